Context: an optimization exercise on an open-source flow, tuned for small area, a short achievable clock period and few clock cycles. The choices shown serve that exercise and are no tape-out recipe. Only simulation tests tie the RTL to the original design; equivalence was not proved. Order is by start time. A run may have started before the one above it ended, and the first run may already hold edits. Not every run is shown, and edits may drop behaviour that the tests do not exercise.

<file path="flow/design.v">
module bitsync_decoder (
    input  wire         clk,
    input  wire         rst,
    input  wire         ev_valid,
    input  wire         ev_resync,
    input  wire         ev_feed,
    input  wire         ev_bit,
    output wire         ev_ready,
    input  wire         forward_invalid,
    output wire         out_valid,
    output wire         out_record,
    output wire         out_crc_ok,
    output reg  [3:0]   out_kind,
    output wire [287:0] out_msg,
    output wire [15:0]  out_crc_calc,
    output wire [15:0]  out_crc_rx,
    output reg  [31:0]  cnt_attempt,
    output reg  [31:0]  cnt_pass,
    output reg  [31:0]  cnt_abandon
);
    localparam [15:0] SYNC_WORD = 16'hD391;
    localparam [8:0]  FORCE_B1  = 9'd280;
    localparam [8:0]  FORCE_B2  = 9'd288;
    localparam [1:0] ST_ACCEPT = 2'd0;    
    localparam [1:0] ST_VIT    = 2'd1;    
    localparam [1:0] ST_DESCR  = 2'd2;    
    localparam [1:0] ST_DONE   = 2'd3;    
    reg  [1:0]  state;
    reg         sync;
    reg  [15:0] sreg;
    reg  [31:0] grp;
    reg  [4:0]  grpfill;
    reg  [4:0]  ngrp;
    reg  [31:0] symw;           
    reg  [3:0]  step;
    reg  [7:0]  cost [0:7];
    reg  [31:0] hist [0:7];
    reg  [8:0]  nbits;
    reg  [5:0]  nout;
    reg  [7:0]  msg [0:35];
    reg  [8:0]  lfsr;
    reg  [15:0] crc;
    reg  [5:0]  didx;
    integer j;
    integer di, ai, mi, ci;
    wire [31:0] grp_next = {grp[30:0], ev_bit};
    reg  [31:0] deint;
    always @* begin
        deint = 32'd0;
        for (di = 0; di < 16; di = di + 1) begin
            deint[31 - 2*di] = grp_next[(di / 4) * 2 + (di % 4) * 8 + 1];
            deint[30 - 2*di] = grp_next[(di / 4) * 2 + (di % 4) * 8];
        end
    end
    wire [1:0] rsym = symw[31:30];
    reg  [7:0]  cost_nx [0:7];
    reg  [31:0] hist_nx [0:7];
    reg  [2:0]  q0, q1;
    reg         u;
    reg  [1:0]  e0, e1;
    reg  [1:0]  d0, d1;
    reg  [8:0]  s0, s1;
    reg  [7:0]  m0, m1;
    always @* begin
        for (ai = 0; ai < 8; ai = ai + 1) begin
            u  = ai[0];
            q0 = ai[3:1];
            q1 = ai[3:1] + 3'd4;
            e0 = {u ^ q0[1] ^ q0[2], u ^ q0[0] ^ q0[1] ^ q0[2]};
            e1 = {u ^ q1[1] ^ q1[2], u ^ q1[0] ^ q1[1] ^ q1[2]};
            d0 = rsym ^ e0;
            d1 = rsym ^ e1;
            s0 = {1'b0, cost[q0]} + d0[0] + d0[1];
            s1 = {1'b0, cost[q1]} + d1[0] + d1[1];
            m0 = s0[8] ? 8'd255 : s0[7:0];
            m1 = s1[8] ? 8'd255 : s1[7:0];
            if (m0 <= m1) begin
                cost_nx[ai] = m0;
                hist_nx[ai] = {hist[q0][30:0], u};
            end else begin
                cost_nx[ai] = m1;
                hist_nx[ai] = {hist[q1][30:0], u};
            end
        end
    end
    wire [8:0] nbits_nx = nbits + 9'd1;
    wire       emit     = (nbits_nx - {nout, 3'b000}) == 9'd32;
    wire       forced   = (nbits_nx == FORCE_B1) || (nbits_nx == FORCE_B2);
    wire       flush    = (nbits_nx == FORCE_B2);
    reg  [2:0] argmin;
    reg  [7:0] minv;
    always @* begin
        argmin = 3'd0;
        minv   = cost_nx[0];
        for (mi = 1; mi < 8; mi = mi + 1) begin
            if (cost_nx[mi] < minv) begin
                minv   = cost_nx[mi];
                argmin = mi[2:0];
            end
        end
    end
    wire [2:0] sel = forced ? 3'd0 : argmin;
    wire [7:0] dbyte = msg[didx] ^ lfsr[7:0];
    reg  [8:0]  lfsr_nx;
    reg  [15:0] crc_nx;
    always @* begin
        lfsr_nx = lfsr;
        for (ci = 0; ci < 8; ci = ci + 1)
            lfsr_nx = {lfsr_nx[0] ^ lfsr_nx[5], lfsr_nx[8:1]};
        crc_nx = crc;
        for (ci = 7; ci >= 0; ci = ci - 1) begin
            if (crc_nx[15] ^ dbyte[ci])
                crc_nx = {crc_nx[14:0], 1'b0} ^ 16'h8005;
            else
                crc_nx = {crc_nx[14:0], 1'b0};
        end
    end
    wire [15:0] rxcrc  = {msg[32], msg[33]};
    wire        crc_ok = (crc == rxcrc);
    wire        accept  = (state == ST_ACCEPT) && ev_valid;
    wire        hunting = ev_resync || !sync;
    wire [15:0] sreg_nx = {(ev_resync ? 15'd0 : sreg[14:0]), ev_bit};
    always @(posedge clk) begin
        if (rst) begin
            state       <= ST_ACCEPT;
            cnt_attempt <= 32'd0;
            cnt_pass    <= 32'd0;
            cnt_abandon <= 32'd0;
            sync        <= 1'b0;
            sreg        <= 16'd0;
            grpfill     <= 5'd0;
            ngrp        <= 5'd0;
            nbits       <= 9'd0;
            nout        <= 6'd0;
            lfsr        <= 9'h1FF;
            crc         <= 16'hFFFF;
            for (j = 0; j < 8; j = j + 1)
                cost[j] <= (j == 0) ? 8'd0 : 8'd255;
        end else begin
            case (state)
            ST_ACCEPT: if (accept) begin
                if (ev_resync) begin
                    if (sync)
                        cnt_abandon <= cnt_abandon + 32'd1;
                    sync    <= 1'b0;
                    sreg    <= 16'd0;
                    grpfill <= 5'd0;
                    ngrp    <= 5'd0;
                    nbits   <= 9'd0;
                    nout    <= 6'd0;
                    lfsr    <= 9'h1FF;
                    crc     <= 16'hFFFF;
                    for (j = 0; j < 8; j = j + 1)
                        cost[j] <= (j == 0) ? 8'd0 : 8'd255;
                end
                if (ev_feed) begin
                    if (hunting) begin
                        sreg <= sreg_nx;
                        if (sreg_nx == SYNC_WORD)
                            sync <= 1'b1;
                    end else begin
                        grp <= grp_next;
                        if (grpfill == 5'd31) begin
                            grpfill <= 5'd0;
                            symw    <= deint;
                            step    <= 4'd0;
                            state   <= ST_VIT;
                        end else begin
                            grpfill <= grpfill + 5'd1;
                        end
                    end
                end
            end
            ST_VIT: begin
                for (j = 0; j < 8; j = j + 1) begin
                    cost[j] <= cost_nx[j];
                    hist[j] <= hist_nx[j];
                end
                symw  <= {symw[29:0], 2'b00};
                nbits <= nbits_nx;
                if (emit) begin
                    msg[nout] <= hist_nx[sel][31:24];
                    nout      <= nout + 6'd1;
                end
                if (flush) begin
                    msg[33] <= hist_nx[0][23:16];
                    msg[34] <= hist_nx[0][15:8];
                    msg[35] <= hist_nx[0][7:0];
                    nout    <= 6'd36;
                end
                step <= step + 4'd1;
                if (step == 4'd15) begin
                    ngrp <= ngrp + 5'd1;
                    if (ngrp == 5'd17) begin
                        didx  <= 6'd0;
                        state <= ST_DESCR;
                    end else begin
                        state <= ST_ACCEPT;
                    end
                end
            end
            ST_DESCR: begin
                msg[didx] <= dbyte;
                lfsr      <= lfsr_nx;
                if (didx < 6'd32)
                    crc <= crc_nx;
                didx <= didx + 6'd1;
                if (didx == 6'd35) begin
                    cnt_attempt <= cnt_attempt + 32'd1;
                    if (crc_ok)
                        cnt_pass <= cnt_pass + 32'd1;
                    state <= ST_DONE;
                end
            end
            ST_DONE: begin
                sync    <= 1'b0;
                sreg    <= 16'd0;
                grpfill <= 5'd0;
                ngrp    <= 5'd0;
                nbits   <= 9'd0;
                nout    <= 6'd0;
                lfsr    <= 9'h1FF;
                crc     <= 16'hFFFF;
                for (j = 0; j < 8; j = j + 1)
                    cost[j] <= (j == 0) ? 8'd0 : 8'd255;
                state <= ST_ACCEPT;
            end
            endcase
        end
    end
    assign ev_ready     = (state == ST_ACCEPT);
    assign out_valid    = (state == ST_DONE);
    assign out_crc_ok   = crc_ok;
    assign out_record   = crc_ok | forward_invalid;
    assign out_crc_calc = crc;
    assign out_crc_rx   = rxcrc;
    genvar g;
    generate
        for (g = 0; g < 36; g = g + 1) begin : g_out_msg
            assign out_msg[287 - 8*g -: 8] = msg[g];
        end
    endgenerate
    always @* begin
        case (msg[4])
            8'h01, 8'h02, 8'h03: out_kind = 4'd1;    
            8'h04:               out_kind = 4'd2;    
            8'h05:               out_kind = 4'd3;    
            8'h06:               out_kind = 4'd4;    
            8'h07:               out_kind = 4'd5;    
            8'h08, 8'h12:        out_kind = 4'd6;    
            8'h09, 8'h15:        out_kind = 4'd7;    
            8'h0A:               out_kind = 4'd8;    
            8'h0B:               out_kind = 4'd9;    
            8'h10, 8'h11:        out_kind = 4'd10;   
            8'h13, 8'h14:        out_kind = 4'd11;   
            default:             out_kind = 4'd0;    
        endcase
    end
endmodule
</file>
<file path="flow/run.sh">
#!/bin/bash
# synth_recipe.tcl (not shown) runs the flow's synth.tcl, then flattens the netlist and writes it again
# the make line also repeats each setting of config.mk as NAME=value (left out here)
make -C /OpenROAD-flow-scripts/flow DESIGN_CONFIG=/design/flow/config.mk WORK_HOME=/design/flow/orfs CLKGATE_MAP_FILE= SYNTH_SCRIPT=/design/flow/synth_recipe.tcl finish
</file>
<file path="flow/config.mk">
export PLATFORM = sky130hd
export DESIGN_NAME = bitsync_decoder
export DESIGN_NICKNAME = bitsync_decoder
export VERILOG_FILES = /design/flow/design.v
export SDC_FILE = /design/flow/constraint.sdc
export NUM_CORES = 4
export LEC_CHECK = 0
export CAP_MARGIN = 20
export CORE_MARGIN = 2
export CORE_UTILIZATION = 40
export SLEW_MARGIN = 20
</file>
<file path="flow/constraint.sdc">
create_clock -name core_clock -period 17.0 [get_ports {clk}]
set_input_delay 3.4000 -clock core_clock [delete_from_list [all_inputs] [get_ports {clk}]]
set_output_delay 3.4000 -clock core_clock [all_outputs]
set_load 0.01 [all_outputs]
</file>
==> flow_metrics.env, run 1 <==
export IMPL_crit_required_ns=17.42
export IMPL_path_clk_slew_ns=0.06
export IMPL_met3_usage=0.05844
export IMPL_gr_usage_all_layers=0.2265
export IMPL_slowest_stage="fa_2"
export IMPL_vias=35150
export IMPL_grt_util_met1=0.2979
export IMPL_worstPathArrival_ns=16.55
export IMPL_ys_async_sr_fraction=0
export IMPL_synth_xor_area_frac=0.03674
export IMPL_cp_common_cell="ha_1"
export IMPL_fin_crit_sh=0.9491
export IMPL_yosysSeqAreaShare=0.5705
export IMPL_crit_path_end_kind="flip-flop"
export IMPL_timing_hold_violations_final=0
export IMPL_synthAdderAreaFrac=0.04322
export IMPL_clock_fmax_mhz=61.98
export IMPL_outcome="timing/DRC/antenna clean"
export IMPL_core_area_sq_mm=0.1257
export IMPL_initial_core_util=0.4039
export IMPL_clock_sinks=1043
export IMPL_placed_cells_incl_taps=6082
export IMPL_io_buffers=430
export IMPL_hold_path_class="reg2reg"
export IMPL_tritoncts="done"
export IMPL_min_from="grp[27]"
export IMPL_worstSkewPairLatency_ns=0.77
export IMPL_yosysTopAreaCell="edfxtp_1"
export IMPL_yosys_top_cells_count="edfxtp_1 (808), nand2_1 (446), nor2_1 (431), dfxtp_1 (235), mux2_2 (175)"
export IMPL_syn_area_sq_mm=0.05078
export IMPL_synth_comb_area_leader="multiplexers"
export IMPL_globalplace_congestion=0.9292
export IMPL_syn_instance_count=4101
export IMPL_yosysWarnings=5
export IMPL_worst_r2r_path_depth=85
export IMPL_cp_start_kind="flip-flop"
export IMPL_slew_viol_final=0
export IMPL_crit_path_max_incr_delay_ns=0.44
export IMPL_synth_most_common_cell="edfxtp_1"
export IMPL_min_path_cells=0
export IMPL_ys_top_cells_by_area="edfxtp_1 (48%), dfxtp_1 (9.3%), mux4_2 (7.5%), mux2_2 (3.9%), ha_1 (3.5%)"
export IMPL_grt_max_degree=100
export IMPL_grt_overflow_total=0
export IMPL_synth_mux_area_frac=0.1267
export IMPL_cts_root_buf="clkbuf_16"
export IMPL_criticalPathCategory="reg2reg"
export IMPL_drive_gt1_frac=0.1633
export IMPL_die_area_sq_mm=0.1298
export IMPL_routed_via_density=5.563
export IMPL_cts_hold_buf=0
export IMPL_grt_pass1_vias=34030
export IMPL_syn2layout_area_growth_pct=21.09
export IMPL_drtIter0Drc=3425
export IMPL_dpl_hpwl_mm=107.8
export IMPL_dr_pass1_iters=6
export IMPL_grt_met2_usage=0.3654
export IMPL_r2r_end="msg[4][7]"
export IMPL_pin_count=431
export IMPL_synthDistinctLibCells=99
export IMPL_fin_nets=4742
export IMPL_row_count=130
export IMPL_timing_hold_worst_endpoint="grp[28]"
export IMPL_top_usage_layer="met2"
export IMPL_h_tree_depth=3
export IMPL_synth_compound_area_frac=0.07055
export IMPL_ys_ff_latch=1043
export IMPL_crit_path_max_fanout=61
export IMPL_clockBufferDepth=3
export IMPL_finClkSkew_ns=0.09778
export IMPL_setup_viol=0
export IMPL_tightest_slew_ns=1.110
export IMPL_instances_no_fill=6319
export IMPL_fin_crit_ns=16.13
export IMPL_r2r_start="symw[31]"
export IMPL_r2r_setup_slack_ns=0.87
export IMPL_drv_cap=0
export IMPL_ant_nets=0
export IMPL_drcViolationCount=0
export IMPL_antenna_found_initial=15
export IMPL_finalWirelength_mm=151.6
export IMPL_die_w_um=360.3
export IMPL_die_h_um=360.3
export IMPL_ys_flop_type="edfxtp_1"
export IMPL_wire_per_inst_um=23.99
export IMPL_slew_headroom=0.2524
export IMPL_numCtsBuffers=108
export IMPL_grt_pass1_wl_mm=221.8
export IMPL_synth_top_area_frac=0.4778
export IMPL_synth_edf_count=808
export IMPL_syn_area_per_cell_sq_um=12.38
export IMPL_utilization=0.4890
export IMPL_synth_simple_area_share=0.1262
==> critical path, delay by kind of cell, from the launching register on <==
family,cells,cell delay (ns)
AOI/OAI and AO/OA,32,5.96
adders and majority gates,10,2.78
DFF,1,0.40
and+or+nand+nor,31,4.52
muxes,3,0.75
buffers and inverters,9,1.38
==> repair_timing <==
action,in CTS,in global routing
setup endpoints to repair,352,512
gates cloned,0,4
gates resized for setup,11,55
pin swaps,2,19
setup buffers,1,25
==> cell families (layout without fill, tap and decap cells) <==
family | count (synthesis) | after routing
other | 0 | 3
adders and majority gates | 163 | 163
muxes | 410 | 410
and+or+nand+nor | 1391 | 1394
AOI/OAI and AO/OA | 554 | 555
buffers and inverters | 327 | 888
xor gates and xnor gates | 213 | 213
DFF | 1043 | 1043
==> through the flow <==
step	TNS [ns]	setup slack [ns]	hold slack, ns	cell area (sq um)
2_1_floorplan	0	0.002888	0.4180	50890
3_3_place_gp	0	0.03097	0.4251	57320
3_5_place_dp	-72.71	-0.4049	0.4285	57320
4_1_cts	0	0.01319	0.4380	61010
5_1_grt	-15.73	-0.1231	0.4470	61480
6_report	0	0.8656	0.4350	61490
==> layer usage <==
layer	routed length [um]	part of all wire
met2	71280	0.47
met4	5114	0.034
met3	13140	0.087
met5	46	0.00030
met1	62040	0.41
==> area by class of cell <==
cell class	instances	area [sq um]
clock inverters	57	701.9
clock buffers	146	2957
flip-flops and latches	1043	28980
multi-input cells	2735	20880
well taps	1650	2064
diodes	3	7.507
inverters	114	440.4
repair buffers	571	5455
fillers	10980	64250
==> sequential cells by signal, indices dropped and copies added, names as in the netlist, 6 cells and up, named ones only <==
register     flops
hist           224
cnt_attempt     32
nout             6
nbits            9
symw            32
msg            512
didx             6
cost            64
crc             16
cnt_pass        32
sreg            15
grp             31
lfsr             9
cnt_abandon     32
==> worst max path at each step <==
stage             start          to  slack [ns]  cells past startpoint
2_1_floorplan  symw[31]  msg[33][2]       0.003                     93
3_3_place_gp   symw[31]  msg[30][6]        0.03                     85
3_5_place_dp   symw[31]  msg[30][0]       -0.40                     81
4_1_cts        symw[31]  msg[20][2]        0.01                     83
5_1_grt        symw[31]   msg[4][7]       -0.12                     88
6_report       symw[31]   msg[4][7]        0.87                     85
==> cells in the final DEF, fill, tap and decap left out, types with 70 or more instances in the layout <==
cell type / Yosys / routed
buf_4: 19 / 133
o22ai_1: 70 / 70
xor2_1: 141 / 141
inv_1: 112 / 108
mux4_2: 168 / 168
a21oi_1: 153 / 142
xnor2_1: 72 / 72
nand2b_1: 95 / 95
clkbuf_16: 0 / 109
nand2_1: 446 / 441
nor2_1: 431 / 420
mux2_2: 175 / 175
dfxtp_1: 235 / 232
o21ai_0: 106 / 99
edfxtp_1: 808 / 808
ha_1: 141 / 140
clkdlybuf4s50_1: 0 / 429
nand3_1: 139 / 138
Testbench counts, summed over its fixed seeds: cycles 59,688.
Power of run 1 is not shown: the default activity estimate is doubtful for this run.
==> inputs of run 2 (changes only) <==
==> flow/design.v (replaced) <==
module bitsync_decoder (
    input  wire         clk,
    input  wire         rst,
    input  wire         ev_valid,
    input  wire         ev_resync,
    input  wire         ev_feed,
    input  wire         ev_bit,
    output wire         ev_ready,
    input  wire         forward_invalid,
    output wire         out_valid,
    output wire         out_record,
    output wire         out_crc_ok,
    output reg  [3:0]   out_kind,
    output wire [287:0] out_msg,
    output wire [15:0]  out_crc_calc,
    output wire [15:0]  out_crc_rx,
    output reg  [31:0]  cnt_attempt,
    output reg  [31:0]  cnt_pass,
    output reg  [31:0]  cnt_abandon
);
    reg         sync;
    reg  [4:0]  cnt5;       
    reg         par;        
    reg  [31:0] gb;         
    reg         fe;         
    reg  [3:0]  kf;         
    reg         sv;         
    reg  [1:0]  rsym;
    reg  [4:0]  ngrp;       
    reg  [2:0]  rel  [0:7];
    reg  [28:0] hist [0:7];   
    reg         e1, e2, e2_first, fin1, ov;
    reg  [4:0]  e1_idx;
    reg  [7:0]  b_r;
    reg  [255:0] msg;       
    reg  [15:0] crc;
    reg         ok_r, rec_r;
    integer s;
    reg         ab_r;
    assign ev_ready = ~ab_r;
    wire        acc      = ev_valid & ~ab_r;
    wire        hunt_eff = ev_resync | ~sync;
    wire        abandon  = acc & ev_resync & sync;
    wire        lk_feed  = acc & ev_feed & ~hunt_eff;
    wire        last_grp = (ngrp == 5'd17);
    wire        grp_done = lk_feed & (cnt5 == 5'd31);
    wire        abort    = abandon & ~(last_grp & (fe | sv));
    wire [3:0]  jst = ev_resync ? 4'd0 : cnt5[3:0];
    reg  [4:0]  kmp;
    always @* begin
        case (jst)
            4'd0:  kmp = ev_bit ? 5'd1  : 5'd0;
            4'd1:  kmp = ev_bit ? 5'd2  : 5'd0;
            4'd2:  kmp = ev_bit ? 5'd2  : 5'd3;
            4'd3:  kmp = ev_bit ? 5'd4  : 5'd0;
            4'd4:  kmp = ev_bit ? 5'd2  : 5'd5;
            4'd5:  kmp = ev_bit ? 5'd1  : 5'd6;
            4'd6:  kmp = ev_bit ? 5'd7  : 5'd0;
            4'd7:  kmp = ev_bit ? 5'd8  : 5'd0;
            4'd8:  kmp = ev_bit ? 5'd9  : 5'd3;
            4'd9:  kmp = ev_bit ? 5'd2  : 5'd10;
            4'd10: kmp = ev_bit ? 5'd4  : 5'd11;
            4'd11: kmp = ev_bit ? 5'd12 : 5'd0;
            4'd12: kmp = ev_bit ? 5'd2  : 5'd13;
            4'd13: kmp = ev_bit ? 5'd1  : 5'd14;
            4'd14: kmp = ev_bit ? 5'd1  : 5'd15;
            default: kmp = ev_bit ? 5'd16 : 5'd0;
        endcase
    end
    always @(posedge clk) begin
        if (rst) begin
            sync <= 1'b0;
            cnt5 <= 5'd0;
            par  <= 1'b0;
        end else if (acc) begin
            if (ev_feed & hunt_eff) begin
                sync <= (kmp == 5'd16);
                cnt5 <= (kmp == 5'd16) ? 5'd0 : kmp;
            end else if (ev_resync) begin
                sync <= 1'b0;
                cnt5 <= 5'd0;
            end else if (lk_feed) begin
                cnt5 <= cnt5 + 5'd1;
                if (cnt5 == 5'd31) begin
                    par <= ~par;
                    if (last_grp)
                        sync <= 1'b0;
                end
            end
        end
    end
    wire [3:0] wm  = cnt5[4:1];
    wire [3:0] wsl = par ? {~wm[1:0], ~wm[3:2]} : wm;
    always @(posedge clk)
        if (lk_feed)
            gb[{wsl, ~cnt5[0]}] <= ev_bit;
    wire [3:0] rsl = par ? {~kf[1:0], ~kf[3:2]} : kf;
    always @(posedge clk)
        rsym <= {gb[{rsl, 1'b1}], gb[{rsl, 1'b0}]};
    always @(posedge clk) begin
        if (rst) begin
            fe   <= 1'b0;
            sv   <= 1'b0;
            kf   <= 4'd0;
            ngrp <= 5'd0;
        end else begin
            sv <= fe & ~abort;
            if (abort) begin
                fe   <= 1'b0;
                ngrp <= 5'd0;
            end else begin
                if (grp_done) begin
                    fe <= 1'b1;
                    kf <= 4'd0;
                end else if (fe) begin
                    kf <= kf + 4'd1;
                    if (kf == 4'd15)
                        fe <= 1'b0;
                end
                if (sv && kf == 4'd0)
                    ngrp <= last_grp ? 5'd0 : ngrp + 5'd1;
            end
        end
    end
    wire        early = (ngrp == 5'd0) && (kf == 4'd1 || kf == 4'd2 || kf == 4'd3);
    function [2:0] sat7;
        input [2:0] r;
        input [1:0] d;
        reg   [3:0] t;
        begin
            t    = {1'b0, r} + {2'b00, d};
            sat7 = t[3] ? 3'd7 : t[2:0];
        end
    endfunction
    reg  [2:0]  ra, rb;
    reg  [2:0]  a0, a1, a2, b0, b1, b2;
    reg         c0, c1, c2;
    reg  [1:0]  e0;
    reg         x0, x2;
    reg  [7:0]  dec;
    reg  [2:0]  cand   [0:7];
    reg  [2:0]  rel_nx [0:7];
    reg  [28:0] hist_nx [0:7];
    reg         z_even, z_odd, delta;
    integer j;
    always @* begin
        for (j = 0; j < 4; j = j + 1) begin
            ra = rel[j];
            rb = rel[j + 4];
            a0 = ra;  a1 = sat7(ra, 2'd1);  a2 = sat7(ra, 2'd2);
            b0 = rb;  b1 = sat7(rb, 2'd1);  b2 = sat7(rb, 2'd2);
            c0 = ~early & ~(a0 <= b2);
            c1 = ~early & ~(a1 <= b1);
            c2 = ~early & ~(a2 <= b0);
            e0 = {j[1] ^ j[2], j[0] ^ j[1] ^ j[2]};
            x0 = (rsym == e0);
            x2 = (rsym == ~e0);
            dec[2*j]     = x0 ? c0 : x2 ? c2 : c1;
            dec[2*j + 1] = x0 ? c2 : x2 ? c0 : c1;
            cand[2*j]     = dec[2*j]     ? (x0 ? b2 : x2 ? b0 : b1) : (x0 ? a0 : x2 ? a2 : a1);
            cand[2*j + 1] = dec[2*j + 1] ? (x0 ? b0 : x2 ? b2 : b1) : (x0 ? a2 : x2 ? a0 : a1);
            hist_nx[2*j]     = dec[2*j]     ? {hist[j + 4][27:0], 1'b1} : {hist[j][27:0], 1'b0};
            hist_nx[2*j + 1] = dec[2*j + 1] ? {hist[j + 4][27:0], 1'b1} : {hist[j][27:0], 1'b0};
        end
        z_even = (rel[0] == 3'd0) | (rel[2] == 3'd0) | (rel[4] == 3'd0) | (rel[6] == 3'd0);
        z_odd  = (rel[1] == 3'd0) | (rel[3] == 3'd0) | (rel[5] == 3'd0) | (rel[7] == 3'd0);
        delta  = (rsym[1] ^ rsym[0]) ? ~z_odd : ~z_even;
        for (s = 0; s < 8; s = s + 1)
            rel_nx[s] = cand[s] - {2'b00, delta};
    end
    wire init_cost = sync & (ngrp == 5'd0) & ~fe & ~sv;
    always @(posedge clk) begin
        if (sv) begin
            for (s = 0; s < 8; s = s + 1) begin
                rel[s]  <= rel_nx[s];
                hist[s] <= hist_nx[s];
            end
        end else if (init_cost) begin
            for (s = 0; s < 8; s = s + 1)
                rel[s] <= (s == 0) ? 3'd0 : 3'd7;
        end
    end
    wire em15 = sv & (kf == 4'd0) & (ngrp != 5'd0) & ~last_grp;
    wire em7  = sv & (kf == 4'd8) & (ngrp >= 5'd2);
    wire [4:0] g2 = {ngrp[3:0], 1'b0};
    reg [2:0] amin;
    always @* begin
        amin = 3'd0;
        for (s = 7; s >= 0; s = s - 1)
            if (rel[s] == 3'd0)
                amin = s[2:0];
    end
    wire [2:0] sel = (e1_idx == 5'd31) ? 3'd0 : amin;
    reg [7:0] wsm;
    always @* begin
        case (e1_idx)
            5'd0:  wsm = 8'hff; 5'd1:  wsm = 8'he1; 5'd2:  wsm = 8'h1d; 5'd3:  wsm = 8'h9a;
            5'd4:  wsm = 8'hed; 5'd5:  wsm = 8'h85; 5'd6:  wsm = 8'h33; 5'd7:  wsm = 8'h24;
            5'd8:  wsm = 8'hea; 5'd9:  wsm = 8'h7a; 5'd10: wsm = 8'hd2; 5'd11: wsm = 8'h39;
            5'd12: wsm = 8'h70; 5'd13: wsm = 8'h97; 5'd14: wsm = 8'h57; 5'd15: wsm = 8'h0a;
            5'd16: wsm = 8'h54; 5'd17: wsm = 8'h7d; 5'd18: wsm = 8'h2d; 5'd19: wsm = 8'hd8;
            5'd20: wsm = 8'h6d; 5'd21: wsm = 8'h0d; 5'd22: wsm = 8'hba; 5'd23: wsm = 8'h8f;
            5'd24: wsm = 8'h67; 5'd25: wsm = 8'h59; 5'd26: wsm = 8'hc7; 5'd27: wsm = 8'ha2;
            5'd28: wsm = 8'hbf; 5'd29: wsm = 8'h34; 5'd30: wsm = 8'hca; default: wsm = 8'h18;
        endcase
    end
    reg [15:0] crc_in, crc_nx;
    integer ci;
    always @* begin
        crc_in = e2_first ? 16'hFFFF : crc;
        crc_nx = crc_in;
        for (ci = 7; ci >= 0; ci = ci - 1) begin
            if (crc_nx[15] ^ b_r[ci])
                crc_nx = {crc_nx[14:0], 1'b0} ^ 16'h8005;
            else
                crc_nx = {crc_nx[14:0], 1'b0};
        end
    end
    wire [31:0] tail = {hist[0], 3'b000} ^ 32'h305393df;
    wire [15:0] rx   = tail[31:16];
    wire        ok   = (crc == rx);
    always @(posedge clk) begin
        if (rst) begin
            e1   <= 1'b0;
            e2   <= 1'b0;
            fin1 <= 1'b0;
            ov   <= 1'b0;
        end else begin
            e1   <= em15 | em7;
            e2   <= e1;
            fin1 <= sv & (kf == 4'd0) & last_grp;
            ov   <= fin1;
        end
        e1_idx   <= em7 ? g2 - 5'd3 : g2 - 5'd2;
        b_r      <= hist[sel][28:21] ^ wsm;
        e2_first <= (e1_idx == 5'd0);
        if (e2) begin
            msg <= {msg[247:0], b_r};
            crc <= crc_nx;
        end
        if (fin1) begin
            out_kind <= kind;
            ok_r  <= ok;
            rec_r <= ok | forward_invalid;
        end
    end
    always @(posedge clk) begin
        if (rst)
            ab_r <= 1'b0;
        else
            ab_r <= abandon;
    end
    always @(posedge clk) begin
        if (rst) begin
            cnt_attempt <= 32'd0;
            cnt_pass    <= 32'd0;
            cnt_abandon <= 32'd0;
        end else begin
            if (fin1) begin
                cnt_attempt <= cnt_attempt + 32'd1;
                if (ok)
                    cnt_pass <= cnt_pass + 32'd1;
            end
            if (ab_r)
                cnt_abandon <= cnt_abandon + 32'd1;
        end
    end
    assign out_valid    = ov;
    assign out_crc_ok   = ok_r;
    assign out_record   = rec_r;
    assign out_crc_calc = crc;
    assign out_crc_rx   = rx;
    assign out_msg      = {msg, tail};
    reg [3:0] kind;
    always @* begin
        case (msg[223:216])
            8'h01, 8'h02, 8'h03: kind = 4'd1;    
            8'h04:               kind = 4'd2;    
            8'h05:               kind = 4'd3;    
            8'h06:               kind = 4'd4;    
            8'h07:               kind = 4'd5;    
            8'h08, 8'h12:        kind = 4'd6;    
            8'h09, 8'h15:        kind = 4'd7;    
            8'h0A:               kind = 4'd8;    
            8'h0B:               kind = 4'd9;    
            8'h10, 8'h11:        kind = 4'd10;   
            8'h13, 8'h14:        kind = 4'd11;   
            default:             kind = 4'd0;    
        endcase
    end
endmodule
==> run 2 against run 1 <==
  * Non-clock buffer count fell by 119
  * Sequential share of layout area rose by 2.0 points
  * Register-to-register slack improved by 12 ns
  * First-iteration DRC count fell by 55%
  * Flip-flop and latch count fell by 334
  * Clock-buffer cell count fell by 42
  * Clock skew fell by 0.066 ns
  * Maximum frequency rose to 3.0 times the previous value
  * Hold slack got worse by 0.0024 ns
  * Synthesized area fell by 35%
  * Cell count fell by 34%
  * Largest cell class unchanged
  * Utilization rose by 0.59 points
==> flow_metrics.env, run 2 <==
export IMPL_synth_mux_area_frac=0.09166
export IMPL_cts_root_buf="clkbuf_16"
export IMPL_setup_viol=0
export IMPL_final_common_cell="edfxtp_1"
export IMPL_cp_start_kind="flip-flop"
export IMPL_crit_required_ns=13.60
export IMPL_syn_area_per_cell_sq_um=12.54
export IMPL_syn2layout_area_growth_pct=23.14
export IMPL_crit_path_max_fanout=6
export IMPL_yosysWarnings=6
export IMPL_die_w_um=290.5
export IMPL_synth_top_area_frac=0.5175
export IMPL_globalplace_congestion=0.8500
export IMPL_grt_pass1_vias=22050
export IMPL_fin_crit_ns=5.425
export IMPL_final_fill_count=7044
export IMPL_yosysTopAreaCell="edfxtp_1"
export IMPL_slew_viol_final=0
export IMPL_regMostFlops="msg"
export IMPL_grt_overflow_total=0
export IMPL_clockBufferDepth=3
export IMPL_min_path_cells=1
export IMPL_worst_r2r_path_depth=16
export IMPL_clock_fmax_mhz=184.4
export IMPL_gr_usage_all_layers=0.1979
export IMPL_worstSkewPairLatency_ns=0.63
export IMPL_r2r_start="rel[2][1]"
export IMPL_crit_path_end_kind="output port"
export IMPL_synth_compound_area_frac=0.08123
export IMPL_r2r_setup_slack_ns=12.81
export IMPL_numCtsBuffers=78
export IMPL_finClkSkew_ns=0.03159
export IMPL_postCtsSetupRepairBufs=0
export IMPL_cpLargestDelayFamily="flip-flops"
export IMPL_criticalPathCategory="reg2out"
export IMPL_row_count=105
export IMPL_drv_cap=0
export IMPL_r2r_end="rel[4][2]"
export IMPL_top_regs="msg (256), hist (232)"
export IMPL_synth_xor_area_frac=0.03623
export IMPL_vias=22140
export IMPL_clock_sinks=709
export IMPL_layout_common_cells="edfxtp_1 (566), clkdlybuf4s50_1 (425), mux2_2 (202)"
export IMPL_antenna_found_initial=1
export IMPL_syn_area_sq_mm=0.03284
export IMPL_synth_simple_area_share=0.1133
export IMPL_fin_nets=3111
export IMPL_worstPathArrival_ns=2.02
export IMPL_tritoncts="done"
export IMPL_synth_most_common_cell="edfxtp_1"
export IMPL_grt_max_degree=191
export IMPL_h_tree_depth=3
export IMPL_ys_ff_latch=709
export IMPL_initial_core_util=0.4019
export IMPL_largest_reg_flops=256
export IMPL_io_buffers=427
export IMPL_synthDistinctLibCells=96
export IMPL_dpl_hpwl_mm=59.74
export IMPL_timing_hold_worst_endpoint="b_r[3]"
export IMPL_core_area_sq_mm=0.08172
export IMPL_outcome="timing/DRC/antenna clean"
export IMPL_path_clk_slew_ns=0.06
export IMPL_tightest_slew_ns=1.123
export IMPL_synth_comb_area_leader="simple AND/OR/NAND/NOR gates"
export IMPL_grt_pass1_wl_mm=132.1
export IMPL_wire_per_inst_um=20.71
export IMPL_die_h_um=290.5
export IMPL_seqCellArea_sq_mm=0.01987
export IMPL_ant_nets=0
export IMPL_slowest_stage="edfxtp_1"
export IMPL_ys_flop_type="edfxtp_1"
export IMPL_timing_hold_violations_final=0
export IMPL_syn_instance_count=2618
export IMPL_yosysSeqAreaShare=0.6047
export IMPL_yosys_top_cells_count="edfxtp_1 (566), mux2_2 (202), nand2_1 (201), nor2_1 (201), dfxtp_1 (143)"
export IMPL_multi_input_area_sq_mm=0.01196
export IMPL_synthAdderAreaFrac=0.03810
export IMPL_fin_crit_sh=0.3191
export IMPL_drtIter0Drc=1546
export IMPL_min_from="wsm[3]"
export IMPL_final_setup_tns_ns=0
export IMPL_hold_path_class="reg2reg"
export IMPL_ys_top_cells_by_area="edfxtp_1 (52%), dfxtp_1 (8.7%), mux2_2 (6.9%), ha_1 (3.8%), xnor2_1 (2.4%)"
export IMPL_ys_async_sr_fraction=0
export IMPL_finalWirelength_mm=85.74
export IMPL_cts_hold_buf=0
export IMPL_routed_via_density=5.347
export IMPL_pin_count=431
export IMPL_rsz0062_at_grt="no"
export IMPL_cp_buffers_inverters=1
export IMPL_cts_resized=0
export IMPL_drcViolationCount=0
export IMPL_worstPathCellList="clkdlybuf4s50_1"
export IMPL_slew_headroom=0.2512
export IMPL_drive_gt1_frac=0.1313
export IMPL_crit_path_max_incr_delay_ns=0.73
export IMPL_die_area_sq_mm=0.08441
export IMPL_synth_edf_count=566
export IMPL_dr_pass1_iters=6
-- run 2: cell count changes in the layout (fill, tap and decap cells not counted), moves of 66 or more --
| cell | before | now |
|---|---|---|
| dfxtp_1 | 232 | 141 |
| nand2_1 | 441 | 201 |
| buf_4 | 133 | 23 |
| mux4_2 | 168 | 8 |
| nor2_1 | 420 | 200 |
| nand3_1 | 138 | 72 |
| edfxtp_1 | 808 | 566 |
| xor2_1 | 141 | 44 |
-- run 2: area by class of cell --
type,instances,area share
antenna,1,0.00006188
clock buffer,104,0.05120
clock inverter,41,0.009467
inverter,90,0.008353
multi-input combinational,1673,0.2956
sequential,709,0.4912
tap,1070,0.03310
timing repair buffer,452,0.1109
-- run 2: routing by layer --
metal,GRT usage,share of wire,wire (um),up-vias
met5,0,0,0,-
met4,0.06053,0.026,2268,0
met3,0.03212,0.056,4760,123
met2,0.3425,0.50,42470,684
met1,0.2547,0.42,36240,10940
li1,-,-,-,10390
-- run 2: through the flow --
step           area [sq um]  std cells  setup slack, ns  utilization  hold slack [ns]
3_5_place_dp          37960       3992            10.91       0.4645           0.4293
5_1_grt               40440       4139            11.48       0.4949           0.4414
2_1_floorplan         32850       2620            8.890            -           0.4138
3_3_place_gp          37940       3991            10.98       0.4643           0.4249
6_report              40440       4140            11.58       0.4949           0.4326
4_1_cts               40410       4137            11.45       0.4945           0.4367
-- run 2: kinds of logic after synthesis --
| group | after synthesis |
|---|---|
| AOI/OAI and AO/OA | 427 |
| other | 1 |
| xor gates and xnor gates | 135 |
| DFF | 709 |
| and+or+nand+nor | 745 |
| muxes | 263 |
| buffers and inverters | 238 |
| adders and majority gates | 100 |
-- run 2: worst max path at each step --
stage	slack, ns	endpoint	depth (start not counted)	startpoint
2_1_floorplan	8.89	wsm[7]	10	sv
3_3_place_gp	10.98	cnt5[1]	7	ev_bit
3_5_place_dp	10.91	cnt5[1]	7	ev_bit
4_1_cts	11.45	out_msg[30]	1	hist[0][27]
5_1_grt	11.48	out_msg[30]	1	hist[0][27]
6_report	11.58	out_msg[30]	1	hist[0][27]
Testbench counts for the RTL of run 2, summed over its fixed seeds: cycles 39,040.
Power of run 2 is not shown: the default activity estimate is doubtful for this run.
==> inputs of run 3 (changes only) <==
--- a/flow/design.v
+++ b/flow/design.v
@@ -36,35 +36,47 @@
     reg  [15:0] crc;
     reg         ok_r, rec_r;
     integer s;
-    reg         ab_r;
-    assign ev_ready = ~ab_r;
-    wire        acc      = ev_valid & ~ab_r;
-    wire        hunt_eff = ev_resync | ~sync;
-    wire        abandon  = acc & ev_resync & sync;
-    wire        lk_feed  = acc & ev_feed & ~hunt_eff;
+    reg         rdy, i_acc, i_rs, i_fd, i_bit;
+    assign ev_ready = rdy;
+    always @(posedge clk) begin
+        if (rst) begin
+            rdy   <= 1'b1;
+            i_acc <= 1'b0;
+        end else begin
+            rdy   <= ~(ev_valid & rdy & ev_resync);
+            i_acc <= ev_valid & rdy;
+        end
+        i_rs  <= ev_resync;
+        i_fd  <= ev_feed;
+        i_bit <= ev_bit;
+    end
+    wire        acc      = i_acc;
+    wire        hunt_eff = i_rs | ~sync;
+    wire        abandon  = acc & i_rs & sync;
+    wire        lk_feed  = acc & i_fd & ~hunt_eff;
     wire        last_grp = (ngrp == 5'd17);
     wire        grp_done = lk_feed & (cnt5 == 5'd31);
     wire        abort    = abandon & ~(last_grp & (fe | sv));
-    wire [3:0]  jst = ev_resync ? 4'd0 : cnt5[3:0];
+    wire [3:0]  jst = i_rs ? 4'd0 : cnt5[3:0];
     reg  [4:0]  kmp;
     always @* begin
         case (jst)
-            4'd0:  kmp = ev_bit ? 5'd1  : 5'd0;
-            4'd1:  kmp = ev_bit ? 5'd2  : 5'd0;
-            4'd2:  kmp = ev_bit ? 5'd2  : 5'd3;
-            4'd3:  kmp = ev_bit ? 5'd4  : 5'd0;
-            4'd4:  kmp = ev_bit ? 5'd2  : 5'd5;
-            4'd5:  kmp = ev_bit ? 5'd1  : 5'd6;
-            4'd6:  kmp = ev_bit ? 5'd7  : 5'd0;
-            4'd7:  kmp = ev_bit ? 5'd8  : 5'd0;
-            4'd8:  kmp = ev_bit ? 5'd9  : 5'd3;
-            4'd9:  kmp = ev_bit ? 5'd2  : 5'd10;
-            4'd10: kmp = ev_bit ? 5'd4  : 5'd11;
-            4'd11: kmp = ev_bit ? 5'd12 : 5'd0;
-            4'd12: kmp = ev_bit ? 5'd2  : 5'd13;
-            4'd13: kmp = ev_bit ? 5'd1  : 5'd14;
-            4'd14: kmp = ev_bit ? 5'd1  : 5'd15;
-            default: kmp = ev_bit ? 5'd16 : 5'd0;
+            4'd0:  kmp = i_bit ? 5'd1  : 5'd0;
+            4'd1:  kmp = i_bit ? 5'd2  : 5'd0;
+            4'd2:  kmp = i_bit ? 5'd2  : 5'd3;
+            4'd3:  kmp = i_bit ? 5'd4  : 5'd0;
+            4'd4:  kmp = i_bit ? 5'd2  : 5'd5;
+            4'd5:  kmp = i_bit ? 5'd1  : 5'd6;
+            4'd6:  kmp = i_bit ? 5'd7  : 5'd0;
+            4'd7:  kmp = i_bit ? 5'd8  : 5'd0;
+            4'd8:  kmp = i_bit ? 5'd9  : 5'd3;
+            4'd9:  kmp = i_bit ? 5'd2  : 5'd10;
+            4'd10: kmp = i_bit ? 5'd4  : 5'd11;
+            4'd11: kmp = i_bit ? 5'd12 : 5'd0;
+            4'd12: kmp = i_bit ? 5'd2  : 5'd13;
+            4'd13: kmp = i_bit ? 5'd1  : 5'd14;
+            4'd14: kmp = i_bit ? 5'd1  : 5'd15;
+            default: kmp = i_bit ? 5'd16 : 5'd0;
         endcase
     end
     always @(posedge clk) begin
@@ -73,10 +85,10 @@
             cnt5 <= 5'd0;
             par  <= 1'b0;
         end else if (acc) begin
-            if (ev_feed & hunt_eff) begin
+            if (i_fd & hunt_eff) begin
                 sync <= (kmp == 5'd16);
                 cnt5 <= (kmp == 5'd16) ? 5'd0 : kmp;
-            end else if (ev_resync) begin
+            end else if (i_rs) begin
                 sync <= 1'b0;
                 cnt5 <= 5'd0;
             end else if (lk_feed) begin
@@ -93,7 +105,7 @@
     wire [3:0] wsl = par ? {~wm[1:0], ~wm[3:2]} : wm;
     always @(posedge clk)
         if (lk_feed)
-            gb[{wsl, ~cnt5[0]}] <= ev_bit;
+            gb[{wsl, ~cnt5[0]}] <= i_bit;
     wire [3:0] rsl = par ? {~kf[1:0], ~kf[3:2]} : kf;
     always @(posedge clk)
         rsym <= {gb[{rsl, 1'b1}], gb[{rsl, 1'b0}]};
@@ -245,12 +257,6 @@
         end
     end
     always @(posedge clk) begin
-        if (rst)
-            ab_r <= 1'b0;
-        else
-            ab_r <= abandon;
-    end
-    always @(posedge clk) begin
         if (rst) begin
             cnt_attempt <= 32'd0;
             cnt_pass    <= 32'd0;
@@ -261,7 +267,7 @@
                 if (ok)
                     cnt_pass <= cnt_pass + 32'd1;
             end
-            if (ab_r)
+            if (abandon)
                 cnt_abandon <= cnt_abandon + 32'd1;
         end
     end
==> flow/flow/run.sh (new file) <==
#!/bin/bash
# Standard ORFS layout; only the port buffers are plain sky130 buffers
# (sky130_fd_sc_hd__buf_2) instead of the delay buffer buffer_ports picks.
set -euo pipefail
export BUFFER_PORTS_ARGS="-buffer_cell sky130_fd_sc_hd__buf_2"
bash standard.sh > standard_flow.log 2>&1
==> flow/standard.sh (new file) <==
#!/bin/bash
# synth_recipe.tcl (not shown) runs the flow's synth.tcl, then flattens the netlist and writes it again
# the make line also repeats each setting of config.mk as NAME=value (left out here)
make -C /OpenROAD-flow-scripts/flow DESIGN_CONFIG=/design/flow/config.mk WORK_HOME=/design/flow/orfs CLKGATE_MAP_FILE= SYNTH_SCRIPT=/design/flow/synth_recipe.tcl "${@:-finish}"
removed: flow/run.sh
==> run 3 against run 2 <==
  * Utilization down 2.2 points
  * Largest cell class unchanged
  * Via count decreased by 3.2%
  * Register-to-register slack improved by 0.08 ns
  * Maximum frequency up 9.5%
  * Clock-buffer cell count rose by 7
  * Die area down 1.6%
  * Sequential share of layout area up 3.4 points
  * Synthesized cell count down 2.6%
  * Clock skew decreased by 0.0022 ns
  * Hold slack barely moved
  * Wire length down 6.1%
==> flow_metrics.env, run 3 <==
export IMPL_postCtsSetupRepairBufs=0
export IMPL_syn_area_per_cell_sq_um=12.67
export IMPL_crit_required_ns=13.60
export IMPL_ys_async_sr_fraction=0
export IMPL_utilization=0.4728
export IMPL_drtIter0Drc=1625
export IMPL_drv_cap=0
export IMPL_wire_per_inst_um=19.81
export IMPL_ant_nets=0
export IMPL_yosysWarnings=6
export IMPL_numCtsBuffers=79
export IMPL_layout_common_cells="edfxtp_1 (566), buf_2 (426), mux2_2 (222)"
export IMPL_clockBufferDepth=3
export IMPL_die_w_um=288.2
export IMPL_core_area_sq_mm=0.08029
export IMPL_crit_path_max_fanout=6
export IMPL_top_usage_layer="met2"
export IMPL_finalWirelength_mm=80.54
export IMPL_met3_usage=0.03152
export IMPL_yosysSeqAreaShare=0.6171
export IMPL_initial_core_util=0.4024
export IMPL_cts_root_buf="clkbuf_16"
export IMPL_gr_usage_all_layers=0.1854
export IMPL_globalplace_congestion=0.8534
export IMPL_dr_pass1_iters=8
export IMPL_syn_instance_count=2549
export IMPL_worstPathCellList="buf_2"
export IMPL_worstPathArrival_ns=1.55
export IMPL_synth_top_area_frac=0.5261
export IMPL_final_setup_tns_ns=0
export IMPL_routed_via_density=5.273
export IMPL_crit_path_max_incr_delay_ns=0.69
export IMPL_final_common_cell="edfxtp_1"
export IMPL_fin_crit_ns=4.953
export IMPL_fin_crit_sh=0.2913
export IMPL_ys_ff_latch=713
export IMPL_slowest_stage="edfxtp_1"
export IMPL_pin_count=431
export IMPL_path_clk_slew_ns=0.06
export IMPL_cp_start_kind="flip-flop"
export IMPL_synth_most_common_cell="edfxtp_1"
export IMPL_cp_buffers_inverters=1
export IMPL_die_area_sq_mm=0.08306
export IMPL_rsz0062_at_grt="no"
export IMPL_cpLargestDelayFamily="flip-flops"
export IMPL_cts_resized=0
export IMPL_tritoncts="done"
export IMPL_synthDistinctLibCells=84
export IMPL_row_count=104
export IMPL_worstSkewPairLatency_ns=0.63
export IMPL_top_regs="msg (256), hist (232)"
export IMPL_synth_edf_count=566
export IMPL_grt_max_degree=189
export IMPL_slew_headroom=0.2556
export IMPL_regMostFlops="msg"
export IMPL_ys_flop_type="edfxtp_1"
export IMPL_drive_gt1_frac=0.2772
export IMPL_cts_hold_buf=0
export IMPL_criticalPathCategory="reg2out"
export IMPL_tightest_slew_ns=1.117
export IMPL_syn_area_sq_mm=0.03231
export IMPL_grt_pass1_vias=20750
export IMPL_timing_hold_violations_final=0
export IMPL_dpl_hpwl_mm=56.02
export IMPL_clock_sinks=713
export IMPL_h_tree_depth=3
export IMPL_io_buffers=427
export IMPL_finClkSkew_ns=0.02936
export IMPL_grt_overflow_total=0
export IMPL_grt_met2_usage=0.3218
export IMPL_grt_util_met1=0.2375
export IMPL_yosysTopAreaCell="edfxtp_1"
export IMPL_ys_top_cells_by_area="edfxtp_1 (53%), dfxtp_1 (9.1%), mux2_2 (7.7%), ha_1 (3.9%), nand2_1 (2.4%)"
export IMPL_outcome="timing/DRC/antenna clean"
export IMPL_num_antenna_cells=0
export IMPL_antenna_found_initial=0
export IMPL_setup_viol=0
export IMPL_largest_reg_flops=256
export IMPL_vias=21430
export IMPL_crit_path_end_kind="output port"
export IMPL_fin_nets=3051
export IMPL_slew_viol_final=0
export IMPL_yosys_top_cells_count="edfxtp_1 (566), mux2_2 (222), nand2_1 (203), nor2_1 (193), dfxtp_1 (147)"
export IMPL_syn2layout_area_growth_pct=17.50
export IMPL_drcViolationCount=0
export IMPL_hold_path_class="reg2reg"
export IMPL_clock_fmax_mhz=201.9
export IMPL_die_h_um=288.2
export IMPL_grt_pass1_wl_mm=121.2
## run 3: cell types whose count changed in the layout (fill, tap and decap cells not counted), sizes merged, moves of 13 or more
cell,before,now
buf,27,452
clkdlybuf4s50,425,0
nand4,45,29
xor2,44,60
xnor2,91,78
## run 3: path summary, 6_finish.rpt
check                   end  slack (ns)  depth (start not counted)         from
max reg2reg          wsm[5]       12.89                         11      ngrp[0]
min reg2reg          b_r[2]        0.43                          1       wsm[2]
min                  b_r[2]        0.43                          1       wsm[2]
max          out_crc_rx[11]       12.05                          1  hist[0][24]
## run 3: through the flow
stage / cell area (sq um) / std cells / setup slack [ns] / hold WS (ns)
after global placement: 35400 / 3923 / 12.10 / 0.4197
final: 37960 / 4065 / 12.05 / 0.4331
after CTS: 37960 / 4065 / 11.93 / 0.4295
after detailed placement: 35400 / 3923 / 12.06 / 0.4263
after floorplan: 32320 / 2551 / 8.932 / 0.4095
after global routing: 37960 / 4065 / 11.96 / 0.4446
## run 3: kinds of logic (layout without fill, tap and decap cells)
kind of cell,after synthesis,count (layout),share of synthesized area
AO/OA/AOI/OAI,413,413,0.07866
XOR/XNOR,139,139,0.03834
adder cells (fa/ha/maj),100,100,0.03873
buffers and inverters,235,689,0.03214
flip-flops,713,713,0.6171
multiplexers,268,268,0.09473
other,1,3,0.0001161
AND/OR/NAND/NOR,680,680,0.1001
## run 3: area by class of cell
cell class / instances / area (sq um)
Clock inverter: 31 / 355.3
Sequential cell: 713 / 19950
Tap cell: 1060 / 1326
Timing Repair Buffer: 452 / 2340
Clock buffer: 111 / 2205
Fill cell: 7123 / 42330
Inverter: 95 / 356.6
Multi-Input combinational cell: 1603 / 11430
## run 3: layer usage
metal  wire length, um  up-vias  part of all wire
met5                 0        -                 0
met3              4536      127             0.056
met1             33930    10540              0.42
met4              1944        0             0.024
li1                  -    10110                 -
met2             40130      654              0.50
Testbench counts for the RTL of run 3, summed over its fixed seeds: cycles 39,048.
Power of run 3 is not shown: the default activity estimate is doubtful for this run.
==> inputs of run 4 (changes only) <==
==> flow/flow/run.sh (replaced) <==
#!/bin/bash
# Standard ORFS layout; only the port buffers are plain sky130 buffers
# (sky130_fd_sc_hd__buf_1) instead of the delay buffer buffer_ports picks.
set -euo pipefail
export BUFFER_PORTS_ARGS="-buffer_cell sky130_fd_sc_hd__buf_1"
bash standard.sh > standard_flow.log 2>&1
==> run 4 against run 3 <==
  * Wire length is 0.74% lower
  * Cell count hardly changed
  * Hold slack hardly changed
  * Global-route usage is 0.14 points lower
  * Synthesized cell count stayed put
  * Flip-flop and latch count stayed put
  * Synthesized area stayed put
  * Register-to-register slack worse by 0.15 ns
  * Via count is 0.56% higher
  * Non-clock buffer count stayed put
  * Cell area is 1.2% lower
  * Maximum frequency is 0.58% higher
==> flow_metrics.env, run 4 <==
export IMPL_gr_usage_all_layers=0.1841
export IMPL_wire_per_inst_um=19.65
export IMPL_crit_path_end_kind="output port"
export IMPL_row_count=104
export IMPL_top_regs="msg (256), hist (232)"
export IMPL_ys_flop_type="edfxtp_1"
export IMPL_numCtsBuffers=79
export IMPL_synth_comb_area_leader="simple AND/OR/NAND/NOR gates"
export IMPL_finClkSkew_ns=0.03665
export IMPL_r2r_start="ngrp[0]"
export IMPL_pin_count=431
export IMPL_synth_simple_area_share=0.1001
export IMPL_timing_hold_violations_final=0
export IMPL_io_buffers=427
export IMPL_largest_reg_flops=256
export IMPL_finalWirelength_mm=79.95
export IMPL_fin_crit_sh=0.2897
export IMPL_vias=21550
export IMPL_yosysTopAreaCell="edfxtp_1"
export IMPL_slowest_stage="edfxtp_1"
export IMPL_drive_gt1_frac=0.1360
export IMPL_fin_crit_ns=4.924
export IMPL_ys_top_cells_by_area="edfxtp_1 (53%), dfxtp_1 (9.1%), mux2_2 (7.7%), ha_1 (3.9%), nand2_1 (2.4%)"
export IMPL_syn_instance_count=2549
export IMPL_drcViolationCount=0
export IMPL_hold_path_class="reg2reg"
export IMPL_ys_async_sr_fraction=0
export IMPL_antenna_found_initial=0
export IMPL_drv_cap=0
export IMPL_worst_r2r_path_depth=10
export IMPL_postCtsSetupRepairBufs=0
export IMPL_yosys_top_cells_count="edfxtp_1 (566), mux2_2 (222), nand2_1 (203), nor2_1 (193), dfxtp_1 (147)"
export IMPL_ys_ff_latch=713
export IMPL_crit_required_ns=13.60
export IMPL_h_tree_depth=3
export IMPL_yosysWarnings=6
export IMPL_tritoncts="done"
export IMPL_grt_pass1_vias=20910
export IMPL_dpl_hpwl_mm=55.78
export IMPL_cp_start_kind="flip-flop"
export IMPL_cp_buffers_inverters=1
export IMPL_yosysSeqAreaShare=0.6171
export IMPL_cts_hold_buf=0
export IMPL_min_from="wsm[7]"
export IMPL_path_clk_slew_ns=0.06
export IMPL_synth_mux_area_frac=0.09473
export IMPL_synthAdderAreaFrac=0.03873
export IMPL_rsz0062_at_grt="no"
export IMPL_cts_root_buf="clkbuf_16"
export IMPL_syn2layout_area_growth_pct=16.15
export IMPL_cpLargestDelayFamily="flip-flops"
export IMPL_synth_compound_area_frac=0.07865
export IMPL_outcome="timing/DRC/antenna clean"
export IMPL_crit_path_max_incr_delay_ns=0.70
export IMPL_fin_nets=3051
export IMPL_die_area_sq_mm=0.08306
export IMPL_grt_pass1_wl_mm=120.3
export IMPL_ant_nets=0
export IMPL_routed_via_density=5.297
export IMPL_drtIter0Drc=1455
export IMPL_path_depth=1
export IMPL_initial_core_util=0.4024
export IMPL_worstSetupStartpoint="hist[0][24]"
export IMPL_clock_fmax_mhz=203.1
export IMPL_syn_area_per_cell_sq_um=12.67
export IMPL_slew_viol_final=0
export IMPL_layout_common_cells="edfxtp_1 (566), buf_1 (426), mux2_2 (222)"
export IMPL_grt_max_degree=111
export IMPL_synth_xor_area_frac=0.03834
export IMPL_worstPathCellList="buf_1"
export IMPL_worstSkewPairLatency_ns=0.62
export IMPL_slew_headroom=0.2590
export IMPL_synth_most_common_cell="edfxtp_1"
export IMPL_tightest_slew_ns=1.104
export IMPL_synthDistinctLibCells=84
export IMPL_regMostFlops="msg"
export IMPL_syn_area_sq_mm=0.03231
export IMPL_worstPathArrival_ns=1.52
export IMPL_die_h_um=288.2
export IMPL_die_w_um=288.2
export IMPL_grt_overflow_total=0
export IMPL_cts_resized=0
export IMPL_globalplace_congestion=0.8712
export IMPL_synth_top_area_frac=0.5261
export IMPL_crit_path_max_fanout=6
export IMPL_clockBufferDepth=3
export IMPL_clock_sinks=713
export IMPL_core_area_sq_mm=0.08029
export IMPL_dr_pass1_iters=7
export IMPL_setup_viol=0
export IMPL_criticalPathCategory="reg2out"
export IMPL_final_common_cell="edfxtp_1"
export IMPL_synth_edf_count=566
export IMPL_final_setup_tns_ns=0
export IMPL_min_path_cells=1
## run 4: cell counts after synthesis
No cell type changed its count.
## run 4: path summary, 6_finish.rpt
kind                       to  slack, ns
hold reg to reg        b_r[7]       0.43
hold / removal         b_r[7]       0.43
setup / recovery  out_msg[27]      12.08
setup reg to reg       wsm[7]      12.74
## run 4: layer usage
layer,wire [um],global-route usage,share of wire
met1,33510,0.2333,0.42
met2,39230,0.3172,0.49
met3,4767,0.03120,0.060
met4,2437,0.06606,0.030
met5,0,0,0
## run 4: final cells by class
cell class,count,area [sq um]
clock inverters,44,581.8
flip-flops and latches,713,19950
inverters,95,356.6
well taps,1060,1326
multi-input cells,1603,11430
fillers,7250,42760
diodes,1,2.502
repair buffers,452,1798
clock buffers,101,2081
## run 4: cells by family (layout without fill, tap and decap cells)
family | count (synthesis) | count (layout)
mux | 268 | 268
xor+xnor | 139 | 139
buf+inv | 235 | 692
compound gates | 413 | 413
other cells | 1 | 4
simple gates | 680 | 680
flops | 713 | 713
fa+ha+maj | 100 | 100
## run 4: worst reg2reg max path, stage by stage (launching register included)
cell	delay, ns
dfxtp_1	0.86
inv_1	0.41
ha_1	0.31
nor2b_1	0.15
o31ai_4	0.70
inv_1	0.42
ha_1	0.39
nand2_1	0.09
a21oi_1	0.08
a311oi_1	0.54
a211oi_1	0.17
## run 4: stage by stage
stage                     hold slack (ns)  setup WS, ns  cell area [sq um]    util  std cells
after floorplan                    0.4095         8.932              32320       -       2551
after global placement             0.4184         12.19              34860  0.4341       3923
after detailed placement           0.4220         12.15              34860  0.4341       3923
after CTS                          0.4367         11.98              37520  0.4673       4068
after global routing               0.4470         12.00              37520  0.4674       4068
final                              0.4326         12.08              37520  0.4674       4069
Power of run 4 is not shown: the default activity estimate is doubtful for this run.
==> inputs of run 5 (changes only) <==
--- a/flow/design.v
+++ b/flow/design.v
@@ -152,7 +152,6 @@
     reg  [7:0]  dec;
     reg  [2:0]  cand   [0:7];
     reg  [2:0]  rel_nx [0:7];
-    reg  [28:0] hist_nx [0:7];
     reg         z_even, z_odd, delta;
     integer j;
     always @* begin
@@ -171,8 +170,6 @@
             dec[2*j + 1] = x0 ? c2 : x2 ? c0 : c1;
             cand[2*j]     = dec[2*j]     ? (x0 ? b2 : x2 ? b0 : b1) : (x0 ? a0 : x2 ? a2 : a1);
             cand[2*j + 1] = dec[2*j + 1] ? (x0 ? b0 : x2 ? b2 : b1) : (x0 ? a2 : x2 ? a0 : a1);
-            hist_nx[2*j]     = dec[2*j]     ? {hist[j + 4][27:0], 1'b1} : {hist[j][27:0], 1'b0};
-            hist_nx[2*j + 1] = dec[2*j + 1] ? {hist[j + 4][27:0], 1'b1} : {hist[j][27:0], 1'b0};
         end
         z_even = (rel[0] == 3'd0) | (rel[2] == 3'd0) | (rel[4] == 3'd0) | (rel[6] == 3'd0);
         z_odd  = (rel[1] == 3'd0) | (rel[3] == 3'd0) | (rel[5] == 3'd0) | (rel[7] == 3'd0);
@@ -181,12 +178,20 @@
             rel_nx[s] = cand[s] - {2'b00, delta};
     end
     wire init_cost = sync & (ngrp == 5'd0) & ~fe & ~sv;
+    reg [28:0] hist_d [0:7];
+    always @* begin
+        for (s = 0; s < 8; s = s + 1)
+            hist_d[s] = ({29{sv & ~dec[s]}} & {hist[s >> 1][27:0], 1'b0})
+                      | ({29{sv &  dec[s]}} & {hist[(s >> 1) + 4][27:0], 1'b1})
+                      | ({29{~sv}} & hist[s]);
+    end
+    always @(posedge clk)
+        for (s = 0; s < 8; s = s + 1)
+            hist[s] <= hist_d[s];
     always @(posedge clk) begin
         if (sv) begin
-            for (s = 0; s < 8; s = s + 1) begin
+            for (s = 0; s < 8; s = s + 1)
                 rel[s]  <= rel_nx[s];
-                hist[s] <= hist_nx[s];
-            end
         end else if (init_cost) begin
             for (s = 0; s < 8; s = s + 1)
                 rel[s] <= (s == 0) ? 3'd0 : 3'd7;
--- a/flow/config.mk
+++ b/flow/config.mk
@@ -7,5 +7,6 @@
 export LEC_CHECK = 0
 export CAP_MARGIN = 20
 export CORE_MARGIN = 2
-export CORE_UTILIZATION = 40
+export CORE_UTILIZATION = 60
+export PLACE_DENSITY = 0.7
 export SLEW_MARGIN = 20
==> run 5 against run 4 <==
  * Still clean
  * First-iteration DRC count rose by 29%
  * Flip-flop and latch count did not move
  * Global-route usage rose by 10 points
  * Register-to-register slack improved by 0.07 ns
  * Die area fell by 34%
  * Cell area fell by 3.6%
  * Hold slack got worse by 0.0050 ns
  * Synthesized cell count rose by 20%
  * Utilization rose by 22 points
  * Highest routed layer unchanged
==> flow_metrics.env, run 5 <==
export IMPL_outcome="timing/DRC/antenna clean"
export IMPL_row_count=84
export IMPL_final_common_cell="nor2_1"
export IMPL_synth_simple_area_share=0.1277
export IMPL_fin_crit_sh=0.2935
export IMPL_grt_pass1_wl_mm=123.8
export IMPL_drive_gt1_frac=0.05830
export IMPL_syn2layout_area_growth_pct=13.86
export IMPL_yosysWarnings=6
export IMPL_synth_xor_area_frac=0.04218
export IMPL_drtIter0Drc=1879
export IMPL_slew_viol_final=0
export IMPL_grt_overflow_total=0
export IMPL_criticalPathCategory="reg2out"
export IMPL_syn_area_per_cell_sq_um=10.38
export IMPL_fin_nets=3511
export IMPL_min_from="msg[34]"
export IMPL_dpl_hpwl_mm=56.75
export IMPL_synth_edf_count=334
export IMPL_ys_ff_latch=713
export IMPL_gr_usage_all_layers=0.2868
export IMPL_clock_sinks=713
export IMPL_routed_via_density=5.769
export IMPL_yosys_top_cells_count="nor2_1 (482), dfxtp_1 (379), a21oi_1 (363), edfxtp_1 (334), mux2i_1 (224)"
export IMPL_dr_pass1_iters=5
export IMPL_crit_required_ns=13.60
export IMPL_regMostFlops="msg"
export IMPL_yosysSeqAreaShare=0.5545
export IMPL_timing_hold_worst_endpoint="msg[42]"
export IMPL_syn_instance_count=3061
export IMPL_die_area_sq_mm=0.05481
export IMPL_wire_per_inst_um=19.76
export IMPL_globalplace_congestion=0.8715
export IMPL_clockBufferDepth=3
export IMPL_finalWirelength_mm=82.04
export IMPL_numCtsBuffers=74
export IMPL_core_area_sq_mm=0.05245
export IMPL_path_clk_slew_ns=0.07
export IMPL_grt_pass1_vias=22130
export IMPL_finClkSkew_ns=0.02225
export IMPL_crit_path_max_incr_delay_ns=0.43
export IMPL_vias=23960
export IMPL_ys_top_cells_by_area="edfxtp_1 (32%), dfxtp_1 (24%), mux2i_1 (7.1%), a21oi_1 (5.7%), nor2_1 (5.7%)"
export IMPL_worstPathArrival_ns=1.59
export IMPL_cp_start_kind="flip-flop"
export IMPL_final_setup_tns_ns=0
export IMPL_grt_max_degree=280
export IMPL_io_buffers=427
export IMPL_num_antenna_cells=0
export IMPL_slowest_stage="buf_1"
export IMPL_antenna_found_initial=0
export IMPL_r2r_start="ngrp[0]"
export IMPL_cts_root_buf="clkbuf_16"
export IMPL_drcViolationCount=0
export IMPL_min_path_cells=0
export IMPL_hold_path_class="reg2reg"
export IMPL_syn_area_sq_mm=0.03177
export IMPL_clock_fmax_mhz=200.5
export IMPL_slew_headroom=0.2800
export IMPL_timing_hold_violations_final=0
export IMPL_crit_path_max_fanout=5
export IMPL_synth_most_common_cell="nor2_1"
export IMPL_r2r_end="wsm[4]"
export IMPL_setup_viol=0
export IMPL_cts_resized=0
export IMPL_postCtsSetupRepairBufs=0
export IMPL_initial_core_util=0.6058
export IMPL_largest_reg_flops=256
export IMPL_layout_common_cells="nor2_1 (481), buf_1 (426), dfxtp_1 (377)"
export IMPL_top_regs="msg (256), hist (232)"
export IMPL_die_w_um=234.1
export IMPL_worstPathCellList="inv_1 > buf_1"
export IMPL_die_h_um=234.1
export IMPL_pin_count=431
export IMPL_drv_cap=0
export IMPL_synth_compound_area_frac=0.1147
export IMPL_fin_crit_ns=4.989
export IMPL_ant_nets=0
export IMPL_r2r_setup_slack_ns=12.81
export IMPL_worst_r2r_path_depth=11
export IMPL_synth_top_area_frac=0.3157
export IMPL_ys_flop_type="dfxtp_1"
export IMPL_synth_comb_area_leader="simple AND/OR/NAND/NOR gates"
export IMPL_h_tree_depth=3
export IMPL_worstSkewPairLatency_ns=0.62
export IMPL_synthDistinctLibCells=73
export IMPL_tightest_slew_ns=1.080
export IMPL_crit_path_end_kind="output port"
export IMPL_rsz0062_at_grt="no"
export IMPL_ys_async_sr_fraction=0
export IMPL_cts_hold_buf=0
export IMPL_synth_mux_area_frac=0.08227
export IMPL_synthAdderAreaFrac=0.03938
export IMPL_yosysTopAreaCell="edfxtp_1"
export IMPL_tritoncts="done"
-- run 5: cell types whose count changed after synthesis, sizes merged, moves of 15 or more --
cell / before / now
nor2: 193 / 483
a21oi: 118 / 364
dfxtp: 147 / 379
buf: 45 / 81
o21ai: 147 / 114
mux2: 222 / 17
edfxtp: 566 / 334
nand2b: 30 / 15
mux2i: 38 / 224
-- run 5: how the worst max path moves through the flow --
stage	from	endpoint	slack (ns)	cells after the start
2_1_floorplan	e2	crc[0]	10.10	0
5_1_grt	hist[0][25]	out_msg[28]	11.97	2
3_3_place_gp	rst	ngrp[2]	12.20	4
3_5_place_dp	rst	ngrp[2]	12.14	4
6_report	hist[0][25]	out_msg[28]	12.01	2
4_1_cts	hist[0][25]	out_msg[28]	11.98	2
-- run 5: cell families after synthesis --
group / after synthesis
XOR/XNOR: 153
buffers and inverters: 277
AND/OR/NAND/NOR: 930
flip-flops: 713
other: 1
AO/OA/AOI/OAI: 638
multiplexers: 249
adder cells (fa/ha/maj): 100
-- run 5: area by class of cell --
type | count | area [sq um]
clock buffer | 105 | 2111
clock inverter | 32 | 397.9
fill | 3941 | 16270
inverter | 89 | 334.1
multi-input combinational | 2073 | 13030
sequential | 713 | 17620
tap | 688 | 860.8
timing repair buffer | 453 | 1818
-- run 5: per-layer routing --
layer	wire (um)	track usage
met3	5865	0.05885
met2	39590	0.4746
met5	0	0
met4	2266	0.08979
met1	34320	0.3793
-- run 5: critical path, delay by kind of cell (launching register included) --
| kind | cells | cell delay, ns |
|---|---|---|
| buf+inv | 2 | 0.63 |
| flops | 1 | 0.33 |
-- run 5: stage by stage --
step                hold slack, ns  instance area, sq um  setup WS [ns]  utilization  instances
detailed placement          0.4253                 33660          12.14       0.6418       4016
finish                      0.4276                 36170          12.01       0.6897       4153
CTS                         0.4384                 36170          11.98       0.6897       4153
floorplan                   0.3896                 31780          10.10            -       3063
global route                0.4458                 36170          11.97       0.6897       4153
global placement            0.4192                 33660          12.20       0.6418       4016
Testbench counts for the RTL of run 5, summed over its fixed seeds: cycles 39,048.
Power of run 5 is not shown: the default activity estimate is doubtful for this run.
==> inputs of run 6 (changes only) <==
--- a/flow/config.mk
+++ b/flow/config.mk
@@ -8,5 +8,6 @@
 export CAP_MARGIN = 20
 export CORE_MARGIN = 2
 export CORE_UTILIZATION = 60
+export CTS_BUF_LIST = sky130_fd_sc_hd__clkbuf_8
 export PLACE_DENSITY = 0.7
 export SLEW_MARGIN = 20
==> run 6 against run 5 <==
  * Clock-buffer cell count is 25 higher
  * Highest routed layer unchanged
  * First-iteration DRC count is 7.8% higher
  * Synthesized cell count stayed put
  * Synthesized area stayed put
  * Wire length is 0.83% lower
  * Flip-flop and latch count stayed put
  * Maximum frequency is 1.7% lower
  * Sequential share of layout area is 0.33 points higher
  * Utilization is 0.47 points lower
  * Worst setup slack worse by 0.087 ns
  * Cell area is 0.67% lower
==> flow_metrics.env, run 6 <==
export IMPL_cts_hold_buf=0
export IMPL_crit_path_max_incr_delay_ns=0.43
export IMPL_drv_cap=0
export IMPL_initial_core_util=0.6058
export IMPL_rsz0062_at_grt="no"
export IMPL_utilization=0.6851
export IMPL_worstSetupEndpoint="out_msg[28]"
export IMPL_crit_path_max_fanout=5
export IMPL_tightest_slew_ns=1.160
export IMPL_cts_root_buf="clkbuf_8"
export IMPL_crit_path_end_kind="output port"
export IMPL_synthDistinctLibCells=73
export IMPL_drtIter0Drc=2025
export IMPL_ant_nets=0
export IMPL_syn2layout_area_growth_pct=13.10
export IMPL_ys_async_sr_fraction=0
export IMPL_antenna_found_initial=1
export IMPL_layout_common_cells="nor2_1 (481), buf_1 (426), dfxtp_1 (377)"
export IMPL_final_common_cell="nor2_1"
export IMPL_worstSkewPairLatency_ns=0.72
export IMPL_globalplace_congestion=0.8715
export IMPL_fin_nets=3548
export IMPL_die_area_sq_mm=0.05481
export IMPL_io_buffers=427
export IMPL_timing_hold_violations_final=0
export IMPL_slew_headroom=0.2263
export IMPL_placed_cells_incl_taps=4016
export IMPL_slowest_stage="buf_1"
export IMPL_grt_pass1_vias=22240
export IMPL_hold_path_class="reg2reg"
export IMPL_syn_area_sq_mm=0.03177
export IMPL_postCtsSetupRepairBufs=0
export IMPL_yosys_top_cells_count="nor2_1 (482), dfxtp_1 (379), a21oi_1 (363), edfxtp_1 (334), mux2i_1 (224)"
export IMPL_finalWirelength_mm=81.36
export IMPL_crit_required_ns=13.60
export IMPL_worstSetupStartpoint="hist[0][25]"
export IMPL_grt_max_degree=280
export IMPL_synth_most_common_cell="nor2_1"
export IMPL_gr_usage_all_layers=0.2846
export IMPL_top_regs="msg (256), hist (232)"
export IMPL_r2r_setup_slack_ns=12.72
export IMPL_die_w_um=234.1
export IMPL_grt_overflow_total=0
export IMPL_routed_via_density=5.690
export IMPL_path_clk_slew_ns=0.06
export IMPL_row_count=84
export IMPL_place_ws_ns=12.14
export IMPL_final_fill_count=4024
export IMPL_slew_viol_final=0
export IMPL_ys_top_cells_by_area="edfxtp_1 (32%), dfxtp_1 (24%), mux2i_1 (7.1%), a21oi_1 (5.7%), nor2_1 (5.7%)"
export IMPL_fin_crit_sh=0.2985
export IMPL_dpl_hpwl_mm=56.75
export IMPL_yosysWarnings=6
export IMPL_final_setup_tns_ns=0
export IMPL_numCtsBuffers=111
export IMPL_clockBufferDepth=3
export IMPL_clock_sinks=713
export IMPL_cts_resized=0
export IMPL_outcome="timing/DRC/antenna clean"
export IMPL_ys_ff_latch=713
export IMPL_drcViolationCount=0
export IMPL_grt_pass1_wl_mm=123.2
export IMPL_synth_top_area_frac=0.3157
export IMPL_ys_flop_type="dfxtp_1"
export IMPL_die_h_um=234.1
export IMPL_syn_instance_count=3061
export IMPL_worstPathCellList="inv_1 > buf_1"
export IMPL_setup_ws_ns=11.92
export IMPL_dr_pass1_iters=5
export IMPL_tritoncts="done"
export IMPL_fin_crit_ns=5.075
export IMPL_yosysSeqAreaShare=0.5545
export IMPL_worst_r2r_path_depth=11
export IMPL_clock_fmax_mhz=197.0
export IMPL_vias=24050
export IMPL_worstPathArrival_ns=1.68
export IMPL_instances_no_fill=4226
export IMPL_yosysTopAreaCell="edfxtp_1"
export IMPL_finClkSkew_ns=0.03101
export IMPL_synth_edf_count=334
export IMPL_criticalPathCategory="reg2out"
export IMPL_pin_count=431
export IMPL_regMostFlops="msg"
export IMPL_wire_per_inst_um=19.25
export IMPL_drive_gt1_frac=0.06955
export IMPL_cp_start_kind="flip-flop"
export IMPL_setup_viol=0
export IMPL_min_path_cells=1
export IMPL_syn_area_per_cell_sq_um=10.38
export IMPL_largest_reg_flops=256
export IMPL_r2r_start="ngrp[0]"
export IMPL_core_area_sq_mm=0.05245
export IMPL_h_tree_depth=3
export IMPL_r2r_end="wsm[4]"
## run 6: cell counts after synthesis
Identical to the previous run, type by type.
## run 6: layout make-up
cell class              instances  area [sq um]  share of cell area
flip-flops and latches        713         17620              0.4905
multi-input cells            2073         13030              0.3626
repair buffers                453          1818             0.05060
clock buffers                 130          1789             0.04980
well taps                     688         860.8             0.02396
clock inverters                79         473.0             0.01316
inverters                      89         334.1            0.009298
diodes                          1         2.502          0.00006965
## run 6: layer usage
| metal | vias up | track usage | part of all wire |
|---|---|---|---|
| li1 | 11580 | - | - |
| met1 | 11480 | 0.3791 | 0.42 |
| met2 | 822 | 0.4662 | 0.48 |
| met3 | 166 | 0.05776 | 0.074 |
| met4 | 0 | 0.09355 | 0.029 |
| met5 | - | 0 | 0 |
## run 6: worst min-delay path by stage
| stage | startpoint | end | slack (ns) |
|---|---|---|---|
| after floorplan | e1_idx[1] | e2_first | 0.39 |
| after global placement | e1 | e2 | 0.42 |
| after detailed placement | wsm[2] | b_r[2] | 0.43 |
| after CTS | wsm[0] | b_r[0] | 0.44 |
| after global routing | msg[161] | msg[169] | 0.45 |
| final | wsm[0] | b_r[0] | 0.43 |
## run 6: through the flow
| stage | instance area (sq um) | hold WS, ns |
|---|---|---|
| after floorplan | 31780 | 0.3896 |
| after global routing | 35930 | 0.4473 |
| after global placement | 33660 | 0.4192 |
| after detailed placement | 33660 | 0.4253 |
| final | 35930 | 0.4314 |
| after CTS | 35920 | 0.4372 |
## run 6: critical path: cells and delay by family, from the launching register on
kind / cells / cell delay, ns
flops: 1 / 0.33
buf+inv: 2 / 0.63
## run 6: cell families (layout without fill, tap and decap cells)
group	Yosys count	after routing	synth area share
XOR/XNOR	153	153	0.04218
flip-flops	713	713	0.5545
AO/OA/AOI/OAI	638	638	0.1147
multiplexers	249	249	0.08227
buffers and inverters	277	751	0.03911
AND/OR/NAND/NOR	930	930	0.1277
adder cells (fa/ha/maj)	100	100	0.03938
other	1	4	0.0001180
Power of run 6 is not shown: the default activity estimate is doubtful for this run.
==> inputs of run 7 (changes only) <==
--- a/flow/design.v
+++ b/flow/design.v
@@ -234,6 +234,7 @@
         end
     end
     wire [31:0] tail = {hist[0], 3'b000} ^ 32'h305393df;
+    reg  [31:3] tail_r;     
     wire [15:0] rx   = tail[31:16];
     wire        ok   = (crc == rx);
     always @(posedge clk) begin
@@ -256,6 +257,7 @@
             crc <= crc_nx;
         end
         if (fin1) begin
+            tail_r   <= tail[31:3];
             out_kind <= kind;
             ok_r  <= ok;
             rec_r <= ok | forward_invalid;
@@ -280,8 +282,8 @@
     assign out_crc_ok   = ok_r;
     assign out_record   = rec_r;
     assign out_crc_calc = crc;
-    assign out_crc_rx   = rx;
-    assign out_msg      = {msg, tail};
+    assign out_crc_rx   = tail_r[31:16];
+    assign out_msg      = {msg, tail_r, tail[2:0]};
     reg [3:0] kind;
     always @* begin
         case (msg[223:216])
--- a/flow/config.mk
+++ b/flow/config.mk
@@ -8,6 +8,6 @@
 export CAP_MARGIN = 20
 export CORE_MARGIN = 2
 export CORE_UTILIZATION = 60
-export CTS_BUF_LIST = sky130_fd_sc_hd__clkbuf_8
+export CTS_CLUSTER_SIZE = 30
 export PLACE_DENSITY = 0.7
 export SLEW_MARGIN = 20
==> run 7 against run 6 <==
  * Largest cell class unchanged
  * Sequential share of layout area grew 0.27 points
  * First-iteration DRC count shrank 8.7%
  * Utilization is 0.76 points higher
  * Hold slack worse by 0.029 ns
  * Still clean on timing, DRC and antenna
  * Highest routed layer unchanged
  * Critical endpoint is now out_crc_calc[10]
  * Maximum frequency up 5.4%
  * Register-to-register slack improved by 0.04 ns
  * Critical path type unchanged
  * Global-route usage rose by 0.24 points
==> flow_metrics.env, run 7 <==
export IMPL_h_tree_depth=3
export IMPL_grt_pass1_wl_mm=128.5
export IMPL_finalWirelength_mm=83.50
export IMPL_finClkSkew_ns=0.02889
export IMPL_vias=24410
export IMPL_top_regs="msg (256), hist (232)"
export IMPL_clock_sinks=742
export IMPL_cts_resized=0
export IMPL_clockBufferDepth=3
export IMPL_postCtsSetupRepairBufs=0
export IMPL_worstSkewPairLatency_ns=0.62
export IMPL_pin_count=431
export IMPL_clock_fmax_mhz=207.8
export IMPL_criticalPathCategory="reg2out"
export IMPL_drive_gt1_frac=0.06596
export IMPL_globalplace_congestion=0.9030
export IMPL_ys_ff_latch=742
export IMPL_syn_area_per_cell_sq_um=10.73
export IMPL_synth_top_area_frac=0.3305
export IMPL_io_buffers=427
export IMPL_slew_headroom=0.2622
export IMPL_drtIter0Drc=1848
export IMPL_cts_root_buf="clkbuf_16"
export IMPL_hold_path_class="reg2reg"
export IMPL_grt_util_met1=0.3759
export IMPL_regMostFlops="msg"
export IMPL_worstPathCellList="buf_1"
export IMPL_ys_top_cells_by_area="edfxtp_1 (33%), dfxtp_1 (23%), mux2i_1 (7.8%), a21oi_1 (5.1%), nor2_1 (4.8%)"
export IMPL_crit_path_max_incr_delay_ns=0.49
export IMPL_grt_met2_usage=0.4869
export IMPL_tritoncts="done"
export IMPL_die_area_sq_mm=0.05685
export IMPL_num_antenna_cells=0
export IMPL_synthDistinctLibCells=77
export IMPL_worstPathArrival_ns=1.41
export IMPL_ys_flop_type="dfxtp_1"
export IMPL_worstSetupStartpoint="crc[10]"
export IMPL_antenna_found_initial=0
export IMPL_dr_pass1_iters=7
export IMPL_yosysSeqAreaShare=0.5606
export IMPL_fin_crit_ns=4.813
export IMPL_synth_most_common_cell="nor2_1"
export IMPL_die_w_um=238.4
export IMPL_cp_buffers_inverters=1
export IMPL_r2r_setup_slack_ns=12.76
export IMPL_outcome="timing/DRC/antenna clean"
export IMPL_path_clk_slew_ns=0.06
export IMPL_largest_reg_flops=256
export IMPL_final_common_cell="buf_1"
export IMPL_fin_nets=3546
export IMPL_initial_core_util=0.6092
export IMPL_gr_usage_all_layers=0.2870
export IMPL_slowest_stage="edfxtp_1"
export IMPL_syn2layout_area_growth_pct=13.70
export IMPL_drcViolationCount=0
export IMPL_yosys_top_cells_count="nor2_1 (420), dfxtp_1 (379), edfxtp_1 (363), a21oi_1 (339), mux2i_1 (256)"
export IMPL_final_setup_tns_ns=0
export IMPL_met3_usage=0.04153
export IMPL_grt_max_degree=126
export IMPL_wire_per_inst_um=19.89
export IMPL_setup_viol=0
export IMPL_ant_nets=0
export IMPL_slew_viol_final=0
export IMPL_numCtsBuffers=77
export IMPL_tightest_slew_ns=1.107
export IMPL_dpl_hpwl_mm=59.13
export IMPL_crit_path_end_kind="output port"
export IMPL_fin_crit_sh=0.2831
export IMPL_ys_async_sr_fraction=0
export IMPL_timing_hold_violations_final=0
export IMPL_row_count=85
export IMPL_syn_instance_count=3072
export IMPL_top_usage_layer="met2"
export IMPL_crit_required_ns=13.60
export IMPL_routed_via_density=5.814
export IMPL_yosysWarnings=6
export IMPL_rsz0062_at_grt="no"
export IMPL_die_h_um=238.4
export IMPL_drv_cap=0
export IMPL_cpLargestDelayFamily="flip-flops"
export IMPL_r2r_start="rel[6][0]"
export IMPL_grt_pass1_vias=22850
export IMPL_cts_hold_buf=0
export IMPL_grt_overflow_total=0
export IMPL_min_from="e1_idx[1]"
export IMPL_synth_edf_count=363
export IMPL_layout_common_cells="buf_1 (426), nor2_1 (419), dfxtp_1 (376)"
export IMPL_crit_path_max_fanout=4
export IMPL_core_area_sq_mm=0.05413
export IMPL_cp_start_kind="flip-flop"
export IMPL_yosysTopAreaCell="edfxtp_1"
export IMPL_syn_area_sq_mm=0.03298
==> run 7: changes by cell type after synthesis, moves of 14 or more <==
cell      change
nor4_1       +16
edfxtp_1     +29
nand2_1      -24
nand2b_1     +14
mux2i_1      +32
nor2_1       -62
o21ai_0      +14
a21oi_1      -24
buf_4        -19
a211oi_1     -15
xor2_1       -15
==> run 7: cell type report <==
cell class                      instances  area [sq um]
Clock inverter                         43         429.2
Tap cell                              696         870.8
Multi-Input combinational cell       2075         13490
Clock buffer                           99          2051
Timing Repair Buffer                  457          1836
Inverter                               86         322.8
Fill cell                            4141         16640
Sequential cell                       742         18500
==> run 7: final timing paths <==
| check | depth (start not counted) | to |
|---|---|---|
| worst max-delay path | 1 | out_crc_calc[10] |
| worst min-delay path | 1 | e2_first |
| worst max register to register | 14 | rel[5][2] |
| worst min register to register | 1 | e2_first |
==> run 7: per-stage QoR <==
step / utilization / cell area (sq um) / hold WS (ns) / std cells / setup WS [ns]
after CTS: 0.6925 / 37490 / 0.4060 / 4197 / 12.15
after detailed placement: 0.6467 / 35010 / 0.3993 / 4055 / 11.94
after global placement: 0.6467 / 35010 / 0.3990 / 4055 / 11.98
final: 0.6927 / 37500 / 0.4025 / 4198 / 12.19
after floorplan: - / 32990 / 0.3817 / 3074 / 10.10
after global routing: 0.6927 / 37500 / 0.4367 / 4198 / 12.13
==> run 7: routing by layer <==
layer  vias to the layer above  share of wire
li1                      11760              -
met1                     11770           0.43
met2                       721           0.49
met3                       149          0.049
met4                         0          0.034
met5                         -              0
==> run 7: cell families after synthesis <==
family / synth area share
buffers and inverters: 0.03346
DFF: 0.5606
adders and majority gates: 0.03794
xor gates and xnor gates: 0.03559
and+or+nand+nor: 0.1271
AOI/OAI and AO/OA: 0.1117
muxes: 0.09341
other: 0.0001137
Testbench counts for the RTL of run 7, summed over its fixed seeds: cycles 39,048.
Power of run 7 is not shown: the default activity estimate is doubtful for this run.
==> inputs of run 8 (changes only) <==
--- a/flow/config.mk
+++ b/flow/config.mk
@@ -8,6 +8,5 @@
 export CAP_MARGIN = 20
 export CORE_MARGIN = 2
 export CORE_UTILIZATION = 60
-export CTS_CLUSTER_SIZE = 30
 export PLACE_DENSITY = 0.7
 export SLEW_MARGIN = 20
==> run 8 against run 7 <==
  * Still clean
  * Hold slack did not move
  * Die area did not move
  * Synthesized cell count stayed put
==> flow_metrics.env, run 8 <==
export IMPL_r2r_setup_slack_ns=12.76
export IMPL_cts_resized=0
export IMPL_die_w_um=238.4
export IMPL_ant_nets=0
export IMPL_die_h_um=238.4
export IMPL_slew_viol_final=0
export IMPL_crit_path_max_incr_delay_ns=0.49
export IMPL_timing_hold_worst_endpoint="e2_first"
export IMPL_grt_pass1_wl_mm=128.5
export IMPL_io_buffers=427
export IMPL_clock_sinks=742
export IMPL_worstSkewPairLatency_ns=0.62
export IMPL_criticalPathCategory="reg2out"
export IMPL_tritoncts="done"
export IMPL_syn_instance_count=3072
export IMPL_crit_required_ns=13.60
export IMPL_syn_area_per_cell_sq_um=10.73
export IMPL_synth_edf_count=363
export IMPL_clock_fmax_mhz=207.8
export IMPL_crit_path_end_kind="output port"
export IMPL_worst_r2r_path_depth=14
export IMPL_grt_overflow_total=0
export IMPL_multi_input_area_sq_mm=0.01349
export IMPL_seqCellArea_sq_mm=0.01850
export IMPL_ys_ff_latch=742
export IMPL_layout_common_cells="buf_1 (426), nor2_1 (419), dfxtp_1 (376)"
export IMPL_final_common_cell="buf_1"
export IMPL_finalWirelength_mm=83.50
export IMPL_grt_pass1_vias=22850
export IMPL_slowest_stage="edfxtp_1"
export IMPL_hold_slack_ns=0.4025
export IMPL_min_from="e1_idx[1]"
export IMPL_cts_hold_buf=0
export IMPL_core_area_sq_mm=0.05413
export IMPL_numCtsBuffers=77
export IMPL_r2r_start="rel[6][0]"
export IMPL_pin_count=431
export IMPL_worstPathArrival_ns=1.41
export IMPL_yosysTopAreaCell="edfxtp_1"
export IMPL_slew_headroom=0.2622
export IMPL_drcViolationCount=0
export IMPL_clockBufferDepth=3
export IMPL_ys_async_sr_fraction=0
export IMPL_dpl_hpwl_mm=59.13
export IMPL_num_antenna_cells=0
export IMPL_final_fill_count=4141
export IMPL_cpLargestDelayFamily="flip-flops"
export IMPL_h_tree_depth=3
export IMPL_wire_per_inst_um=19.89
export IMPL_hold_path_class="reg2reg"
export IMPL_ys_top_cells_by_area="edfxtp_1 (33%), dfxtp_1 (23%), mux2i_1 (7.8%), a21oi_1 (5.1%), nor2_1 (4.8%)"
export IMPL_routed_via_density=5.814
export IMPL_globalplace_congestion=0.9030
export IMPL_cp_buffers_inverters=1
export IMPL_outcome="timing/DRC/antenna clean"
export IMPL_drv_cap=0
export IMPL_r2r_end="rel[5][2]"
export IMPL_top_regs="msg (256), hist (232)"
export IMPL_vias=24410
export IMPL_largest_reg_flops=256
export IMPL_drtIter0Drc=1848
export IMPL_synth_top_area_frac=0.3305
export IMPL_yosysWarnings=6
export IMPL_synthDistinctLibCells=77
export IMPL_dr_pass1_iters=7
export IMPL_final_setup_tns_ns=0
export IMPL_cts_root_buf="clkbuf_16"
export IMPL_initial_core_util=0.6092
export IMPL_worstPathCellList="buf_1"
export IMPL_gr_usage_all_layers=0.2870
export IMPL_min_path_cells=1
export IMPL_path_clk_slew_ns=0.06
export IMPL_fin_nets=3546
export IMPL_finClkSkew_ns=0.02889
export IMPL_setup_viol=0
export IMPL_rsz0062_at_grt="no"
export IMPL_regMostFlops="msg"
export IMPL_fin_crit_sh=0.2831
export IMPL_syn2layout_area_growth_pct=13.70
export IMPL_drive_gt1_frac=0.06596
export IMPL_synth_most_common_cell="nor2_1"
export IMPL_antenna_found_initial=0
export IMPL_syn_area_sq_mm=0.03298
export IMPL_yosys_top_cells_count="nor2_1 (420), dfxtp_1 (379), edfxtp_1 (363), a21oi_1 (339), mux2i_1 (256)"
export IMPL_ys_flop_type="dfxtp_1"
export IMPL_yosysSeqAreaShare=0.5606
export IMPL_cp_start_kind="flip-flop"
export IMPL_timing_hold_violations_final=0
export IMPL_row_count=85
export IMPL_die_area_sq_mm=0.05685
export IMPL_tightest_slew_ns=1.107
export IMPL_crit_path_max_fanout=4
export IMPL_grt_max_degree=126
export IMPL_fin_crit_ns=4.813
export IMPL_postCtsSetupRepairBufs=0
-- run 8: how the worst max path moves through the flow --
stage | start | to | slack, ns | cells past startpoint
5_1_grt | crc[10] | out_crc_calc[10] | 12.13 | 1
3_3_place_gp | rst | cnt_pass[16] | 11.98 | 5
3_5_place_dp | rst | cnt_pass[18] | 11.94 | 5
2_1_floorplan | e2 | crc[0] | 10.10 | 0
4_1_cts | crc[8] | out_crc_calc[8] | 12.15 | 1
6_report | crc[10] | out_crc_calc[10] | 12.19 | 1
-- run 8: area by class of cell --
class                           count  area share
Inverter                           86    0.008609
Timing Repair Buffer              457     0.04895
Multi-Input combinational cell   2075      0.3598
Sequential cell                   742      0.4933
Tap cell                          696     0.02322
Clock buffer                       99     0.05469
Clock inverter                     43     0.01145
-- run 8: logic make-up after synthesis --
group / after synthesis / synth area share
buffers and inverters: 257 / 0.03346
xor gates and xnor gates: 134 / 0.03559
DFF: 742 / 0.5606
muxes: 293 / 0.09341
and+or+nand+nor: 917 / 0.1271
adders and majority gates: 100 / 0.03794
AOI/OAI and AO/OA: 628 / 0.1117
other: 1 / 0.0001137
-- run 8: through the flow --
step	util	setup WS [ns]	instances	instance area, sq um
3_3_place_gp	0.6467	11.98	4055	35010
4_1_cts	0.6925	12.15	4197	37490
5_1_grt	0.6927	12.13	4198	37500
3_5_place_dp	0.6467	11.94	4055	35010
2_1_floorplan	-	10.10	3074	32990
6_report	0.6927	12.19	4198	37500
-- run 8: layer usage --
metal	vias up	track usage	share of wire
met1	11770	0.3759	0.43
met3	149	0.04153	0.049
met2	721	0.4869	0.49
met5	-	0	0
met4	0	0.1044	0.034
li1	11760	-	-
Power of run 8 is not shown: the default activity estimate is doubtful for this run.
==> inputs of run 9 (changes only) <==
--- a/flow/design.v
+++ b/flow/design.v
@@ -30,7 +30,7 @@
     reg  [2:0]  rel  [0:7];
     reg  [28:0] hist [0:7];   
     reg         e1, e2, e2_first, fin1, ov;
-    reg  [4:0]  e1_idx;
+    reg  [4:0]  nbyte;      
     reg  [7:0]  b_r;
     reg  [255:0] msg;       
     reg  [15:0] crc;
@@ -150,11 +150,13 @@
     reg  [1:0]  e0;
     reg         x0, x2;
     reg  [7:0]  dec;
-    reg  [2:0]  cand   [0:7];
     reg  [2:0]  rel_nx [0:7];
     reg         z_even, z_odd, delta;
     integer j;
     always @* begin
+        z_even = (rel[0] == 3'd0) | (rel[2] == 3'd0) | (rel[4] == 3'd0) | (rel[6] == 3'd0);
+        z_odd  = (rel[1] == 3'd0) | (rel[3] == 3'd0) | (rel[5] == 3'd0) | (rel[7] == 3'd0);
+        delta  = (rsym[1] ^ rsym[0]) ? ~z_odd : ~z_even;
         for (j = 0; j < 4; j = j + 1) begin
             ra = rel[j];
             rb = rel[j + 4];
@@ -168,14 +170,11 @@
             x2 = (rsym == ~e0);
             dec[2*j]     = x0 ? c0 : x2 ? c2 : c1;
             dec[2*j + 1] = x0 ? c2 : x2 ? c0 : c1;
-            cand[2*j]     = dec[2*j]     ? (x0 ? b2 : x2 ? b0 : b1) : (x0 ? a0 : x2 ? a2 : a1);
-            cand[2*j + 1] = dec[2*j + 1] ? (x0 ? b0 : x2 ? b2 : b1) : (x0 ? a2 : x2 ? a0 : a1);
+            a0 = a0 - {2'b00, delta};  a1 = a1 - {2'b00, delta};  a2 = a2 - {2'b00, delta};
+            b0 = b0 - {2'b00, delta};  b1 = b1 - {2'b00, delta};  b2 = b2 - {2'b00, delta};
+            rel_nx[2*j]     = dec[2*j]     ? (x0 ? b2 : x2 ? b0 : b1) : (x0 ? a0 : x2 ? a2 : a1);
+            rel_nx[2*j + 1] = dec[2*j + 1] ? (x0 ? b0 : x2 ? b2 : b1) : (x0 ? a2 : x2 ? a0 : a1);
         end
-        z_even = (rel[0] == 3'd0) | (rel[2] == 3'd0) | (rel[4] == 3'd0) | (rel[6] == 3'd0);
-        z_odd  = (rel[1] == 3'd0) | (rel[3] == 3'd0) | (rel[5] == 3'd0) | (rel[7] == 3'd0);
-        delta  = (rsym[1] ^ rsym[0]) ? ~z_odd : ~z_even;
-        for (s = 0; s < 8; s = s + 1)
-            rel_nx[s] = cand[s] - {2'b00, delta};
     end
     wire init_cost = sync & (ngrp == 5'd0) & ~fe & ~sv;
     reg [28:0] hist_d [0:7];
@@ -199,7 +198,6 @@
     end
     wire em15 = sv & (kf == 4'd0) & (ngrp != 5'd0) & ~last_grp;
     wire em7  = sv & (kf == 4'd8) & (ngrp >= 5'd2);
-    wire [4:0] g2 = {ngrp[3:0], 1'b0};
     reg [2:0] amin;
     always @* begin
         amin = 3'd0;
@@ -207,10 +205,10 @@
             if (rel[s] == 3'd0)
                 amin = s[2:0];
     end
-    wire [2:0] sel = (e1_idx == 5'd31) ? 3'd0 : amin;
+    wire [2:0] sel = (nbyte == 5'd31) ? 3'd0 : amin;
     reg [7:0] wsm;
     always @* begin
-        case (e1_idx)
+        case (nbyte)
             5'd0:  wsm = 8'hff; 5'd1:  wsm = 8'he1; 5'd2:  wsm = 8'h1d; 5'd3:  wsm = 8'h9a;
             5'd4:  wsm = 8'hed; 5'd5:  wsm = 8'h85; 5'd6:  wsm = 8'h33; 5'd7:  wsm = 8'h24;
             5'd8:  wsm = 8'hea; 5'd9:  wsm = 8'h7a; 5'd10: wsm = 8'hd2; 5'd11: wsm = 8'h39;
@@ -249,9 +247,12 @@
             fin1 <= sv & (kf == 4'd0) & last_grp;
             ov   <= fin1;
         end
-        e1_idx   <= em7 ? g2 - 5'd3 : g2 - 5'd2;
+        if (init_cost)
+            nbyte <= 5'd0;
+        else if (e1)
+            nbyte <= nbyte + 5'd1;
         b_r      <= hist[sel][28:21] ^ wsm;
-        e2_first <= (e1_idx == 5'd0);
+        e2_first <= (nbyte == 5'd0);
         if (e2) begin
             msg <= {msg[247:0], b_r};
             crc <= crc_nx;
==> run 9 against run 8 <==
  * Still clean on timing, DRC and antenna
  * Critical path depth is the same
  * Sequential share of layout area fell by 0.96 points
  * Die area is 2.1% higher
  * Register-to-register slack improved by 0.36 ns
  * Wire length is 3.4% higher
==> flow_metrics.env, run 9 <==
export IMPL_io_buffers=427
export IMPL_worstSetupStartpoint="crc[15]"
export IMPL_syn_area_sq_mm=0.03370
export IMPL_synth_edf_count=363
export IMPL_gr_usage_all_layers=0.2860
export IMPL_r2r_setup_slack_ns=13.12
export IMPL_synth_comb_area_leader="simple AND/OR/NAND/NOR gates"
export IMPL_timing_hold_violations_final=0
export IMPL_core_area_sq_mm=0.05531
export IMPL_fin_crit_ns=5.060
export IMPL_finalWirelength_mm=86.34
export IMPL_finClkSkew_ns=0.01861
export IMPL_synthAdderAreaFrac=0.04864
export IMPL_worst_r2r_path_depth=13
export IMPL_globalplace_congestion=0.8699
export IMPL_cpLargestDelayFamily="buffers and inverters"
export IMPL_worstSetupEndpoint="out_crc_calc[15]"
export IMPL_final_common_cell="nor2_1"
export IMPL_place_ws_ns=12.17
export IMPL_worstSkewPairLatency_ns=0.64
export IMPL_setup_viol=0
export IMPL_yosys_top_cells_count="nor2_1 (448), dfxtp_1 (379), edfxtp_1 (363), a21oi_1 (359), mux2i_1 (261)"
export IMPL_drtIter0Drc=2129
export IMPL_hold_path_class="reg2reg"
export IMPL_synth_top_area_frac=0.3235
export IMPL_syn2layout_area_growth_pct=13.48
export IMPL_die_w_um=241.0
export IMPL_h_tree_depth=3
export IMPL_ys_async_sr_fraction=0
export IMPL_worstPathArrival_ns=1.66
export IMPL_utilization=0.6914
export IMPL_seqCellArea_sq_mm=0.01850
export IMPL_syn_instance_count=3093
export IMPL_ant_nets=0
export IMPL_wire_per_inst_um=20.24
export IMPL_yosysWarnings=5
export IMPL_num_antenna_cells=0
export IMPL_crit_path_max_fanout=4
export IMPL_grt_overflow_total=0
export IMPL_dpl_hpwl_mm=60.82
export IMPL_slew_viol_final=0
export IMPL_numCtsBuffers=77
export IMPL_routed_via_density=5.773
export IMPL_vias=24630
export IMPL_yosysTopAreaCell="edfxtp_1"
export IMPL_clock_sinks=742
export IMPL_cp_start_kind="flip-flop"
export IMPL_tritoncts="done"
export IMPL_ys_ff_latch=742
export IMPL_drive_gt1_frac=0.06566
export IMPL_top_usage_layer="met2"
export IMPL_cts_hold_buf=0
export IMPL_fin_nets=3592
export IMPL_pin_count=431
export IMPL_path_depth=1
export IMPL_drv_cap=0
export IMPL_synth_xor_area_frac=0.04678
export IMPL_grt_util_met1=0.3885
export IMPL_grt_max_degree=121
export IMPL_die_h_um=241.0
export IMPL_multi_input_area_sq_mm=0.01402
export IMPL_criticalPathCategory="reg2out"
export IMPL_final_setup_tns_ns=0
export IMPL_crit_path_max_incr_delay_ns=0.56
export IMPL_fin_crit_sh=0.2977
export IMPL_syn_area_per_cell_sq_um=10.89
export IMPL_grt_met2_usage=0.4518
export IMPL_ys_top_cells_by_area="edfxtp_1 (32%), dfxtp_1 (23%), mux2i_1 (7.8%), a21oi_1 (5.3%), nor2_1 (5.0%)"
export IMPL_r2r_start="rel[1][1]"
export IMPL_dr_pass1_iters=6
export IMPL_slew_headroom=0.3302
export IMPL_clock_fmax_mhz=197.6
export IMPL_slowest_stage="buf_1"
export IMPL_clockBufferDepth=3
export IMPL_crit_path_end_kind="output port"
export IMPL_r2r_end="rel[2][0]"
export IMPL_die_area_sq_mm=0.05807
export IMPL_drcViolationCount=0
export IMPL_grt_pass1_wl_mm=129.1
export IMPL_synth_compound_area_frac=0.1046
export IMPL_grt_pass1_vias=22930
export IMPL_synth_mux_area_frac=0.09190
export IMPL_initial_core_util=0.6093
export IMPL_synthDistinctLibCells=82
export IMPL_regMostFlops="msg"
export IMPL_outcome="timing/DRC/antenna clean"
export IMPL_synth_most_common_cell="nor2_1"
export IMPL_row_count=86
export IMPL_ys_flop_type="dfxtp_1"
export IMPL_cp_buffers_inverters=1
export IMPL_antenna_found_initial=2
export IMPL_tightest_slew_ns=1.005
export IMPL_path_clk_slew_ns=0.06
export IMPL_worstPathCellList="buf_1"
export IMPL_met3_usage=0.05593
export IMPL_top_regs="msg (256), hist (232)"
export IMPL_postCtsSetupRepairBufs=0
export IMPL_setup_ws_ns=11.94
export IMPL_rsz0062_at_grt="no"
export IMPL_cts_resized=0
export IMPL_yosysSeqAreaShare=0.5486
export IMPL_crit_required_ns=13.60
export IMPL_final_fill_count=4140
export IMPL_cts_root_buf="clkbuf_16"
export IMPL_largest_reg_flops=256
export IMPL_layout_common_cells="nor2_1 (447), buf_1 (426), dfxtp_1 (376)"
export IMPL_synth_simple_area_share=0.1207
==> run 9: cell types whose count changed in the layout (fill, tap and decap cells not counted), moves of 9 or more <==
| cell | previous run | this run |
|---|---|---|
| nand2_1 | 182 | 128 |
| mux2_2 | 28 | 18 |
| nand2b_1 | 29 | 19 |
| nor4_1 | 20 | 7 |
| and2_1 | 5 | 14 |
| o21ai_0 | 125 | 74 |
| nor2_1 | 419 | 447 |
| xor2_1 | 59 | 102 |
| or3_1 | 28 | 13 |
| a21oi_1 | 339 | 359 |
| ha_1 | 100 | 131 |
==> run 9: metrics by stage <==
| stage | cell area, sq um | std cells | hold slack, ns |
|---|---|---|---|
| after detailed placement | 35600 | 4122 | 0.4255 |
| after global routing | 38240 | 4266 | 0.4491 |
| after CTS | 38220 | 4265 | 0.4392 |
| after global placement | 35600 | 4122 | 0.4213 |
| after floorplan | 33700 | 3095 | 0.4095 |
| final | 38240 | 4266 | 0.4353 |
==> run 9: cell type report <==
class / count / area share
clock buffer: 104 / 0.05654
clock inverter: 39 / 0.01188
inverter: 91 / 0.008933
multi-input combinational: 2087 / 0.3665
sequential: 742 / 0.4837
tap: 748 / 0.02447
timing repair buffer: 455 / 0.04794
==> run 9: cell families after synthesis <==
group / Yosys count
and+or+nand+nor: 881
DFF: 742
AOI/OAI and AO/OA: 599
muxes: 293
buffers and inverters: 266
xor gates and xnor gates: 180
adders and majority gates: 131
other: 1
==> run 9: routing by layer <==
metal  wire length, um  vias to the layer above
met4              3191                        4
met3              6182                      158
met5                26                        -
met2             39890                      820
li1                  -                    11740
met1             37050                    11900
==> run 9: how the worst min path moves through the flow <==
stage                     startpoint  endpoint  slack, ns  cells past startpoint
after detailed placement      wsm[2]    b_r[2]       0.43                      1
after CTS                     wsm[2]    b_r[2]       0.44                      1
final                         wsm[2]    b_r[2]       0.44                      1
after global routing        msg[244]  msg[252]       0.45                      0
after floorplan               wsm[1]    b_r[1]       0.41                      1
after global placement        wsm[2]    b_r[2]       0.42                      1
Testbench counts for the RTL of run 9, summed over its fixed seeds: cycles 39,048.
Power of run 9 is not shown: the default activity estimate is doubtful for this run.
==> inputs of run 10 (changes only) <==
--- a/flow/design.v
+++ b/flow/design.v
@@ -29,9 +29,8 @@
     reg  [4:0]  ngrp;       
     reg  [2:0]  rel  [0:7];
     reg  [28:0] hist [0:7];   
-    reg         e1, e2, e2_first, fin1, ov;
-    reg  [4:0]  nbyte;      
-    reg  [7:0]  b_r;
+    reg         e1, fin1, ov;
+    reg  [4:0]  e1_idx;
     reg  [255:0] msg;       
     reg  [15:0] crc;
     reg         ok_r, rec_r;
@@ -150,13 +149,11 @@
     reg  [1:0]  e0;
     reg         x0, x2;
     reg  [7:0]  dec;
+    reg  [2:0]  cand   [0:7];
     reg  [2:0]  rel_nx [0:7];
     reg         z_even, z_odd, delta;
     integer j;
     always @* begin
-        z_even = (rel[0] == 3'd0) | (rel[2] == 3'd0) | (rel[4] == 3'd0) | (rel[6] == 3'd0);
-        z_odd  = (rel[1] == 3'd0) | (rel[3] == 3'd0) | (rel[5] == 3'd0) | (rel[7] == 3'd0);
-        delta  = (rsym[1] ^ rsym[0]) ? ~z_odd : ~z_even;
         for (j = 0; j < 4; j = j + 1) begin
             ra = rel[j];
             rb = rel[j + 4];
@@ -170,11 +167,14 @@
             x2 = (rsym == ~e0);
             dec[2*j]     = x0 ? c0 : x2 ? c2 : c1;
             dec[2*j + 1] = x0 ? c2 : x2 ? c0 : c1;
-            a0 = a0 - {2'b00, delta};  a1 = a1 - {2'b00, delta};  a2 = a2 - {2'b00, delta};
-            b0 = b0 - {2'b00, delta};  b1 = b1 - {2'b00, delta};  b2 = b2 - {2'b00, delta};
-            rel_nx[2*j]     = dec[2*j]     ? (x0 ? b2 : x2 ? b0 : b1) : (x0 ? a0 : x2 ? a2 : a1);
-            rel_nx[2*j + 1] = dec[2*j + 1] ? (x0 ? b0 : x2 ? b2 : b1) : (x0 ? a2 : x2 ? a0 : a1);
+            cand[2*j]     = dec[2*j]     ? (x0 ? b2 : x2 ? b0 : b1) : (x0 ? a0 : x2 ? a2 : a1);
+            cand[2*j + 1] = dec[2*j + 1] ? (x0 ? b0 : x2 ? b2 : b1) : (x0 ? a2 : x2 ? a0 : a1);
         end
+        z_even = (rel[0] == 3'd0) | (rel[2] == 3'd0) | (rel[4] == 3'd0) | (rel[6] == 3'd0);
+        z_odd  = (rel[1] == 3'd0) | (rel[3] == 3'd0) | (rel[5] == 3'd0) | (rel[7] == 3'd0);
+        delta  = (rsym[1] ^ rsym[0]) ? ~z_odd : ~z_even;
+        for (s = 0; s < 8; s = s + 1)
+            rel_nx[s] = cand[s] - {2'b00, delta};
     end
     wire init_cost = sync & (ngrp == 5'd0) & ~fe & ~sv;
     reg [28:0] hist_d [0:7];
@@ -198,6 +198,7 @@
     end
     wire em15 = sv & (kf == 4'd0) & (ngrp != 5'd0) & ~last_grp;
     wire em7  = sv & (kf == 4'd8) & (ngrp >= 5'd2);
+    wire [4:0] g2 = {ngrp[3:0], 1'b0};
     reg [2:0] amin;
     always @* begin
         amin = 3'd0;
@@ -205,10 +206,10 @@
             if (rel[s] == 3'd0)
                 amin = s[2:0];
     end
-    wire [2:0] sel = (nbyte == 5'd31) ? 3'd0 : amin;
+    wire [2:0] sel = (e1_idx == 5'd31) ? 3'd0 : amin;
     reg [7:0] wsm;
     always @* begin
-        case (nbyte)
+        case (e1_idx)
             5'd0:  wsm = 8'hff; 5'd1:  wsm = 8'he1; 5'd2:  wsm = 8'h1d; 5'd3:  wsm = 8'h9a;
             5'd4:  wsm = 8'hed; 5'd5:  wsm = 8'h85; 5'd6:  wsm = 8'h33; 5'd7:  wsm = 8'h24;
             5'd8:  wsm = 8'hea; 5'd9:  wsm = 8'h7a; 5'd10: wsm = 8'hd2; 5'd11: wsm = 8'h39;
@@ -219,47 +220,40 @@
             5'd28: wsm = 8'hbf; 5'd29: wsm = 8'h34; 5'd30: wsm = 8'hca; default: wsm = 8'h18;
         endcase
     end
+    wire [7:0] byte_e = hist[sel][28:21] ^ wsm;    
     reg [15:0] crc_in, crc_nx;
     integer ci;
     always @* begin
-        crc_in = e2_first ? 16'hFFFF : crc;
+        crc_in = (e1_idx == 5'd0) ? 16'hFFFF : crc;
         crc_nx = crc_in;
         for (ci = 7; ci >= 0; ci = ci - 1) begin
-            if (crc_nx[15] ^ b_r[ci])
+            if (crc_nx[15] ^ byte_e[ci])
                 crc_nx = {crc_nx[14:0], 1'b0} ^ 16'h8005;
             else
                 crc_nx = {crc_nx[14:0], 1'b0};
         end
     end
     wire [31:0] tail = {hist[0], 3'b000} ^ 32'h305393df;
-    reg  [31:3] tail_r;     
     wire [15:0] rx   = tail[31:16];
     wire        ok   = (crc == rx);
     always @(posedge clk) begin
         if (rst) begin
             e1   <= 1'b0;
-            e2   <= 1'b0;
             fin1 <= 1'b0;
             ov   <= 1'b0;
         end else begin
             e1   <= em15 | em7;
-            e2   <= e1;
             fin1 <= sv & (kf == 4'd0) & last_grp;
             ov   <= fin1;
         end
-        if (init_cost)
-            nbyte <= 5'd0;
-        else if (e1)
-            nbyte <= nbyte + 5'd1;
-        b_r      <= hist[sel][28:21] ^ wsm;
-        e2_first <= (nbyte == 5'd0);
-        if (e2) begin
-            msg <= {msg[247:0], b_r};
+        e1_idx   <= em7 ? g2 - 5'd3 : g2 - 5'd2;
+        if (e1) begin
+            msg <= {msg[247:0], byte_e};
             crc <= crc_nx;
+            if (e1_idx == 5'd4)
+                out_kind <= kind;
         end
         if (fin1) begin
-            tail_r   <= tail[31:3];
-            out_kind <= kind;
             ok_r  <= ok;
             rec_r <= ok | forward_invalid;
         end
@@ -283,11 +277,11 @@
     assign out_crc_ok   = ok_r;
     assign out_record   = rec_r;
     assign out_crc_calc = crc;
-    assign out_crc_rx   = tail_r[31:16];
-    assign out_msg      = {msg, tail_r, tail[2:0]};
+    assign out_crc_rx   = rx;
+    assign out_msg      = {msg, tail};
     reg [3:0] kind;
     always @* begin
-        case (msg[223:216])
+        case (byte_e)
             8'h01, 8'h02, 8'h03: kind = 4'd1;    
             8'h04:               kind = 4'd2;    
             8'h05:               kind = 4'd3;    
==> run 10 against run 9 <==
  * Clock skew is 0.0028 ns lower
  * Still clean on timing, DRC and antenna
  * Worst setup slack better by 0.095 ns
  * Critical endpoint is now out_msg[30]
  * Maximum frequency is 1.9% higher
  * Wire length is 3.0% lower
  * Sequential share of layout area is 0.10 points lower
  * Synthesized area is 5.8% lower
  * Die area is 5.7% lower
  * Cell area is 5.6% lower
  * Flip-flop and latch count is 39 lower
==> flow_metrics.env, run 10 <==
export IMPL_num_antenna_cells=0
export IMPL_final_area_sq_mm=0.03610
export IMPL_outcome="timing/DRC/antenna clean"
export IMPL_syn_area_per_cell_sq_um=10.41
export IMPL_rsz0062_at_grt="no"
export IMPL_syn_instance_count=3049
export IMPL_tightest_slew_ns=1.110
export IMPL_gr_usage_all_layers=0.2945
export IMPL_drtIter0Drc=1941
export IMPL_die_area_sq_mm=0.05477
export IMPL_min_path_cells=0
export IMPL_vias=24070
export IMPL_place_ws_ns=12.19
export IMPL_grt_pass1_vias=21970
export IMPL_die_h_um=234.0
export IMPL_largest_reg_flops=256
export IMPL_dpl_hpwl_mm=59.03
export IMPL_cts_resized=0
export IMPL_io_buffers=427
export IMPL_numCtsBuffers=73
export IMPL_core_area_sq_mm=0.05245
export IMPL_yosysTopAreaCell="edfxtp_1"
export IMPL_crit_path_max_fanout=7
export IMPL_crit_path_end_kind="output port"
export IMPL_synth_most_common_cell="nor2_1"
export IMPL_routed_via_density=5.814
export IMPL_setup_ws_ns=12.03
export IMPL_ys_flop_type="dfxtp_1"
export IMPL_yosysWarnings=6
export IMPL_die_w_um=234.0
export IMPL_fin_nets=3500
export IMPL_cp_start_kind="flip-flop"
export IMPL_ys_ff_latch=703
export IMPL_worstPathArrival_ns=1.57
export IMPL_worstPathCellList="buf_1"
export IMPL_grt_max_degree=210
export IMPL_crit_required_ns=13.60
export IMPL_dr_pass1_iters=5
export IMPL_clock_sinks=703
export IMPL_drcViolationCount=0
export IMPL_fin_crit_sh=0.2921
export IMPL_syn2layout_area_growth_pct=13.70
export IMPL_place_area_sq_mm=0.03370
export IMPL_ant_nets=0
export IMPL_finClkSkew_ns=0.01578
export IMPL_globalplace_congestion=0.9629
export IMPL_yosys_top_cells_count="nor2_1 (473), a21oi_1 (378), dfxtp_1 (369), edfxtp_1 (334), mux2i_1 (213)"
export IMPL_h_tree_depth=3
export IMPL_criticalPathCategory="reg2out"
export IMPL_ys_top_cells_by_area="edfxtp_1 (32%), dfxtp_1 (23%), mux2i_1 (6.7%), a21oi_1 (6.0%), nor2_1 (5.6%)"
export IMPL_regMostFlops="msg"
export IMPL_cp_buffers_inverters=1
export IMPL_worst_r2r_path_depth=13
export IMPL_initial_core_util=0.6054
export IMPL_fin_crit_ns=4.966
export IMPL_clockBufferDepth=3
export IMPL_row_count=84
export IMPL_synth_top_area_frac=0.3159
export IMPL_pin_count=431
export IMPL_layout_common_cells="nor2_1 (472), buf_1 (426), a21oi_1 (377)"
export IMPL_slew_viol_final=0
export IMPL_finalWirelength_mm=83.78
export IMPL_crit_path_max_incr_delay_ns=0.74
export IMPL_worstSkewPairLatency_ns=0.62
export IMPL_antenna_found_initial=0
export IMPL_path_depth=1
export IMPL_tritoncts="done"
export IMPL_ys_async_sr_fraction=0
export IMPL_slew_headroom=0.2549
export IMPL_clock_fmax_mhz=201.4
export IMPL_final_setup_tns_ns=0
export IMPL_yosysSeqAreaShare=0.5486
export IMPL_drive_gt1_frac=0.06663
export IMPL_top_regs="msg (256), hist (232)"
export IMPL_final_common_cell="nor2_1"
export IMPL_grt_pass1_wl_mm=125.7
export IMPL_cpLargestDelayFamily="flip-flops"
export IMPL_setup_viol=0
export IMPL_synthDistinctLibCells=79
export IMPL_postCtsSetupRepairBufs=0
export IMPL_drv_cap=0
export IMPL_grt_overflow_total=0
export IMPL_syn_area_sq_mm=0.03175
export IMPL_path_clk_slew_ns=0.06
export IMPL_cts_root_buf="clkbuf_16"
export IMPL_wire_per_inst_um=20.24
export IMPL_synth_edf_count=334
export IMPL_cts_hold_buf=0
export IMPL_slowest_stage="dfxtp_1"
export IMPL_timing_hold_violations_final=0
export IMPL_hold_path_class="reg2reg"
export IMPL_utilization=0.6883
[run 10: changes by cell type after synthesis, moves of 21 or more]
| cell | change |
|---|---|
| nor2_1 | +25 |
| ha_1 | -31 |
| nand2_1 | +61 |
| o21ai_0 | +42 |
| buf_6 | -21 |
| clkbuf_1 | +37 |
| xor2_1 | -25 |
| edfxtp_1 | -29 |
| mux2i_1 | -48 |
[run 10: final timing paths]
path	endpoint	slack, ns	start
max reg2reg	crc[15]	12.36	rel[6][1]
max	out_msg[30]	12.03	hist[0][27]
min reg2reg	msg[136]	0.44	msg[128]
min	msg[136]	0.44	msg[128]
[run 10: area by class of cell]
cell class              instances  area [sq um]
clock buffers                 105          2101
clock inverters                29         290.3
fillers                      4035         16350
inverters                      92         345.3
multi-input cells            2066         13230
flip-flops and latches        703         17420
well taps                     688         860.8
repair buffers                457          1848
[run 10: metrics by stage]
| step | hold WS [ns] | std cells |
|---|---|---|
| after floorplan | 0.4468 | 3051 |
| after global placement | 0.4295 | 4006 |
| after detailed placement | 0.4309 | 4006 |
| after CTS | 0.4381 | 4140 |
| after global routing | 0.4488 | 4140 |
| final | 0.4402 | 4140 |
[run 10: routing by layer]
metal / wire length, um / part of all wire / vias to the layer above / GRT usage
li1: - / - / 11480 / -
met1: 36280 / 0.43 / 11580 / 0.4107
met2: 39020 / 0.47 / 881 / 0.4686
met3: 6117 / 0.073 / 129 / 0.05192
met4: 2362 / 0.028 / 0 / 0.09395
met5: 0 / 0 / - / 0
[run 10: kinds of logic (layout without fill, tap and decap cells)]
group,after synthesis,count (layout),synth area share
AOI/OAI and AO/OA,653,653,0.1180
xor gates and xnor gates,147,147,0.04394
adders and majority gates,100,100,0.03941
buffers and inverters,282,683,0.03937
DFF,703,703,0.5486
muxes,247,247,0.08240
other,1,3,0.0001181
and+or+nand+nor,916,916,0.1282
Testbench counts for the RTL of run 10, summed over its fixed seeds: cycles 39,048.
Power of run 10 is not shown: the default activity estimate is doubtful for this run.
==> inputs of run 11 (changes only) <==
--- a/flow/config.mk
+++ b/flow/config.mk
@@ -7,6 +7,6 @@
 export LEC_CHECK = 0
 export CAP_MARGIN = 20
 export CORE_MARGIN = 2
-export CORE_UTILIZATION = 60
-export PLACE_DENSITY = 0.7
+export CORE_UTILIZATION = 70
+export PLACE_DENSITY = 0.8
 export SLEW_MARGIN = 20
==> run 11 against run 10 <==
  * First-iteration DRC count increased by 37%
  * Non-clock buffer count decreased by 2
  * Die area decreased by 14%
  * Clock-buffer cell count increased by 1
  * Maximum frequency increased by 1.0%
  * Sequential share of layout area increased by 0.30 points
  * Highest routed layer is now met5
==> flow_metrics.env, run 11 <==
export IMPL_setup_viol=0
export IMPL_clock_fmax_mhz=203.4
export IMPL_postCtsSetupRepairBufs=0
export IMPL_grt_pass1_wl_mm=129.3
export IMPL_io_buffers=427
export IMPL_synth_top_area_frac=0.3159
export IMPL_row_count=78
export IMPL_path_clk_slew_ns=0.06
export IMPL_antenna_found_initial=1
export IMPL_slew_viol_final=0
export IMPL_synthDistinctLibCells=79
export IMPL_h_tree_depth=3
export IMPL_grt_util_met1=0.4554
export IMPL_worstPathCellList="buf_1"
export IMPL_cts_hold_buf=0
export IMPL_clock_sinks=703
export IMPL_timing_hold_worst_endpoint="i_acc"
export IMPL_met3_usage=0.06639
export IMPL_dpl_hpwl_mm=55.82
export IMPL_min_from="rdy"
export IMPL_grt_met2_usage=0.5665
export IMPL_wire_per_inst_um=20.80
export IMPL_synth_most_common_cell="nor2_1"
export IMPL_criticalPathCategory="reg2out"
export IMPL_r2r_start="rel[6][1]"
export IMPL_numCtsBuffers=71
export IMPL_top_regs="msg (256), hist (232)"
export IMPL_min_path_cells=2
export IMPL_worstSkewPairLatency_ns=0.62
export IMPL_yosysSeqAreaShare=0.5486
export IMPL_clockBufferDepth=3
export IMPL_hold_path_class="reg2reg"
export IMPL_largest_reg_flops=256
export IMPL_multi_input_area_sq_mm=0.01323
export IMPL_fin_crit_ns=4.916
export IMPL_layout_common_cells="nor2_1 (471), buf_1 (426), a21oi_1 (378)"
export IMPL_yosysWarnings=6
export IMPL_drive_gt1_frac=0.06326
export IMPL_ys_async_sr_fraction=0
export IMPL_syn_instance_count=3049
export IMPL_timing_hold_violations_final=0
export IMPL_r2r_setup_slack_ns=12.51
export IMPL_rsz0062_at_grt="no"
export IMPL_cp_buffers_inverters=1
export IMPL_drcViolationCount=0
export IMPL_ys_ff_latch=703
export IMPL_syn_area_sq_mm=0.03175
export IMPL_slew_headroom=0.2713
export IMPL_finClkSkew_ns=0.02389
export IMPL_initial_core_util=0.7042
export IMPL_tritoncts="done"
export IMPL_crit_path_max_fanout=7
export IMPL_globalplace_congestion=0.9225
export IMPL_yosys_top_cells_count="nor2_1 (473), a21oi_1 (378), dfxtp_1 (369), edfxtp_1 (334), mux2i_1 (213)"
export IMPL_syn_area_per_cell_sq_um=10.41
export IMPL_grt_max_degree=218
export IMPL_grt_overflow_total=0
export IMPL_drtIter0Drc=2660
export IMPL_regMostFlops="msg"
export IMPL_top_usage_layer="met2"
export IMPL_seqCellArea_sq_mm=0.01742
export IMPL_crit_required_ns=13.60
export IMPL_worst_r2r_path_depth=13
export IMPL_gr_usage_all_layers=0.3489
export IMPL_cts_root_buf="clkbuf_16"
export IMPL_ant_nets=0
export IMPL_finalWirelength_mm=84.16
export IMPL_final_setup_tns_ns=0
export IMPL_worstPathArrival_ns=1.52
export IMPL_yosysTopAreaCell="edfxtp_1"
export IMPL_die_area_sq_mm=0.04708
export IMPL_num_antenna_cells=0
export IMPL_crit_path_end_kind="output port"
export IMPL_ys_top_cells_by_area="edfxtp_1 (32%), dfxtp_1 (23%), mux2i_1 (6.7%), a21oi_1 (6.0%), nor2_1 (5.6%)"
export IMPL_drv_cap=0
export IMPL_die_w_um=217.0
export IMPL_syn2layout_area_growth_pct=13.01
export IMPL_crit_path_max_incr_delay_ns=0.68
export IMPL_synth_edf_count=334
export IMPL_cts_resized=0
export IMPL_fin_nets=3496
export IMPL_fin_crit_sh=0.2892
export IMPL_final_fill_count=2876
export IMPL_grt_pass1_vias=22910
export IMPL_pin_count=431
export IMPL_final_common_cell="nor2_1"
export IMPL_core_area_sq_mm=0.04509
export IMPL_r2r_end="crc[15]"
export IMPL_slowest_stage="dfxtp_1"
export IMPL_die_h_um=217.0
export IMPL_tightest_slew_ns=1.093
export IMPL_routed_via_density=6.064
export IMPL_cpLargestDelayFamily="flip-flops"
export IMPL_vias=24530
export IMPL_outcome="timing/DRC/antenna clean"
export IMPL_ys_flop_type="dfxtp_1"
export IMPL_cp_start_kind="flip-flop"
export IMPL_dr_pass1_iters=6
run 11: changes by cell type in the layout (fill, tap and decap cells not counted), sizes merged:
cell,previous run,this run
buf,456,454
bufinv,4,3
clkbuf,106,107
clkinv,20,17
inv,95,94
run 11: per-stage QoR:
step                      hold slack [ns]  setup slack (ns)  cells  utilization  instance area, sq um
after floorplan                    0.4468             9.559   3051            -                 31760
after global placement             0.4269             12.22   3915       0.7446                 33570
after detailed placement           0.4304             12.18   3916       0.7447                 33580
after CTS                          0.4459             12.06   4046       0.7958                 35880
after global routing               0.4575             12.05   4046       0.7958                 35880
final                              0.4408             12.08   4046       0.7958                 35880
run 11: final cells by class:
type,instances,share of cell area
Sequential cell,703,0.4856
Multi-Input combinational cell,2066,0.3687
Clock buffer,106,0.05695
Timing Repair Buffer,455,0.05098
Tap cell,600,0.02092
Inverter,92,0.009625
Clock inverter,24,0.007184
run 11: how the worst max path moves through the flow:
stage | from | endpoint | slack, ns | cells past startpoint
final | hist[0][23] | out_msg[26] | 12.08 | 1
after global routing | hist[0][23] | out_msg[26] | 12.05 | 1
after CTS | hist[0][23] | out_msg[26] | 12.06 | 1
after detailed placement | rst | ngrp[2] | 12.18 | 4
after global placement | rst | ngrp[2] | 12.22 | 4
after floorplan | e1 | out_kind[0] | 9.56 | 1
run 11: per-layer routing:
metal | share of wire | wire, um | vias up
met2 | 0.47 | 39690 | 1167
met1 | 0.40 | 33930 | 11680
met4 | 0.046 | 3860 | 2
met5 | 0.00015 | 13 | -
met3 | 0.079 | 6669 | 217
li1 | - | - | 11460
run 11: cells by family (layout without fill, tap and decap cells):
group | Yosys count | count (layout) | share of synthesized area
muxes | 247 | 247 | 0.08240
xor gates and xnor gates | 147 | 147 | 0.04394
buffers and inverters | 282 | 677 | 0.03937
AOI/OAI and AO/OA | 653 | 653 | 0.1180
adders and majority gates | 100 | 100 | 0.03941
other | 1 | 3 | 0.0001181
and+or+nand+nor | 916 | 916 | 0.1282
DFF | 703 | 703 | 0.5486
Power of run 11 is not shown: the default activity estimate is doubtful for this run.
==> inputs of run 12 (changes only) <==
--- a/flow/config.mk
+++ b/flow/config.mk
@@ -7,6 +7,8 @@
 export LEC_CHECK = 0
 export CAP_MARGIN = 20
 export CORE_MARGIN = 2
-export CORE_UTILIZATION = 70
-export PLACE_DENSITY = 0.8
+export CORE_UTILIZATION = 60
+export CTS_CLUSTER_DIAMETER = 70
+export CTS_CLUSTER_SIZE = 24
+export PLACE_DENSITY = 0.7
 export SLEW_MARGIN = 20
==> run 12 against run 11 <==
  * Hold slack better by 0.0088 ns
  * Global-route usage down 6.1 points
  * Maximum frequency down 0.90%
  * Utilization down 13 points
  * Largest cell class unchanged
==> flow_metrics.env, run 12 <==
export IMPL_outcome="timing/DRC/antenna clean"
export IMPL_instances_no_fill=4085
export IMPL_cp_buffers_inverters=1
export IMPL_regMostFlops="msg"
export IMPL_ys_flop_type="dfxtp_1"
export IMPL_yosysSeqAreaShare=0.5486
export IMPL_cpLargestDelayFamily="flip-flops"
export IMPL_slew_headroom=0.2707
export IMPL_vias=23680
export IMPL_synth_top_area_frac=0.3159
export IMPL_timing_hold_violations_final=0
export IMPL_cts_resized=0
export IMPL_path_clk_slew_ns=0.09
export IMPL_slew_viol_final=0
export IMPL_grt_max_degree=210
export IMPL_cts_hold_buf=0
export IMPL_fin_crit_sh=0.2918
export IMPL_dpl_hpwl_mm=59.03
export IMPL_gr_usage_all_layers=0.2876
export IMPL_ys_top_cells_by_area="edfxtp_1 (32%), dfxtp_1 (23%), mux2i_1 (6.7%), a21oi_1 (6.0%), nor2_1 (5.6%)"
export IMPL_core_area_sq_mm=0.05245
export IMPL_placed_cells_incl_taps=4006
export IMPL_row_count=84
export IMPL_crit_required_ns=13.60
export IMPL_fin_crit_ns=4.960
export IMPL_wire_per_inst_um=20.16
export IMPL_criticalPathCategory="reg2out"
export IMPL_syn_instance_count=3049
export IMPL_finalWirelength_mm=82.36
export IMPL_drtIter0Drc=2201
export IMPL_tritoncts="done"
export IMPL_h_tree_depth=2
export IMPL_largest_reg_flops=256
export IMPL_clock_sinks=703
export IMPL_die_w_um=234.0
export IMPL_syn2layout_area_growth_pct=10.73
export IMPL_crit_path_max_fanout=7
export IMPL_hold_path_class="reg2reg"
export IMPL_grt_pass1_vias=21520
export IMPL_routed_via_density=5.798
export IMPL_top_regs="msg (256), hist (232)"
export IMPL_numCtsBuffers=42
export IMPL_drive_gt1_frac=0.05448
export IMPL_die_area_sq_mm=0.05477
export IMPL_crit_path_end_kind="output port"
export IMPL_setup_viol=0
export IMPL_yosysWarnings=6
export IMPL_final_fill_count=4154
export IMPL_layout_common_cells="nor2_1 (472), buf_1 (426), a21oi_1 (377)"
export IMPL_crit_path_max_incr_delay_ns=0.75
export IMPL_clockBufferDepth=3
export IMPL_pin_count=431
export IMPL_cp_start_kind="flip-flop"
export IMPL_initial_core_util=0.6054
export IMPL_multi_input_area_sq_mm=0.01323
export IMPL_worstSkewPairLatency_ns=0.61
export IMPL_hold_slack_ns=0.4496
export IMPL_fin_nets=3470
export IMPL_slowest_stage="dfxtp_1"
export IMPL_dr_pass1_iters=6
export IMPL_ys_ff_latch=703
export IMPL_synth_edf_count=334
export IMPL_ys_async_sr_fraction=0
export IMPL_io_buffers=427
export IMPL_drcViolationCount=0
export IMPL_finClkSkew_ns=0.02980
export IMPL_final_common_cell="nor2_1"
export IMPL_worstPathArrival_ns=1.56
export IMPL_postCtsSetupRepairBufs=0
export IMPL_yosys_top_cells_count="nor2_1 (473), a21oi_1 (378), dfxtp_1 (369), edfxtp_1 (334), mux2i_1 (213)"
export IMPL_synth_most_common_cell="nor2_1"
export IMPL_ant_nets=0
export IMPL_syn_area_per_cell_sq_um=10.41
export IMPL_clock_fmax_mhz=201.6
export IMPL_syn_area_sq_mm=0.03175
export IMPL_tightest_slew_ns=1.087
export IMPL_grt_overflow_total=0
export IMPL_worstPathCellList="buf_1"
export IMPL_die_h_um=234.0
export IMPL_globalplace_congestion=0.9629
export IMPL_grt_pass1_wl_mm=123.4
export IMPL_rsz0062_at_grt="no"
export IMPL_seqCellArea_sq_mm=0.01742
export IMPL_yosysTopAreaCell="edfxtp_1"
export IMPL_antenna_found_initial=0
export IMPL_drv_cap=0
export IMPL_synthDistinctLibCells=79
export IMPL_cts_root_buf="clkbuf_16"
export IMPL_final_setup_tns_ns=0
==> run 12: logic make-up (layout without fill, tap and decap cells) <==
logic type / after synthesis / after routing / share of synthesized area
simple gates: 916 / 916 / 0.1282
flops: 703 / 703 / 0.5486
compound gates: 653 / 653 / 0.1180
buf+inv: 282 / 627 / 0.03937
mux: 247 / 247 / 0.08240
xor+xnor: 147 / 147 / 0.04394
fa+ha+maj: 100 / 100 / 0.03941
other cells: 1 / 4 / 0.0001181
==> run 12: final timing paths <==
check	endpoint	from	slack (ns)	cells after the start
setup / recovery	out_msg[30]	hist[0][27]	12.04	1
hold / removal	msg[37]	msg[29]	0.45	0
setup reg to reg	crc[15]	rel[6][1]	12.42	13
hold reg to reg	msg[37]	msg[29]	0.45	0
==> run 12: area by class of cell <==
type	instances	share of cell area
Timing Repair Buffer	458	0.05314
Tap cell	688	0.02449
Sequential cell	703	0.4956
Inverter	92	0.009823
Clock inverter	19	0.006798
Multi-Input combinational cell	2066	0.3763
Antenna cell	1	0.00007118
Clock buffer	58	0.03370
==> run 12: layer usage <==
metal / wire [um] / GRT usage / vias up
met3: 5831 / 0.03818 / 103
met4: 2036 / 0.07911 / 0
met1: 36190 / 0.4078 / 11310
met2: 38300 / 0.4653 / 886
li1: - / - / 11390
met5: 0 / 0 / -
==> run 12: through the flow <==
stage	utilization	setup WS, ns	instance area, sq um
final	0.6703	12.04	35160
after global routing	0.6703	11.98	35150
after CTS	0.6697	12.02	35120
after detailed placement	0.6426	12.19	33700
after global placement	0.6426	12.21	33700
after floorplan	-	9.559	31760
Power of run 12 is not shown: the default activity estimate is doubtful for this run.
==> inputs of run 13 (changes only) <==
--- a/flow/config.mk
+++ b/flow/config.mk
@@ -7,8 +7,6 @@
 export LEC_CHECK = 0
 export CAP_MARGIN = 20
 export CORE_MARGIN = 2
-export CORE_UTILIZATION = 60
-export CTS_CLUSTER_DIAMETER = 70
-export CTS_CLUSTER_SIZE = 24
-export PLACE_DENSITY = 0.7
+export CORE_UTILIZATION = 78
+export PLACE_DENSITY = 0.88
 export SLEW_MARGIN = 20
==> run 13 against run 12 <==
  * Register-to-register slack worse by 0.51 ns
  * Wire length is 30% higher
  * Worst setup slack worse by 0.19 ns
  * Flip-flop and latch count did not move
  * Highest routed layer is now met5
  * Maximum frequency down 3.6%
  * Cell count decreased by 2.8%
  * Via count rose by 17%
  * Non-clock buffer count down 5
  * Synthesized area did not move
  * Clock-buffer cell count increased by 40
  * Still clean
==> flow_metrics.env, run 13 <==
export IMPL_crit_path_end_kind="output port"
export IMPL_synth_most_common_cell="nor2_1"
export IMPL_final_area_sq_mm=0.03572
export IMPL_die_h_um=205.8
export IMPL_cp_start_kind="flip-flop"
export IMPL_yosysTopAreaCell="edfxtp_1"
export IMPL_finalWirelength_mm=107.4
export IMPL_synth_top_area_frac=0.3159
export IMPL_setup_viol=0
export IMPL_tightest_slew_ns=1.171
export IMPL_crit_required_ns=13.60
export IMPL_dr_pass1_iters=13
export IMPL_drive_gt1_frac=0.06254
export IMPL_syn_area_sq_mm=0.03175
export IMPL_final_setup_tns_ns=0
export IMPL_clock_sinks=703
export IMPL_path_clk_slew_ns=0.07
export IMPL_fin_nets=3493
export IMPL_ant_nets=0
export IMPL_antenna_found_initial=14
export IMPL_crit_path_max_fanout=4
export IMPL_grt_max_degree=279
export IMPL_core_area_sq_mm=0.03991
export IMPL_worstSkewPairLatency_ns=0.64
export IMPL_yosys_top_cells_count="nor2_1 (473), a21oi_1 (378), dfxtp_1 (369), edfxtp_1 (334), mux2i_1 (213)"
export IMPL_gr_usage_all_layers=0.5020
export IMPL_grt_pass1_wl_mm=158.5
export IMPL_clockBufferDepth=3
export IMPL_worstPathArrival_ns=1.75
export IMPL_grt_overflow_total=0
export IMPL_die_w_um=205.8
export IMPL_top_regs="msg (256), hist (232)"
export IMPL_postCtsSetupRepairBufs=0
export IMPL_grt_pass1_vias=26020
export IMPL_synthDistinctLibCells=79
export IMPL_slew_headroom=0.2197
export IMPL_drcViolationCount=0
export IMPL_regMostFlops="msg"
export IMPL_tritoncts="done"
export IMPL_final_common_cell="nor2_1"
export IMPL_io_buffers=427
export IMPL_initial_core_util=0.7954
export IMPL_drtIter0Drc=4978
export IMPL_layout_common_cells="nor2_1 (471), buf_1 (426), a21oi_1 (378)"
export IMPL_slew_viol_final=0
export IMPL_cts_root_buf="clkbuf_16"
export IMPL_criticalPathCategory="reg2out"
export IMPL_ys_top_cells_by_area="edfxtp_1 (32%), dfxtp_1 (23%), mux2i_1 (6.7%), a21oi_1 (6.0%), nor2_1 (5.6%)"
export IMPL_wire_per_inst_um=27.04
export IMPL_hold_path_class="reg2reg"
export IMPL_place_ws_ns=12.18
export IMPL_fin_crit_ns=5.145
export IMPL_ys_flop_type="dfxtp_1"
export IMPL_r2r_start="rel[5][1]"
export IMPL_yosysWarnings=6
export IMPL_yosysSeqAreaShare=0.5486
export IMPL_finClkSkew_ns=0.03411
export IMPL_dpl_hpwl_mm=62.98
export IMPL_cts_hold_buf=0
export IMPL_timing_hold_violations_final=0
export IMPL_syn_area_per_cell_sq_um=10.41
export IMPL_worstSetupStartpoint="hist[0][25]"
export IMPL_outcome="timing/DRC/antenna clean"
export IMPL_die_area_sq_mm=0.04233
export IMPL_clock_fmax_mhz=194.3
export IMPL_cts_resized=0
export IMPL_globalplace_congestion=0.9198
export IMPL_routed_via_density=6.968
export IMPL_pin_count=431
export IMPL_largest_reg_flops=256
export IMPL_syn2layout_area_growth_pct=12.50
export IMPL_synth_edf_count=334
export IMPL_setup_ws_ns=11.85
export IMPL_drv_cap=0
export IMPL_ys_async_sr_fraction=0
export IMPL_h_tree_depth=3
export IMPL_row_count=73
export IMPL_rsz0062_at_grt="no"
export IMPL_ys_ff_latch=703
export IMPL_min_from="msg[246]"
export IMPL_syn_instance_count=3049
export IMPL_vias=27660
export IMPL_place_area_sq_mm=0.03347
export IMPL_numCtsBuffers=70
export IMPL_fin_crit_sh=0.3027
run 13: cell count changes in the layout (fill, tap and decap cells not counted), sizes merged:
cell and change:
clkbuf +40, clkinv +15, inv -11, diode +6, buf -5, bufinv +3
run 13: critical path, stage by stage, from the launching register on:
cell,delay (ns)
dfxtp_1,0.37
inv_1,0.17
buf_1,0.58
run 13: worst paths after layout:
check                           cells past startpoint              to  slack (ns)
worst max-delay path                                2  out_crc_rx[12]       11.85
worst min-delay path                                0        msg[254]        0.45
worst min register to register                      0        msg[254]        0.45
worst max register to register                     12     hist[2][28]       11.91
run 13: final cells by class:
cell class	count	area, sq um
fillers	1694	4195
repair buffers	453	1838
clock buffers	98	1961
flip-flops and latches	703	17420
diodes	7	17.52
multi-input cells	2066	13240
well taps	525	656.9
clock inverters	26	235.2
inverters	92	345.3
run 13: logic make-up (layout without fill, tap and decap cells):
logic type,Yosys count,in the layout,synth area share
and+or+nand+nor,916,916,0.1282
DFF,703,703,0.5486
AOI/OAI and AO/OA,653,653,0.1180
buffers and inverters,282,669,0.03937
muxes,247,247,0.08240
xor gates and xnor gates,147,147,0.04394
adders and majority gates,100,100,0.03941
other,1,10,0.0001181
run 13: through the flow:
step                  util  instances  hold slack (ns)
floorplan                -       3051           0.4468
global placement    0.8387       3838           0.4294
detailed placement  0.8387       3838           0.4318
CTS                 0.8937       3962           0.4484
global route        0.8946       3965           0.4528
finish              0.8949       3970           0.4479
run 13: metal layers:
metal	global-route usage	vias up	routed length [um]
met3	0.2265	895	16080
met2	0.7569	2704	47540
li1	-	11410	-
met4	0.3726	16	10180
met1	0.5567	12640	33310
met5	0.04524	-	249
Power of run 13 is not shown: the default activity estimate is doubtful for this run.
==> inputs of run 14 (changes only) <==
--- a/flow/config.mk
+++ b/flow/config.mk
@@ -7,6 +7,8 @@
 export LEC_CHECK = 0
 export CAP_MARGIN = 20
 export CORE_MARGIN = 2
-export CORE_UTILIZATION = 78
-export PLACE_DENSITY = 0.88
+export CORE_UTILIZATION = 70
+export CTS_CLUSTER_DIAMETER = 70
+export CTS_CLUSTER_SIZE = 24
+export PLACE_DENSITY = 0.8
 export SLEW_MARGIN = 20
==> run 14 against run 13 <==
  * Still clean on timing, DRC and antenna
  * Register-to-register slack gained 0.52 ns
  * Cell area down 2.3%
  * Synthesized area stayed put
  * Synthesized cell count unchanged
  * Non-clock buffer count up 2
  * Sequential share of layout area rose by 1.2 points
  * First-iteration DRC count is 50% lower
  * Critical path depth decreased by 1
  * Clock-buffer cell count down 41
  * Utilization shrank 12 points
  * Worst setup slack improved by 0.26 ns
  * Largest cell class unchanged
==> flow_metrics.env, run 14 <==
export IMPL_outcome="timing/DRC/antenna clean"
export IMPL_fin_nets=3465
export IMPL_num_antenna_cells=0
export IMPL_drcViolationCount=0
export IMPL_crit_path_max_fanout=7
export IMPL_h_tree_depth=2
export IMPL_yosysWarnings=6
export IMPL_cts_resized=0
export IMPL_synthDistinctLibCells=79
export IMPL_top_regs="msg (256), hist (232)"
export IMPL_layout_common_cells="nor2_1 (471), buf_1 (426), a21oi_1 (378)"
export IMPL_slowest_stage="dfxtp_1"
export IMPL_final_setup_tns_ns=0
export IMPL_syn_area_sq_mm=0.03175
export IMPL_path_clk_slew_ns=0.09
export IMPL_worstPathCellList="buf_1"
export IMPL_clock_fmax_mhz=204.6
export IMPL_dpl_hpwl_mm=55.82
export IMPL_worstSetupEndpoint="out_msg[26]"
export IMPL_multi_input_area_sq_mm=0.01323
export IMPL_drv_cap=0
export IMPL_drtIter0Drc=2509
export IMPL_vias=24060
export IMPL_criticalPathCategory="reg2out"
export IMPL_syn_instance_count=3049
export IMPL_fin_crit_ns=4.889
export IMPL_utilization=0.7738
export IMPL_timing_hold_violations_final=0
export IMPL_initial_core_util=0.7042
export IMPL_regMostFlops="msg"
export IMPL_grt_pass1_wl_mm=123.8
export IMPL_synth_top_area_frac=0.3159
export IMPL_ys_flop_type="dfxtp_1"
export IMPL_cpLargestDelayFamily="flip-flops"
export IMPL_final_fill_count=3057
export IMPL_grt_overflow_total=0
export IMPL_die_area_sq_mm=0.04708
export IMPL_row_count=78
export IMPL_syn2layout_area_growth_pct=9.884
export IMPL_gr_usage_all_layers=0.3321
export IMPL_pin_count=431
export IMPL_cts_hold_buf=0
export IMPL_wire_per_inst_um=20.23
export IMPL_grt_pass1_vias=21950
export IMPL_fin_crit_sh=0.2876
export IMPL_numCtsBuffers=40
export IMPL_globalplace_congestion=0.9225
export IMPL_synth_most_common_cell="nor2_1"
export IMPL_synth_edf_count=334
export IMPL_yosysTopAreaCell="edfxtp_1"
export IMPL_core_area_sq_mm=0.04509
export IMPL_yosys_top_cells_count="nor2_1 (473), a21oi_1 (378), dfxtp_1 (369), edfxtp_1 (334), mux2i_1 (213)"
export IMPL_antenna_found_initial=0
export IMPL_io_buffers=427
export IMPL_worstPathArrival_ns=1.49
export IMPL_tightest_slew_ns=1.099
export IMPL_worstSetupStartpoint="hist[0][23]"
export IMPL_r2r_end="crc[0]"
export IMPL_tritoncts="done"
export IMPL_finalWirelength_mm=80.67
export IMPL_cts_root_buf="clkbuf_16"
export IMPL_crit_required_ns=13.60
export IMPL_grt_util_met1=0.4434
export IMPL_dr_pass1_iters=6
export IMPL_ys_async_sr_fraction=0
export IMPL_ant_nets=0
export IMPL_die_h_um=217.0
export IMPL_ys_top_cells_by_area="edfxtp_1 (32%), dfxtp_1 (23%), mux2i_1 (6.7%), a21oi_1 (6.0%), nor2_1 (5.6%)"
export IMPL_clockBufferDepth=3
export IMPL_seqCellArea_sq_mm=0.01742
export IMPL_postCtsSetupRepairBufs=0
export IMPL_worst_r2r_path_depth=13
export IMPL_grt_met2_usage=0.5404
export IMPL_r2r_start="rel[6][1]"
export IMPL_cp_buffers_inverters=1
export IMPL_setup_viol=0
export IMPL_path_depth=1
export IMPL_clock_sinks=703
export IMPL_final_common_cell="nor2_1"
export IMPL_hold_path_class="reg2reg"
export IMPL_slew_headroom=0.2631
export IMPL_worstSkewPairLatency_ns=0.60
export IMPL_rsz0062_at_grt="no"
export IMPL_routed_via_density=6.032
export IMPL_slew_viol_final=0
export IMPL_die_w_um=217.0
export IMPL_grt_max_degree=218
export IMPL_crit_path_max_incr_delay_ns=0.69
export IMPL_syn_area_per_cell_sq_um=10.41
export IMPL_finClkSkew_ns=0.02737
export IMPL_yosysSeqAreaShare=0.5486
export IMPL_cp_start_kind="flip-flop"
export IMPL_ys_ff_latch=703
export IMPL_met3_usage=0.05577
export IMPL_drive_gt1_frac=0.05195
export IMPL_r2r_setup_slack_ns=12.43
export IMPL_crit_path_end_kind="output port"
export IMPL_largest_reg_flops=256
export IMPL_top_usage_layer="met2"
run 14: changes by cell type in the layout (fill, tap and decap cells not counted), moves of 3 or more:
cell       previous run  this run
buf_4                21        27
clkbuf_16            73        43
diode_2               7         0
buf_6                 3         0
clkbuf_1             21        13
inv_12                0         3
clkinv_2             12         1
bufinv_16             3         0
inv_6                 1         4
clkbuf_8              4         1
clkinv_1              6         1
run 14: worst min path at each step:
stage                     start           to  slack, ns  cells after the start
detailed placement     msg[183]     msg[191]       0.43                      0
CTS                         rdy        i_acc       0.45                      2
finish                 msg[130]     msg[138]       0.45                      0
floorplan           hist[5][28]  hist[5][28]       0.45                      2
global route            msg[95]     msg[103]       0.46                      0
global placement        msg[15]      msg[23]       0.43                      0
run 14: final cells by class:
cell class              instances  area share
repair buffers                455     0.05243
inverters                      92    0.009899
multi-input cells            2066      0.3792
flip-flops and latches        703      0.4994
clock buffers                  57     0.03264
well taps                     600     0.02152
clock inverters                15    0.004878
run 14: stage by stage:
step / hold slack [ns] / worst slack, ns / instance area (sq um) / std cells
after floorplan: 0.4468 / 9.559 / 31760 / 3051
after CTS: 0.4515 / 12.08 / 34890 / 3988
final: 0.4470 / 12.11 / 34890 / 3988
after detailed placement: 0.4304 / 12.18 / 33580 / 3916
after global placement: 0.4269 / 12.22 / 33570 / 3915
after global routing: 0.4642 / 12.05 / 34890 / 3988
run 14: worst reg2reg max path, cell delays in order (launching register included):
cell      delay (ns)
edfxtp_1        0.48
inv_1           0.18
ha_1            0.19
nor2b_1         0.37
nor4_2          0.12
nor3_2          0.88
nand3_1         0.17
a32oi_1         0.27
o22ai_2         0.14
xor2_2          0.34
inv_2           0.14
xnor3_1         0.44
xnor3_2         0.48
xnor2_1         0.14
run 14: kinds of logic after synthesis:
| group | count (synthesis) | synth area share |
|---|---|---|
| flops | 703 | 0.5486 |
| fa+ha+maj | 100 | 0.03941 |
| mux | 247 | 0.08240 |
| other cells | 1 | 0.0001181 |
| simple gates | 916 | 0.1282 |
| xor+xnor | 147 | 0.04394 |
| compound gates | 653 | 0.1180 |
| buf+inv | 282 | 0.03937 |
run 14: per-layer routing:
layer / part of all wire / vias up
met3: 0.078 / 174
li1: - / 11380
met5: 0 / -
met4: 0.044 / 0
met1: 0.41 / 11420
met2: 0.47 / 1083
Power of run 14 is not shown: the default activity estimate is doubtful for this run.
==> inputs of run 15 (changes only) <==
==> flow/flow/run.sh (replaced) <==
#!/bin/bash
# Standard ORFS layout with two changes: the port buffers are plain sky130
# buffers (sky130_fd_sc_hd__buf_1) instead of the delay buffer buffer_ports
# picks, and clock tree synthesis clusters up to 24 sinks within 70 um per
# leaf buffer and adds no dummy loads.
set -euo pipefail
export BUFFER_PORTS_ARGS="-buffer_cell sky130_fd_sc_hd__buf_1"
export CTS_ARGS="-sink_clustering_enable -repair_clock_nets -sink_clustering_size 24 -sink_clustering_max_diameter 70 -dont_use_dummy_load"
bash standard.sh > standard_flow.log 2>&1
--- a/flow/config.mk
+++ b/flow/config.mk
@@ -8,7 +8,5 @@
 export CAP_MARGIN = 20
 export CORE_MARGIN = 2
 export CORE_UTILIZATION = 70
-export CTS_CLUSTER_DIAMETER = 70
-export CTS_CLUSTER_SIZE = 24
 export PLACE_DENSITY = 0.8
 export SLEW_MARGIN = 20
==> run 15 against run 14 <==
  * Cell area shrank 0.88%
  * Via count is essentially flat
  * Non-clock buffer count is the same
  * Still clean
  * Synthesized area is the same
  * Register-to-register slack gained 0.06 ns
==> flow_metrics.env, run 15 <==
export IMPL_cts_hold_buf=0
export IMPL_hold_path_class="reg2reg"
export IMPL_yosysSeqAreaShare=0.5486
export IMPL_wl_met1_mm=33.42
export IMPL_rsz0062_at_grt="no"
export IMPL_ys_flop_type="dfxtp_1"
export IMPL_slew_headroom=0.2764
export IMPL_setup_viol=0
export IMPL_r2r_setup_slack_ns=12.49
export IMPL_clock_fmax_mhz=205.4
export IMPL_slew_viol_final=0
export IMPL_synth_top_area_frac=0.3159
export IMPL_finClkSkew_ns=0.06495
export IMPL_grt_overflow_total=0
export IMPL_instances_no_fill=3956
export IMPL_antenna_found_initial=0
export IMPL_tritoncts="done"
export IMPL_fin_crit_sh=0.2864
export IMPL_cp_start_kind="flip-flop"
export IMPL_dr_pass1_iters=5
export IMPL_vias=24070
export IMPL_placed_cells_incl_taps=3916
export IMPL_cpLargestDelayFamily="flip-flops"
export IMPL_postCtsSetupRepairBufs=0
export IMPL_numCtsBuffers=40
export IMPL_timing_hold_violations_final=0
export IMPL_worstSkewPairLatency_ns=0.59
export IMPL_hold_slack_ns=0.4447
export IMPL_die_area_sq_mm=0.04708
export IMPL_drv_cap=0
export IMPL_routed_via_density=6.085
export IMPL_initial_core_util=0.7042
export IMPL_outcome="timing/DRC/antenna clean"
export IMPL_clock_sinks=703
export IMPL_highest_layer="met4"
export IMPL_syn2layout_area_growth_pct=8.914
export IMPL_synth_edf_count=334
export IMPL_crit_required_ns=13.60
export IMPL_grt_pass1_vias=21720
export IMPL_criticalPathCategory="reg2out"
export IMPL_drtIter0Drc=2522
export IMPL_syn_area_per_cell_sq_um=10.41
export IMPL_die_h_um=217.0
export IMPL_slowest_stage="dfxtp_1"
export IMPL_largest_reg_flops=256
export IMPL_layout_common_cells="nor2_1 (471), buf_1 (426), a21oi_1 (378)"
export IMPL_yosys_top_cells_count="nor2_1 (473), a21oi_1 (378), dfxtp_1 (369), edfxtp_1 (334), mux2i_1 (213)"
export IMPL_row_count=78
export IMPL_yosysWarnings=6
export IMPL_drcViolationCount=0
export IMPL_ys_top_cells_by_area="edfxtp_1 (32%), dfxtp_1 (23%), mux2i_1 (6.7%), a21oi_1 (6.0%), nor2_1 (5.6%)"
export IMPL_clockBufferDepth=3
export IMPL_io_buffers=427
export IMPL_met3_length_mm=5.774
export IMPL_worstPathCellList="buf_1"
export IMPL_final_setup_tns_ns=0
export IMPL_path_clk_slew_ns=0.07
export IMPL_grt_pass1_wl_mm=123.0
export IMPL_globalplace_congestion=0.9225
export IMPL_syn_area_sq_mm=0.03175
export IMPL_synth_most_common_cell="nor2_1"
export IMPL_fin_nets=3465
export IMPL_dpl_hpwl_mm=55.82
export IMPL_drive_gt1_frac=0.04678
export IMPL_core_area_sq_mm=0.04509
export IMPL_syn_instance_count=3049
export IMPL_num_antenna_cells=0
export IMPL_gr_usage_all_layers=0.3301
export IMPL_yosysTopAreaCell="edfxtp_1"
export IMPL_ys_async_sr_fraction=0
export IMPL_crit_path_max_incr_delay_ns=0.70
export IMPL_worstPathArrival_ns=1.47
export IMPL_pin_count=431
export IMPL_wire_per_inst_um=20.27
export IMPL_crit_path_end_kind="output port"
export IMPL_wl_met2_mm=37.98
export IMPL_h_tree_depth=2
export IMPL_synthDistinctLibCells=79
export IMPL_cp_buffers_inverters=1
export IMPL_ant_nets=0
export IMPL_top_regs="msg (256), hist (232)"
export IMPL_finalWirelength_mm=80.18
export IMPL_regMostFlops="msg"
export IMPL_ys_ff_latch=703
export IMPL_die_w_um=217.0
export IMPL_tightest_slew_ns=1.085
export IMPL_grt_max_degree=218
export IMPL_cts_root_buf="clkbuf_16"
export IMPL_final_common_cell="nor2_1"
export IMPL_crit_path_max_fanout=7
export IMPL_cts_resized=0
export IMPL_fin_crit_ns=4.869
[run 15: cell count changes in the layout (fill, tap and decap cells not counted), sizes merged]
cell	delta
clkinv	-3
clkinvlp	-1
clkbuf	-17
inv	-11
[run 15: final timing paths]
kind,from,to,cells after the start
max,hist[0][23],out_msg[26],1
min,rdy,i_acc,2
max reg2reg,rel[6][1],crc[15],13
min reg2reg,rdy,i_acc,2
[run 15: cells by family (layout without fill, tap and decap cells)]
kind of cell	after synthesis	in the layout	share of synthesized area
xor gates and xnor gates	147	147	0.04394
other	1	3	0.0001181
buffers and inverters	282	587	0.03937
AOI/OAI and AO/OA	653	653	0.1180
adders and majority gates	100	100	0.03941
muxes	247	247	0.08240
DFF	703	703	0.5486
and+or+nand+nor	916	916	0.1282
[run 15: layout make-up]
| type | count | area [sq um] |
|---|---|---|
| clock buffers | 40 | 1001 |
| inverters | 92 | 345.3 |
| fillers | 3103 | 10510 |
| repair buffers | 455 | 1829 |
| well taps | 600 | 750.7 |
| flip-flops and latches | 703 | 17420 |
| multi-input cells | 2066 | 13230 |
[run 15: routing by layer]
metal	vias to the layer above	global-route usage
met5	-	0
met1	11570	0.4453
li1	11340	-
met3	142	0.05059
met4	0	0.1253
met2	1027	0.5424
[run 15: stage by stage]
step                area [sq um]  setup WS (ns)    util
global route               34580          12.11  0.7669
floorplan                  31760          9.559       -
CTS                        34580          12.11  0.7669
global placement           33570          12.22  0.7446
detailed placement         33580          12.18  0.7447
finish                     34580          12.13  0.7669
Power of run 15 is not shown: the default activity estimate is doubtful for this run.
==> inputs of run 16 (changes only) <==
==> flow/flow/run.sh (replaced) <==
#!/bin/bash
# Standard ORFS layout with two changes: the port buffers are plain sky130
# buffers (sky130_fd_sc_hd__buf_1) instead of the delay buffer buffer_ports
# picks, and clock tree synthesis clusters sinks (-sink_clustering_size 30 -sink_clustering_max_diameter 80) per
# leaf buffer and adds no dummy loads.
set -euo pipefail
export BUFFER_PORTS_ARGS="-buffer_cell sky130_fd_sc_hd__buf_1"
export CTS_ARGS="-sink_clustering_enable -repair_clock_nets -sink_clustering_size 30 -sink_clustering_max_diameter 80 -dont_use_dummy_load"
bash standard.sh > standard_flow.log 2>&1
==> run 16 against run 15 <==
  * Die area is the same
  * Still clean
  * Clock skew grew 0.019 ns
  * Global-route usage shrank 0.15 points
  * Utilization shrank 0.49 points
  * Wire length shrank 0.31%
  * Worst setup slack lost 0.060 ns
  * Non-clock buffer count is the same
  * Maximum frequency shrank 1.2%
  * Synthesized area is the same
==> flow_metrics.env, run 16 <==
export IMPL_ys_ff_latch=703
export IMPL_fin_nets=3456
export IMPL_grt_pass1_wl_mm=123.3
export IMPL_slowest_stage="dfxtp_1"
export IMPL_postCtsSetupRepairBufs=0
export IMPL_cpLargestDelayFamily="flip-flops"
export IMPL_finalWirelength_mm=79.93
export IMPL_initial_core_util=0.7042
export IMPL_met3_length_mm=5.624
export IMPL_wl_met1_mm=33.24
export IMPL_gr_usage_all_layers=0.3286
export IMPL_fin_crit_sh=0.2900
export IMPL_finClkSkew_ns=0.08368
export IMPL_timing_hold_violations_final=0
export IMPL_yosys_top_cells_count="nor2_1 (473), a21oi_1 (378), dfxtp_1 (369), edfxtp_1 (334), mux2i_1 (213)"
export IMPL_ys_top_cells_by_area="edfxtp_1 (32%), dfxtp_1 (23%), mux2i_1 (6.7%), a21oi_1 (6.0%), nor2_1 (5.6%)"
export IMPL_r2r_setup_slack_ns=12.49
export IMPL_io_buffers=427
export IMPL_routed_via_density=6.081
export IMPL_grt_max_degree=218
export IMPL_dpl_hpwl_mm=55.82
export IMPL_grt_pass1_vias=21810
export IMPL_final_common_cell="nor2_1"
export IMPL_clock_fmax_mhz=202.9
export IMPL_regMostFlops="msg"
export IMPL_syn_area_sq_mm=0.03175
export IMPL_synth_edf_count=334
export IMPL_tightest_slew_ns=1.076
export IMPL_crit_path_end_kind="output port"
export IMPL_antenna_found_initial=0
export IMPL_worstPathCellList="buf_1"
export IMPL_ant_nets=0
export IMPL_fin_crit_ns=4.929
export IMPL_clockBufferDepth=3
export IMPL_row_count=78
export IMPL_drive_gt1_frac=0.04422
export IMPL_worstSkewPairLatency_ns=0.64
export IMPL_largest_reg_flops=256
export IMPL_syn2layout_area_growth_pct=8.213
export IMPL_layout_common_cells="nor2_1 (471), buf_1 (426), a21oi_1 (378)"
export IMPL_worst_r2r_path_depth=13
export IMPL_crit_path_max_fanout=7
export IMPL_highest_layer="met4"
export IMPL_setup_viol=0
export IMPL_cts_resized=0
export IMPL_slew_viol_final=0
export IMPL_syn_instance_count=3049
export IMPL_cp_buffers_inverters=1
export IMPL_syn_area_per_cell_sq_um=10.41
export IMPL_crit_path_max_incr_delay_ns=0.69
export IMPL_vias=24010
export IMPL_cp_start_kind="flip-flop"
export IMPL_drtIter0Drc=2507
export IMPL_globalplace_congestion=0.9225
export IMPL_clock_sinks=703
export IMPL_core_area_sq_mm=0.04509
export IMPL_outcome="timing/DRC/antenna clean"
export IMPL_die_h_um=217.0
export IMPL_seqCellArea_sq_mm=0.01742
export IMPL_cts_hold_buf=0
export IMPL_top_regs="msg (256), hist (232)"
export IMPL_grt_overflow_total=0
export IMPL_numCtsBuffers=31
export IMPL_criticalPathCategory="reg2out"
export IMPL_slew_headroom=0.2780
export IMPL_final_fill_count=3137
export IMPL_yosysSeqAreaShare=0.5486
export IMPL_h_tree_depth=1
export IMPL_worstPathArrival_ns=1.53
export IMPL_tritoncts="done"
export IMPL_ys_flop_type="dfxtp_1"
export IMPL_die_w_um=217.0
export IMPL_yosysWarnings=6
export IMPL_wire_per_inst_um=20.25
export IMPL_yosysTopAreaCell="edfxtp_1"
export IMPL_dr_pass1_iters=6
export IMPL_min_path_cells=0
export IMPL_path_clk_slew_ns=0.10
export IMPL_synthDistinctLibCells=79
export IMPL_synth_most_common_cell="nor2_1"
export IMPL_pin_count=431
export IMPL_rsz0062_at_grt="no"
export IMPL_hold_path_class="reg2reg"
export IMPL_die_area_sq_mm=0.04708
export IMPL_final_setup_tns_ns=0
export IMPL_path_depth=1
export IMPL_ys_async_sr_fraction=0
export IMPL_multi_input_area_sq_mm=0.01323
export IMPL_synth_top_area_frac=0.3159
export IMPL_drv_cap=0
export IMPL_crit_required_ns=13.60
export IMPL_cts_root_buf="clkbuf_16"
export IMPL_drcViolationCount=0
export IMPL_wl_met2_mm=37.82
==> run 16: per-layer routing <==
layer,vias to the layer above,track usage
met4,0,0.1142
li1,11320,-
met2,1051,0.5444
met3,157,0.04542
met5,-,0
met1,11480,0.4470
==> run 16: worst paths after layout <==
| check | endpoint | start |
|---|---|---|
| min reg2reg | msg[13] | msg[5] |
| max | out_msg[26] | hist[0][23] |
| min | msg[13] | msg[5] |
| max reg2reg | crc[15] | rel[6][1] |
==> run 16: final cells by class <==
type | instances | area share
well taps | 600 | 0.02185
inverters | 92 | 0.01005
multi-input cells | 2066 | 0.3850
repair buffers | 455 | 0.05324
flip-flops and latches | 703 | 0.5072
diodes | 1 | 0.00007284
clock buffers | 31 | 0.02258
==> run 16: cell families after synthesis <==
family          synth area share
fa+ha+maj                0.03941
other cells            0.0001181
flops                     0.5486
buf+inv                  0.03937
mux                      0.08240
compound gates            0.1180
simple gates              0.1282
xor+xnor                 0.04394
==> run 16: per-stage QoR <==
step / instances / setup WS [ns] / util / hold WS, ns / instance area [sq um]
2_1_floorplan: 3051 / 9.559 / - / 0.4468 / 31760
3_3_place_gp: 3915 / 12.22 / 0.7446 / 0.4269 / 33570
3_5_place_dp: 3916 / 12.18 / 0.7447 / 0.4304 / 33580
4_1_cts: 3947 / 12.03 / 0.7619 / 0.4332 / 34350
5_1_grt: 3947 / 12.02 / 0.7619 / 0.4408 / 34350
6_report: 3948 / 12.07 / 0.7620 / 0.4334 / 34360
Power of run 16 is not shown: the default activity estimate is doubtful for this run.
==> inputs of run 17 (changes only) <==
==> flow/flow/run.sh (replaced) <==
#!/bin/bash
# Standard ORFS layout with two changes: the port buffers are plain sky130
# buffers (sky130_fd_sc_hd__buf_1) instead of the delay buffer buffer_ports
# picks, and clock tree synthesis clusters sinks (-sink_clustering_size 24 -sink_clustering_max_diameter 70) per
# leaf buffer and adds no dummy loads.
set -euo pipefail
export BUFFER_PORTS_ARGS="-buffer_cell sky130_fd_sc_hd__buf_1"
export CTS_ARGS="-sink_clustering_enable -repair_clock_nets -sink_clustering_size 24 -sink_clustering_max_diameter 70 -dont_use_dummy_load"
bash standard.sh > standard_flow.log 2>&1
--- a/flow/config.mk
+++ b/flow/config.mk
@@ -7,6 +7,6 @@
 export LEC_CHECK = 0
 export CAP_MARGIN = 20
 export CORE_MARGIN = 2
-export CORE_UTILIZATION = 70
-export PLACE_DENSITY = 0.8
+export CORE_UTILIZATION = 73
+export PLACE_DENSITY = 0.82
 export SLEW_MARGIN = 20
==> run 17 against run 16 <==
  * Maximum frequency is 1.1% lower
  * Global-route usage increased by 2.5 points
  * Synthesized cell count unchanged
  * Clock skew fell by 0.033 ns
  * Worst setup slack lost 0.056 ns
  * Non-clock buffer count fell by 3
  * Via count grew 0.62%
  * Synthesized area unchanged
  * Cell count fell by 0.25%
  * Still clean
  * Clock-buffer cell count rose by 9
  * Critical path depth did not move
  * Critical path type unchanged
==> flow_metrics.env, run 17 <==
export IMPL_outcome="timing/DRC/antenna clean"
export IMPL_ys_top_cells_by_area="edfxtp_1 (32%), dfxtp_1 (23%), mux2i_1 (6.7%), a21oi_1 (6.0%), nor2_1 (5.6%)"
export IMPL_seqCellArea_sq_mm=0.01742
export IMPL_ys_flop_type="dfxtp_1"
export IMPL_rsz0062_at_grt="no"
export IMPL_syn2layout_area_growth_pct=8.922
export IMPL_min_from="msg[24]"
export IMPL_instances_no_fill=3938
export IMPL_antenna_found_initial=0
export IMPL_globalplace_congestion=0.9822
export IMPL_clock_fmax_mhz=200.6
export IMPL_crit_path_max_incr_delay_ns=0.67
export IMPL_yosys_top_cells_count="nor2_1 (473), a21oi_1 (378), dfxtp_1 (369), edfxtp_1 (334), mux2i_1 (213)"
export IMPL_setup_viol=0
export IMPL_finClkSkew_ns=0.05042
export IMPL_tritoncts="done"
export IMPL_final_common_cell="nor2_1"
export IMPL_io_buffers=427
export IMPL_worstSkewPairLatency_ns=0.61
export IMPL_num_antenna_cells=0
export IMPL_fin_crit_ns=4.986
export IMPL_synth_top_area_frac=0.3159
export IMPL_clock_sinks=703
export IMPL_yosysSeqAreaShare=0.5486
export IMPL_syn_instance_count=3049
export IMPL_grt_pass1_vias=22540
export IMPL_grt_max_degree=307
export IMPL_drtIter0Drc=2431
export IMPL_cp_buffers_inverters=1
export IMPL_regMostFlops="msg"
export IMPL_final_setup_tns_ns=0
export IMPL_final_fill_count=2685
export IMPL_grt_overflow_total=0
export IMPL_synth_most_common_cell="nor2_1"
export IMPL_synth_edf_count=334
export IMPL_row_count=76
export IMPL_finalWirelength_mm=82.12
export IMPL_pin_count=431
export IMPL_tightest_slew_ns=1.127
export IMPL_drv_cap=0
export IMPL_crit_path_end_kind="output port"
export IMPL_worstPathArrival_ns=1.59
export IMPL_cp_start_kind="flip-flop"
export IMPL_crit_path_max_fanout=7
export IMPL_worstPathCellList="buf_1"
export IMPL_dr_pass1_iters=8
export IMPL_placed_cells_incl_taps=3897
export IMPL_synthDistinctLibCells=79
export IMPL_largest_reg_flops=256
export IMPL_layout_common_cells="nor2_1 (471), buf_1 (426), a21oi_1 (377)"
export IMPL_cts_hold_buf=0
export IMPL_criticalPathCategory="reg2out"
export IMPL_clockBufferDepth=3
export IMPL_final_area_sq_mm=0.03458
export IMPL_top_regs="msg (256), hist (232)"
export IMPL_syn_area_per_cell_sq_um=10.41
export IMPL_die_h_um=212.5
export IMPL_hold_path_class="reg2reg"
export IMPL_ant_nets=0
export IMPL_multi_input_area_sq_mm=0.01323
export IMPL_initial_core_util=0.7387
export IMPL_path_clk_slew_ns=0.09
export IMPL_die_area_sq_mm=0.04518
export IMPL_r2r_start="rel[6][0]"
export IMPL_postCtsSetupRepairBufs=0
export IMPL_numCtsBuffers=40
export IMPL_slew_viol_final=0
export IMPL_syn_area_sq_mm=0.03175
export IMPL_cts_root_buf="clkbuf_16"
export IMPL_ys_ff_latch=703
export IMPL_dpl_hpwl_mm=57.18
export IMPL_fin_nets=3462
export IMPL_die_w_um=212.5
export IMPL_cpLargestDelayFamily="flip-flops"
export IMPL_core_area_sq_mm=0.04298
export IMPL_yosysTopAreaCell="edfxtp_1"
export IMPL_vias=24160
export IMPL_h_tree_depth=2
export IMPL_yosysWarnings=6
export IMPL_slowest_stage="dfxtp_1"
export IMPL_wire_per_inst_um=20.85
export IMPL_grt_pass1_wl_mm=124.4
export IMPL_gr_usage_all_layers=0.3531
export IMPL_ys_async_sr_fraction=0
export IMPL_cts_resized=0
export IMPL_routed_via_density=6.135
export IMPL_worstSetupStartpoint="hist[0][27]"
export IMPL_place_area_sq_mm=0.03354
export IMPL_slew_headroom=0.2490
export IMPL_drcViolationCount=0
export IMPL_crit_required_ns=13.60
export IMPL_drive_gt1_frac=0.04623
export IMPL_fin_crit_sh=0.2933
export IMPL_timing_hold_violations_final=0
==> run 17: cell counts after synthesis <==
Identical to the previous run, type by type.
==> run 17: path summary, 6_finish.rpt <==
kind,to,slack (ns),cells after the start
hold / removal,msg[32],0.43,0
setup reg to reg,crc[0],12.21,12
hold reg to reg,msg[32],0.43,0
setup / recovery,out_msg[30],12.01,1
==> run 17: cell type report <==
cell class	count	share of cell area
Clock buffer	40	0.02894
Inverter	92	0.009986
Multi-Input combinational cell	2066	0.3826
Sequential cell	703	0.5039
Tap cell	585	0.02117
Timing Repair Buffer	452	0.05340
==> run 17: cell families (layout without fill, tap and decap cells) <==
family / Yosys count / count (layout) / share of synthesized area
AOI/OAI and AO/OA: 653 / 653 / 0.1180
xor gates and xnor gates: 147 / 147 / 0.04394
adders and majority gates: 100 / 100 / 0.03941
buffers and inverters: 282 / 584 / 0.03937
DFF: 703 / 703 / 0.5486
muxes: 247 / 247 / 0.08240
other: 1 / 3 / 0.0001181
and+or+nand+nor: 916 / 916 / 0.1282
==> run 17: worst reg2reg max path, delay by kind of cell, from the launching register on <==
family / cells / cell delay [ns]
XOR/XNOR: 4 / 1.83
AND/OR/NAND/NOR: 4 / 1.48
flip-flops: 1 / 0.50
AO/OA/AOI/OAI: 2 / 0.43
adder cells (fa/ha/maj): 1 / 0.18
buffers and inverters: 1 / 0.16
==> run 17: metal layers <==
metal | global-route usage | wire length, um | vias to the layer above | share of wire
met5 | 0 | 0 | - | 0
met4 | 0.1994 | 4885 | 0 | 0.059
met3 | 0.08626 | 7571 | 258 | 0.092
met2 | 0.5618 | 38190 | 1124 | 0.47
met1 | 0.4438 | 31470 | 11450 | 0.38
li1 | - | - | 11330 | -
==> run 17: metrics by stage <==
stage | setup slack (ns) | utilization | hold WS (ns)
finish | 12.01 | 0.8046 | 0.4296
global route | 11.85 | 0.8046 | 0.4446
CTS | 12.01 | 0.8037 | 0.4284
detailed placement | 12.19 | 0.7804 | 0.4301
global placement | 12.23 | 0.7804 | 0.4283
floorplan | 9.559 | - | 0.4468
Power of run 17 is not shown: the default activity estimate is doubtful for this run.
==> inputs of run 18 (changes only) <==
--- a/flow/design.v
+++ b/flow/design.v
@@ -235,6 +235,7 @@
     end
     wire [31:0] tail = {hist[0], 3'b000} ^ 32'h305393df;
     wire [15:0] rx   = tail[31:16];
+    reg  [15:0] rx_r;       
     wire        ok   = (crc == rx);
     always @(posedge clk) begin
         if (rst) begin
@@ -254,6 +255,7 @@
                 out_kind <= kind;
         end
         if (fin1) begin
+            rx_r  <= rx;
             ok_r  <= ok;
             rec_r <= ok | forward_invalid;
         end
@@ -277,8 +279,8 @@
     assign out_crc_ok   = ok_r;
     assign out_record   = rec_r;
     assign out_crc_calc = crc;
-    assign out_crc_rx   = rx;
-    assign out_msg      = {msg, tail};
+    assign out_crc_rx   = rx_r;
+    assign out_msg      = {msg, rx_r, tail[15:0]};
     reg [3:0] kind;
     always @* begin
         case (byte_e)
==> flow/flow/run.sh (replaced) <==
#!/bin/bash
# Standard ORFS layout with two changes: the port buffers are plain sky130
# buffers (sky130_fd_sc_hd__buf_1) instead of the delay buffer buffer_ports
# picks, and clock tree synthesis clusters up to 24 sinks within 70 um per
# leaf buffer and adds no dummy loads.
set -euo pipefail
export BUFFER_PORTS_ARGS="-buffer_cell sky130_fd_sc_hd__buf_1"
export CTS_ARGS="-sink_clustering_enable -repair_clock_nets -sink_clustering_size 24 -sink_clustering_max_diameter 70 -dont_use_dummy_load"
bash standard.sh > standard_flow.log 2>&1
--- a/flow/config.mk
+++ b/flow/config.mk
@@ -7,6 +7,6 @@
 export LEC_CHECK = 0
 export CAP_MARGIN = 20
 export CORE_MARGIN = 2
-export CORE_UTILIZATION = 73
-export PLACE_DENSITY = 0.82
+export CORE_UTILIZATION = 70
+export PLACE_DENSITY = 0.8
 export SLEW_MARGIN = 20
==> run 18 against run 17 <==
  * Worst setup slack better by 0.20 ns
  * Hold slack better by 0.011 ns
  * First-iteration DRC count shrank 2.6%
  * Global-route usage shrank 2.3 points
  * Critical path depth unchanged
  * Non-clock buffer count increased by 8
  * Cell area up 1.6%
  * Flip-flop and latch count grew 16
  * Synthesized cell count about the same
  * Die area increased by 5.6%
  * Utilization down 3.1 points
==> flow_metrics.env, run 18 <==
export IMPL_grt_overflow_total=0
export IMPL_drtIter0Drc=2367
export IMPL_wire_per_inst_um=20.48
export IMPL_ant_nets=0
export IMPL_path_clk_slew_ns=0.09
export IMPL_fin_crit_sh=0.2815
export IMPL_r2r_start="rel[3][1]"
export IMPL_tightest_slew_ns=1.131
export IMPL_dpl_hpwl_mm=58.30
export IMPL_min_path_cells=0
export IMPL_h_tree_depth=2
export IMPL_largest_reg_flops=256
export IMPL_crit_required_ns=13.60
export IMPL_clock_fmax_mhz=209.0
export IMPL_slew_viol_final=0
export IMPL_gr_usage_all_layers=0.3302
export IMPL_final_setup_tns_ns=0
export IMPL_cts_root_buf="clkbuf_16"
export IMPL_globalplace_congestion=0.9117
export IMPL_min_from="msg[69]"
export IMPL_core_area_sq_mm=0.04538
export IMPL_timing_hold_worst_endpoint="msg[77]"
export IMPL_vias=24060
export IMPL_top_regs="msg (256), hist (232)"
export IMPL_ys_async_sr_fraction=0
export IMPL_worstSkewPairLatency_ns=0.60
export IMPL_grt_max_degree=119
export IMPL_synth_most_common_cell="nor2_1"
export IMPL_grt_pass1_wl_mm=124.1
export IMPL_final_common_cell="nor2_1"
export IMPL_postCtsSetupRepairBufs=0
export IMPL_crit_path_end_kind="output port"
export IMPL_met3_length_mm=5.312
export IMPL_synth_simple_area_share=0.1247
export IMPL_cp_start_kind="flip-flop"
export IMPL_crit_path_max_fanout=2
export IMPL_yosys_top_cells_count="nor2_1 (473), a21oi_1 (374), dfxtp_1 (369), edfxtp_1 (350), mux2i_1 (224)"
export IMPL_fin_nets=3474
export IMPL_worstSetupStartpoint="msg[37]"
export IMPL_syn_area_sq_mm=0.03217
export IMPL_finClkSkew_ns=0.04961
export IMPL_dr_pass1_iters=5
export IMPL_cpLargestDelayFamily="flip-flops"
export IMPL_worstPathCellList="buf_1"
export IMPL_timing_hold_violations_final=0
export IMPL_routed_via_density=6.067
export IMPL_syn2layout_area_growth_pct=9.183
export IMPL_yosysWarnings=6
export IMPL_highest_layer="met4"
export IMPL_synthAdderAreaFrac=0.03889
export IMPL_synth_compound_area_frac=0.1151
export IMPL_synth_mux_area_frac=0.08580
export IMPL_clock_sinks=719
export IMPL_cts_resized=0
export IMPL_die_h_um=218.4
export IMPL_hold_path_class="reg2reg"
export IMPL_die_w_um=218.4
export IMPL_synth_xor_area_frac=0.04337
export IMPL_synthDistinctLibCells=82
export IMPL_fin_crit_ns=4.786
export IMPL_regMostFlops="msg"
export IMPL_syn_area_per_cell_sq_um=10.55
export IMPL_die_area_sq_mm=0.04769
export IMPL_clockBufferDepth=3
export IMPL_r2r_end="crc[15]"
export IMPL_ys_top_cells_by_area="edfxtp_1 (33%), dfxtp_1 (23%), mux2i_1 (7.0%), a21oi_1 (5.8%), nor2_1 (5.5%)"
export IMPL_rsz0062_at_grt="no"
export IMPL_syn_instance_count=3048
export IMPL_antenna_found_initial=0
export IMPL_drv_cap=0
export IMPL_synth_comb_area_leader="simple AND/OR/NAND/NOR gates"
export IMPL_cp_buffers_inverters=1
export IMPL_slew_headroom=0.2436
export IMPL_pin_count=431
export IMPL_drive_gt1_frac=0.04725
export IMPL_cts_hold_buf=0
export IMPL_ys_ff_latch=719
export IMPL_tritoncts="done"
export IMPL_drcViolationCount=0
export IMPL_slowest_stage="edfxtp_1"
export IMPL_synth_edf_count=350
export IMPL_row_count=78
export IMPL_io_buffers=427
export IMPL_numCtsBuffers=39
export IMPL_initial_core_util=0.7089
export IMPL_ys_flop_type="dfxtp_1"
export IMPL_yosysSeqAreaShare=0.5563
export IMPL_worstPathArrival_ns=1.39
export IMPL_synth_top_area_frac=0.3267
export IMPL_crit_path_max_incr_delay_ns=0.59
export IMPL_layout_common_cells="nor2_1 (472), buf_1 (426), a21oi_1 (374)"
export IMPL_num_antenna_cells=0
export IMPL_wl_met1_mm=33.44
export IMPL_criticalPathCategory="reg2out"
export IMPL_outcome="timing/DRC/antenna clean"
export IMPL_yosysTopAreaCell="edfxtp_1"
export IMPL_finalWirelength_mm=81.21
export IMPL_grt_pass1_vias=22310
export IMPL_wl_met2_mm=38.98
export IMPL_setup_viol=0
export IMPL_worst_r2r_path_depth=13
export IMPL_r2r_setup_slack_ns=12.33
[run 18: changes by cell type after synthesis, sizes merged, moves of 5 or more]
| cell | delta |
|---|---|
| buf | -14 |
| and3 | -5 |
| nor4 | -5 |
| o211ai | -7 |
| o21ai | -6 |
| mux2i | +11 |
| nor2b | -9 |
| nand2b | +6 |
| edfxtp | +16 |
| clkbuf | +8 |
[run 18: final cells by class]
| cell class | count | area (sq um) |
|---|---|---|
| Clock buffer | 39 | 975.9 |
| Fill cell | 3083 | 10260 |
| Inverter | 89 | 334.1 |
| Multi-Input combinational cell | 2058 | 13270 |
| Sequential cell | 719 | 17900 |
| Tap cell | 600 | 750.7 |
| Timing Repair Buffer | 460 | 1889 |
[run 18: logic make-up (layout without fill, tap and decap cells)]
family,after synthesis,count (layout)
xor+xnor,146,146
mux,261,261
compound gates,639,639
other cells,1,3
buf+inv,273,588
simple gates,909,909
fa+ha+maj,100,100
flops,719,719
[run 18: through the flow]
stage	util	std cells	hold slack (ns)	worst slack [ns]	instance area [sq um]
after CTS	0.7729	3963	0.4463	12.20	35070
after floorplan	-	3050	0.4506	9.559	32180
after global placement	0.7514	3924	0.4268	12.23	34100
final	0.7740	3965	0.4410	12.21	35120
after global routing	0.7740	3965	0.4594	11.97	35120
after detailed placement	0.7514	3924	0.4297	12.17	34100
[run 18: worst max path at each step]
stage / to / slack (ns) / depth (start not counted)
3_3_place_gp: ngrp[2] / 12.23 / 4
6_report: out_msg[69] / 12.21 / 1
2_1_floorplan: out_kind[0] / 9.56 / 1
3_5_place_dp: ngrp[2] / 12.17 / 4
5_1_grt: crc[15] / 11.97 / 13
4_1_cts: out_crc_calc[8] / 12.20 / 1
[run 18: metal layers]
metal	global-route usage	up-vias
li1	-	11360
met1	0.4346	11580
met2	0.5453	935
met3	0.05567	180
met4	0.1358	0
met5	0	-
Testbench counts for the RTL of run 18, summed over its fixed seeds: cycles 39,048.
Power of run 18 is not shown: the default activity estimate is doubtful for this run.
==> inputs of run 19 (changes only) <==
--- a/flow/design.v
+++ b/flow/design.v
@@ -235,7 +235,6 @@
     end
     wire [31:0] tail = {hist[0], 3'b000} ^ 32'h305393df;
     wire [15:0] rx   = tail[31:16];
-    reg  [15:0] rx_r;       
     wire        ok   = (crc == rx);
     always @(posedge clk) begin
         if (rst) begin
@@ -255,7 +254,6 @@
                 out_kind <= kind;
         end
         if (fin1) begin
-            rx_r  <= rx;
             ok_r  <= ok;
             rec_r <= ok | forward_invalid;
         end
@@ -279,8 +277,8 @@
     assign out_crc_ok   = ok_r;
     assign out_record   = rec_r;
     assign out_crc_calc = crc;
-    assign out_crc_rx   = rx_r;
-    assign out_msg      = {msg, rx_r, tail[15:0]};
+    assign out_crc_rx   = rx;
+    assign out_msg      = {msg, tail};
     reg [3:0] kind;
     always @* begin
         case (byte_e)
--- a/flow/config.mk
+++ b/flow/config.mk
@@ -8,5 +8,5 @@
 export CAP_MARGIN = 20
 export CORE_MARGIN = 2
 export CORE_UTILIZATION = 70
-export PLACE_DENSITY = 0.8
+export PLACE_DENSITY = 0.74
 export SLEW_MARGIN = 20
==> run 19 against run 18 <==
  * Synthesized cell count barely moved
  * Global-route usage rose by 1.1 points
  * Non-clock buffer count is 3 lower
  * Clock-buffer cell count grew 1
  * Cell count decreased by 0.18%
  * Sequential share of layout area shrank 0.63 points
  * Clock skew increased by 0.0053 ns
  * Critical path depth increased by 1
  * Cell area decreased by 1.5%
  * Via count rose by 0.77%
  * Largest cell class unchanged
==> flow_metrics.env, run 19 <==
export IMPL_crit_required_ns=13.60
export IMPL_die_h_um=217.0
export IMPL_globalplace_congestion=0.9228
export IMPL_final_fill_count=3105
export IMPL_yosysWarnings=6
export IMPL_yosysSeqAreaShare=0.5486
export IMPL_num_antenna_cells=0
export IMPL_final_common_cell="nor2_1"
export IMPL_ys_async_sr_fraction=0
export IMPL_hold_path_class="reg2reg"
export IMPL_synth_xor_area_frac=0.04394
export IMPL_vias=24240
export IMPL_ant_nets=0
export IMPL_rsz0062_at_grt="no"
export IMPL_h_tree_depth=2
export IMPL_syn_area_per_cell_sq_um=10.41
export IMPL_multi_input_area_sq_mm=0.01323
export IMPL_row_count=78
export IMPL_ys_ff_latch=703
export IMPL_grt_pass1_wl_mm=126.4
export IMPL_crit_path_end_kind="output port"
export IMPL_place_ws_ns=12.18
export IMPL_seqCellArea_sq_mm=0.01742
export IMPL_slew_headroom=0.2334
export IMPL_synthDistinctLibCells=79
export IMPL_numCtsBuffers=40
export IMPL_r2r_end="crc[0]"
export IMPL_top_regs="msg (256), hist (232)"
export IMPL_timing_hold_worst_endpoint="msg[251]"
export IMPL_r2r_start="rel[0][1]"
export IMPL_synth_edf_count=334
export IMPL_finClkSkew_ns=0.05493
export IMPL_die_area_sq_mm=0.04708
export IMPL_worstSkewPairLatency_ns=0.60
export IMPL_fin_nets=3467
export IMPL_worstPathArrival_ns=1.62
export IMPL_antenna_found_initial=0
export IMPL_fin_crit_sh=0.2953
export IMPL_cp_start_kind="flip-flop"
export IMPL_finalWirelength_mm=82.32
export IMPL_cts_hold_buf=0
export IMPL_syn_area_sq_mm=0.03175
export IMPL_cts_resized=0
export IMPL_gr_usage_all_layers=0.3412
export IMPL_drcViolationCount=0
export IMPL_grt_max_degree=274
export IMPL_fin_crit_ns=5.019
export IMPL_wire_per_inst_um=20.80
export IMPL_synthAdderAreaFrac=0.03941
export IMPL_setup_ws_ns=11.98
export IMPL_crit_path_max_fanout=4
export IMPL_r2r_setup_slack_ns=12.06
export IMPL_die_w_um=217.0
export IMPL_synth_compound_area_frac=0.1180
export IMPL_synth_mux_area_frac=0.08240
export IMPL_yosys_top_cells_count="nor2_1 (473), a21oi_1 (378), dfxtp_1 (369), edfxtp_1 (334), mux2i_1 (213)"
export IMPL_dr_pass1_iters=6
export IMPL_yosysTopAreaCell="edfxtp_1"
export IMPL_io_buffers=427
export IMPL_clockBufferDepth=3
export IMPL_criticalPathCategory="reg2out"
export IMPL_cts_root_buf="clkbuf_16"
export IMPL_core_area_sq_mm=0.04509
export IMPL_clock_sinks=703
export IMPL_dpl_hpwl_mm=58.92
export IMPL_initial_core_util=0.7042
export IMPL_routed_via_density=6.125
export IMPL_drtIter0Drc=2463
export IMPL_postCtsSetupRepairBufs=0
export IMPL_clock_fmax_mhz=199.2
export IMPL_syn2layout_area_growth_pct=9.017
export IMPL_grt_pass1_vias=22290
export IMPL_setup_viol=0
export IMPL_synth_simple_area_share=0.1282
export IMPL_largest_reg_flops=256
export IMPL_syn_instance_count=3049
export IMPL_regMostFlops="msg"
export IMPL_drive_gt1_frac=0.04765
export IMPL_pin_count=431
export IMPL_synth_comb_area_leader="simple AND/OR/NAND/NOR gates"
export IMPL_outcome="timing/DRC/antenna clean"
export IMPL_timing_hold_violations_final=0
export IMPL_drv_cap=0
export IMPL_slew_viol_final=0
export IMPL_synth_most_common_cell="nor2_1"
export IMPL_synth_top_area_frac=0.3159
export IMPL_tightest_slew_ns=1.150
export IMPL_ys_flop_type="dfxtp_1"
export IMPL_min_path_cells=0
export IMPL_grt_overflow_total=0
export IMPL_layout_common_cells="nor2_1 (471), buf_1 (426), a21oi_1 (378)"
export IMPL_final_setup_tns_ns=0
export IMPL_worst_r2r_path_depth=12
export IMPL_min_from="msg[243]"
export IMPL_tritoncts="done"
export IMPL_ys_top_cells_by_area="edfxtp_1 (32%), dfxtp_1 (23%), mux2i_1 (6.7%), a21oi_1 (6.0%), nor2_1 (5.6%)"
export IMPL_path_clk_slew_ns=0.10
[run 19: through the flow]
step                      instances  cell area [sq um]  hold slack, ns  utilization
after floorplan                3051              31760          0.4468            -
after global placement         3915              33570          0.4295       0.7446
after detailed placement       3915              33570          0.4301       0.7446
after CTS                      3955              34570          0.4525       0.7668
after global routing           3958              34610          0.4604       0.7676
final                          3958              34610          0.4519       0.7676
[run 19: worst max-delay path by stage]
stage | startpoint | cells past startpoint | to
4_1_cts | hist[0][25] | 2 | out_crc_rx[12]
6_report | hist[0][25] | 2 | out_crc_rx[12]
2_1_floorplan | e1 | 1 | out_kind[0]
3_5_place_dp | rst | 4 | ngrp[2]
5_1_grt | rel[7][1] | 12 | crc[0]
3_3_place_gp | rst | 4 | ngrp[2]
[run 19: layer usage]
metal  wire length (um)  up-vias  global-route usage  part of all wire
met2              38770     1178              0.5583              0.47
met4               3480        0              0.1384             0.042
met3               7062      216             0.06052             0.086
li1                   -    11350                   -                 -
met1              33010    11500              0.4535              0.40
met5                  0        -                   0                 0
[run 19: worst max-delay path: stages (launching register included)]
cell and delay (ns):
dfxtp_1 0.39, inv_1 0.25, buf_1 0.38
[run 19: cell families (layout without fill, tap and decap cells)]
kind of cell / after synthesis / in the layout
AOI/OAI and AO/OA: 653 / 653
xor gates and xnor gates: 147 / 147
adders and majority gates: 100 / 100
buffers and inverters: 282 / 589
DFF: 703 / 703
muxes: 247 / 247
other: 1 / 3
and+or+nand+nor: 916 / 916
[run 19: cell type report]
cell class / count / area share
Clock buffer: 40 / 0.02892
Multi-Input combinational cell: 2066 / 0.3823
Tap cell: 600 / 0.02169
Inverter: 92 / 0.009977
Sequential cell: 703 / 0.5034
Timing Repair Buffer: 457 / 0.05372
Testbench counts for the RTL of run 19, summed over its fixed seeds: cycles 39,048.
Power of run 19 is not shown: the default activity estimate is doubtful for this run.

## re-timing with driven ports
No port has a modelled driver above. Below, the same layouts with a new extraction and two added sets of constraints. Step 1 sets driving cells, clkbuf_16 on the clock port and buf_2 on the other inputs (assumed; they add their load-dependent delay and slew). Step 2 moves the port delays by t, midway between the first and last clock arrival at a register: inputs arrive t later, outputs are due t later. That takes back most of the time a late clock gives input paths. a / b / c = ideal / step 1 / step 2; a / b = the first two.
run	shift t [ns]	slack for setup (ns)	hold slack, ns	cell pins on the clock port's net
run 1	0.790	0.866 / 0.866 / 0.866	0.435 / 0.435 / 0.435	1
run 2	0.689	11.576 / 11.507 / 11.263	0.433 / 0.433 / 0.433	1
run 3	0.684	12.047 / 11.981 / 12.028	0.433 / 0.433 / 0.433	1
run 4	0.673	12.076 / 12.009 / 12.319	0.433 / 0.433 / 0.433	1
run 5	0.678	12.011 / 11.945 / 12.323	0.428 / 0.428 / 0.428	1
run 6	0.764	11.925 / 11.867 / 12.335	0.431 / 0.431 / 0.431	1
run 7	0.673	12.187 / 12.124 / 11.903	0.402 / 0.402 / 0.402	1
run 8	0.673	12.187 / 12.124 / 11.903	0.402 / 0.402 / 0.402	1
run 9	0.693	11.940 / 11.879 / 12.397	0.435 / 0.435 / 0.435	1
run 10	0.677	12.034 / 11.971 / 12.163	0.440 / 0.440 / 0.440	1
run 11	0.666	12.084 / 12.023 / 12.139	0.441 / 0.441 / 0.441	1
run 12	0.656	12.040 / 11.977 / 12.299	0.450 / 0.450 / 0.450	1
run 13	0.683	11.855 / 11.792 / 11.909	0.448 / 0.448 / 0.448	1
run 14	0.651	12.111 / 12.051 / 12.148	0.447 / 0.447 / 0.447	1
run 15	0.619	12.131 / 12.070 / 12.166	0.445 / 0.445 / 0.445	1
run 16	0.659	12.071 / 12.010 / 12.184	0.433 / 0.433 / 0.433	1
run 17	0.644	12.014 / 11.955 / 12.206	0.430 / 0.430 / 0.430	1
run 18	0.638	12.214 / 12.148 / 12.297	0.441 / 0.441 / 0.441	1
run 19	0.634	11.981 / 11.920 / 12.058	0.452 / 0.452 / 0.452	1
After both steps every run listed still meets setup and hold. The setup slack of run 2, which loses most, moves by -0.069 ns with the drivers and by -0.313 ns with both steps.
